What follows belongs to an exercise in optimizing a design on an open flow for small area; a production flow would make more cautious choices.
The RTL was checked by simulation tests, not by an equivalence proof against the original design.
The runs stand in the order in which they began. Some may have run side by side, so a run need not build on the results above it, and the first need not be the original design.
Some runs may be left out. An edit can pass the tests and still lose a function that they never use.
Power and IR drop assume default switching activity.

### flow/design.v
module fdc_bridge_core (
    input  wire         clk,
    input  wire         rst,
    input  wire [3:0]   op,
    input  wire [1:0]   op_idx,         
    input  wire [15:0]  op_wdata,       
    input  wire         op_drive,       
    input  wire         op_level,       
    input  wire [2:0]   op_bit,         
    input  wire [127:0] key_matrix,     
    input  wire [7:0]   ctl_data_in,    
    input  wire [7:0]   ctl_reg_in,     
    output wire [15:0]  bus_rdata,
    output wire         irq,
    output wire         dmar,
    output reg          ctl_data_wr,
    output reg          ctl_data_rd,
    output reg  [7:0]   ctl_data_out,
    output reg          ctl_reg_wr,
    output reg          ctl_reg_rd,
    output reg  [1:0]   ctl_reg_addr,
    output reg  [7:0]   ctl_reg_out,
    output reg          ctl_soft_reset,
    output reg          ctl_set_floppy,
    output wire [1:0]   ctl_floppy,
    output wire         drv_side,
    output wire [1:0]   drv_motor,
    output wire [6:0]   key_pos,
    output wire         key_pressed,
    output reg  [3:0]   rep_an,
    output reg          rep_dg1
);
    localparam [3:0] OP_NOP     = 4'd0,
                     OP_RD      = 4'd1,
                     OP_WR      = 4'd2,
                     OP_DRQ     = 4'd3,
                     OP_FIRQ    = 4'd4,
                     OP_RDY     = 4'd5,
                     OP_WP      = 4'd6,
                     OP_IDX     = 4'd7,
                     OP_MCHG    = 4'd8,
                     OP_KTICK   = 4'd9,
                     OP_KACK    = 4'd10,
                     OP_SETMASK = 4'd11,
                     OP_SETPEND = 4'd12;
    localparam [2:0] BS_IDLE = 3'd0,
                     BS_WR1  = 3'd1,
                     BS_WR2  = 3'd2,
                     BS_RD1  = 3'd3,
                     BS_RD2  = 3'd4;
    localparam [1:0] SEL_NONE = 2'd0,
                     SEL_D0   = 2'd1,
                     SEL_D1   = 2'd2;
    localparam [15:0] IDX3_READ_VALUE = 16'h64C0;
    localparam CLI = 7, DDW = 6, DEN = 5, RSC = 4, ADW = 3, SCT = 2;
    reg [2:0]   bs;
    reg [7:0]   icr;
    reg [7:0]   dcr;
    reg [15:0]  ol;
    reg [15:0]  wl;
    reg         dip;
    reg [1:0]   mc;
    reg [1:0]   mci;
    reg [1:0]   wps;
    reg [1:0]   sel;
    reg [7:0]   mask;
    reg [7:0]   pend;
    reg [127:0] kprev;
    reg [6:0]   kcur;
    reg         kevt;
    reg         kprs;
    reg         drq;
    reg         firq;
    reg [1:0]   rdy;
    reg [2:0]   bs_n;
    reg [7:0]   icr_n;
    reg [7:0]   dcr_n;
    reg [15:0]  ol_n;
    reg [15:0]  wl_n;
    reg         dip_n;
    reg [1:0]   mc_n;
    reg [1:0]   mci_n;
    reg [1:0]   wps_n;
    reg [1:0]   sel_n;
    reg [7:0]   mask_n;
    reg [7:0]   pend_n;
    reg [127:0] kprev_n;
    reg [6:0]   kcur_n;
    reg         kevt_n;
    reg         kprs_n;
    reg         drq_n;
    reg         firq_n;
    reg [1:0]   rdy_n;
    wire [127:0] kdiff  = key_matrix ^ kprev;
    wire [6:0]   kstart = kcur + 7'd1;
    wire [255:0] kdd    = {kdiff, kdiff} >> kstart;
    wire [127:0] krot   = kdd[127:0];
    reg          kfound;
    reg  [6:0]   koff;
    integer      i;
    always @(*) begin
        kfound = 1'b0;
        koff   = 7'd0;
        for (i = 127; i >= 0; i = i - 1) begin
            if (krot[i]) begin
                kfound = 1'b1;
                koff   = i[6:0];
            end
        end
    end
    wire [6:0] kpos = kstart + koff;
    reg [7:0] c;
    reg [7:0] d;
    reg [1:0] newsel;
    always @(*) begin
        bs_n    = bs;
        icr_n   = icr;
        dcr_n   = dcr;
        ol_n    = ol;
        wl_n    = wl;
        dip_n   = dip;
        mc_n    = mc;
        mci_n   = mci;
        wps_n   = wps;
        sel_n   = sel;
        mask_n  = mask;
        pend_n  = pend;
        kprev_n = kprev;
        kcur_n  = kcur;
        kevt_n  = kevt;
        kprs_n  = kprs;
        drq_n   = drq;
        firq_n  = firq;
        rdy_n   = rdy;
        ctl_data_wr    = 1'b0;
        ctl_data_rd    = 1'b0;
        ctl_data_out   = 8'h00;
        ctl_reg_wr     = 1'b0;
        ctl_reg_rd     = 1'b0;
        ctl_reg_addr   = 2'd0;
        ctl_reg_out    = 8'h00;
        ctl_soft_reset = 1'b0;
        ctl_set_floppy = 1'b0;
        rep_an         = 4'b0000;
        rep_dg1        = 1'b0;
        c      = op_wdata[15:8];
        d      = op_wdata[7:0];
        newsel = SEL_NONE;
        case (op)
        OP_RD: begin
            if (op_idx == 2'd0 || op_idx == 2'd2) begin
                if (bs == BS_RD2) begin
                    bs_n = BS_IDLE;
                    if (op_idx == 2'd2) begin
                        icr_n[DEN] = 1'b0;
                        dip_n      = 1'b1;
                        pend_n[4]  = 1'b1;
                    end
                end else begin
                    rep_an[0] = 1'b1;
                end
            end
        end
        OP_WR: begin
            if (op_idx == 2'd1) begin
                if (c[RSC]) begin
                    bs_n    = BS_IDLE;
                    icr_n   = 8'h00;
                    dcr_n   = 8'hFF;
                    ol_n    = 16'h0000;
                    wl_n    = 16'h0000;
                    dip_n   = 1'b0;
                    mc_n    = 2'b00;
                    mci_n   = 2'b00;
                    wps_n   = 2'b00;
                    sel_n   = SEL_NONE;
                    mask_n  = 8'h00;
                    pend_n  = 8'h00;
                    kprev_n = 128'd0;
                    kcur_n  = 7'd0;
                    kevt_n  = 1'b0;
                    kprs_n  = 1'b0;
                    ctl_set_floppy = 1'b1;
                    ctl_soft_reset = 1'b1;
                end
                icr_n = c;
                if (c[CLI]) begin
                    dip_n = 1'b0;
                    mci_n = 2'b00;
                end
                if (c[ADW]) begin
                    if (c[SCT]) begin
                        ctl_reg_wr   = 1'b1;
                        ctl_reg_addr = c[1:0];
                        ctl_reg_out  = ~d;
                    end else begin
                        dcr_n = d;
                        if (d[2]) mc_n[0] = 1'b0;
                        if (d[5]) mc_n[1] = 1'b0;
                        if (!d[3] && !d[0]) rep_dg1 = 1'b1;
                        if (!d[3])      newsel = SEL_D1;
                        else if (!d[0]) newsel = SEL_D0;
                        else            newsel = SEL_NONE;
                        if (newsel != sel_n) begin
                            sel_n          = newsel;
                            ctl_set_floppy = 1'b1;
                        end
                    end
                end else begin
                    if (c[SCT]) begin
                        ctl_reg_rd   = 1'b1;
                        ctl_reg_addr = c[1:0];
                        ol_n[7:0]    = ~ctl_reg_in;
                    end else begin
                        ol_n[7:0] = dcr_n;
                    end
                end
                ol_n[15:8] = {firq, dip_n, mc_n[1], wps_n[1], rdy[1],
                              mc_n[0], wps_n[0], rdy[0]};
                pend_n[4] = dip_n | mci_n[0] | mci_n[1];
                if (bs_n == BS_IDLE && icr_n[DEN] && drq) begin
                    if (icr_n[DDW]) begin
                        bs_n = BS_WR1;
                    end else begin
                        ctl_data_rd = 1'b1;
                        ol_n[15:8]  = ~ctl_data_in;
                        bs_n        = BS_RD1;
                    end
                end
            end else if (op_idx == 2'd0 || op_idx == 2'd2) begin
                if (bs == BS_WR1) begin
                    wl_n         = op_wdata;
                    ctl_data_wr  = 1'b1;
                    ctl_data_out = ~op_wdata[15:8];
                    bs_n         = BS_WR2;
                    if (op_idx == 2'd2) begin
                        icr_n[DEN] = 1'b0;
                        dip_n      = 1'b1;
                        pend_n[4]  = 1'b1;
                    end
                end else begin
                    rep_an[1] = 1'b1;
                end
            end
        end
        OP_DRQ: begin
            drq_n = op_level;
            if (!drq && op_level) begin
                case (bs)
                BS_IDLE: begin
                    if (icr[DEN]) begin
                        if (icr[DDW]) begin
                            bs_n = BS_WR1;
                        end else begin
                            ctl_data_rd = 1'b1;
                            ol_n[15:8]  = ~ctl_data_in;
                            bs_n        = BS_RD1;
                        end
                    end else begin
                        rep_an[2] = 1'b1;
                    end
                end
                BS_WR2: begin
                    ctl_data_wr  = 1'b1;
                    ctl_data_out = ~wl[7:0];
                    bs_n         = BS_IDLE;
                end
                BS_RD1: begin
                    ctl_data_rd = 1'b1;
                    ol_n[7:0]   = ~ctl_data_in;
                    bs_n        = BS_RD2;
                end
                default: begin
                    rep_an[3] = 1'b1;
                end
                endcase
            end
        end
        OP_FIRQ: begin
            firq_n = op_level;
        end
        OP_RDY: begin
            rdy_n[op_drive] = op_level;
        end
        OP_WP: begin
            if ((!op_drive && sel == SEL_D0) || (op_drive && sel == SEL_D1))
                wps_n[op_drive] = ~op_level;
        end
        OP_MCHG: begin
            mc_n[op_drive]  = 1'b1;
            mci_n[op_drive] = 1'b1;
            pend_n[4]       = 1'b1;
        end
        OP_KTICK: begin
            if (!kevt && kfound) begin
                kcur_n        = kpos;
                kprev_n[kpos] = key_matrix[kpos];
                kprs_n        = key_matrix[kpos];
                kevt_n        = 1'b1;
                pend_n[0]     = 1'b1;
            end
        end
        OP_KACK: begin
            kevt_n    = 1'b0;
            pend_n[0] = 1'b0;
        end
        OP_SETMASK: begin
            mask_n[op_bit] = op_level;
        end
        OP_SETPEND: begin
            if (op_bit != 3'd0 && op_bit != 3'd4)
                pend_n[op_bit] = op_level;
        end
        default: ;
        endcase
        if (rst) begin
            ctl_data_wr    = 1'b0;
            ctl_data_rd    = 1'b0;
            ctl_reg_wr     = 1'b0;
            ctl_reg_rd     = 1'b0;
            ctl_soft_reset = 1'b0;
            ctl_set_floppy = 1'b1;
            rep_an         = 4'b0000;
            rep_dg1        = 1'b0;
        end
    end
    always @(posedge clk) begin
        if (rst) begin
            bs    <= BS_IDLE;
            icr   <= 8'h00;
            dcr   <= 8'hFF;
            ol    <= 16'h0000;
            wl    <= 16'h0000;
            dip   <= 1'b0;
            mc    <= 2'b00;
            mci   <= 2'b00;
            wps   <= 2'b00;
            sel   <= SEL_NONE;
            mask  <= 8'h00;
            pend  <= 8'h00;
            kprev <= 128'd0;
            kcur  <= 7'd0;
            kevt  <= 1'b0;
            kprs  <= 1'b0;
        end else begin
            bs    <= bs_n;
            icr   <= icr_n;
            dcr   <= dcr_n;
            ol    <= ol_n;
            wl    <= wl_n;
            dip   <= dip_n;
            mc    <= mc_n;
            mci   <= mci_n;
            wps   <= wps_n;
            sel   <= sel_n;
            mask  <= mask_n;
            pend  <= pend_n;
            kprev <= kprev_n;
            kcur  <= kcur_n;
            kevt  <= kevt_n;
            kprs  <= kprs_n;
        end
    end
    always @(posedge clk) begin
        if (!rst) begin
            drq  <= drq_n;
            firq <= firq_n;
            rdy  <= rdy_n;
        end
    end
    assign bus_rdata   = (op_idx == 2'd3) ? IDX3_READ_VALUE : ol;
    assign irq         = |(mask & pend);
    assign dmar        = (bs == BS_WR1) || (bs == BS_RD2);
    assign ctl_floppy  = rst ? SEL_NONE : sel_n;
    assign drv_side    = ~dcr[7];
    assign drv_motor   = {~dcr[4], ~dcr[1]};
    assign key_pos     = kcur;
    assign key_pressed = kprs;
endmodule
### flow/config.mk
export PLATFORM = sky130hd
export DESIGN_NAME = fdc_bridge_core
export DESIGN_NICKNAME = fdc_bridge_core
export VERILOG_FILES = /design/flow/design.v
export SDC_FILE = /design/flow/constraint.sdc
export NUM_CORES = 4
export LEC_CHECK = 0
export CAP_MARGIN = 20
export CORE_MARGIN = 2
export CORE_UTILIZATION = 40
export PLACE_DENSITY = 0.6
export SLEW_MARGIN = 20
### flow/run.sh
#!/bin/bash
# synth_recipe.tcl (not shown) runs the flow's synth.tcl, then flattens the netlist and writes it again
# the make line also repeats each setting of config.mk as NAME=value (left out here)
make -C /OpenROAD-flow-scripts/flow DESIGN_CONFIG=/design/flow/config.mk WORK_HOME=/design/flow/orfs CLKGATE_MAP_FILE= SYNTH_SCRIPT=/design/flow/synth_recipe.tcl finish
### flow/constraint.sdc
create_clock -name core_clock -period 14.0 [get_ports {clk}]
set_input_delay 2.8000 -clock core_clock [delete_from_list [all_inputs] [get_ports {clk}]]
set_output_delay 2.8000 -clock core_clock [all_outputs]
set_load 0.01 [all_outputs]
==> key figures, run 1 <==
Logic synthesis
  – Main combinational cell family by area after synthesis: multiplexers
  – Net count after synthesis: 3812
  – Mean cell area of the mapped netlist: 8.50 um^2
  – Asr flop ratio synth: 0%
  – Compound-gate portion of the synthesized area: 26.7%
  – Netlist cell types: 108
  – Most frequently used flop master after synthesis: sky130_fd_sc_hd__dfxtp_1
  – Gate count after technology mapping: 3625
  – Number of enable-type register cells in the synthesized netlist: 4
  – Arithmetic-cell share of the synthesized area counting full adders, half adders and majority gates: 0.593%
  – Seq/Total Area, Yosys: 13.3%
  – Number of storage elements in the synthesis netlist: 203
  – Syn. warnings: 1
  – Share of synthesized area spent on multiplexers: 30.5%
  – Post-Syn Area: 30800 um^2
  – Xor/xnor cell area share of the yosys netlist: 7.34%
  – Area fraction in and, or, nand and nor cells after synthesis: 16.1%

Route
  – WL/cell: 36.4 um
  – DRC violation total after the first TritonRoute iteration: 5345
  – Via count normalized by instance count: 7.44
  – Detail Route Antenna Nets: 0
  – Total number of vias: 35067
  – First drt pass iteration count: 9
  – Drt total wl: 172000 um
  – DRC violation count after routing: 0

Critical path
  – Most used cell along the critical path: sky130_fd_sc_hd__or3_1
  – Worst setup path category: input port to flop
  – Family with the most delay on the worst path: simple AND/OR/NAND/NOR gates
  – Worst Path Max Fanout: 20
  – Nature of the critical path endpoint: flop
  – Startpoint Class: input port
  – Buf/Inv on CP: 2
  – Cell at the slowest stage of the critical path: sky130_fd_sc_hd__nor3_1
  – Critical Path RT: 14390 ps
  – Crit path DAT: 12900 ps
  – Delay of the slowest cell on the worst path: 920 ps

Clocking
  – CTS Hold Bufs: 0
  – Source-to-sink clock delay at the later pin of the worst-skew pair: 550 ps
  – Clock slew at reported path FFs: 70 ps
  – CTS tree: done
  – Clock Root Buffer: sky130_fd_sc_hd__clkbuf_16
  – TritonCTS buffer count: 23
  – H-Tree Level Count: 1
  – Total number of clock tree sinks: 203
  – Resized Gates After CTS: 0
  – Number of buffers added for setup after CTS: 0
  – CTS max path bufs: 3

Pwr
  – Internal power: 0.00143 W
  – Portion of total power attributed to sequential cells: 22.1%
  – Relative contribution of the clock network to total power: 23.6%
  – Maximum resistive drop on vdd: 0.0918 mV
  – Part of the power in combinational logic: 54.3%
  – Power Dens Cells: 77.1 nW/um^2
  – Reported leakage power: 12.2 nW
  – Total net switching power: 0.00124 W
  – Switching part of the total: 46.4%

Final layout
  – Synth-to-layout area growth: 12.2%
  – Most frequent cells in the layout: sky130_fd_sc_hd__nor2_1 (293), sky130_fd_sc_hd__nand2_1 (286), sky130_fd_sc_hd__mux4_2 (278)
  – Filler instances: 7714
  – Share of post-route cells with drive strength above 1: 14.7%
  – Final Util: 45.4%
  – Fin nets: 3846
  – Most common library cell in the layout ignoring fill and taps: sky130_fd_sc_hd__nor2_1

Floorplanning
  – Starting density of the core: 40.5%
  – Cell Rows: 101
  – Chip Width: 282 um
  – Die Area: 79200 um^2
  – Number of top-level design ports: 233
  – Core Region: 76100 um^2
  – Die span in y: 282 um

Placement
  – Half-perimeter wire length after detailed placement: 138000 um
  – Final weighted congestion in routability-driven placement: 1.11
  – Worst setup slack after placement: 1510 ps
  – Total of buffers placed on input and output ports: 232

STA
  – Unrepaired setup endpoints after global routing: no
  – Pin slew with the least headroom to its limit: 1230 ps
  – Clock skew after layout: 14.5 ps
  – Final count of pins violating max slew: 0
  – Smallest hold slack: 455 ps
  – Final setup violation count: 0
  – Peak Freq: 0.0799 GHz
  – Clock period minus worst slack: 12510 ps
  – Summed negative setup slack over all endpoints: 0 ps
  – Slew Limit Headroom: 17.4%
  – Final Worst Setup Slack: 1490 ps
  – Total count of hold-check failures in the final report: 0
  – Final critical-path share of the clock period: 89.3%

Global route
  – Maximum number of pins on one net before global-route repair: 124
  – Wire length of the first global-routing pass: 242000 um
  – Number of antenna violations at the first check in global routing: 14
  – Aggregate global-route resource usage: 42.1%
  – Total overflow reported by the global router: 0
  – Number of global-route vias before repair: 32196

Outcome
  – Outcome: timing/DRC/antenna clean

Worst hold path
  – Class of the tightest hold or removal check: flop to flop

Flow run
  – Max-Cap Viols: 0
[power by group through the flow]
stage / Clock [W] / Combinational [W] / Sequential (W)
global route: 0.000653 / 0.00147 / 0.000589
global placement: 0 / 0.00137 / 0.000601
floorplan: 0 / 0.000836 / 0.000598
CTS: 0.000633 / 0.00137 / 0.000588
detailed placement: 0 / 0.00137 / 0.000601
finish: 0.000630 / 0.00145 / 0.000589
[flip-flops by register name, summed over array words and instances, names as in the netlist, named ones only]
name	count
kprev	128
ol	16
dcr	8
mask	8
pend	8
wl	8
kcur	7
bs	3
icr	2
mc	2
mci	2
sel	2
dip	1
drq	1
firq	1
kevt	1
kprs	1
[cell usage after synthesis (33+ instances only)]
cell type,instances,area [um^2]
sky130_fd_sc_hd__xnor2_1,109,955
sky130_fd_sc_hd__buf_2,89,445
sky130_fd_sc_hd__and2_1,33,206
sky130_fd_sc_hd__mux4_2,278,6260
sky130_fd_sc_hd__mux2_2,54,608
sky130_fd_sc_hd__a211oi_1,57,428
sky130_fd_sc_hd__dfxtp_1,199,3980
sky130_fd_sc_hd__a22oi_1,42,315
sky130_fd_sc_hd__nand2_1,288,1080
sky130_fd_sc_hd__inv_1,42,158
sky130_fd_sc_hd__clkbuf_1,148,556
sky130_fd_sc_hd__mux2i_1,246,2460
sky130_fd_sc_hd__nand3_1,110,551
sky130_fd_sc_hd__o31ai_1,97,728
sky130_fd_sc_hd__nor2_1,296,1110
sky130_fd_sc_hd__a21oi_1,188,941
sky130_fd_sc_hd__nand2b_1,33,206
sky130_fd_sc_hd__xor2_1,134,1170
sky130_fd_sc_hd__o22ai_1,166,1040
sky130_fd_sc_hd__nor3_1,81,405
sky130_fd_sc_hd__o21ai_0,148,741
sky130_fd_sc_hd__o211ai_1,119,893
sky130_fd_sc_hd__a21o_1,39,293
[metal layers]
metal	track usage (%)	vias up	part of all wire, %
met5	0	-	0.0070
met4	31.6	2	9.1
met3	10.6	656	12
met2	60.6	2758	41
met1	54.1	17163	37
li1	-	14488	-
[path summary, 6_finish.rpt]
kind	start	to	slack [ps]	depth (start not counted)
worst min register to register	wl[6]$_SDFFE_PP0P_	wl[6]$_SDFFE_PP0P_	460	2
worst max-delay path	key_matrix[72]	kprev[120]$_SDFFE_PP0P_	1490	26
worst max register to register	kcur[0]$_SDFFE_PP0P_	kprev[120]$_SDFFE_PP0P_	2490	27
worst min-delay path	wl[6]$_SDFFE_PP0P_	wl[6]$_SDFFE_PP0P_	460	2
[logic make-up after synthesis]
group / after synthesis
muxes: 584
DFF: 203
adders and majority gates: 14
and+or+nand+nor: 1036
buffers and inverters: 351
AOI/OAI and AO/OA: 1188
xor gates and xnor gates: 249
[area by class of cell]
class / count / area [um^2] / share of cell area [%]
Clock inverter: 11 / 143 / 0.413
Timing Repair Buffer: 312 / 3000 / 8.68
Tap cell: 1030 / 1290 / 3.73
Multi-Input combinational cell: 3071 / 25200 / 72.9
Clock buffer: 28 / 604 / 1.75
Inverter: 48 / 204 / 0.590
Antenna cell: 11 / 27.5 / 0.0796
Sequential cell: 203 / 4110 / 11.9
[stage by stage]
step                      total power, W  cell area, um^2  instances
after global routing             0.00271            34600       4710
after global placement           0.00197            33700       4660
after CTS                        0.00259            34500       4701
after detailed placement         0.00197            33700       4662
final                            0.00267            34600       4714
after floorplan                  0.00143            30800       3625
[worst min-delay path: stages (launching register included)]
cell                      delay [ps]
sky130_fd_sc_hd__dfxtp_1         310
sky130_fd_sc_hd__nand2_1          50
sky130_fd_sc_hd__a21oi_1          50
==> run 2, diff against run 1 <==
==> flow/design.v (replaced) <==
module fdc_bridge_core (
    input  wire         clk,
    input  wire         rst,
    input  wire [3:0]   op,
    input  wire [1:0]   op_idx,         
    input  wire [15:0]  op_wdata,       
    input  wire         op_drive,       
    input  wire         op_level,       
    input  wire [2:0]   op_bit,         
    input  wire [127:0] key_matrix,     
    input  wire [7:0]   ctl_data_in,    
    input  wire [7:0]   ctl_reg_in,     
    output wire [15:0]  bus_rdata,
    output wire         irq,
    output wire         dmar,
    output wire         ctl_data_wr,
    output wire         ctl_data_rd,
    output wire [7:0]   ctl_data_out,
    output wire         ctl_reg_wr,
    output wire         ctl_reg_rd,
    output wire [1:0]   ctl_reg_addr,
    output wire [7:0]   ctl_reg_out,
    output wire         ctl_soft_reset,
    output wire         ctl_set_floppy,
    output wire [1:0]   ctl_floppy,
    output wire         drv_side,
    output wire [1:0]   drv_motor,
    output wire [6:0]   key_pos,
    output wire         key_pressed,
    output wire [3:0]   rep_an,
    output wire         rep_dg1
);
    localparam [2:0] BS_IDLE = 3'd0,
                     BS_WR1  = 3'd1,
                     BS_WR2  = 3'd2,
                     BS_RD1  = 3'd3,
                     BS_RD2  = 3'd4;
    reg [2:0]   bs;
    reg         den, ddw;           
    reg [7:0]   dcr;
    reg [15:0]  ol;
    reg [7:0]   wl;                 
    reg         dip;
    reg         p4;                 
    reg [1:0]   mc;
    reg [1:0]   wps;
    reg [7:0]   mask;
    reg [7:1]   pend;               
    reg [127:0] kprev;
    reg [6:0]   kcur;
    reg         kevt;
    reg         kprs;
    reg         drq, firq;
    reg [1:0]   rdy;
    wire [7:0] c = op_wdata[15:8];
    wire [7:0] d = op_wdata[7:0];
    wire op_rd   = (op == 4'd1);
    wire op_wr   = (op == 4'd2);
    wire idx02   = ~op_idx[0];
    wire idx2    = op_idx[1];
    wire cw      = op_wr & (op_idx == 2'd1);       
    wire srst    = cw & c[4];                      
    wire clr     = rst | srst;
    wire st_idle = (bs == BS_IDLE);
    wire st_wr1  = (bs == BS_WR1);
    wire st_wr2  = (bs == BS_WR2);
    wire st_rd1  = (bs == BS_RD1);
    wire st_rd2  = (bs == BS_RD2);
    wire drd      = op_rd & idx02;
    wire dwr      = op_wr & idx02;
    wire drd_ok   = drd & st_rd2;
    wire dwr_ok   = dwr & st_wr1;
    wire tc       = (drd_ok | dwr_ok) & idx2;      
    wire drq_op   = (op == 4'd3);
    wire rise     = drq_op & ~drq & op_level;
    wire r_idle   = rise & st_idle;
    wire r_start  = r_idle & den;
    wire cw_start = cw & (st_idle | c[4]) & c[5] & drq;
    wire start    = r_start | cw_start;
    wire start_dd = cw ? c[6] : ddw;               
    wire start_rd = start & ~start_dd;
    wire start_wr = start & start_dd;
    wire rd1_go   = rise & st_rd1;
    wire wr2_go   = rise & st_wr2;
    wire adw = c[3], sct = c[2];
    wire [1:0] sel    = {~dcr[3], dcr[3] & ~dcr[0]};
    wire [1:0] newsel = {~d[3], d[3] & ~d[0]};
    wire [1:0] selb   = c[4] ? 2'b00 : sel;
    wire       dcr_wr = cw & adw & ~sct;
    wire nr = ~rst;
    assign ctl_data_rd    = nr & (start_rd | rd1_go);
    assign ctl_data_wr    = nr & (dwr_ok | wr2_go);
    assign ctl_data_out   = op_wr ? ~op_wdata[15:8] : ~wl;
    assign ctl_reg_wr     = nr & cw & adw & sct;
    assign ctl_reg_rd     = nr & cw & ~adw & sct;
    assign ctl_reg_addr   = c[1:0];
    assign ctl_reg_out    = ~d;
    assign ctl_soft_reset = nr & srst;
    assign ctl_set_floppy = rst | srst | (dcr_wr & (newsel != selb));
    assign ctl_floppy     = (nr & adw & ~sct) ? newsel : 2'b00;
    assign rep_an[0]      = nr & drd & ~st_rd2;
    assign rep_an[1]      = nr & dwr & ~st_wr1;
    assign rep_an[2]      = nr & r_idle & ~den;
    assign rep_an[3]      = nr & rise & (st_wr1 | st_rd2);
    assign rep_dg1        = nr & dcr_wr & ~d[3] & ~d[0];
    assign bus_rdata   = (op_idx == 2'd3) ? 16'h64C0 : ol;
    assign irq         = |(mask & {pend[7:5], p4, pend[3:1], kevt});
    assign dmar        = st_wr1 | st_rd2;
    assign drv_side    = ~dcr[7];
    assign drv_motor   = {~dcr[4], ~dcr[1]};
    assign key_pos     = kcur;
    assign key_pressed = kprs;
    wire [127:0] kdiff = key_matrix ^ kprev;
    wire [127:0] kgt;
    genvar gi, gl;
    generate
        for (gi = 0; gi < 128; gi = gi + 1) begin : g_gt
            assign kgt[gi] = (gi > kcur);
        end
    endgenerate
    wire [127:0] tv0 = kdiff;
    wire [127:0] th0 = kdiff & kgt;
    wire [63:0]  tv1, th1;  wire [63:0]  ti1;
    wire [31:0]  tv2, th2;  wire [63:0]  ti2;
    wire [15:0]  tv3, th3;  wire [47:0]  ti3;
    wire [7:0]   tv4, th4;  wire [31:0]  ti4;
    wire [3:0]   tv5, th5;  wire [19:0]  ti5;
    wire [1:0]   tv6, th6;  wire [11:0]  ti6;
    wire         tv7, th7;  wire [6:0]   ti7;
    generate
        for (gi = 0; gi < 64; gi = gi + 1) begin : g_l1
            wire lv = tv0[2*gi], lh = th0[2*gi], rv = tv0[2*gi+1], rh = th0[2*gi+1];
            wire cr = ~lh & (rh | ~lv);
            assign tv1[gi] = lv | rv;
            assign th1[gi] = lh | rh;
            assign ti1[gi] = cr;
        end
        for (gi = 0; gi < 32; gi = gi + 1) begin : g_l2
            wire lv = tv1[2*gi], lh = th1[2*gi], rv = tv1[2*gi+1], rh = th1[2*gi+1];
            wire cr = ~lh & (rh | ~lv);
            assign tv2[gi] = lv | rv;
            assign th2[gi] = lh | rh;
            assign ti2[2*gi +: 2] = cr ? {1'b1, ti1[2*gi+1]} : {1'b0, ti1[2*gi]};
        end
        for (gi = 0; gi < 16; gi = gi + 1) begin : g_l3
            wire lv = tv2[2*gi], lh = th2[2*gi], rv = tv2[2*gi+1], rh = th2[2*gi+1];
            wire cr = ~lh & (rh | ~lv);
            assign tv3[gi] = lv | rv;
            assign th3[gi] = lh | rh;
            assign ti3[3*gi +: 3] = cr ? {1'b1, ti2[2*(2*gi+1) +: 2]} : {1'b0, ti2[2*(2*gi) +: 2]};
        end
        for (gi = 0; gi < 8; gi = gi + 1) begin : g_l4
            wire lv = tv3[2*gi], lh = th3[2*gi], rv = tv3[2*gi+1], rh = th3[2*gi+1];
            wire cr = ~lh & (rh | ~lv);
            assign tv4[gi] = lv | rv;
            assign th4[gi] = lh | rh;
            assign ti4[4*gi +: 4] = cr ? {1'b1, ti3[3*(2*gi+1) +: 3]} : {1'b0, ti3[3*(2*gi) +: 3]};
        end
        for (gi = 0; gi < 4; gi = gi + 1) begin : g_l5
            wire lv = tv4[2*gi], lh = th4[2*gi], rv = tv4[2*gi+1], rh = th4[2*gi+1];
            wire cr = ~lh & (rh | ~lv);
            assign tv5[gi] = lv | rv;
            assign th5[gi] = lh | rh;
            assign ti5[5*gi +: 5] = cr ? {1'b1, ti4[4*(2*gi+1) +: 4]} : {1'b0, ti4[4*(2*gi) +: 4]};
        end
        for (gi = 0; gi < 2; gi = gi + 1) begin : g_l6
            wire lv = tv5[2*gi], lh = th5[2*gi], rv = tv5[2*gi+1], rh = th5[2*gi+1];
            wire cr = ~lh & (rh | ~lv);
            assign tv6[gi] = lv | rv;
            assign th6[gi] = lh | rh;
            assign ti6[6*gi +: 6] = cr ? {1'b1, ti5[5*(2*gi+1) +: 5]} : {1'b0, ti5[5*(2*gi) +: 5]};
        end
    endgenerate
    wire cr7 = ~th6[0] & (th6[1] | ~tv6[0]);
    assign tv7 = tv6[0] | tv6[1];
    assign ti7 = cr7 ? {1'b1, ti6[11:6]} : {1'b0, ti6[5:0]};
    wire       kfound = tv7;
    wire [6:0] kpos   = ti7;
    wire       ktick  = (op == 4'd9) & ~kevt & kfound;
    wire [127:0] kdec = ktick ? (128'd1 << kpos) : 128'd0;
    wire         kval = |(kdec & key_matrix);
    wire [1:0] mc_b  = c[4] ? 2'b00 : mc;
    wire [1:0] wps_b = c[4] ? 2'b00 : wps;
    wire [7:0] dcr_b = c[4] ? 8'hFF : dcr;
    wire       dip_c = dip & ~c[4] & ~c[7];        
    wire [1:0] mc_c  = dcr_wr ? (mc_b & ~{d[5], d[2]}) : mc_b;
    always @(posedge clk) begin
        if (rst) begin
            bs   <= BS_IDLE;
            den  <= 1'b0;
            ddw  <= 1'b0;
            dcr  <= 8'hFF;
            ol   <= 16'h0000;
            wl   <= 8'h00;
            dip  <= 1'b0;
            p4   <= 1'b0;
            mc   <= 2'b00;
            wps  <= 2'b00;
            mask <= 8'h00;
            pend <= 7'h00;
            kcur <= 7'd0;
            kevt <= 1'b0;
            kprs <= 1'b0;
        end else begin
            if (start_rd)             bs <= BS_RD1;
            else if (start_wr)        bs <= BS_WR1;
            else if (srst)            bs <= BS_IDLE;
            else if (dwr_ok)          bs <= BS_WR2;
            else if (rd1_go)          bs <= BS_RD2;
            else if (drd_ok | wr2_go) bs <= BS_IDLE;
            if (cw) begin
                den <= c[5];
                ddw <= c[6];
            end else if (tc) begin
                den <= 1'b0;
            end
            if (srst | dcr_wr)
                dcr <= dcr_wr ? d : 8'hFF;
            if (cw) begin
                ol[15:8] <= start_rd ? ~ctl_data_in
                          : {firq, dip_c, mc_c[1], wps_b[1], rdy[1],
                             mc_c[0], wps_b[0], rdy[0]};
                if (~adw)
                    ol[7:0] <= sct ? ~ctl_reg_in : dcr_b;
                else if (c[4])
                    ol[7:0] <= 8'h00;
            end else begin
                if (start_rd) ol[15:8] <= ~ctl_data_in;
                if (rd1_go)   ol[7:0]  <= ~ctl_data_in;
            end
            if (dwr_ok)     wl <= op_wdata[7:0];
            else if (srst)  wl <= 8'h00;
            if (cw) begin
                dip <= dip_c;
                p4  <= p4 & ~c[4] & ~c[7];
            end else begin
                if (tc) dip <= 1'b1;
                if (tc | (op == 4'd8)) p4 <= 1'b1;
            end
            if (cw)              mc <= mc_c;
            else if (op == 4'd8) mc[op_drive] <= 1'b1;
            if (srst)
                wps <= 2'b00;
            else if (op == 4'd6 && sel == {op_drive, ~op_drive})
                wps[op_drive] <= ~op_level;
            if (srst) begin
                mask <= 8'h00;
                pend <= 7'h00;
            end else begin
                if (op == 4'd11) mask[op_bit] <= op_level;
                if (op == 4'd12 && op_bit != 3'd0 && op_bit != 3'd4)
                    pend[op_bit] <= op_level;
            end
            if (srst) begin
                kcur <= 7'd0;
                kevt <= 1'b0;
                kprs <= 1'b0;
            end else if (ktick) begin
                kcur <= kpos;
                kevt <= 1'b1;
                kprs <= kval;
            end else if (op == 4'd10) begin
                kevt <= 1'b0;
            end
        end
    end
    always @(posedge clk) begin
        if (clr) kprev <= 128'd0;
        else     kprev <= kprev ^ kdec;
    end
    always @(posedge clk) begin
        if (!rst) begin
            if (drq_op)       drq  <= op_level;
            if (op == 4'd4)   firq <= op_level;
            if (op == 4'd5)   rdy[op_drive] <= op_level;
        end
    end
endmodule
==> run 2 against run 1 <==
Flip-flop and latch count fell by 5. Clock-buffer cell count fell by 6. Non-clock buffer count fell by 46. Final area fell by 38%. Via count fell by 40%. Global-route usage fell by 2.2 points. Maximum frequency rose by 42%. Sequential share of layout area rose by 6.9 points. Critical path depth fell by 16. Clock skew rose by 4.1 ps. Sequential power fell by 3%.
==> key figures, run 2 <==
Outcome
  – Outcome: timing/DRC/antenna clean (unchanged)

Final layout
  – Most common library cell in the layout ignoring fill and taps: sky130_fd_sc_hd__nor2_1 (unchanged)
  – Final Util: 47.3% (was 45.4%)
  – Fin nets: 2706 (was 3846)
  – Most frequent cells in the layout: sky130_fd_sc_hd__nor2_1 (332), sky130_fd_sc_hd__clkdlybuf4s50_1 (231), sky130_fd_sc_hd__dfxtp_1 (187) (was sky130_fd_sc_hd__nor2_1 (293), sky130_fd_sc_hd__nand2_1 (286), sky130_fd_sc_hd__mux4_2 (278))
  – Post-route insts no fill: 3134 (was 4714)
  – Share of post-route cells with drive strength above 1: 8.06% (was 14.7%)
  – Register with the highest flop count: kprev (unchanged)
  – Largest register FFs: 128 (unchanged)
  – Filler instances: 4556 (was 7714)
  – Registers with the most flip-flops: kprev (128), ol (16) (unchanged)
  – Synth-to-layout area growth: 17.4% (was 12.2%)

Logic synthesis
  – Netlist cell types: 128 (was 108)
  – Mean cell area of the mapped netlist: 7.64 um^2 (was 8.50 um^2)
  – Number of storage elements in the synthesis netlist: 198 (was 203)
  – Net count after synthesis: 2569 (was 3812)
  – Library cell occupying the most area in the post-synthesis netlist: sky130_fd_sc_hd__dfxtp_1 (was sky130_fd_sc_hd__mux4_2)
  – Asr flop ratio synth: 0% (unchanged)
  – Top cell types by occurrence after synthesis: sky130_fd_sc_hd__nor2_1 (332), sky130_fd_sc_hd__dfxtp_1 (194), sky130_fd_sc_hd__xnor2_1 (182) (was sky130_fd_sc_hd__nor2_1 (296), sky130_fd_sc_hd__nand2_1 (288), sky130_fd_sc_hd__mux4_2 (278))
  – Most frequently used flop master after synthesis: sky130_fd_sc_hd__dfxtp_1 (unchanged)
  – Syn. warnings: 1 (unchanged)
  – Number of enable-type register cells in the synthesized netlist: 4 (unchanged)
  – Post-Syn Area: 18200 um^2 (was 30800 um^2)
  – Cell with the most instances after synthesis: sky130_fd_sc_hd__nor2_1 (unchanged)
  – Fraction of synthesized cell area taken by the top area cell type: 21.3% (was 20.3%)
  – Leading post-synthesis cells by cell area: sky130_fd_sc_hd__dfxtp_1 (21%), sky130_fd_sc_hd__xnor2_1 (8.8%), sky130_fd_sc_hd__nor2_1 (6.8%) (was sky130_fd_sc_hd__mux4_2 (20%), sky130_fd_sc_hd__dfxtp_1 (13%), sky130_fd_sc_hd__mux2i_1 (8.0%))
  – Gate count after technology mapping: 2383 (was 3625)
  – Seq/Total Area, Yosys: 22.0% (was 13.3%)

STA
  – Final setup violation count: 0 (unchanged)
  – Unrepaired setup endpoints after global routing: no (unchanged)
  – Clock skew after layout: 18.6 ps (was 14.5 ps)
  – Final count of pins violating max slew: 0 (unchanged)
  – Pin slew with the least headroom to its limit: 1160 ps (was 1230 ps)
  – Clock period minus worst slack: 8800 ps (was 12510 ps)
  – Peak Freq: 0.114 GHz (was 0.0799 GHz)
  – Summed negative setup slack over all endpoints: 0 ps (unchanged)
  – Total count of hold-check failures in the final report: 0 (unchanged)
  – Final Worst Setup Slack: 5200 ps (was 1490 ps)
  – Final critical-path share of the clock period: 62.9% (was 89.3%)
  – Slew Limit Headroom: 21.7% (was 17.4%)

Critical path
  – Nature of the critical path endpoint: output pin (was flop)
  – Family with the most delay on the worst path: buffers and inverters (was simple AND/OR/NAND/NOR gates)
  – Cell at the slowest stage of the critical path: sky130_fd_sc_hd__clkdlybuf4s50_1 (was sky130_fd_sc_hd__nor3_1)
  – Crit path DAT: 6000 ps (was 12900 ps)
  – Internal reg-to-reg setup slack: 6620 ps (was 2490 ps)
  – Delay of the slowest cell on the worst path: 580 ps (was 920 ps)
  – Startpoint Class: input port (unchanged)
  – Critical path cell sequence: clkdlybuf4s50_1 > nand2b_1 > or3_1 > nor3b_2 > buf_4 > nand2_1 > o22ai_1 > nand2_1 > a21oi_1 > clkdlybuf4s50_1
  – Critical Path RT: 11200 ps (was 14390 ps)
  – Buf/Inv on CP: 3 (was 2)
  – Worst setup path category: input port to output pin (was input port to flop)
  – Worst Path Max Fanout: 18 (was 20)

Pwr
  – Power Dens Cells: 69.4 nW/um^2 (was 77.1 nW/um^2)
  – Portion of total power attributed to sequential cells: 38.6% (was 22.1%)
  – Part of the power in combinational logic: 26.4% (was 54.3%)
  – Internal power: 0.000983 W (was 0.00143 W)
  – Total net switching power: 0.000501 W (was 0.00124 W)
  – Relative contribution of the clock network to total power: 35.0% (was 23.6%)
  – Reported leakage power: 7.22 nW (was 12.2 nW)
  – Maximum resistive drop on vdd: 0.0702 mV (was 0.0918 mV)
  – Switching part of the total: 33.8% (was 46.4%)

Route
  – DRC violation total after the first TritonRoute iteration: 3195 (was 5345)
  – WL/cell: 31.1 um (was 36.4 um)
  – DRC violation count after routing: 0 (unchanged)
  – Detail Route Antenna Nets: 0 (unchanged)
  – Total number of vias: 20983 (was 35067)
  – First drt pass iteration count: 9 (unchanged)
  – Via count normalized by instance count: 6.70 (was 7.44)
  – Drt total wl: 97300 um (was 172000 um)

Global route
  – Wire length of the first global-routing pass: 137000 um (was 242000 um)
  – Number of antenna violations at the first check in global routing: 2 (was 14)
  – Maximum number of pins on one net before global-route repair: 89 (was 124)
  – Number of global-route vias before repair: 19176 (was 32196)
  – Aggregate global-route resource usage: 39.9% (was 42.1%)
  – Total overflow reported by the global router: 0 (unchanged)

Placement
  – Worst setup slack after placement: 5120 ps (was 1510 ps)
  – Total of buffers placed on input and output ports: 232 (unchanged)
  – Half-perimeter wire length after detailed placement: 77100 um (was 138000 um)
  – Final weighted congestion in routability-driven placement: 1.03 (was 1.11)
  – Number of placed instances with taps included: 3101 (was 4662)

Floorplanning
  – Chip Width: 217 um (was 282 um)
  – Die Area: 47300 um^2 (was 79200 um^2)
  – Cell Rows: 78 (was 101)
  – Number of top-level design ports: 233 (unchanged)
  – Starting density of the core: 40.3% (was 40.5%)
  – Die span in y: 217 um (was 282 um)
  – Core Region: 45200 um^2 (was 76100 um^2)

Clocking
  – H-Tree Level Count: 4 (was 1)
  – CTS max path bufs: 2 (was 3)
  – Clock slew at reported path FFs: 70 ps (about the same)
  – Clock Root Buffer: sky130_fd_sc_hd__clkbuf_16 (unchanged)
  – CTS Hold Bufs: 0 (unchanged)
  – Source-to-sink clock delay at the later pin of the worst-skew pair: 460 ps (was 550 ps)
  – Total number of clock tree sinks: 198 (was 203)
  – CTS tree: done (unchanged)
  – TritonCTS buffer count: 17 (was 23)
  – Resized Gates After CTS: 0 (unchanged)
  – Number of buffers added for setup after CTS: 0 (unchanged)

Flow run
  – Max-Cap Viols: 0 (unchanged)

Worst hold path
  – Class of the tightest hold or removal check: flop to flop (unchanged)
[run 2: cell count changes in the layout (fill, tap and decap cells not counted), moves of 36 or more]
cell / previous run / this run
sky130_fd_sc_hd__o211ai_1: 119 / 22
sky130_fd_sc_hd__nor2_1: 293 / 332
sky130_fd_sc_hd__a21oi_1: 188 / 110
sky130_fd_sc_hd__xor2_1: 133 / 89
sky130_fd_sc_hd__xnor2_1: 106 / 182
sky130_fd_sc_hd__o31ai_1: 95 / 6
sky130_fd_sc_hd__nand2_1: 286 / 163
sky130_fd_sc_hd__mux4_2: 278 / 0
sky130_fd_sc_hd__mux2i_1: 246 / 28
sky130_fd_sc_hd__o22ai_1: 166 / 30
sky130_fd_sc_hd__o21ai_0: 147 / 81
sky130_fd_sc_hd__buf_4: 71 / 34
sky130_fd_sc_hd__nand3_1: 110 / 74
sky130_fd_sc_hd__mux2_2: 54 / 11
[run 2: power by group through the flow]
| stage | Sequential (W) | Clock (W) | Combinational, W |
|---|---|---|---|
| 6_report | 0.000572 | 0.000519 | 0.000392 |
| 3_5_place_dp | 0.000585 | 0 | 0.000373 |
| 4_1_cts | 0.000572 | 0.000519 | 0.000375 |
| 3_3_place_gp | 0.000585 | 0 | 0.000374 |
| 2_1_floorplan | 0.000581 | 0 | 0.000204 |
| 5_1_grt | 0.000572 | 0.000541 | 0.000403 |
[run 2: metrics by stage]
step,power (W),area [um^2],hold slack (ps)
6_report,0.00148,21400,462
5_1_grt,0.00152,21400,485
4_1_cts,0.00147,21400,461
3_5_place_dp,0.000958,20800,452
3_3_place_gp,0.000959,20800,444
2_1_floorplan,0.000785,18200,432
[run 2: final timing paths]
kind                        startpoint                    to  cells past startpoint
setup / recovery                 op[0]           ctl_data_rd                     10
hold / removal    mask[5]$_SDFFE_PP0N_  mask[5]$_SDFFE_PP0N_                      2
setup reg to reg  kcur[6]$_SDFFE_PP0P_     kprs$_SDFFE_PP0P_                     16
hold reg to reg   mask[5]$_SDFFE_PP0N_  mask[5]$_SDFFE_PP0N_                      2
[run 2: routing by layer]
| metal | global-route usage (%) | wire length (um) | part of all wire (%) | up-vias |
|---|---|---|---|---|
| met5 | 0 | 11 | 0.011 | - |
| met4 | 17.6 | 5040 | 5.2 | 2 |
| met3 | 10.3 | 11800 | 12 | 240 |
| met2 | 59.0 | 40200 | 41 | 1455 |
| met1 | 54.3 | 40200 | 41 | 10155 |
| li1 | - | - | - | 9131 |
[run 2: worst min-delay path, stage by stage, from the launching register on]
cell,delay [ps]
sky130_fd_sc_hd__dfxtp_1,310
sky130_fd_sc_hd__nand2_1,50
sky130_fd_sc_hd__a21oi_1,50
[run 2: logic make-up after synthesis]
kind of cell / share of synthesized area [%]
buf+inv: 5.17
mux: 2.28
simple gates: 29.5
xor+xnor: 13.1
flops: 22.0
fa+ha+maj: 0.893
compound gates: 27.1
[run 2: area by class of cell]
class                   instances  area (um^2)  area share, %
clock buffers                  22          474           2.22
diodes                          2         5.00         0.0234
flip-flops and latches        198         4010           18.8
well taps                     600          751           3.51
inverters                      42          158          0.737
repair buffers                266         2570           12.0
clock inverters                 9          116          0.544
multi-input cells            1995        13300           62.2
==> run 3, diff against run 2 <==
==> flow/flow/run.sh (new file) <==
#!/bin/bash
# Standard ORFS layout, with the port buffers that buffer_ports inserts
# made of the smallest buffer cell instead of the resizer's default pick.
set -euo pipefail
export BUFFER_PORTS_ARGS="-buffer_cell sky130_fd_sc_hd__buf_1"
bash standard.sh > standard_flow.log 2>&1
==> flow/standard.sh (new file) <==
#!/bin/bash
# synth_recipe.tcl (not shown) runs the flow's synth.tcl, then flattens the netlist and writes it again
# the make line also repeats each setting of config.mk as NAME=value (left out here)
make -C /OpenROAD-flow-scripts/flow DESIGN_CONFIG=/design/flow/config.mk WORK_HOME=/design/flow/orfs CLKGATE_MAP_FILE= SYNTH_SCRIPT=/design/flow/synth_recipe.tcl "${@:-finish}"
removed: flow/run.sh
==> run 3 against run 2 <==
Still clean. Highest routed layer is now met4. Clock power up 1%. Largest power group unchanged. Combinational power down about 10%. Synthesized cell count unchanged. Flip-flop and latch count unchanged. Sequential power about the same. Sequential share of layout area up 1.3 points. First-iteration DRC count down 15%. Maximum frequency up 3.1%. Power down 2.5%.
==> key figures, run 3 <==
Floorplanning
  – Die Area: 47300 um^2 (unchanged)
  – Chip Width: 217 um (unchanged)
  – Core Region: 45200 um^2 (unchanged)
  – Number of top-level design ports: 233 (unchanged)
  – Cell Rows: 78 (unchanged)
  – Die span in y: 217 um (unchanged)
  – Starting density of the core: 40.3% (unchanged)

Global route
  – Aggregate global-route resource usage: 40.6% (was 39.9%)
  – Number of global-route vias before repair: 18932 (was 19176)
  – Number of antenna violations at the first check in global routing: 1 (was 2)
  – Total overflow reported by the global router: 0 (unchanged)
  – Maximum number of pins on one net before global-route repair: 98 (was 89)
  – Wire length of the first global-routing pass: 138000 um (was 137000 um)

Clocking
  – Number of buffers added for setup after CTS: 0 (unchanged)
  – Clock Root Buffer: sky130_fd_sc_hd__clkbuf_16 (unchanged)
  – Source-to-sink clock delay at the later pin of the worst-skew pair: 470 ps (was 460 ps)
  – H-Tree Level Count: 4 (unchanged)
  – Resized Gates After CTS: 0 (unchanged)
  – CTS tree: done (unchanged)
  – CTS max path bufs: 2 (unchanged)
  – Total number of clock tree sinks: 198 (unchanged)
  – TritonCTS buffer count: 17 (unchanged)
  – CTS Hold Bufs: 0 (unchanged)
  – Clock slew at reported path FFs: 80 ps (was 70 ps)

Pwr
  – Part of the power in combinational logic: 24.3% (was 26.4%)
  – Maximum resistive drop on vdd: 0.0941 mV (was 0.0702 mV)
  – Reported leakage power: 6.63 nW (was 7.22 nW)
  – Total net switching power: 0.000509 W (was 0.000501 W)
  – Relative contribution of the clock network to total power: 36.2% (was 35.0%)
  – Portion of total power attributed to sequential cells: 39.5% (was 38.6%)
  – Internal power: 0.000937 W (was 0.000983 W)
  – Switching part of the total: 35.2% (was 33.8%)
  – Power Dens Cells: 72.3 nW/um^2 (was 69.4 nW/um^2)

Critical path
  – Delay of the slowest cell on the worst path: 670 ps (was 580 ps)
  – Critical path cell sequence: buf_1 > xor2_1 > or4_4 > or4_4 > nand4bb_1 > nor4_2 > o311a_1 > o31a_1 > a22o_1 > nor2_1 > nand2_1 > o221ai_1 > a2111o_1 > nor4_1 > a31oi_1 (was clkdlybuf4s50_1 > nand2b_1 > or3_1 > nor3b_2 > buf_4 > nand2_1 > o22ai_1 > nand2_1 > a21oi_1 > clkdlybuf4s50_1)
  – Crit path DAT: 8880 ps (was 6000 ps)
  – Most used cell along the critical path: sky130_fd_sc_hd__or4_4
  – Worst Path Max Fanout: 13 (was 18)
  – Startpoint Class: input port (unchanged)
  – Worst setup path start: key_matrix[1] (was op[0])
  – Cell at the slowest stage of the critical path: sky130_fd_sc_hd__o311a_1 (was sky130_fd_sc_hd__clkdlybuf4s50_1)
  – Worst setup path category: input port to flop (was input port to output pin)
  – Critical Path RT: 14340 ps (was 11200 ps)
  – Nature of the critical path endpoint: flop (was output pin)
  – FF-to-FF Start: kcur[6]$_SDFFE_PP0P_ (unchanged)

Route
  – Total number of vias: 20789 (was 20983)
  – Detail Route Antenna Nets: 0 (unchanged)
  – Via count normalized by instance count: 6.62 (was 6.70)
  – DRC violation count after routing: 0 (unchanged)
  – WL/cell: 31.4 um (was 31.1 um)
  – DRC violation total after the first TritonRoute iteration: 2720 (was 3195)
  – Drt total wl: 98500 um (was 97300 um)
  – First drt pass iteration count: 5 (was 9)

STA
  – Clock skew after layout: 11.9 ps (was 18.6 ps)
  – Final setup violation count: 0 (unchanged)
  – Summed negative setup slack over all endpoints: 0 ps (unchanged)
  – Slew Limit Headroom: 19.2% (was 21.7%)
  – Peak Freq: 0.117 GHz (was 0.114 GHz)
  – Final critical-path share of the clock period: 61.0% (was 62.9%)
  – Final count of pins violating max slew: 0 (unchanged)
  – Unrepaired setup endpoints after global routing: no (unchanged)
  – Pin slew with the least headroom to its limit: 1200 ps (was 1160 ps)
  – Clock period minus worst slack: 8540 ps (was 8800 ps)
  – Total count of hold-check failures in the final report: 0 (unchanged)

Final layout
  – Largest register FFs: 128 (unchanged)
  – Final Util: 44.3% (was 47.3%)
  – Fin nets: 2710 (was 2706)
  – Most common library cell in the layout ignoring fill and taps: sky130_fd_sc_hd__nor2_1 (unchanged)
  – Share of post-route cells with drive strength above 1: 8.36% (was 8.06%)
  – Filler instances: 4679 (was 4556)
  – Synth-to-layout area growth: 9.79% (was 17.4%)
  – Most frequent cells in the layout: sky130_fd_sc_hd__nor2_1 (331), sky130_fd_sc_hd__buf_1 (231), sky130_fd_sc_hd__dfxtp_1 (187) (was sky130_fd_sc_hd__nor2_1 (332), sky130_fd_sc_hd__clkdlybuf4s50_1 (231), sky130_fd_sc_hd__dfxtp_1 (187))
  – Register with the highest flop count: kprev (unchanged)
  – Registers with the most flip-flops: kprev (128), ol (16) (unchanged)

Worst hold path
  – Class of the tightest hold or removal check: flop to flop (unchanged)
  – Worst Min Path Start: mask[1]$_SDFFE_PP0N_ (was mask[5]$_SDFFE_PP0N_)

Logic synthesis
  – Most frequently used flop master after synthesis: sky130_fd_sc_hd__dfxtp_1 (unchanged)
  – Top cell types by occurrence after synthesis: sky130_fd_sc_hd__nor2_1 (332), sky130_fd_sc_hd__dfxtp_1 (194), sky130_fd_sc_hd__xnor2_1 (182) (unchanged)
  – Syn. warnings: 1 (unchanged)
  – Number of storage elements in the synthesis netlist: 198 (unchanged)
  – Net count after synthesis: 2569 (unchanged)
  – Mean cell area of the mapped netlist: 7.64 um^2 (unchanged)
  – Library cell occupying the most area in the post-synthesis netlist: sky130_fd_sc_hd__dfxtp_1 (unchanged)
  – Netlist cell types: 128 (unchanged)
  – Fraction of synthesized cell area taken by the top area cell type: 21.3% (unchanged)
  – Leading post-synthesis cells by cell area: sky130_fd_sc_hd__dfxtp_1 (21%), sky130_fd_sc_hd__xnor2_1 (8.8%), sky130_fd_sc_hd__nor2_1 (6.8%) (unchanged)
  – Asr flop ratio synth: 0% (unchanged)
  – Cell with the most instances after synthesis: sky130_fd_sc_hd__nor2_1 (unchanged)
  – Gate count after technology mapping: 2383 (unchanged)
  – Seq/Total Area, Yosys: 22.0% (unchanged)
  – Number of enable-type register cells in the synthesized netlist: 4 (unchanged)
  – Post-Syn Area: 18200 um^2 (unchanged)

Flow run
  – Max-Cap Viols: 0 (unchanged)

Placement
  – Final weighted congestion in routability-driven placement: 1.05 (was 1.03)
  – Total of buffers placed on input and output ports: 232 (unchanged)
  – Half-perimeter wire length after detailed placement: 78800 um (was 77100 um)

Outcome
  – Outcome: timing/DRC/antenna clean (unchanged)
run 3: critical path, delay by kind of cell:
kind / cells / cell delay, ps
buf+inv: 1 / 290
simple gates: 7 / 3130
compound gates: 6 / 2420
xor+xnor: 1 / 210
run 3: routing by layer:
layer | GRT usage (%) | share of wire [%] | up-vias
met2 | 58.8 | 41 | 1274
met4 | 21.6 | 5.9 | 0
met5 | 0 | 0 | -
li1 | - | - | 9158
met3 | 7.23 | 9.9 | 227
met1 | 56.9 | 43 | 10130
run 3: cell families after synthesis:
logic type               after synthesis  synth area share (%)
AND/OR/NAND/NOR                     1008                  29.5
buffers and inverters                190                  5.17
XOR/XNOR                             272                  13.1
AO/OA/AOI/OAI                        662                  27.1
adder cells (fa/ha/maj)               13                 0.893
flip-flops                           198                  22.0
multiplexers                          40                  2.28
run 3: area by class of cell:
cell class	count	area, um^2	area share [%]
Clock buffer	17	425	2.13
Clock inverter	15	191	0.957
Inverter	42	158	0.788
Tap cell	600	751	3.75
Multi-Input combinational cell	1995	13300	66.5
Sequential cell	198	4010	20.1
Antenna cell	2	5.00	0.0250
Timing Repair Buffer	270	1160	5.79
run 3: path summary, 6_finish.rpt:
path | slack [ps] | depth (start not counted) | to
max | 5460 | 15 | kprs$_SDFFE_PP0P_
min | 460 | 2 | mask[1]$_SDFFE_PP0N_
max reg2reg | 6440 | 15 | kprs$_SDFFE_PP0P_
min reg2reg | 460 | 2 | mask[1]$_SDFFE_PP0N_
run 3: power groups by stage:
stage | registers, W | logic [W] | clock network, W
6_report | 0.000571 | 0.000351 | 0.000524
5_1_grt | 0.000571 | 0.000365 | 0.000549
4_1_cts | 0.000571 | 0.000337 | 0.000529
3_5_place_dp | 0.000584 | 0.000336 | 0
3_3_place_gp | 0.000584 | 0.000337 | 0
2_1_floorplan | 0.000581 | 0.000204 | 0
run 3: through the flow:
step           total power (W)  worst slack (ps)  cells  instance area [um^2]  hold WS [ps]
3_5_place_dp          0.000920              5220   3105                 19400           453
2_1_floorplan         0.000785              6200   2383                 18200           432
3_3_place_gp          0.000921              5330   3105                 19400           446
6_report               0.00145              5460   3139                 20000           464
4_1_cts                0.00144              5650   3137                 20000           465
5_1_grt                0.00149              5410   3138                 20000           476
==> run 4, diff against run 3 <==
--- a/flow/design.v
+++ b/flow/design.v
@@ -111,73 +111,12 @@
     assign key_pos     = kcur;
     assign key_pressed = kprs;
-    wire [127:0] kdiff = key_matrix ^ kprev;
-    wire [127:0] kgt;
-    genvar gi, gl;
-    generate
-        for (gi = 0; gi < 128; gi = gi + 1) begin : g_gt
-            assign kgt[gi] = (gi > kcur);
-        end
-    endgenerate
-    wire [127:0] tv0 = kdiff;
-    wire [127:0] th0 = kdiff & kgt;
-    wire [63:0]  tv1, th1;  wire [63:0]  ti1;
-    wire [31:0]  tv2, th2;  wire [63:0]  ti2;
-    wire [15:0]  tv3, th3;  wire [47:0]  ti3;
-    wire [7:0]   tv4, th4;  wire [31:0]  ti4;
-    wire [3:0]   tv5, th5;  wire [19:0]  ti5;
-    wire [1:0]   tv6, th6;  wire [11:0]  ti6;
-    wire         tv7, th7;  wire [6:0]   ti7;
-    generate
-        for (gi = 0; gi < 64; gi = gi + 1) begin : g_l1
-            wire lv = tv0[2*gi], lh = th0[2*gi], rv = tv0[2*gi+1], rh = th0[2*gi+1];
-            wire cr = ~lh & (rh | ~lv);
-            assign tv1[gi] = lv | rv;
-            assign th1[gi] = lh | rh;
-            assign ti1[gi] = cr;
-        end
-        for (gi = 0; gi < 32; gi = gi + 1) begin : g_l2
-            wire lv = tv1[2*gi], lh = th1[2*gi], rv = tv1[2*gi+1], rh = th1[2*gi+1];
-            wire cr = ~lh & (rh | ~lv);
-            assign tv2[gi] = lv | rv;
-            assign th2[gi] = lh | rh;
-            assign ti2[2*gi +: 2] = cr ? {1'b1, ti1[2*gi+1]} : {1'b0, ti1[2*gi]};
-        end
-        for (gi = 0; gi < 16; gi = gi + 1) begin : g_l3
-            wire lv = tv2[2*gi], lh = th2[2*gi], rv = tv2[2*gi+1], rh = th2[2*gi+1];
-            wire cr = ~lh & (rh | ~lv);
-            assign tv3[gi] = lv | rv;
-            assign th3[gi] = lh | rh;
-            assign ti3[3*gi +: 3] = cr ? {1'b1, ti2[2*(2*gi+1) +: 2]} : {1'b0, ti2[2*(2*gi) +: 2]};
-        end
-        for (gi = 0; gi < 8; gi = gi + 1) begin : g_l4
-            wire lv = tv3[2*gi], lh = th3[2*gi], rv = tv3[2*gi+1], rh = th3[2*gi+1];
-            wire cr = ~lh & (rh | ~lv);
-            assign tv4[gi] = lv | rv;
-            assign th4[gi] = lh | rh;
-            assign ti4[4*gi +: 4] = cr ? {1'b1, ti3[3*(2*gi+1) +: 3]} : {1'b0, ti3[3*(2*gi) +: 3]};
-        end
-        for (gi = 0; gi < 4; gi = gi + 1) begin : g_l5
-            wire lv = tv4[2*gi], lh = th4[2*gi], rv = tv4[2*gi+1], rh = th4[2*gi+1];
-            wire cr = ~lh & (rh | ~lv);
-            assign tv5[gi] = lv | rv;
-            assign th5[gi] = lh | rh;
-            assign ti5[5*gi +: 5] = cr ? {1'b1, ti4[4*(2*gi+1) +: 4]} : {1'b0, ti4[4*(2*gi) +: 4]};
-        end
-        for (gi = 0; gi < 2; gi = gi + 1) begin : g_l6
-            wire lv = tv5[2*gi], lh = th5[2*gi], rv = tv5[2*gi+1], rh = th5[2*gi+1];
-            wire cr = ~lh & (rh | ~lv);
-            assign tv6[gi] = lv | rv;
-            assign th6[gi] = lh | rh;
-            assign ti6[6*gi +: 6] = cr ? {1'b1, ti5[5*(2*gi+1) +: 5]} : {1'b0, ti5[5*(2*gi) +: 5]};
-        end
-    endgenerate
-    wire cr7 = ~th6[0] & (th6[1] | ~tv6[0]);
-    assign tv7 = tv6[0] | tv6[1];
-    assign ti7 = cr7 ? {1'b1, ti6[11:6]} : {1'b0, ti6[5:0]};
-    wire       kfound = tv7;
-    wire [6:0] kpos   = ti7;
-    wire       ktick  = (op == 4'd9) & ~kevt & kfound;
-    wire [127:0] kdec = ktick ? (128'd1 << kpos) : 128'd0;
-    wire         kval = |(kdec & key_matrix);
+    wire       kfound;
+    wire [6:0] kpos;
+    wire [127:0] kdec;
+    wire       kval;
+    wire       ktick = (op == 4'd9) & ~kevt;
+    fdc_kscan u_kscan (.key_matrix(key_matrix), .kprev(kprev), .kcur(kcur),
+                       .en(ktick), .found(kfound), .pos(kpos), .kdec(kdec),
+                       .kval(kval));
     wire [1:0] mc_b  = c[4] ? 2'b00 : mc;
     wire [1:0] wps_b = c[4] ? 2'b00 : wps;
@@ -256,5 +195,5 @@
                 kevt <= 1'b0;
                 kprs <= 1'b0;
-            end else if (ktick) begin
+            end else if (ktick & kfound) begin
                 kcur <= kpos;
                 kevt <= 1'b1;
@@ -277,2 +216,44 @@
     end
 endmodule
+module fdc_kscan(input [127:0] key_matrix, input [127:0] kprev, input [6:0] kcur, input en,
+             output found, output [6:0] pos, output [127:0] kdec, output kval);
+    wire [127:0] kdiff = key_matrix ^ kprev;
+    genvar gi;
+    function automatic [5:0] ffs; input [31:0] x; integer l, n; reg [31:0] v; reg [159:0] id; reg [31:0] v2; reg [159:0] id2; begin
+        v = x; id = 0;
+        for (l = 0; l < 5; l = l + 1) begin
+            v2 = 0; id2 = 0;
+            for (n = 0; n < (32 >> (l+1)); n = n + 1) begin
+                v2[n] = v[2*n] | v[2*n+1];
+                id2[5*n +: 5] = v[2*n] ? id[5*(2*n) +: 5] : (id[5*(2*n+1) +: 5] | (1 << l));
+            end
+            v = v2; id = id2;
+        end
+        ffs = {v[0], id[4:0]};
+    end endfunction
+    wire [1:0] kb = kcur[6:5];
+    wire [4:0] kl = kcur[4:0];
+    wire [3:0] bv; wire [19:0] bi;
+    generate for (gi = 0; gi < 4; gi = gi + 1) begin : gbf
+        assign {bv[gi], bi[5*gi +: 5]} = ffs(kdiff[32*gi +: 32]);
+    end endgenerate
+    reg [31:0] e; integer j;
+    always @(*) begin e = 0; for (j = 0; j < 4; j = j + 1) e = e | (kdiff[32*j +: 32] & {32{kb == j}}); end
+    wire [31:0] egt;
+    generate for (gi = 0; gi < 32; gi = gi + 1) begin : gg
+        assign egt[gi] = gi > kl;
+    end endgenerate
+    wire ehit; wire [4:0] eidx;
+    assign {ehit, eidx} = ffs(e & egt);
+    reg [1:0] cb; reg cf; integer m;
+    reg [1:0] bb;
+    always @(*) begin cb = kb; cf = 1'b0;
+        for (m = 4; m >= 1; m = m - 1) begin bb = kb + m; if (bv[bb]) begin cb = bb; cf = 1'b1; end end
+    end
+    wire [4:0] cidx = bi[5*cb +: 5];
+    assign found = cf;
+    assign pos = ehit ? {kb, eidx} : {cb, cidx};
+    wire go = en & cf;
+    assign kdec = go ? (128'd1 << pos) : 128'd0;
+    assign kval = |(kdec & key_matrix);
+endmodule
==> run 4 against run 3 <==
Critical path depth is 6 lower. Final area shrank 17%. Still clean on timing, DRC and antenna. Register-to-register slack improved by 120 ps. Core utilization is 1.2 points higher. Critical endpoint is now ctl_data_rd. Sequential power about the same. Final cell count is 18% lower. Flip-flop and latch count stayed put.
==> key figures, run 4 <==
STA
  – Pin slew with the least headroom to its limit: 1230 ps (was 1200 ps)
  – Final count of pins violating max slew: 0 (unchanged)
  – Clock skew after layout: 18.3 ps (was 11.9 ps)
  – Peak Freq: 0.108 GHz (was 0.117 GHz)
  – Total count of hold-check failures in the final report: 0 (unchanged)
  – Final critical-path share of the clock period: 66.0% (was 61.0%)
  – Unrepaired setup endpoints after global routing: no (unchanged)
  – Smallest hold slack: 456 ps (was 464 ps)
  – Slew Limit Headroom: 17.8% (was 19.2%)
  – Final setup violation count: 0 (unchanged)
  – Clock period minus worst slack: 9250 ps (was 8540 ps)
  – Summed negative setup slack over all endpoints: 0 ps (unchanged)

Final layout
  – Registers with the most flip-flops: kprev (128), ol (16) (unchanged)
  – Share of post-route cells with drive strength above 1: 5.23% (was 8.36%)
  – Most frequent cells in the layout: sky130_fd_sc_hd__nor2_1 (267), sky130_fd_sc_hd__buf_1 (231), sky130_fd_sc_hd__dfxtp_1 (194) (was sky130_fd_sc_hd__nor2_1 (331), sky130_fd_sc_hd__buf_1 (231), sky130_fd_sc_hd__dfxtp_1 (187))
  – Fin nets: 2278 (was 2710)
  – Synth-to-layout area growth: 12.8% (was 9.79%)
  – Largest register FFs: 128 (unchanged)
  – Most common library cell in the layout ignoring fill and taps: sky130_fd_sc_hd__nor2_1 (unchanged)
  – Register with the highest flop count: kprev (unchanged)

Clocking
  – CTS max path bufs: 2 (unchanged)
  – Resized Gates After CTS: 0 (unchanged)
  – H-Tree Level Count: 4 (unchanged)
  – CTS Hold Bufs: 0 (unchanged)
  – TritonCTS buffer count: 17 (unchanged)
  – CTS tree: done (unchanged)
  – Number of buffers added for setup after CTS: 0 (unchanged)
  – Clock Root Buffer: sky130_fd_sc_hd__clkbuf_16 (unchanged)
  – Total number of clock tree sinks: 198 (unchanged)
  – Source-to-sink clock delay at the later pin of the worst-skew pair: 480 ps (was 470 ps)
  – Clock slew at reported path FFs: 70 ps (was 80 ps)

Global route
  – Maximum number of pins on one net before global-route repair: 77 (was 98)
  – Total overflow reported by the global router: 0 (unchanged)
  – Number of antenna violations at the first check in global routing: 2 (was 1)
  – Wire length of the first global-routing pass: 102000 um (was 138000 um)
  – Aggregate global-route resource usage: 36.3% (was 40.6%)
  – Number of global-route vias before repair: 15371 (was 18932)

Critical path
  – Startpoint Class: input port (unchanged)
  – Critical Path RT: 11200 ps (was 14340 ps)
  – Nature of the critical path endpoint: output pin (was flop)
  – Worst setup path category: input port to output pin (was input port to flop)
  – Worst Path Max Fanout: 31 (was 13)
  – Crit path DAT: 6450 ps (was 8880 ps)

Logic synthesis
  – Library cell occupying the most area in the post-synthesis netlist: sky130_fd_sc_hd__dfxtp_1 (unchanged)
  – Seq/Total Area, Yosys: 27.3% (was 22.0%)
  – Number of enable-type register cells in the synthesized netlist: 4 (unchanged)
  – Top cell types by occurrence after synthesis: sky130_fd_sc_hd__nor2_1 (269), sky130_fd_sc_hd__dfxtp_1 (194), sky130_fd_sc_hd__xor2_1 (189) (was sky130_fd_sc_hd__nor2_1 (332), sky130_fd_sc_hd__dfxtp_1 (194), sky130_fd_sc_hd__xnor2_1 (182))
  – Post-Syn Area: 14700 um^2 (was 18200 um^2)
  – Net count after synthesis: 2112 (was 2569)
  – Netlist cell types: 89 (was 128)
  – Most frequently used flop master after synthesis: sky130_fd_sc_hd__dfxtp_1 (unchanged)
  – Syn. warnings: 2 (was 1)
  – Mean cell area of the mapped netlist: 7.61 um^2 (was 7.64 um^2)
  – Number of storage elements in the synthesis netlist: 198 (unchanged)
  – Gate count after technology mapping: 1924 (was 2383)
  – Leading post-synthesis cells by cell area: sky130_fd_sc_hd__dfxtp_1 (27%), sky130_fd_sc_hd__xor2_1 (11%), sky130_fd_sc_hd__nor2_1 (6.9%) (was sky130_fd_sc_hd__dfxtp_1 (21%), sky130_fd_sc_hd__xnor2_1 (8.8%), sky130_fd_sc_hd__nor2_1 (6.8%))
  – Asr flop ratio synth: 0% (unchanged)
  – Cell with the most instances after synthesis: sky130_fd_sc_hd__nor2_1 (unchanged)
  – Fraction of synthesized cell area taken by the top area cell type: 26.5% (was 21.3%)

Pwr
  – Part of the power in combinational logic: 16.8% (was 24.3%)
  – Internal power: 0.000899 W (was 0.000937 W)
  – Maximum resistive drop on vdd: 0.0913 mV (was 0.0941 mV)
  – Switching part of the total: 32.4% (was 35.2%)
  – Final Power: 0.00133 W (was 0.00145 W)
  – Power Dens Cells: 80.4 nW/um^2 (was 72.3 nW/um^2)
  – Relative contribution of the clock network to total power: 40.5% (was 36.2%)
  – Total net switching power: 0.000431 W (was 0.000509 W)
  – Reported leakage power: 5.81 nW (was 6.63 nW)
  – Portion of total power attributed to sequential cells: 42.7% (was 39.5%)

Worst hold path
  – Class of the tightest hold or removal check: flop to flop (unchanged)

Flow run
  – Max-Cap Viols: 0 (unchanged)

Route
  – WL/cell: 27.5 um (was 31.4 um)
  – Drt total wl: 70800 um (was 98500 um)
  – DR WL met3: 6370 um (was 9760 um)
  – Total number of vias: 16470 (was 20789)
  – Detail Route Antenna Nets: 0 (unchanged)
  – Total length of routed met2 wires: 30800 um (was 40500 um)
  – Top metal layer carrying routed signals: met5 (was met4)
  – First drt pass iteration count: 6 (was 5)
  – Via count normalized by instance count: 6.40 (was 6.62)
  – DRC violation total after the first TritonRoute iteration: 1830 (was 2720)
  – DRC violation count after routing: 0 (unchanged)
  – Wire length on met1: 29200 um (was 42500 um)

Placement
  – Total of buffers placed on input and output ports: 232 (unchanged)
  – Half-perimeter wire length after detailed placement: 54800 um (was 78800 um)
  – Final weighted congestion in routability-driven placement: 1.00 (was 1.05)

Floorplanning
  – Core Region: 36300 um^2 (was 45200 um^2)
  – Starting density of the core: 40.3% (about the same)
  – Die Area: 38200 um^2 (was 47300 um^2)
  – Number of top-level design ports: 233 (unchanged)
  – Chip Width: 195 um (was 217 um)
  – Cell Rows: 70 (was 78)
  – Die span in y: 195 um (was 217 um)

Outcome
  – Outcome: timing/DRC/antenna clean (unchanged)
==> run 4: changes by cell type in the layout (fill, tap and decap cells not counted), sizes merged, moves of 27 or more <==
cell / previous run / this run
a21o: 35 / 7
a22oi: 35 / 101
nand3: 79 / 52
nor2: 340 / 270
nor3: 94 / 35
xnor2: 183 / 62
xor2: 89 / 189
==> run 4: layout make-up <==
| type | instances | area, um^2 |
|---|---|---|
| inverter | 35 | 131 |
| clock inverter | 13 | 181 |
| multi-input combinational | 1573 | 10100 |
| antenna | 2 | 5.00 |
| tap | 468 | 586 |
| sequential | 198 | 4000 |
| clock buffer | 19 | 433 |
| fill | 3772 | 19800 |
| timing repair buffer | 265 | 1120 |
==> run 4: final timing paths <==
check,from,to,slack [ps],cells after the start
hold reg to reg,mask[0]$_SDFFE_PP0N_,mask[0]$_SDFFE_PP0N_,460,2
setup / recovery,op[0],ctl_data_rd,4750,9
hold / removal,mask[0]$_SDFFE_PP0N_,mask[0]$_SDFFE_PP0N_,460,2
setup reg to reg,kcur[5]$_SDFFE_PP0P_,kprs$_SDFFE_PP0P_,6560,18
==> run 4: layer usage <==
metal / vias to the layer above / GRT usage [%]
met1: 7901 / 47.6
met3: 243 / 6.77
met5: - / 0
li1: 7320 / -
met2: 1004 / 56.2
met4: 2 / 20.5
==> run 4: metrics by stage <==
step / std cells / setup slack, ps / utilization (%) / cell area [um^2]
CTS: 2571 / 4870 / 45.5 / 16500
detailed placement: 2539 / 4850 / 43.8 / 15900
floorplan: 1924 / 6340 / - / 14700
global placement: 2539 / 4730 / 43.8 / 15900
global route: 2571 / 4510 / 45.5 / 16500
finish: 2573 / 4750 / 45.5 / 16500
==> run 4: logic make-up after synthesis <==
kind of cell	count (synthesis)	synth area share (%)
and+or+nand+nor	786	26.3
AOI/OAI and AO/OA	494	23.9
xor gates and xnor gates	251	15.0
DFF	198	27.3
buffers and inverters	153	4.26
muxes	27	1.90
adders and majority gates	15	1.28
==> run 4: worst max-delay path, cell delays in order <==
cell and delay, ps:
sky130_fd_sc_hd__buf_1 120, sky130_fd_sc_hd__nand2b_1 250, sky130_fd_sc_hd__nor3_2 750, sky130_fd_sc_hd__and3b_1 960, sky130_fd_sc_hd__nand2_1 180, sky130_fd_sc_hd__o22ai_1 500
sky130_fd_sc_hd__nand2_1 390, sky130_fd_sc_hd__a21oi_1 300, sky130_fd_sc_hd__buf_1 180
==> run 4: power by group through the flow <==
stage          Sequential (W)  Combinational, W  Clock [W]
2_1_floorplan        0.000581          0.000115          0
3_3_place_gp         0.000582          0.000214          0
3_5_place_dp         0.000582          0.000214          0
4_1_cts              0.000568          0.000215   0.000542
5_1_grt              0.000569          0.000233   0.000562
6_report             0.000568          0.000223   0.000539
==> run 5, diff against run 4 <==
==> flow/flow/run.sh (replaced) <==
#!/bin/bash
# Standard ORFS layout, with the port buffers that buffer_ports inserts
# made of the smallest buffer cell, and clock tree synthesis with small
# clock buffers and without dummy loads.
set -euo pipefail
export BUFFER_PORTS_ARGS="-buffer_cell sky130_fd_sc_hd__buf_1"
export CTS_ARGS="-sink_clustering_enable -repair_clock_nets -root_buf sky130_fd_sc_hd__clkbuf_16 -buf_list sky130_fd_sc_hd__clkbuf_8 -dont_use_dummy_load"
bash standard.sh > standard_flow.log 2>&1
--- a/flow/config.mk
+++ b/flow/config.mk
@@ -6,7 +6,7 @@
 export NUM_CORES = 4
 export LEC_CHECK = 0
-export CAP_MARGIN = 20
+export CAP_MARGIN = 0
 export CORE_MARGIN = 2
 export CORE_UTILIZATION = 40
 export PLACE_DENSITY = 0.6
-export SLEW_MARGIN = 20
+export SLEW_MARGIN = 0
==> run 5 against run 4 <==
Clock power fell by 41%. Maximum frequency rose by 0.66%. Synthesized cell count did not move. First-iteration DRC count rose by 1.7%. Final area fell by 2.3%. Flip-flop and latch count did not move. Non-clock buffer count did not move. Critical path depth did not move. Die area did not move. Global-route usage barely moved. Register-to-register slack improved by 40 ps. Final cell count fell by 0.66%. Largest power group unchanged.
==> key figures, run 5 <==
Critical path
  – Crit path DAT: 6390 ps (was 6450 ps)
  – Nature of the critical path endpoint: output pin (unchanged)
  – Startpoint Class: input port (unchanged)
  – Delay of the slowest cell on the worst path: 960 ps (about the same)
  – Internal reg-to-reg setup slack: 6600 ps (was 6560 ps)
  – Family with the most delay on the worst path: simple AND/OR/NAND/NOR gates (unchanged)
  – Buf/Inv on CP: 2 (unchanged)
  – Critical Path RT: 11200 ps (about the same)
  – Reg-to-reg endpoint: kprs$_SDFFE_PP0P_ (unchanged)
  – FF-to-FF Start: kcur[5]$_SDFFE_PP0P_ (unchanged)
  – Critical path cell sequence: buf_1 > nand2b_1 > nor3_2 > and3b_1 > nand2_1 > o22ai_1 > nand2_1 > a21oi_1 > buf_1 (unchanged)
  – Count of cells along the worst register-to-register path: 18 (unchanged)
  – Cell at the slowest stage of the critical path: sky130_fd_sc_hd__and3b_1 (unchanged)
  – Worst setup path category: input port to output pin (unchanged)
  – Worst Path Max Fanout: 31 (unchanged)

STA
  – Final Worst Setup Slack: 4810 ps (was 4750 ps)
  – Slew Limit Headroom: 14.9% (was 17.8%)
  – Final setup violation count: 0 (unchanged)
  – Smallest hold slack: 459 ps (was 456 ps)
  – Total count of hold-check failures in the final report: 0 (unchanged)
  – Clock skew after layout: 40.8 ps (was 18.3 ps)
  – Summed negative setup slack over all endpoints: 0 ps (unchanged)
  – Pin slew with the least headroom to its limit: 1270 ps (was 1230 ps)
  – Peak Freq: 0.109 GHz (was 0.108 GHz)
  – Unrepaired setup endpoints after global routing: no (unchanged)
  – Final critical-path share of the clock period: 65.6% (was 66.0%)
  – Final count of pins violating max slew: 0 (unchanged)
  – Clock period minus worst slack: 9190 ps (was 9250 ps)

Logic synthesis
  – Number of enable-type register cells in the synthesized netlist: 4 (unchanged)
  – Mean cell area of the mapped netlist: 7.61 um^2 (unchanged)
  – Post-Syn Area: 14700 um^2 (unchanged)
  – Number of storage elements in the synthesis netlist: 198 (unchanged)
  – Cell with the most instances after synthesis: sky130_fd_sc_hd__nor2_1 (unchanged)
  – Netlist cell types: 89 (unchanged)
  – Gate count after technology mapping: 1924 (unchanged)
  – Top cell types by occurrence after synthesis: sky130_fd_sc_hd__nor2_1 (269), sky130_fd_sc_hd__dfxtp_1 (194), sky130_fd_sc_hd__xor2_1 (189) (unchanged)
  – Most frequently used flop master after synthesis: sky130_fd_sc_hd__dfxtp_1 (unchanged)
  – Syn. warnings: 2 (unchanged)
  – Net count after synthesis: 2112 (unchanged)
  – Library cell occupying the most area in the post-synthesis netlist: sky130_fd_sc_hd__dfxtp_1 (unchanged)
  – Fraction of synthesized cell area taken by the top area cell type: 26.5% (unchanged)
  – Seq/Total Area, Yosys: 27.3% (unchanged)
  – Asr flop ratio synth: 0% (unchanged)
  – Leading post-synthesis cells by cell area: sky130_fd_sc_hd__dfxtp_1 (27%), sky130_fd_sc_hd__xor2_1 (11%), sky130_fd_sc_hd__nor2_1 (6.9%) (unchanged)

Pwr
  – Maximum resistive drop on vdd: 0.0697 mV (was 0.0913 mV)
  – Portion of total power attributed to sequential cells: 51.1% (was 42.7%)
  – Total net switching power: 0.000371 W (was 0.000431 W)
  – Switching part of the total: 33.3% (was 32.4%)
  – Internal power: 0.000742 W (was 0.000899 W)
  – Relative contribution of the clock network to total power: 28.8% (was 40.5%)
  – Part of the power in combinational logic: 20.1% (was 16.8%)
  – Reported leakage power: 5.65 nW (was 5.81 nW)
  – Power Dens Cells: 68.9 nW/um^2 (was 80.4 nW/um^2)

Floorplanning
  – Starting density of the core: 40.3% (unchanged)
  – Core Region: 36300 um^2 (unchanged)
  – Die span in y: 195 um (unchanged)
  – Cell Rows: 70 (unchanged)
  – Die Area: 38200 um^2 (unchanged)
  – Chip Width: 195 um (unchanged)
  – Number of top-level design ports: 233 (unchanged)

Global route
  – Maximum number of pins on one net before global-route repair: 77 (unchanged)
  – Number of antenna violations at the first check in global routing: 4 (was 2)
  – Number of global-route vias before repair: 15339 (was 15371)
  – Total overflow reported by the global router: 0 (unchanged)
  – Aggregate global-route resource usage: 36.3% (about the same)
  – Wire length of the first global-routing pass: 102000 um (about the same)

Route
  – Detail Route Antenna Nets: 0 (unchanged)
  – First drt pass iteration count: 6 (unchanged)
  – Via count normalized by instance count: 6.39 (was 6.40)
  – Total number of vias: 16340 (was 16470)
  – WL/cell: 27.8 um (was 27.5 um)
  – DRC violation total after the first TritonRoute iteration: 1861 (was 1830)
  – Drt total wl: 70900 um (was 70800 um)
  – DRC violation count after routing: 0 (unchanged)

Flow run
  – Max-Cap Viols: 0 (unchanged)

Worst hold path
  – Class of the tightest hold or removal check: flop to flop (unchanged)
  – Worst Min Path Start: mask[0]$_SDFFE_PP0N_ (unchanged)
  – Instance count along the most critical hold path: 2 (unchanged)
  – Worst hold endpoint: mask[0]$_SDFFE_PP0N_ (unchanged)

Placement
  – Final weighted congestion in routability-driven placement: 1.00 (unchanged)
  – Total of buffers placed on input and output ports: 232 (unchanged)
  – Cell Area, Placed: 15900 um^2 (about the same)
  – Half-perimeter wire length after detailed placement: 54800 um (about the same)
  – Worst setup slack after placement: 4830 ps (was 4850 ps)

Clocking
  – Clock slew at reported path FFs: 80 ps (was 70 ps)
  – CTS Hold Bufs: 0 (unchanged)
  – H-Tree Level Count: 4 (unchanged)
  – Total number of clock tree sinks: 198 (unchanged)
  – Clock Root Buffer: sky130_fd_sc_hd__clkbuf_16 (unchanged)
  – CTS tree: done (unchanged)
  – Source-to-sink clock delay at the later pin of the worst-skew pair: 440 ps (was 480 ps)
  – CTS max path bufs: 2 (unchanged)
  – TritonCTS buffer count: 17 (unchanged)
  – Number of buffers added for setup after CTS: 0 (unchanged)
  – Resized Gates After CTS: 0 (unchanged)

Final layout
  – Most frequent cells in the layout: sky130_fd_sc_hd__nor2_1 (268), sky130_fd_sc_hd__buf_1 (231), sky130_fd_sc_hd__dfxtp_1 (194) (was sky130_fd_sc_hd__nor2_1 (267), sky130_fd_sc_hd__buf_1 (231), sky130_fd_sc_hd__dfxtp_1 (194))
  – Final cell area excluding filler cells: 16200 um^2 (was 16500 um^2)
  – Largest register FFs: 128 (unchanged)
  – Fin nets: 2278 (unchanged)
  – Registers with the most flip-flops: kprev (128), ol (16) (unchanged)
  – Most common library cell in the layout ignoring fill and taps: sky130_fd_sc_hd__nor2_1 (unchanged)
  – Synth-to-layout area growth: 10.3% (was 12.8%)
  – Share of post-route cells with drive strength above 1: 4.60% (was 5.23%)
  – Final Util: 44.4% (was 45.5%)
  – Register with the highest flop count: kprev (unchanged)
  – Inserted Diodes: 0 (was 2)

Outcome
  – Outcome: timing/DRC/antenna clean (unchanged)
## run 5: worst max path at each step
| stage | startpoint | endpoint | slack (ps) | depth (start not counted) |
|---|---|---|---|---|
| 2_1_floorplan | op[0] | ctl_data_rd | 6340 | 10 |
| 3_3_place_gp | key_matrix[113] | kprs$_SDFFE_PP0P_ | 4730 | 17 |
| 3_5_place_dp | key_matrix[113] | kprs$_SDFFE_PP0P_ | 4830 | 17 |
| 4_1_cts | op[0] | ctl_data_rd | 4880 | 9 |
| 5_1_grt | op[0] | ctl_data_rd | 4570 | 9 |
| 6_report | op[0] | ctl_data_rd | 4810 | 9 |
## run 5: logic make-up after synthesis
group                      Yosys count  synth area share, %
AOI/OAI and AO/OA                  494                 23.9
xor gates and xnor gates           251                 15.0
adders and majority gates           15                 1.28
DFF                                198                 27.3
and+or+nand+nor                    786                 26.3
muxes                               27                 1.90
buffers and inverters              153                 4.26
## run 5: final cells by class
cell class / instances / area (um^2)
Tap cell: 468 / 586
Sequential cell: 198 / 4000
Fill cell: 3817 / 20200
Clock buffer: 17 / 245
Timing Repair Buffer: 265 / 1120
Inverter: 35 / 131
Multi-Input combinational cell: 1573 / 10100
## run 5: per-layer routing
layer | up-vias | track usage [%] | routed length, um
li1 | 7297 | - | -
met1 | 7825 | 47.8 | 29300
met2 | 998 | 56.7 | 30800
met3 | 218 | 6.99 | 6790
met4 | 2 | 18.4 | 4070
met5 | - | 0 | 11
## run 5: metrics by stage
step / total power, W / std cells
2_1_floorplan: 0.000696 / 1924
3_3_place_gp: 0.000796 / 2539
3_5_place_dp: 0.000795 / 2539
4_1_cts: 0.00111 / 2556
5_1_grt: 0.00114 / 2556
6_report: 0.00111 / 2556
## run 5: power by group through the flow
| stage | clock network, W | registers [W] | logic [W] |
|---|---|---|---|
| after floorplan | 0 | 0.000581 | 0.000115 |
| after global placement | 0 | 0.000582 | 0.000214 |
| after detailed placement | 0 | 0.000582 | 0.000214 |
| after CTS | 0.000326 | 0.000569 | 0.000215 |
| after global routing | 0.000342 | 0.000569 | 0.000233 |
| final | 0.000320 | 0.000569 | 0.000224 |
## run 5: worst reg2reg max path, delay by kind of cell (launching register included)
family / cells / cell delay, ps
simple gates: 8 / 4000
buf+inv: 3 / 940
fa+ha+maj: 1 / 320
compound gates: 6 / 1340
flops: 1 / 740
==> run 6, diff against run 5 <==
--- a/flow/design.v
+++ b/flow/design.v
@@ -32,8 +32,8 @@
 );
     localparam [2:0] BS_IDLE = 3'd0,
-                     BS_WR1  = 3'd1,
-                     BS_WR2  = 3'd2,
-                     BS_RD1  = 3'd3,
-                     BS_RD2  = 3'd4;
+                     BS_WR1  = 3'b001,
+                     BS_WR2  = 3'b010,
+                     BS_RD1  = 3'b110,
+                     BS_RD2  = 3'b101;
     reg [2:0]   bs;
     reg         den, ddw;           
@@ -62,9 +62,9 @@
     wire srst    = cw & c[4];                      
     wire clr     = rst | srst;
-    wire st_idle = (bs == BS_IDLE);
-    wire st_wr1  = (bs == BS_WR1);
-    wire st_wr2  = (bs == BS_WR2);
-    wire st_rd1  = (bs == BS_RD1);
-    wire st_rd2  = (bs == BS_RD2);
+    wire st_idle = ~bs[0] & ~bs[1];
+    wire st_wr1  = bs[0] & ~bs[2];
+    wire st_wr2  = bs[1] & ~bs[2];
+    wire st_rd1  = bs[1] & bs[2];
+    wire st_rd2  = bs[0] & bs[2];
     wire drd      = op_rd & idx02;
     wire dwr      = op_wr & idx02;
@@ -91,5 +91,5 @@
     assign ctl_data_rd    = nr & (start_rd | rd1_go);
     assign ctl_data_wr    = nr & (dwr_ok | wr2_go);
-    assign ctl_data_out   = op_wr ? ~op_wdata[15:8] : ~wl;
+    assign ctl_data_out   = op_wr ? ~op_wdata[15:8] : wl;
     assign ctl_reg_wr     = nr & cw & adw & sct;
     assign ctl_reg_rd     = nr & cw & ~adw & sct;
@@ -106,5 +106,5 @@
     assign bus_rdata   = (op_idx == 2'd3) ? 16'h64C0 : ol;
     assign irq         = |(mask & {pend[7:5], p4, pend[3:1], kevt});
-    assign dmar        = st_wr1 | st_rd2;
+    assign dmar        = bs[0];
     assign drv_side    = ~dcr[7];
     assign drv_motor   = {~dcr[4], ~dcr[1]};
@@ -128,8 +128,6 @@
             bs   <= BS_IDLE;
             den  <= 1'b0;
-            ddw  <= 1'b0;
             dcr  <= 8'hFF;
             ol   <= 16'h0000;
-            wl   <= 8'h00;
             dip  <= 1'b0;
             p4   <= 1'b0;
@@ -150,5 +148,4 @@
             if (cw) begin
                 den <= c[5];
-                ddw <= c[6];
             end else if (tc) begin
                 den <= 1'b0;
@@ -168,6 +165,4 @@
                 if (rd1_go)   ol[7:0]  <= ~ctl_data_in;
             end
-            if (dwr_ok)     wl <= op_wdata[7:0];
-            else if (srst)  wl <= 8'h00;
             if (cw) begin
                 dip <= dip_c;
@@ -209,4 +204,8 @@
     end
     always @(posedge clk) begin
+        if (cw)     ddw <= c[6];
+        if (st_wr1) wl  <= ~op_wdata[7:0];
+    end
+    always @(posedge clk) begin
         if (!rst) begin
             if (drq_op)       drq  <= op_level;
@@ -255,5 +254,18 @@
     assign pos = ehit ? {kb, eidx} : {cb, cidx};
     wire go = en & cf;
-    assign kdec = go ? (128'd1 << pos) : 128'd0;
-    assign kval = |(kdec & key_matrix);
+    wire [7:0] pa; wire [15:0] pb;
+    generate for (gi = 0; gi < 8; gi = gi + 1) begin : gpa
+        assign pa[gi] = go & (pos[6:4] == gi);
+    end
+    for (gi = 0; gi < 16; gi = gi + 1) begin : gpb
+        assign pb[gi] = (pos[3:0] == gi);
+    end
+    for (gi = 0; gi < 128; gi = gi + 1) begin : gpd
+        assign kdec[gi] = pa[gi/16] & pb[gi%16];
+    end endgenerate
+    wire [7:0] kvr;
+    generate for (gi = 0; gi < 8; gi = gi + 1) begin : gkv
+        assign kvr[gi] = pa[gi] & |(pb & key_matrix[16*gi +: 16]);
+    end endgenerate
+    assign kval = |kvr;
 endmodule
==> run 6 against run 5 <==
Still clean. Area after synthesis shrank 4.1%. Final cell count is 4.4% lower. Global-route usage decreased by 1.6 points. Clock skew down 2.0 ps. Die area fell by 4.1%. Core utilization is 1.0 points higher. Register-to-register slack worse by 740 ps. Final area is 2.8% lower. Largest cell class unchanged. Largest power group unchanged.
==> key figures, run 6 <==
Outcome
  – Outcome: timing/DRC/antenna clean (unchanged)

Critical path
  – Startpoint Class: input port (unchanged)
  – Worst Path Max Fanout: 14 (was 31)
  – Critical path cell sequence: buf_1 > xor2_1 > nor4_1 > nand4_1 > nor4_1 > mux4_2 > a21oi_4 > xnor2_2 > mux2_2 > a221oi_4 > nor2_1 > buf_4 > o21ai_0 > o211a_1 > a31oi_1 > a2111oi_0 > a31oi_1 (was buf_1 > nand2b_1 > nor3_2 > and3b_1 > nand2_1 > o22ai_1 > nand2_1 > a21oi_1 > buf_1)
  – Delay of the slowest cell on the worst path: 1030 ps (was 960 ps)
  – Crit path DAT: 9820 ps (was 6390 ps)
  – Cell at the slowest stage of the critical path: sky130_fd_sc_hd__a221oi_4 (was sky130_fd_sc_hd__and3b_1)
  – Worst setup path category: input port to flop (was input port to output pin)
  – Family with the most delay on the worst path: simple AND/OR/NAND/NOR gates (unchanged)
  – Nature of the critical path endpoint: flop (was output pin)
  – Critical Path RT: 14280 ps (was 11200 ps)
  – Buf/Inv on CP: 2 (unchanged)
  – Internal reg-to-reg setup slack: 5860 ps (was 6600 ps)

Final layout
  – Most common library cell in the layout ignoring fill and taps: sky130_fd_sc_hd__buf_1 (was sky130_fd_sc_hd__nor2_1)
  – Register with the highest flop count: kprev (unchanged)
  – Most frequent cells in the layout: sky130_fd_sc_hd__buf_1 (231), sky130_fd_sc_hd__nor2_1 (206), sky130_fd_sc_hd__xor2_1 (190) (was sky130_fd_sc_hd__nor2_1 (268), sky130_fd_sc_hd__buf_1 (231), sky130_fd_sc_hd__dfxtp_1 (194))
  – Fin nets: 2177 (was 2278)
  – Inserted Diodes: 0 (unchanged)
  – Final cell area excluding filler cells: 15700 um^2 (was 16200 um^2)
  – Largest register FFs: 128 (unchanged)
  – Registers with the most flip-flops: kprev (128), ol (16) (unchanged)
  – Synth-to-layout area growth: 11.8% (was 10.3%)
  – Share of post-route cells with drive strength above 1: 6.09% (was 4.60%)
  – Final Util: 45.5% (was 44.4%)

Logic synthesis
  – Fraction of synthesized cell area taken by the top area cell type: 26.5% (about the same)
  – Net count after synthesis: 1987 (was 2112)
  – Mean cell area of the mapped netlist: 7.80 um^2 (was 7.61 um^2)
  – Most frequently used flop master after synthesis: sky130_fd_sc_hd__dfxtp_1 (unchanged)
  – Library cell occupying the most area in the post-synthesis netlist: sky130_fd_sc_hd__dfxtp_1 (unchanged)
  – Syn. warnings: 2 (unchanged)
  – Leading post-synthesis cells by cell area: sky130_fd_sc_hd__dfxtp_1 (27%), sky130_fd_sc_hd__xor2_1 (12%), sky130_fd_sc_hd__nor2_1 (5.5%) (was sky130_fd_sc_hd__dfxtp_1 (27%), sky130_fd_sc_hd__xor2_1 (11%), sky130_fd_sc_hd__nor2_1 (6.9%))
  – Seq/Total Area, Yosys: 29.1% (was 27.3%)
  – Netlist cell types: 89 (unchanged)
  – Post-Syn Area: 14000 um^2 (was 14700 um^2)
  – Number of storage elements in the synthesis netlist: 198 (unchanged)
  – Cell with the most instances after synthesis: sky130_fd_sc_hd__nor2_1 (unchanged)
  – Number of enable-type register cells in the synthesized netlist: 12 (was 4)
  – Gate count after technology mapping: 1800 (was 1924)
  – Top cell types by occurrence after synthesis: sky130_fd_sc_hd__nor2_1 (206), sky130_fd_sc_hd__xor2_1 (190), sky130_fd_sc_hd__dfxtp_1 (186) (was sky130_fd_sc_hd__nor2_1 (269), sky130_fd_sc_hd__dfxtp_1 (194), sky130_fd_sc_hd__xor2_1 (189))
  – Asr flop ratio synth: 0% (unchanged)

Floorplanning
  – Cell Rows: 68 (was 70)
  – Die span in y: 191 um (was 195 um)
  – Starting density of the core: 40.7% (was 40.3%)
  – Die Area: 36600 um^2 (was 38200 um^2)
  – Core Region: 34500 um^2 (was 36300 um^2)
  – Number of top-level design ports: 233 (unchanged)
  – Chip Width: 191 um (was 195 um)

STA
  – Clock skew after layout: 38.8 ps (was 40.8 ps)
  – Unrepaired setup endpoints after global routing: no (unchanged)
  – Final count of pins violating max slew: 0 (unchanged)
  – Final Worst Setup Slack: 4460 ps (was 4810 ps)
  – Final critical-path share of the clock period: 68.1% (was 65.6%)
  – Summed negative setup slack over all endpoints: 0 ps (unchanged)
  – Total count of hold-check failures in the final report: 0 (unchanged)
  – Final setup violation count: 0 (unchanged)
  – Slew Limit Headroom: 15.2% (was 14.9%)
  – Pin slew with the least headroom to its limit: 1270 ps (about the same)
  – Clock period minus worst slack: 9540 ps (was 9190 ps)
  – Peak Freq: 0.105 GHz (was 0.109 GHz)

Route
  – Drt total wl: 64400 um (was 70900 um)
  – First drt pass iteration count: 6 (unchanged)
  – Via count normalized by instance count: 6.30 (was 6.39)
  – DRC violation total after the first TritonRoute iteration: 1793 (was 1861)
  – DRC violation count after routing: 0 (unchanged)
  – Detail Route Antenna Nets: 0 (unchanged)
  – Total number of vias: 15398 (was 16340)
  – WL/cell: 26.4 um (was 27.8 um)

Placement
  – Final weighted congestion in routability-driven placement: 1.04 (was 1.00)
  – Half-perimeter wire length after detailed placement: 50000 um (was 54800 um)
  – Cell Area, Placed: 15500 um^2 (was 15900 um^2)
  – Total of buffers placed on input and output ports: 232 (unchanged)
  – Worst setup slack after placement: 4310 ps (was 4830 ps)

Clocking
  – Clock Root Buffer: sky130_fd_sc_hd__clkbuf_16 (unchanged)
  – Resized Gates After CTS: 0 (unchanged)
  – Number of buffers added for setup after CTS: 0 (unchanged)
  – CTS Hold Bufs: 0 (unchanged)
  – Source-to-sink clock delay at the later pin of the worst-skew pair: 450 ps (was 440 ps)
  – Total number of clock tree sinks: 198 (unchanged)
  – TritonCTS buffer count: 17 (unchanged)
  – CTS tree: done (unchanged)
  – H-Tree Level Count: 4 (unchanged)
  – Clock slew at reported path FFs: 90 ps (was 80 ps)
  – CTS max path bufs: 2 (unchanged)

Worst hold path
  – Class of the tightest hold or removal check: flop to flop (unchanged)

Global route
  – Aggregate global-route resource usage: 34.7% (was 36.3%)
  – Number of antenna violations at the first check in global routing: 0 (was 4)
  – Wire length of the first global-routing pass: 92900 um (was 102000 um)
  – Number of global-route vias before repair: 14327 (was 15339)
  – Maximum number of pins on one net before global-route repair: 92 (was 77)
  – Total overflow reported by the global router: 0 (unchanged)

Flow run
  – Max-Cap Viols: 0 (unchanged)

Pwr
  – Maximum resistive drop on vdd: 0.0826 mV (was 0.0697 mV)
  – Reported leakage power: 5.58 nW (was 5.65 nW)
  – Power Dens Cells: 77.7 nW/um^2 (was 68.9 nW/um^2)
-- run 6: changes by cell type in the layout (fill, tap and decap cells not counted), sizes merged, moves of 10 or more --
| cell | change |
|---|---|
| mux2 | +12 |
| nand3 | -30 |
| nor2b | +10 |
| a22oi | -24 |
| or3 | +25 |
| xnor2 | -35 |
| o21ai | +34 |
| nor2 | -64 |
| buf | +10 |
-- run 6: final cells by class --
| type | count | area, um^2 |
|---|---|---|
| clock buffers | 17 | 245 |
| fillers | 3630 | 18800 |
| inverters | 44 | 165 |
| multi-input cells | 1454 | 9450 |
| flip-flops and latches | 198 | 4080 |
| well taps | 455 | 569 |
| repair buffers | 275 | 1190 |
-- run 6: stage by stage --
step | power [W] | instances | hold WS (ps)
floorplan | 0.000756 | 1800 | 417
detailed placement | 0.000900 | 2426 | 442
finish | 0.00122 | 2443 | 463
global route | 0.00126 | 2443 | 480
CTS | 0.00121 | 2443 | 463
global placement | 0.000903 | 2426 | 433
-- run 6: kinds of logic after synthesis --
logic type / after synthesis / synth area share (%)
AOI/OAI and AO/OA: 485 / 23.6
and+or+nand+nor: 697 / 25.0
DFF: 198 / 29.1
adders and majority gates: 14 / 1.25
xor gates and xnor gates: 217 / 13.6
muxes: 41 / 3.44
buffers and inverters: 148 / 4.13
-- run 6: worst register-to-register path: stages, from the launching register on --
cell	delay, ps
sky130_fd_sc_hd__dfxtp_1	750
sky130_fd_sc_hd__inv_2	260
sky130_fd_sc_hd__ha_1	420
sky130_fd_sc_hd__buf_4	320
sky130_fd_sc_hd__a22oi_1	410
sky130_fd_sc_hd__a221oi_1	190
sky130_fd_sc_hd__nor4_1	730
sky130_fd_sc_hd__nand4_1	460
sky130_fd_sc_hd__nor3_1	750
sky130_fd_sc_hd__a21boi_1	780
sky130_fd_sc_hd__a2111o_1	280
sky130_fd_sc_hd__nand2_1	350
sky130_fd_sc_hd__buf_4	360
sky130_fd_sc_hd__nand4_1	320
sky130_fd_sc_hd__buf_4	340
sky130_fd_sc_hd__o211ai_1	140
sky130_fd_sc_hd__o31a_1	300
sky130_fd_sc_hd__a2111oi_0	670
sky130_fd_sc_hd__a31oi_1	160
-- run 6: power breakdown --
part / internal (W) / total (W) / switching (W)
clock network: 0.000115 / 0.000316 / 0.000200
registers: 0.000571 / 0.000574 / 0.00000285
logic: 0.0000948 / 0.000331 / 0.000236
total: 0.000781 / 0.00122 / 0.000439
-- run 6: worst paths after layout --
path,cells past startpoint,from,endpoint
worst max register to register,18,kcur[5]$_SDFFE_PP0P_,kprs$_SDFFE_PP0P_
worst min register to register,2,mask[1]$_SDFFE_PP0N_,mask[1]$_SDFFE_PP0N_
worst min-delay path,2,mask[1]$_SDFFE_PP0N_,mask[1]$_SDFFE_PP0N_
worst max-delay path,17,key_matrix[10],kprs$_SDFFE_PP0P_
-- run 6: per-layer routing --
layer | track usage, % | wire, um | vias to the layer above
met3 | 9.11 | 7240 | 213
met4 | 17.1 | 3320 | 0
li1 | - | - | 6922
met1 | 44.7 | 25600 | 7249
met2 | 53.7 | 28200 | 1014
met5 | 0 | 0 | -
==> run 7, diff against run 6 <==
==> flow/design.v: back to that of run 4 <==
==> flow/flow/run.sh (replaced) <==
#!/bin/bash
# Standard ORFS layout, with the port buffers that buffer_ports inserts
# made of the smallest buffer cell, clock tree synthesis with fewer, larger
# sink clusters and without dummy loads, and power recovery (downsizing of
# cells off the critical paths) after global routing.
set -euo pipefail
export BUFFER_PORTS_ARGS="-buffer_cell sky130_fd_sc_hd__buf_1"
export CTS_ARGS="-sink_clustering_enable -repair_clock_nets -root_buf sky130_fd_sc_hd__clkbuf_16 -buf_list sky130_fd_sc_hd__clkbuf_16 -sink_clustering_size 50 -sink_clustering_max_diameter 200 -dont_use_dummy_load"
export RECOVER_POWER=100
bash standard.sh > standard_flow.log 2>&1
==> run 7 against run 6 <==
The layout now fails its checks (capacitance limit, slew limit). Sequential share of layout area decreased by 1.4 points. Combinational power is 33% lower. Clock-buffer cell count stayed put. Critical path depth shrank 9. Maximum frequency decreased by 12%. Worst hold slack got worse by 7.9 ps. Final cell count increased by 4.7%. Via count up 6.6%. Flip-flop and latch count is the same. Non-clock buffer count shrank 10. Critical path type unchanged.
==> key figures, run 7 <==
STA
  – Total count of hold-check failures in the final report: 0 (unchanged)
  – Unrepaired setup endpoints after global routing: no (unchanged)
  – Summed negative setup slack over all endpoints: 0 ps (unchanged)
  – Final setup violation count: 0 (unchanged)
  – Peak Freq: 0.0920 GHz (was 0.105 GHz)
  – Final Worst Setup Slack: 3130 ps (was 4460 ps)
  – Pin slew with the least headroom to its limit: 3920 ps (was 1270 ps)
  – Clock period minus worst slack: 10870 ps (was 9540 ps)
  – Slew Limit Headroom: -161% (was 15.2%)
  – Clock skew after layout: 31.1 ps (was 38.8 ps)
  – Final count of pins violating max slew: 222 (was 0)
  – Final critical-path share of the clock period: 77.6% (was 68.1%)

Clocking
  – Number of buffers added for setup after CTS: 0 (unchanged)
  – TritonCTS buffer count: 17 (unchanged)
  – Total number of clock tree sinks: 198 (unchanged)
  – Resized Gates After CTS: 0 (unchanged)
  – H-Tree Level Count: 4 (unchanged)
  – CTS max path bufs: 2 (unchanged)
  – CTS tree: done (unchanged)
  – CTS Hold Bufs: 0 (unchanged)
  – Clock slew at reported path FFs: 70 ps (was 90 ps)
  – Source-to-sink clock delay at the later pin of the worst-skew pair: 480 ps (was 450 ps)
  – Clock Root Buffer: sky130_fd_sc_hd__clkbuf_16 (unchanged)

Logic synthesis
  – Main combinational cell family by area after synthesis: simple AND/OR/NAND/NOR gates (unchanged)
  – Share of synthesized area spent on multiplexers: 1.90% (was 3.44%)
  – Gate count after technology mapping: 1924 (was 1800)
  – Xor/xnor cell area share of the yosys netlist: 15.0% (was 13.6%)
  – Net count after synthesis: 2112 (was 1987)
  – Netlist cell types: 89 (unchanged)
  – Asr flop ratio synth: 0% (unchanged)
  – Area fraction in and, or, nand and nor cells after synthesis: 26.3% (was 25.0%)
  – Arithmetic-cell share of the synthesized area counting full adders, half adders and majority gates: 1.28% (was 1.25%)
  – Leading post-synthesis cells by cell area: sky130_fd_sc_hd__dfxtp_1 (27%), sky130_fd_sc_hd__xor2_1 (11%), sky130_fd_sc_hd__nor2_1 (6.9%) (was sky130_fd_sc_hd__dfxtp_1 (27%), sky130_fd_sc_hd__xor2_1 (12%), sky130_fd_sc_hd__nor2_1 (5.5%))
  – Number of enable-type register cells in the synthesized netlist: 4 (was 12)
  – Library cell occupying the most area in the post-synthesis netlist: sky130_fd_sc_hd__dfxtp_1 (unchanged)
  – Number of storage elements in the synthesis netlist: 198 (unchanged)
  – Most frequently used flop master after synthesis: sky130_fd_sc_hd__dfxtp_1 (unchanged)
  – Mean cell area of the mapped netlist: 7.61 um^2 (was 7.80 um^2)
  – Top cell types by occurrence after synthesis: sky130_fd_sc_hd__nor2_1 (269), sky130_fd_sc_hd__dfxtp_1 (194), sky130_fd_sc_hd__xor2_1 (189) (was sky130_fd_sc_hd__nor2_1 (206), sky130_fd_sc_hd__xor2_1 (190), sky130_fd_sc_hd__dfxtp_1 (186))
  – Compound-gate portion of the synthesized area: 23.9% (was 23.6%)
  – Fraction of synthesized cell area taken by the top area cell type: 26.5% (about the same)
  – Syn. warnings: 2 (unchanged)
  – Cell with the most instances after synthesis: sky130_fd_sc_hd__nor2_1 (unchanged)
  – Post-Syn Area: 14700 um^2 (was 14000 um^2)
  – Seq/Total Area, Yosys: 27.3% (was 29.1%)

Pwr
  – Internal power: 0.000837 W (was 0.000781 W)
  – Total net switching power: 0.000385 W (was 0.000439 W)
  – Relative contribution of the clock network to total power: 35.3% (was 25.9%)
  – Power Dens Cells: 75.0 nW/um^2 (was 77.7 nW/um^2)
  – Portion of total power attributed to sequential cells: 46.5% (was 47.0%)
  – Reported leakage power: 5.70 nW (was 5.58 nW)
  – Maximum resistive drop on vdd: 0.0901 mV (was 0.0826 mV)
  – Part of the power in combinational logic: 18.2% (was 27.1%)
  – Switching part of the total: 31.5% (was 36.0%)

Critical path
  – Cell at the slowest stage of the critical path: sky130_fd_sc_hd__clkbuf_1 (was sky130_fd_sc_hd__a221oi_4)
  – Delay of the slowest cell on the worst path: 2830 ps (was 1030 ps)
  – Family with the most delay on the worst path: simple AND/OR/NAND/NOR gates (unchanged)
  – Crit path DAT: 11040 ps (was 9820 ps)
  – Worst Path Max Fanout: 76 (was 14)
  – Buf/Inv on CP: 2 (unchanged)
  – Critical Path RT: 14170 ps (was 14280 ps)
  – Worst setup path category: input port to flop (unchanged)
  – Most used cell along the critical path: sky130_fd_sc_hd__nand2b_1
  – Nature of the critical path endpoint: flop (unchanged)
  – Startpoint Class: input port (unchanged)
  – Critical path cell sequence: buf_1 > nand2b_1 > nor3_1 > and3b_1 > nand2_1 > nand2b_1 > clkbuf_1 > nor2_1 (was buf_1 > xor2_1 > nor4_1 > nand4_1 > nor4_1 > mux4_2 > a21oi_4 > xnor2_2 > mux2_2 > a221oi_4 > nor2_1 > buf_4 > o21ai_0 > o211a_1 > a31oi_1 > a2111oi_0 > a31oi_1)

Route
  – DRC violation total after the first TritonRoute iteration: 1880 (was 1793)
  – Drt total wl: 71000 um (was 64400 um)
  – Via count normalized by instance count: 6.42 (was 6.30)
  – Total number of vias: 16408 (was 15398)
  – Detail Route Antenna Nets: 0 (unchanged)
  – DRC violation count after routing: 0 (unchanged)
  – First drt pass iteration count: 6 (unchanged)
  – WL/cell: 27.8 um (was 26.4 um)

Outcome
  – Outcome: failed layout checks (was timing/DRC/antenna clean)
  – Violated checks: capacitance limit, slew limit

Global route
  – Aggregate global-route resource usage: 36.3% (was 34.7%)
  – Number of antenna violations at the first check in global routing: 4 (was 0)
  – Number of global-route vias before repair: 15309 (was 14327)
  – Total overflow reported by the global router: 0 (unchanged)
  – Maximum number of pins on one net before global-route repair: 77 (was 92)
  – Wire length of the first global-routing pass: 102000 um (was 92900 um)

Final layout
  – Fin nets: 2278 (was 2177)
  – Most frequent cells in the layout: sky130_fd_sc_hd__nor2_1 (269), sky130_fd_sc_hd__buf_1 (228), sky130_fd_sc_hd__dfxtp_1 (194) (was sky130_fd_sc_hd__buf_1 (231), sky130_fd_sc_hd__nor2_1 (206), sky130_fd_sc_hd__xor2_1 (190))
  – Filler instances: 3795 (was 3630)
  – Registers with the most flip-flops: kprev (128), ol (16) (unchanged)
  – Post-route insts no fill: 2557 (was 2443)
  – Largest register FFs: 128 (unchanged)
  – Most common library cell in the layout ignoring fill and taps: sky130_fd_sc_hd__nor2_1 (was sky130_fd_sc_hd__buf_1)
  – Synth-to-layout area growth: 11.2% (was 11.8%)
  – Register with the highest flop count: kprev (unchanged)
  – Share of post-route cells with drive strength above 1: 4.12% (was 6.09%)

Floorplanning
  – Starting density of the core: 40.3% (was 40.7%)
  – Die span in y: 195 um (was 191 um)
  – Die Area: 38200 um^2 (was 36600 um^2)
  – Number of top-level design ports: 233 (unchanged)
  – Cell Rows: 70 (was 68)
  – Chip Width: 195 um (was 191 um)
  – Core Region: 36300 um^2 (was 34500 um^2)

Placement
  – Final weighted congestion in routability-driven placement: 1.00 (was 1.04)
  – Number of placed instances with taps included: 2539 (was 2426)
  – Total of buffers placed on input and output ports: 232 (unchanged)
  – Half-perimeter wire length after detailed placement: 54800 um (was 50000 um)
  – Worst setup slack after placement: 4830 ps (was 4310 ps)

Worst hold path
  – Class of the tightest hold or removal check: flop to flop (unchanged)

Flow run
  – Max-Cap Viols: 6 (was 0)
==> run 7: cell count changes after synthesis, sizes merged, moves of 8 or more <==
cell    change
a22oi      +24
a32oi       -8
inv         -8
mux2       -12
o21ai      -34
edfxtp      -8
nor2b      -10
nor2       +64
buf        +12
or3        -25
dfxtp       +8
xnor2      +35
nand2       +8
nand3      +30
==> run 7: final timing paths <==
| check | depth (start not counted) | endpoint | from | slack (ps) |
|---|---|---|---|---|
| hold reg to reg | 2 | mask[0]$_SDFFE_PP0N_ | mask[0]$_SDFFE_PP0N_ | 460 |
| setup / recovery | 8 | kprev[97]$_SDFF_PP0_ | op[0] | 3130 |
| hold / removal | 2 | mask[0]$_SDFFE_PP0N_ | mask[0]$_SDFFE_PP0N_ | 460 |
| setup reg to reg | 18 | kprs$_SDFFE_PP0P_ | kcur[5]$_SDFFE_PP0P_ | 6380 |
==> run 7: worst register-to-register path, cell delays in order (launching register included) <==
cell	delay, ps
sky130_fd_sc_hd__dfxtp_1	730
sky130_fd_sc_hd__inv_1	420
sky130_fd_sc_hd__ha_1	320
sky130_fd_sc_hd__buf_4	250
sky130_fd_sc_hd__a22oi_1	460
sky130_fd_sc_hd__a221oi_1	170
sky130_fd_sc_hd__nor4_1	650
sky130_fd_sc_hd__nand4_1	380
sky130_fd_sc_hd__or3_1	520
sky130_fd_sc_hd__nand2_1	130
sky130_fd_sc_hd__nor2_1	130
sky130_fd_sc_hd__nor2_1	1130
sky130_fd_sc_hd__clkbuf_1	630
sky130_fd_sc_hd__nand3_1	660
sky130_fd_sc_hd__o22ai_1	470
sky130_fd_sc_hd__a21oi_1	70
sky130_fd_sc_hd__a21oi_1	170
sky130_fd_sc_hd__nor4_1	100
sky130_fd_sc_hd__a31oi_1	160
==> run 7: power groups by stage <==
stage                     clock [W]  sequential (W)  combinational, W
after floorplan                   0        0.000581          0.000115
after global placement            0        0.000582          0.000214
after detailed placement          0        0.000582          0.000214
after CTS                  0.000436        0.000569          0.000215
after global routing       0.000452        0.000569          0.000232
final                      0.000431        0.000569          0.000222
==> run 7: metrics by stage <==
stage	total power (W)	hold WS, ps	utilization [%]	instance area (um^2)
floorplan	0.000696	432	-	14700
global placement	0.000796	440	43.8	15900
detailed placement	0.000795	449	43.8	15900
CTS	0.00122	458	44.9	16300
global route	0.00125	485	44.8	16300
finish	0.00122	455	44.8	16300
==> run 7: final cells by class <==
class	count	area (um^2)	area share, %
multi-input combinational	1573	10000	61.6
sequential	198	4000	24.6
antenna	1	2.50	0.0154
inverter	35	131	0.806
clock buffer	17	425	2.61
tap	468	586	3.59
timing repair buffer	265	1100	6.78
==> run 7: metal layers <==
| layer | GRT usage (%) | wire length, um | vias up |
|---|---|---|---|
| met5 | 0 | 12 | - |
| met4 | 18.6 | 3970 | 2 |
| met3 | 6.74 | 6770 | 227 |
| met2 | 56.9 | 31100 | 1057 |
| met1 | 47.8 | 29200 | 7810 |
| li1 | - | - | 7312 |
==> run 7: cells by family (layout without fill, tap and decap cells) <==
group	after synthesis	count (layout)
AOI/OAI and AO/OA	494	494
xor gates and xnor gates	251	251
adders and majority gates	15	15
buffers and inverters	153	317
DFF	198	198
muxes	27	27
other	0	1
and+or+nand+nor	786	786
==> run 8, diff against run 7 <==
==> flow/flow/run.sh (replaced) <==
#!/bin/bash
# Standard ORFS layout, with the port buffers that buffer_ports inserts
# made of the smallest buffer cell, and clock tree synthesis with small
# clock buffers and without dummy loads.
set -euo pipefail
export BUFFER_PORTS_ARGS="-buffer_cell sky130_fd_sc_hd__buf_1"
export CTS_ARGS="-sink_clustering_enable -repair_clock_nets -root_buf sky130_fd_sc_hd__clkbuf_16 -buf_list sky130_fd_sc_hd__clkbuf_8 -dont_use_dummy_load"
bash standard.sh > standard_flow.log 2>&1
--- a/flow/config.mk
+++ b/flow/config.mk
@@ -8,5 +8,5 @@
 export CAP_MARGIN = 0
 export CORE_MARGIN = 2
-export CORE_UTILIZATION = 40
-export PLACE_DENSITY = 0.6
+export CORE_UTILIZATION = 50
+export PLACE_DENSITY = 0.7
 export SLEW_MARGIN = 0
==> run 8 against run 7 <==
Sequential power about the same. Area after synthesis stayed put. Global-route usage up 7.5 points. Clock skew grew 1.4 ps. Setup slack improved by 1700 ps. Final area down 1.6%. Synthesized cell count stayed put. Die area fell by 20%. Largest power group unchanged. Register-to-register slack hardly changed. Maximum frequency increased by 19%. Non-clock buffer count shrank 3. Now clean on timing, DRC and antenna. Sequential share of layout area is 0.40 points higher.
==> key figures, run 8 <==
STA
  – Unrepaired setup endpoints after global routing: no (unchanged)
  – Pin slew with the least headroom to its limit: 1310 ps (was 3920 ps)
  – Final count of pins violating max slew: 0 (was 222)
  – Total count of hold-check failures in the final report: 0 (unchanged)
  – Clock skew after layout: 32.5 ps (was 31.1 ps)
  – Summed negative setup slack over all endpoints: 0 ps (unchanged)
  – Final setup violation count: 0 (unchanged)
  – Clock period minus worst slack: 9120 ps (was 10870 ps)
  – Final critical-path share of the clock period: 65.2% (was 77.6%)
  – Peak Freq: 0.110 GHz (was 0.0920 GHz)
  – Slew Limit Headroom: 10.6% (was -161%)

Logic synthesis
  – Mean cell area of the mapped netlist: 7.61 um^2 (unchanged)
  – Cell with the most instances after synthesis: sky130_fd_sc_hd__nor2_1 (unchanged)
  – Netlist cell types: 89 (unchanged)
  – Post-Syn Area: 14700 um^2 (unchanged)
  – Leading post-synthesis cells by cell area: sky130_fd_sc_hd__dfxtp_1 (27%), sky130_fd_sc_hd__xor2_1 (11%), sky130_fd_sc_hd__nor2_1 (6.9%) (unchanged)
  – Net count after synthesis: 2112 (unchanged)
  – Number of storage elements in the synthesis netlist: 198 (unchanged)
  – Library cell occupying the most area in the post-synthesis netlist: sky130_fd_sc_hd__dfxtp_1 (unchanged)
  – Most frequently used flop master after synthesis: sky130_fd_sc_hd__dfxtp_1 (unchanged)
  – Number of enable-type register cells in the synthesized netlist: 4 (unchanged)
  – Seq/Total Area, Yosys: 27.3% (unchanged)
  – Gate count after technology mapping: 1924 (unchanged)
  – Fraction of synthesized cell area taken by the top area cell type: 26.5% (unchanged)
  – Syn. warnings: 2 (unchanged)
  – Asr flop ratio synth: 0% (unchanged)
  – Top cell types by occurrence after synthesis: sky130_fd_sc_hd__nor2_1 (269), sky130_fd_sc_hd__dfxtp_1 (194), sky130_fd_sc_hd__xor2_1 (189) (unchanged)

Pwr
  – Power Dens Cells: 69.1 nW/um^2 (was 75.0 nW/um^2)
  – Reported leakage power: 5.63 nW (was 5.70 nW)
  – Maximum resistive drop on vdd: 0.0693 mV (was 0.0901 mV)

Floorplanning
  – Cell Rows: 62 (was 70)
  – Die span in y: 175 um (was 195 um)
  – Core Region: 28800 um^2 (was 36300 um^2)
  – Number of top-level design ports: 233 (unchanged)
  – Starting density of the core: 50.9% (was 40.3%)
  – Die Area: 30700 um^2 (was 38200 um^2)
  – Chip Width: 175 um (was 195 um)

Clocking
  – CTS tree: done (unchanged)
  – Source-to-sink clock delay at the later pin of the worst-skew pair: 430 ps (was 480 ps)
  – CTS max path bufs: 2 (unchanged)
  – Number of buffers added for setup after CTS: 0 (unchanged)
  – Clock slew at reported path FFs: 100 ps (was 70 ps)
  – Clock Root Buffer: sky130_fd_sc_hd__clkbuf_16 (unchanged)
  – Resized Gates After CTS: 0 (unchanged)
  – Total number of clock tree sinks: 198 (unchanged)
  – CTS Hold Bufs: 0 (unchanged)
  – H-Tree Level Count: 4 (unchanged)
  – TritonCTS buffer count: 17 (unchanged)

Placement
  – Cell Area, Placed: 15800 um^2 (was 15900 um^2)
  – Number of placed instances with taps included: 2452 (was 2539)
  – Total of buffers placed on input and output ports: 232 (unchanged)
  – Final weighted congestion in routability-driven placement: 1.04 (was 1.00)
  – Half-perimeter wire length after detailed placement: 52900 um (was 54800 um)

Global route
  – Aggregate global-route resource usage: 43.8% (was 36.3%)
  – Total overflow reported by the global router: 0 (unchanged)
  – Number of antenna violations at the first check in global routing: 1 (was 4)
  – Maximum number of pins on one net before global-route repair: 79 (was 77)
  – Number of global-route vias before repair: 15479 (was 15309)
  – Wire length of the first global-routing pass: 99300 um (was 102000 um)

Worst hold path
  – Class of the tightest hold or removal check: flop to flop (unchanged)
  – Instance count along the most critical hold path: 2 (unchanged)

Final layout
  – Largest register FFs: 128 (unchanged)
  – Synth-to-layout area growth: 9.45% (was 11.2%)
  – Most frequent cells in the layout: sky130_fd_sc_hd__nor2_1 (268), sky130_fd_sc_hd__buf_1 (231), sky130_fd_sc_hd__dfxtp_1 (194) (was sky130_fd_sc_hd__nor2_1 (269), sky130_fd_sc_hd__buf_1 (228), sky130_fd_sc_hd__dfxtp_1 (194))
  – Most common library cell in the layout ignoring fill and taps: sky130_fd_sc_hd__nor2_1 (unchanged)
  – Share of post-route cells with drive strength above 1: 4.51% (was 4.12%)
  – Registers with the most flip-flops: kprev (128), ol (16) (unchanged)
  – Post-route insts no fill: 2469 (was 2557)
  – Fin nets: 2275 (was 2278)
  – Final cell area excluding filler cells: 16000 um^2 (was 16300 um^2)
  – Register with the highest flop count: kprev (unchanged)
  – Inserted Diodes: 0 (was 1)

Route
  – Drt total wl: 68300 um (was 71000 um)
  – Total number of vias: 16559 (was 16408)
  – DRC violation count after routing: 0 (unchanged)
  – Detail Route Antenna Nets: 0 (unchanged)
  – DRC violation total after the first TritonRoute iteration: 2420 (was 1880)
  – WL/cell: 27.6 um (was 27.8 um)
  – First drt pass iteration count: 7 (was 6)
  – Via count normalized by instance count: 6.71 (was 6.42)

Critical path
  – Count of cells along the worst register-to-register path: 18 (unchanged)
  – Crit path DAT: 6320 ps (was 11040 ps)
  – Startpoint Class: input port (unchanged)
  – Worst Path Max Fanout: 31 (was 76)
  – Worst setup path category: input port to output pin (was input port to flop)
  – Critical Path RT: 11200 ps (was 14170 ps)
  – Nature of the critical path endpoint: output pin (was flop)

Flow run
  – Max-Cap Viols: 0 (was 6)

Outcome
  – Outcome: timing/DRC/antenna clean (was failed layout checks)
[run 8: cells by family (layout without fill, tap and decap cells)]
| family | after synthesis | count (layout) | synth area share (%) |
|---|---|---|---|
| and+or+nand+nor | 786 | 786 | 26.3 |
| buffers and inverters | 153 | 314 | 4.26 |
| muxes | 27 | 27 | 1.90 |
| xor gates and xnor gates | 251 | 251 | 15.0 |
| adders and majority gates | 15 | 15 | 1.28 |
| AOI/OAI and AO/OA | 494 | 494 | 23.9 |
| DFF | 198 | 198 | 27.3 |
[run 8: layout make-up]
type	count	area (um^2)
inverter	35	131
fill	2854	12700
tap	384	480
timing repair buffer	262	1100
multi-input combinational	1573	10100
sequential	198	4000
clock buffer	17	245
[run 8: final timing paths]
kind                             start  slack (ps)              endpoint
hold / removal    mask[5]$_SDFFE_PP0N_         480  mask[5]$_SDFFE_PP0N_
setup / recovery                 op[0]        4880           ctl_data_rd
setup reg to reg  kcur[5]$_SDFFE_PP0P_        6380     kprs$_SDFFE_PP0P_
hold reg to reg   mask[5]$_SDFFE_PP0N_         480  mask[5]$_SDFFE_PP0N_
[run 8: where the power goes]
| group | leakage (nW) | internal, W | switching (W) | total (W) |
|---|---|---|---|---|
| Combinational | 3.91 | 0.0000591 | 0.000162 | 0.000221 |
| Clock | 0.127 | 0.000116 | 0.000203 | 0.000319 |
| Sequential | 1.60 | 0.000566 | 0.00000225 | 0.000569 |
[run 8: metrics by stage]
step	total power (W)	hold slack (ps)	setup slack [ps]	util [%]
global route	0.00114	504	4540	55.7
floorplan	0.000696	432	6340	-
global placement	0.000791	440	5050	54.9
CTS	0.00110	470	4960	55.7
detailed placement	0.000790	455	4950	54.9
finish	0.00111	477	4880	55.7
[run 8: per-layer routing]
metal	global-route usage (%)	part of all wire (%)	vias to the layer above
met2	67.1	43	1180
met5	0	0	-
li1	-	-	7306
met1	56.3	39	7817
met3	9.64	11	256
met4	26.4	7.1	0
[run 8: critical path, cell delays in order]
cell and delay, ps:
sky130_fd_sc_hd__buf_1 130, sky130_fd_sc_hd__nand2b_1 240, sky130_fd_sc_hd__nor3_2 760, sky130_fd_sc_hd__and3b_1 940
sky130_fd_sc_hd__nand2_1 180, sky130_fd_sc_hd__o22ai_1 460, sky130_fd_sc_hd__nand2_1 380, sky130_fd_sc_hd__a21oi_1 250
sky130_fd_sc_hd__buf_1 170
==> run 9, diff against run 8 <==
--- a/flow/design.v
+++ b/flow/design.v
@@ -32,8 +32,8 @@
 );
     localparam [2:0] BS_IDLE = 3'd0,
-                     BS_WR1  = 3'd1,
-                     BS_WR2  = 3'd2,
-                     BS_RD1  = 3'd3,
-                     BS_RD2  = 3'd4;
+                     BS_WR1  = 3'b001,
+                     BS_WR2  = 3'b010,
+                     BS_RD1  = 3'b110,
+                     BS_RD2  = 3'b101;
     reg [2:0]   bs;
     reg         den, ddw;           
@@ -62,9 +62,9 @@
     wire srst    = cw & c[4];                      
     wire clr     = rst | srst;
-    wire st_idle = (bs == BS_IDLE);
-    wire st_wr1  = (bs == BS_WR1);
-    wire st_wr2  = (bs == BS_WR2);
-    wire st_rd1  = (bs == BS_RD1);
-    wire st_rd2  = (bs == BS_RD2);
+    wire st_idle = ~bs[0] & ~bs[1];
+    wire st_wr1  = bs[0] & ~bs[2];
+    wire st_wr2  = bs[1] & ~bs[2];
+    wire st_rd1  = bs[1] & bs[2];
+    wire st_rd2  = bs[0] & bs[2];
     wire drd      = op_rd & idx02;
     wire dwr      = op_wr & idx02;
@@ -86,10 +86,9 @@
     wire [1:0] sel    = {~dcr[3], dcr[3] & ~dcr[0]};
     wire [1:0] newsel = {~d[3], d[3] & ~d[0]};
-    wire [1:0] selb   = c[4] ? 2'b00 : sel;
     wire       dcr_wr = cw & adw & ~sct;
     wire nr = ~rst;
     assign ctl_data_rd    = nr & (start_rd | rd1_go);
     assign ctl_data_wr    = nr & (dwr_ok | wr2_go);
-    assign ctl_data_out   = op_wr ? ~op_wdata[15:8] : ~wl;
+    assign ctl_data_out   = op_wr ? ~op_wdata[15:8] : wl;
     assign ctl_reg_wr     = nr & cw & adw & sct;
     assign ctl_reg_rd     = nr & cw & ~adw & sct;
@@ -97,5 +96,5 @@
     assign ctl_reg_out    = ~d;
     assign ctl_soft_reset = nr & srst;
-    assign ctl_set_floppy = rst | srst | (dcr_wr & (newsel != selb));
+    assign ctl_set_floppy = rst | srst | (dcr_wr & (newsel != sel));
     assign ctl_floppy     = (nr & adw & ~sct) ? newsel : 2'b00;
     assign rep_an[0]      = nr & drd & ~st_rd2;
@@ -106,5 +105,5 @@
     assign bus_rdata   = (op_idx == 2'd3) ? 16'h64C0 : ol;
     assign irq         = |(mask & {pend[7:5], p4, pend[3:1], kevt});
-    assign dmar        = st_wr1 | st_rd2;
+    assign dmar        = bs[0];
     assign drv_side    = ~dcr[7];
     assign drv_motor   = {~dcr[4], ~dcr[1]};
@@ -128,8 +127,6 @@
             bs   <= BS_IDLE;
             den  <= 1'b0;
-            ddw  <= 1'b0;
             dcr  <= 8'hFF;
             ol   <= 16'h0000;
-            wl   <= 8'h00;
             dip  <= 1'b0;
             p4   <= 1'b0;
@@ -150,5 +147,4 @@
             if (cw) begin
                 den <= c[5];
-                ddw <= c[6];
             end else if (tc) begin
                 den <= 1'b0;
@@ -168,6 +164,4 @@
                 if (rd1_go)   ol[7:0]  <= ~ctl_data_in;
             end
-            if (dwr_ok)     wl <= op_wdata[7:0];
-            else if (srst)  wl <= 8'h00;
             if (cw) begin
                 dip <= dip_c;
@@ -209,4 +203,8 @@
     end
     always @(posedge clk) begin
+        if (cw)     ddw <= c[6];
+        if (st_wr1) wl  <= ~op_wdata[7:0];
+    end
+    always @(posedge clk) begin
         if (!rst) begin
             if (drq_op)       drq  <= op_level;
@@ -238,6 +236,5 @@
         assign {bv[gi], bi[5*gi +: 5]} = ffs(kdiff[32*gi +: 32]);
     end endgenerate
-    reg [31:0] e; integer j;
-    always @(*) begin e = 0; for (j = 0; j < 4; j = j + 1) e = e | (kdiff[32*j +: 32] & {32{kb == j}}); end
+    wire [31:0] e = kdiff[32*kb +: 32];
     wire [31:0] egt;
     generate for (gi = 0; gi < 32; gi = gi + 1) begin : gg
@@ -255,5 +252,18 @@
     assign pos = ehit ? {kb, eidx} : {cb, cidx};
     wire go = en & cf;
-    assign kdec = go ? (128'd1 << pos) : 128'd0;
-    assign kval = |(kdec & key_matrix);
+    wire [7:0] pa; wire [15:0] pb;
+    generate for (gi = 0; gi < 8; gi = gi + 1) begin : gpa
+        assign pa[gi] = go & (pos[6:4] == gi);
+    end
+    for (gi = 0; gi < 16; gi = gi + 1) begin : gpb
+        assign pb[gi] = (pos[3:0] == gi);
+    end
+    for (gi = 0; gi < 128; gi = gi + 1) begin : gpd
+        assign kdec[gi] = pa[gi/16] & pb[gi%16];
+    end endgenerate
+    wire [7:0] kvr;
+    generate for (gi = 0; gi < 8; gi = gi + 1) begin : gkv
+        assign kvr[gi] = pa[gi] & |(pb & key_matrix[16*gi +: 16]);
+    end endgenerate
+    assign kval = |kvr;
 endmodule
--- a/flow/config.mk
+++ b/flow/config.mk
@@ -8,5 +8,5 @@
 export CAP_MARGIN = 0
 export CORE_MARGIN = 2
-export CORE_UTILIZATION = 50
-export PLACE_DENSITY = 0.7
+export CORE_UTILIZATION = 40
+export PLACE_DENSITY = 0.6
 export SLEW_MARGIN = 0
==> run 9 against run 8 <==
The layout now fails its checks (capacitance limit, slew limit). Sequential power grew 0.7%. Setup slack improved by 63 ps. Non-clock buffer count decreased by 12. Critical path type is now input port to flop. Largest cell class unchanged. Highest routed layer is now met5.
==> key figures, run 9 <==
Logic synthesis
  – Asr flop ratio synth: 0% (unchanged)
  – Fraction of synthesized cell area taken by the top area cell type: 25.7% (was 26.5%)
  – Cell with the most instances after synthesis: sky130_fd_sc_hd__dfxtp_1 (was sky130_fd_sc_hd__nor2_1)
  – Leading post-synthesis cells by cell area: sky130_fd_sc_hd__dfxtp_1 (26%), sky130_fd_sc_hd__xor2_1 (8.6%), sky130_fd_sc_hd__xnor2_1 (5.7%) (was sky130_fd_sc_hd__dfxtp_1 (27%), sky130_fd_sc_hd__xor2_1 (11%), sky130_fd_sc_hd__nor2_1 (6.9%))
  – Net count after synthesis: 2002 (was 2112)
  – Netlist cell types: 103 (was 89)
  – Post-Syn Area: 14500 um^2 (was 14700 um^2)
  – Most frequently used flop master after synthesis: sky130_fd_sc_hd__dfxtp_1 (unchanged)
  – Number of enable-type register cells in the synthesized netlist: 12 (was 4)
  – Seq/Total Area, Yosys: 28.2% (was 27.3%)
  – Library cell occupying the most area in the post-synthesis netlist: sky130_fd_sc_hd__dfxtp_1 (unchanged)
  – Syn. warnings: 2 (unchanged)
  – Top cell types by occurrence after synthesis: sky130_fd_sc_hd__dfxtp_1 (186), sky130_fd_sc_hd__nor2_1 (177), sky130_fd_sc_hd__nand2_1 (155) (was sky130_fd_sc_hd__nor2_1 (269), sky130_fd_sc_hd__dfxtp_1 (194), sky130_fd_sc_hd__xor2_1 (189))
  – Number of storage elements in the synthesis netlist: 198 (unchanged)
  – Mean cell area of the mapped netlist: 7.97 um^2 (was 7.61 um^2)
  – Gate count after technology mapping: 1819 (was 1924)

Critical path
  – Total stage count of the critical path: 16 (was 9)
  – Delay of the slowest cell on the worst path: 1310 ps (was 940 ps)
  – Worst Setup EP: kprs$_SDFFE_PP0P_ (was ctl_data_rd)
  – Internal reg-to-reg setup slack: 7140 ps (was 6380 ps)
  – Nature of the critical path endpoint: flop (was output pin)
  – Cell at the slowest stage of the critical path: sky130_fd_sc_hd__nor3_2 (was sky130_fd_sc_hd__and3b_1)
  – Worst Path Max Fanout: 37 (was 31)
  – Family with the most delay on the worst path: simple AND/OR/NAND/NOR gates (unchanged)
  – Crit path DAT: 9410 ps (was 6320 ps)
  – Critical Path RT: 14350 ps (was 11200 ps)
  – FF-to-FF Start: kprev[43]$_SDFF_PP0_ (was kcur[5]$_SDFFE_PP0P_)
  – Reg-to-reg endpoint: kprs$_SDFFE_PP0P_ (unchanged)
  – Count of cells along the worst register-to-register path: 15 (was 18)
  – Startpoint Class: input port (unchanged)
  – Worst setup path category: input port to flop (was input port to output pin)
  – Buf/Inv on CP: 2 (unchanged)
  – Worst setup path start: key_matrix[43] (was op[0])
  – Critical path cell sequence: buf_1 > xor2_1 > nor4_1 > nand4_1 > a2111oi_0 > a31oi_1 > mux2i_1 > o221a_2 > buf_4 > o21ai_2 > nor3_2 > a22oi_1 > and4b_1 > a31o_1 > o2111ai_1 > o221a_1 (was buf_1 > nand2b_1 > nor3_2 > and3b_1 > nand2_1 > o22ai_1 > nand2_1 > a21oi_1 > buf_1)

Final layout
  – Register with the highest flop count: kprev (unchanged)
  – Fin nets: 2167 (was 2275)
  – Most frequent cells in the layout: sky130_fd_sc_hd__buf_1 (231), sky130_fd_sc_hd__dfxtp_1 (186), sky130_fd_sc_hd__nor2_1 (177) (was sky130_fd_sc_hd__nor2_1 (268), sky130_fd_sc_hd__buf_1 (231), sky130_fd_sc_hd__dfxtp_1 (194))
  – Synth-to-layout area growth: 9.52% (was 9.45%)
  – Filler instances: 3729 (was 2854)
  – Registers with the most flip-flops: kprev (128), ol (16) (unchanged)
  – Most common library cell in the layout ignoring fill and taps: sky130_fd_sc_hd__buf_1 (was sky130_fd_sc_hd__nor2_1)
  – Share of post-route cells with drive strength above 1: 5.90% (was 4.51%)
  – Inserted Diodes: 0 (unchanged)
  – Largest register FFs: 128 (unchanged)
  – Final cell area excluding filler cells: 15900 um^2 (was 16000 um^2)

STA
  – Summed negative setup slack over all endpoints: 0 ps (unchanged)
  – Total count of hold-check failures in the final report: 0 (unchanged)
  – Unrepaired setup endpoints after global routing: no (unchanged)
  – Peak Freq: 0.110 GHz (about the same)
  – Final setup violation count: 0 (unchanged)
  – Pin slew with the least headroom to its limit: 1600 ps (was 1310 ps)
  – Smallest hold slack: 467 ps (was 477 ps)
  – Final count of pins violating max slew: 8 (was 0)
  – Clock skew after layout: 35.1 ps (was 32.5 ps)
  – Final critical-path share of the clock period: 64.7% (was 65.2%)
  – Clock period minus worst slack: 9060 ps (was 9120 ps)
  – Slew Limit Headroom: -7.49% (was 10.6%)

Floorplanning
  – Chip Width: 194 um (was 175 um)
  – Cell Rows: 69 (was 62)
  – Starting density of the core: 40.7% (was 50.9%)
  – Die Area: 37800 um^2 (was 30700 um^2)
  – Number of top-level design ports: 233 (unchanged)
  – Core Region: 35700 um^2 (was 28800 um^2)
  – Die span in y: 194 um (was 175 um)

Flow run
  – Max-Cap Viols: 1 (was 0)

Route
  – WL/cell: 28.9 um (was 27.6 um)
  – Drt total wl: 70500 um (was 68300 um)
  – Detail Route Antenna Nets: 0 (unchanged)
  – Total number of vias: 15626 (was 16559)
  – DRC violation count after routing: 0 (unchanged)
  – First drt pass iteration count: 28 (was 7)
  – DRC violation total after the first TritonRoute iteration: 1799 (was 2420)
  – Via count normalized by instance count: 6.40 (was 6.71)

Worst hold path
  – Class of the tightest hold or removal check: flop to flop (unchanged)

Clocking
  – Total number of clock tree sinks: 198 (unchanged)
  – TritonCTS buffer count: 17 (unchanged)
  – Number of buffers added for setup after CTS: 0 (unchanged)
  – CTS tree: done (unchanged)
  – Source-to-sink clock delay at the later pin of the worst-skew pair: 430 ps (about the same)
  – Clock Root Buffer: sky130_fd_sc_hd__clkbuf_16 (unchanged)
  – H-Tree Level Count: 4 (unchanged)
  – CTS max path bufs: 2 (unchanged)
  – Clock slew at reported path FFs: 80 ps (was 100 ps)
  – Resized Gates After CTS: 0 (unchanged)
  – CTS Hold Bufs: 0 (unchanged)

Global route
  – Wire length of the first global-routing pass: 99600 um (was 99300 um)
  – Aggregate global-route resource usage: 36.4% (was 43.8%)
  – Number of antenna violations at the first check in global routing: 3 (was 1)
  – Number of global-route vias before repair: 14160 (was 15479)
  – Maximum number of pins on one net before global-route repair: 83 (was 79)
  – Total overflow reported by the global router: 0 (unchanged)

Outcome
  – Outcome: failed layout checks (was timing/DRC/antenna clean)
  – Violated checks: capacitance limit, slew limit

Placement
  – Cell Area, Placed: 15600 um^2 (was 15800 um^2)
  – Half-perimeter wire length after detailed placement: 55200 um (was 52900 um)
  – Final weighted congestion in routability-driven placement: 1.05 (was 1.04)
  – Total of buffers placed on input and output ports: 232 (unchanged)

Pwr
  – Power Dens Cells: 71.6 nW/um^2 (was 69.1 nW/um^2)
  – Maximum resistive drop on vdd: 0.104 mV (was 0.0693 mV)
  – Reported leakage power: 5.28 nW (was 5.63 nW)
## run 9: cell count changes in the layout (fill, tap and decap cells not counted), moves of 15 or more
| cell | delta |
|---|---|
| sky130_fd_sc_hd__nand2_1 | -17 |
| sky130_fd_sc_hd__xor2_1 | -46 |
| sky130_fd_sc_hd__o21ai_0 | +45 |
| sky130_fd_sc_hd__nand3_1 | -15 |
| sky130_fd_sc_hd__xnor2_1 | +33 |
| sky130_fd_sc_hd__or3_1 | +40 |
| sky130_fd_sc_hd__nor4_1 | -29 |
| sky130_fd_sc_hd__nor2_1 | -91 |
| sky130_fd_sc_hd__a22oi_1 | -87 |
| sky130_fd_sc_hd__a21oi_1 | +30 |
| sky130_fd_sc_hd__mux2i_1 | +16 |
## run 9: power breakdown
| part | internal, W | switching (W) | leakage [nW] |
|---|---|---|---|
| Clock | 0.000115 | 0.000195 | 0.127 |
| Combinational | 0.0000729 | 0.000181 | 3.55 |
| Sequential | 0.000570 | 0.00000250 | 1.61 |
| Total | 0.000759 | 0.000378 | 5.28 |
## run 9: worst min path at each step
| stage | startpoint | end | slack [ps] | depth (start not counted) |
|---|---|---|---|---|
| global placement | pend[7]$_SDFFE_PP0P_ | pend[7]$_SDFFE_PP0P_ | 440 | 2 |
| CTS | pend[7]$_SDFFE_PP0P_ | pend[7]$_SDFFE_PP0P_ | 470 | 2 |
| detailed placement | ddw$_DFF_P_ | ddw$_DFF_P_ | 450 | 2 |
| finish | ddw$_DFF_P_ | ddw$_DFF_P_ | 470 | 2 |
| global route | mask[5]$_SDFFE_PP0N_ | mask[5]$_SDFFE_PP0N_ | 490 | 2 |
| floorplan | ddw$_DFF_P_ | ddw$_DFF_P_ | 420 | 2 |
## run 9: per-stage QoR
stage	utilization [%]	cells	power (W)	setup WS, ps
2_1_floorplan	-	1819	0.000717	5810
3_3_place_gp	43.9	2426	0.000830	4900
3_5_place_dp	43.9	2426	0.000828	4970
4_1_cts	44.5	2443	0.00113	5360
5_1_grt	44.5	2443	0.00117	5150
6_report	44.5	2443	0.00114	4940
## run 9: metal layers
metal  track usage, %  part of all wire [%]  vias up
met5                0                 0.034        -
met4             14.2                   4.2        4
met3             9.18                    11      144
met2             53.4                    42      969
met1             50.9                    43     7529
li1                 -                     -     6980
## run 9: layout make-up
type                    instances  area (um^2)  area share, %
clock buffers                  17          245           1.54
multi-input cells            1490         9870           62.1
repair buffers                250         1010           6.34
inverters                      27          101          0.638
flip-flops and latches        198         4080           25.7
well taps                     461          577           3.63
## run 9: cell families after synthesis
group	after synthesis	synth area share, %
AO/OA/AOI/OAI	486	22.3
XOR/XNOR	238	14.4
adder cells (fa/ha/maj)	10	0.863
buffers and inverters	131	3.96
flip-flops	198	28.2
multiplexers	60	5.30
AND/OR/NAND/NOR	696	25.0
## run 9: worst min-delay path, cell delays in order (launching register included)
cell	delay [ps]
sky130_fd_sc_hd__dfxtp_1	310
sky130_fd_sc_hd__mux2i_1	80
sky130_fd_sc_hd__inv_1	50
==> run 10, diff against run 9 <==
==> flow/design.v: back to that of run 4 <==
==> flow/flow/run.sh (replaced) <==
#!/bin/bash
# Standard ORFS layout, with the port buffers that buffer_ports inserts
# made of the smallest buffer cell, and clock tree synthesis with small
# clock buffers and without dummy loads.
set -euo pipefail
export BUFFER_PORTS_ARGS="-buffer_cell sky130_fd_sc_hd__buf_1"
export CTS_ARGS="-repair_clock_nets -root_buf sky130_fd_sc_hd__clkbuf_16 -buf_list sky130_fd_sc_hd__clkbuf_8 -dont_use_dummy_load"
bash standard.sh > standard_flow.log 2>&1
==> run 10 against run 9 <==
The run now finishes clean. Area after synthesis grew 1.0%. Sequential power shrank 0.7%. Clock skew grew 5.6 ps. Combinational power shrank 11%. Maximum frequency shrank 1.4%.
==> key figures, run 10 <==
Floorplanning
  – Chip Width: 195 um (was 194 um)
  – Number of top-level design ports: 233 (unchanged)
  – Die span in y: 195 um (was 194 um)
  – Core Region: 36300 um^2 (was 35700 um^2)
  – Die Area: 38200 um^2 (was 37800 um^2)
  – Cell Rows: 70 (was 69)
  – Starting density of the core: 40.3% (was 40.7%)

STA
  – Clock skew after layout: 40.8 ps (was 35.1 ps)
  – Final count of pins violating max slew: 0 (was 8)
  – Summed negative setup slack over all endpoints: 0 ps (unchanged)
  – Final setup violation count: 0 (unchanged)
  – Total count of hold-check failures in the final report: 0 (unchanged)
  – Pin slew with the least headroom to its limit: 1270 ps (was 1600 ps)
  – Final critical-path share of the clock period: 65.6% (was 64.7%)
  – Peak Freq: 0.109 GHz (was 0.110 GHz)
  – Unrepaired setup endpoints after global routing: no (unchanged)
  – Final Worst Setup Slack: 4810 ps (was 4940 ps)
  – Clock period minus worst slack: 9190 ps (was 9060 ps)
  – Slew Limit Headroom: 14.9% (was -7.49%)

Critical path
  – Startpoint Class: input port (unchanged)
  – Crit path DAT: 6390 ps (was 9410 ps)
  – Worst Path Max Fanout: 31 (was 37)
  – Critical Path RT: 11200 ps (was 14350 ps)
  – Worst setup path category: input port to output pin (was input port to flop)
  – Nature of the critical path endpoint: output pin (was flop)

Final layout
  – Filler instances: 3817 (was 3729)
  – Final cell area excluding filler cells: 16200 um^2 (was 15900 um^2)
  – Most frequent cells in the layout: sky130_fd_sc_hd__nor2_1 (268), sky130_fd_sc_hd__buf_1 (231), sky130_fd_sc_hd__dfxtp_1 (194) (was sky130_fd_sc_hd__buf_1 (231), sky130_fd_sc_hd__dfxtp_1 (186), sky130_fd_sc_hd__nor2_1 (177))
  – Largest register FFs: 128 (unchanged)
  – Share of post-route cells with drive strength above 1: 4.60% (was 5.90%)
  – Synth-to-layout area growth: 10.3% (was 9.52%)
  – Inserted Diodes: 0 (unchanged)
  – Fin nets: 2278 (was 2167)
  – Registers with the most flip-flops: kprev (128), ol (16) (unchanged)
  – Register with the highest flop count: kprev (unchanged)
  – Most common library cell in the layout ignoring fill and taps: sky130_fd_sc_hd__nor2_1 (was sky130_fd_sc_hd__buf_1)

Logic synthesis
  – Number of enable-type register cells in the synthesized netlist: 4 (was 12)
  – Cell with the most instances after synthesis: sky130_fd_sc_hd__nor2_1 (was sky130_fd_sc_hd__dfxtp_1)
  – Post-Syn Area: 14700 um^2 (was 14500 um^2)
  – Seq/Total Area, Yosys: 27.3% (was 28.2%)
  – Netlist cell types: 89 (was 103)
  – Number of storage elements in the synthesis netlist: 198 (unchanged)
  – Asr flop ratio synth: 0% (unchanged)
  – Gate count after technology mapping: 1924 (was 1819)
  – Top cell types by occurrence after synthesis: sky130_fd_sc_hd__nor2_1 (269), sky130_fd_sc_hd__dfxtp_1 (194), sky130_fd_sc_hd__xor2_1 (189) (was sky130_fd_sc_hd__dfxtp_1 (186), sky130_fd_sc_hd__nor2_1 (177), sky130_fd_sc_hd__nand2_1 (155))
  – Mean cell area of the mapped netlist: 7.61 um^2 (was 7.97 um^2)
  – Most frequently used flop master after synthesis: sky130_fd_sc_hd__dfxtp_1 (unchanged)
  – Library cell occupying the most area in the post-synthesis netlist: sky130_fd_sc_hd__dfxtp_1 (unchanged)
  – Fraction of synthesized cell area taken by the top area cell type: 26.5% (was 25.7%)
  – Net count after synthesis: 2112 (was 2002)
  – Leading post-synthesis cells by cell area: sky130_fd_sc_hd__dfxtp_1 (27%), sky130_fd_sc_hd__xor2_1 (11%), sky130_fd_sc_hd__nor2_1 (6.9%) (was sky130_fd_sc_hd__dfxtp_1 (26%), sky130_fd_sc_hd__xor2_1 (8.6%), sky130_fd_sc_hd__xnor2_1 (5.7%))
  – Syn. warnings: 2 (unchanged)

Route
  – Drt total wl: 70900 um (was 70500 um)
  – Via count normalized by instance count: 6.39 (was 6.40)
  – Detail Route Antenna Nets: 0 (unchanged)
  – Total number of vias: 16340 (was 15626)
  – First drt pass iteration count: 6 (was 28)
  – DRC violation count after routing: 0 (unchanged)
  – WL/cell: 27.8 um (was 28.9 um)
  – DRC violation total after the first TritonRoute iteration: 1861 (was 1799)

Global route
  – Maximum number of pins on one net before global-route repair: 77 (was 83)
  – Wire length of the first global-routing pass: 102000 um (was 99600 um)
  – Number of antenna violations at the first check in global routing: 4 (was 3)
  – Total overflow reported by the global router: 0 (unchanged)
  – Aggregate global-route resource usage: 36.3% (was 36.4%)
  – Number of global-route vias before repair: 15339 (was 14160)

Clocking
  – Total number of clock tree sinks: 198 (unchanged)
  – CTS Hold Bufs: 0 (unchanged)
  – CTS max path bufs: 2 (unchanged)
  – Clock slew at reported path FFs: 80 ps (about the same)
  – H-Tree Level Count: 4 (unchanged)
  – Source-to-sink clock delay at the later pin of the worst-skew pair: 440 ps (was 430 ps)
  – CTS tree: done (unchanged)
  – TritonCTS buffer count: 17 (unchanged)
  – Resized Gates After CTS: 0 (unchanged)
  – Clock Root Buffer: sky130_fd_sc_hd__clkbuf_16 (unchanged)
  – Number of buffers added for setup after CTS: 0 (unchanged)

Placement
  – Final weighted congestion in routability-driven placement: 1.00 (was 1.05)
  – Half-perimeter wire length after detailed placement: 54800 um (was 55200 um)
  – Worst setup slack after placement: 4830 ps (was 4970 ps)
  – Total of buffers placed on input and output ports: 232 (unchanged)
  – Cell Area, Placed: 15900 um^2 (was 15600 um^2)

Worst hold path
  – Class of the tightest hold or removal check: flop to flop (unchanged)

Pwr
  – Power Dens Cells: 68.9 nW/um^2 (was 71.6 nW/um^2)
  – Maximum resistive drop on vdd: 0.0697 mV (was 0.104 mV)
  – Reported leakage power: 5.65 nW (was 5.28 nW)

Flow run
  – Max-Cap Viols: 0 (was 1)

Outcome
  – Outcome: timing/DRC/antenna clean (was failed layout checks)
==> run 10: changes by cell type in the layout (fill, tap and decap cells not counted), moves of 16 or more <==
cell | previous run | this run
sky130_fd_sc_hd__a21oi_1 | 121 | 91
sky130_fd_sc_hd__a22oi_1 | 14 | 101
sky130_fd_sc_hd__mux2i_1 | 37 | 21
sky130_fd_sc_hd__nand2_1 | 155 | 172
sky130_fd_sc_hd__nor2_1 | 177 | 268
sky130_fd_sc_hd__nor4_1 | 24 | 53
sky130_fd_sc_hd__o21ai_0 | 111 | 66
sky130_fd_sc_hd__or3_1 | 71 | 31
sky130_fd_sc_hd__xnor2_1 | 95 | 62
sky130_fd_sc_hd__xor2_1 | 143 | 189
==> run 10: worst paths after layout <==
kind | startpoint | cells past startpoint | endpoint | slack [ps]
worst max register to register | kcur[5]$_SDFFE_PP0P_ | 18 | kprs$_SDFFE_PP0P_ | 6600
worst max-delay path | op[0] | 9 | ctl_data_rd | 4810
worst min register to register | mask[0]$_SDFFE_PP0N_ | 2 | mask[0]$_SDFFE_PP0N_ | 460
worst min-delay path | mask[0]$_SDFFE_PP0N_ | 2 | mask[0]$_SDFFE_PP0N_ | 460
==> run 10: kinds of logic (layout without fill, tap and decap cells) <==
| group | Yosys count | after routing | share of synthesized area [%] |
|---|---|---|---|
| AND/OR/NAND/NOR | 786 | 786 | 26.3 |
| flip-flops | 198 | 198 | 27.3 |
| AO/OA/AOI/OAI | 494 | 494 | 23.9 |
| adder cells (fa/ha/maj) | 15 | 15 | 1.28 |
| buffers and inverters | 153 | 317 | 4.26 |
| multiplexers | 27 | 27 | 1.90 |
| XOR/XNOR | 251 | 251 | 15.0 |
==> run 10: worst max-delay path, cell delays in order <==
cell,delay (ps)
sky130_fd_sc_hd__buf_1,130
sky130_fd_sc_hd__nand2b_1,250
sky130_fd_sc_hd__nor3_2,740
sky130_fd_sc_hd__and3b_1,960
sky130_fd_sc_hd__nand2_1,190
sky130_fd_sc_hd__o22ai_1,480
sky130_fd_sc_hd__nand2_1,380
sky130_fd_sc_hd__a21oi_1,270
sky130_fd_sc_hd__buf_1,170
==> run 10: routing by layer <==
metal / up-vias / part of all wire, % / GRT usage, %
met2: 998 / 43 / 56.7
li1: 7297 / - / -
met1: 7825 / 41 / 47.8
met4: 2 / 5.7 / 18.4
met5: - / 0.016 / 0
met3: 218 / 9.6 / 6.99
==> run 10: area by class of cell <==
class | count | area [um^2] | share of cell area, %
Sequential cell | 198 | 4000 | 24.8
Timing Repair Buffer | 265 | 1120 | 6.93
Tap cell | 468 | 586 | 3.62
Multi-Input combinational cell | 1573 | 10100 | 62.3
Clock buffer | 17 | 245 | 1.52
Inverter | 35 | 131 | 0.813
==> run 10: metrics by stage <==
stage               utilization (%)  hold slack [ps]  total power, W  cells
floorplan                         -              432        0.000696   1924
global placement               43.8              440        0.000796   2539
detailed placement             43.8              449        0.000795   2539
CTS                            44.4              462         0.00111   2556
global route                   44.4              489         0.00114   2556
finish                         44.4              459         0.00111   2556
==> run 10: report_power, final <==
part	internal (W)	switching, W	leakage [nW]
logic	0.0000596	0.000164	3.92
registers	0.000566	0.00000217	1.60
clock network	0.000116	0.000205	0.127
total	0.000742	0.000371	5.65
==> run 11, diff against run 10 <==
==> flow/design.v: back to that of run 9 <==
==> flow/flow/run.sh (replaced) <==
#!/bin/bash
# Standard ORFS layout, with the port buffers that buffer_ports inserts
# made of the smallest buffer cell, and clock tree synthesis with small
# clock buffers and without dummy loads.
set -euo pipefail
export BUFFER_PORTS_ARGS="-buffer_cell sky130_fd_sc_hd__buf_1"
export CTS_ARGS="-sink_clustering_enable -repair_clock_nets -root_buf sky130_fd_sc_hd__clkbuf_16 -buf_list sky130_fd_sc_hd__clkbuf_8 -dont_use_dummy_load"
bash standard.sh > standard_flow.log 2>&1
--- a/flow/config.mk
+++ b/flow/config.mk
@@ -6,7 +6,7 @@
 export NUM_CORES = 4
 export LEC_CHECK = 0
-export CAP_MARGIN = 0
+export CAP_MARGIN = 20
 export CORE_MARGIN = 2
 export CORE_UTILIZATION = 40
 export PLACE_DENSITY = 0.6
-export SLEW_MARGIN = 0
+export SLEW_MARGIN = 20
==> run 11 against run 10 <==
Still clean. Final cell count fell by 4.4%. Maximum frequency up 5.3%. Sequential power up 0.7%. Non-clock buffer count down 15. First-iteration DRC count down 2.7%. Via count down 4.6%. Combinational power up 13%.
==> key figures, run 11 <==
Route
  – WL/cell: 28.8 um (was 27.8 um)
  – Via count normalized by instance count: 6.38 (was 6.39)
  – Drt total wl: 70500 um (was 70900 um)
  – First drt pass iteration count: 28 (was 6)
  – Detail Route Antenna Nets: 0 (unchanged)
  – DRC violation count after routing: 0 (unchanged)
  – Total number of vias: 15585 (was 16340)
  – DRC violation total after the first TritonRoute iteration: 1810 (was 1861)

Final layout
  – Fin nets: 2167 (was 2278)
  – Largest register FFs: 128 (unchanged)
  – Share of post-route cells with drive strength above 1: 5.95% (was 4.60%)
  – Register with the highest flop count: kprev (unchanged)
  – Most frequent cells in the layout: sky130_fd_sc_hd__buf_1 (231), sky130_fd_sc_hd__dfxtp_1 (186), sky130_fd_sc_hd__nor2_1 (176) (was sky130_fd_sc_hd__nor2_1 (268), sky130_fd_sc_hd__buf_1 (231), sky130_fd_sc_hd__dfxtp_1 (194))
  – Most common library cell in the layout ignoring fill and taps: sky130_fd_sc_hd__buf_1 (was sky130_fd_sc_hd__nor2_1)
  – Registers with the most flip-flops: kprev (128), ol (16) (unchanged)
  – Inserted Diodes: 0 (unchanged)
  – Synth-to-layout area growth: 9.58% (was 10.3%)

Critical path
  – Reg-to-reg endpoint: kprs$_SDFFE_PP0P_ (unchanged)
  – Worst Path Max Fanout: 20 (was 31)
  – FF-to-FF Start: kcur[6]$_SDFFE_PP0P_ (was kcur[5]$_SDFFE_PP0P_)
  – Startpoint Class: input port (unchanged)
  – Crit path DAT: 5930 ps (was 6390 ps)
  – Worst setup path category: input port to output pin (unchanged)
  – Worst setup path start: op[2] (was op[0])
  – Count of cells along the worst register-to-register path: 16 (was 18)
  – Critical Path RT: 11200 ps (about the same)
  – Nature of the critical path endpoint: output pin (unchanged)
  – Internal reg-to-reg setup slack: 7280 ps (was 6600 ps)

Floorplanning
  – Chip Width: 194 um (was 195 um)
  – Core Region: 35700 um^2 (was 36300 um^2)
  – Starting density of the core: 40.7% (was 40.3%)
  – Die Area: 37800 um^2 (was 38200 um^2)
  – Number of top-level design ports: 233 (unchanged)
  – Cell Rows: 69 (was 70)
  – Die span in y: 194 um (was 195 um)

STA
  – Peak Freq: 0.115 GHz (was 0.109 GHz)
  – Final critical-path share of the clock period: 62.3% (was 65.6%)
  – Unrepaired setup endpoints after global routing: no (unchanged)
  – Slew Limit Headroom: 21.4% (was 14.9%)
  – Final setup violation count: 0 (unchanged)
  – Total count of hold-check failures in the final report: 0 (unchanged)
  – Clock period minus worst slack: 8730 ps (was 9190 ps)
  – Clock skew after layout: 30.6 ps (was 40.8 ps)
  – Summed negative setup slack over all endpoints: 0 ps (unchanged)
  – Smallest hold slack: 465 ps (was 459 ps)
  – Pin slew with the least headroom to its limit: 1170 ps (was 1270 ps)
  – Final count of pins violating max slew: 0 (unchanged)

Flow run
  – Max-Cap Viols: 0 (unchanged)

Logic synthesis
  – Mean cell area of the mapped netlist: 7.97 um^2 (was 7.61 um^2)
  – Fraction of synthesized cell area taken by the top area cell type: 25.7% (was 26.5%)
  – Syn. warnings: 2 (unchanged)
  – Most frequently used flop master after synthesis: sky130_fd_sc_hd__dfxtp_1 (unchanged)
  – Net count after synthesis: 2002 (was 2112)
  – Number of storage elements in the synthesis netlist: 198 (unchanged)
  – Number of enable-type register cells in the synthesized netlist: 12 (was 4)
  – Gate count after technology mapping: 1819 (was 1924)
  – Library cell occupying the most area in the post-synthesis netlist: sky130_fd_sc_hd__dfxtp_1 (unchanged)
  – Cell with the most instances after synthesis: sky130_fd_sc_hd__dfxtp_1 (was sky130_fd_sc_hd__nor2_1)
  – Seq/Total Area, Yosys: 28.2% (was 27.3%)
  – Asr flop ratio synth: 0% (unchanged)
  – Leading post-synthesis cells by cell area: sky130_fd_sc_hd__dfxtp_1 (26%), sky130_fd_sc_hd__xor2_1 (8.6%), sky130_fd_sc_hd__xnor2_1 (5.7%) (was sky130_fd_sc_hd__dfxtp_1 (27%), sky130_fd_sc_hd__xor2_1 (11%), sky130_fd_sc_hd__nor2_1 (6.9%))
  – Netlist cell types: 103 (was 89)
  – Top cell types by occurrence after synthesis: sky130_fd_sc_hd__dfxtp_1 (186), sky130_fd_sc_hd__nor2_1 (177), sky130_fd_sc_hd__nand2_1 (155) (was sky130_fd_sc_hd__nor2_1 (269), sky130_fd_sc_hd__dfxtp_1 (194), sky130_fd_sc_hd__xor2_1 (189))
  – Post-Syn Area: 14500 um^2 (was 14700 um^2)

Clocking
  – Clock Root Buffer: sky130_fd_sc_hd__clkbuf_16 (unchanged)
  – H-Tree Level Count: 4 (unchanged)
  – Clock slew at reported path FFs: 100 ps (was 80 ps)
  – CTS tree: done (unchanged)
  – CTS max path bufs: 2 (unchanged)
  – CTS Hold Bufs: 0 (unchanged)
  – Total number of clock tree sinks: 198 (unchanged)
  – TritonCTS buffer count: 17 (unchanged)
  – Number of buffers added for setup after CTS: 0 (unchanged)
  – Resized Gates After CTS: 0 (unchanged)
  – Source-to-sink clock delay at the later pin of the worst-skew pair: 430 ps (was 440 ps)

Outcome
  – Outcome: timing/DRC/antenna clean (unchanged)

Global route
  – Number of antenna violations at the first check in global routing: 3 (was 4)
  – Wire length of the first global-routing pass: 101000 um (was 102000 um)
  – Total overflow reported by the global router: 0 (unchanged)
  – Aggregate global-route resource usage: 36.4% (was 36.3%)
  – Maximum number of pins on one net before global-route repair: 83 (was 77)
  – Number of global-route vias before repair: 14461 (was 15339)

Worst hold path
  – Worst Min Path Start: pend[7]$_SDFFE_PP0P_ (was mask[0]$_SDFFE_PP0N_)
  – Worst hold endpoint: pend[7]$_SDFFE_PP0P_ (was mask[0]$_SDFFE_PP0N_)
  – Class of the tightest hold or removal check: flop to flop (unchanged)
  – Instance count along the most critical hold path: 2 (unchanged)

Pwr
  – Power Dens Cells: 71.5 nW/um^2 (was 68.9 nW/um^2)
  – Reported leakage power: 5.29 nW (was 5.65 nW)
  – Maximum resistive drop on vdd: 0.0686 mV (was 0.0697 mV)

Placement
  – Total of buffers placed on input and output ports: 232 (unchanged)
  – Final weighted congestion in routability-driven placement: 1.05 (was 1.00)
  – Half-perimeter wire length after detailed placement: 55200 um (was 54800 um)
-- run 11: cell count changes in the layout (fill, tap and decap cells not counted), moves of 16 or more --
cell,change
sky130_fd_sc_hd__mux2i_1,+16
sky130_fd_sc_hd__nor4_1,-29
sky130_fd_sc_hd__nor2_1,-92
sky130_fd_sc_hd__nand2_1,-17
sky130_fd_sc_hd__xor2_1,-46
sky130_fd_sc_hd__xnor2_1,+33
sky130_fd_sc_hd__or3_1,+40
sky130_fd_sc_hd__a22oi_1,-87
sky130_fd_sc_hd__o21ai_0,+45
sky130_fd_sc_hd__a21oi_1,+30
-- run 11: kinds of logic (layout without fill, tap and decap cells) --
| logic type | Yosys count | after routing | synth area share, % |
|---|---|---|---|
| xor gates and xnor gates | 238 | 238 | 14.4 |
| DFF | 198 | 198 | 28.2 |
| and+or+nand+nor | 696 | 696 | 25.0 |
| adders and majority gates | 10 | 10 | 0.863 |
| AOI/OAI and AO/OA | 486 | 486 | 22.3 |
| buffers and inverters | 131 | 294 | 3.96 |
| muxes | 60 | 60 | 5.30 |
-- run 11: cell type report --
cell class	count	area [um^2]
Clock buffer	17	245
Fill cell	3688	19800
Inverter	27	101
Multi-Input combinational cell	1490	9880
Sequential cell	198	4080
Tap cell	461	577
Timing Repair Buffer	250	1010
-- run 11: worst max-delay path, cell delays in order --
cell and delay, ps:
sky130_fd_sc_hd__buf_1 110, sky130_fd_sc_hd__or2_2 350, sky130_fd_sc_hd__or2_2 480, sky130_fd_sc_hd__or3b_2 740, sky130_fd_sc_hd__o21ai_0 390, sky130_fd_sc_hd__and2_1 520
sky130_fd_sc_hd__a21oi_1 150, sky130_fd_sc_hd__nor2_1 200, sky130_fd_sc_hd__buf_1 180
-- run 11: layer usage --
metal / vias up / part of all wire (%) / global-route usage [%]
met2: 963 / 42 / 54.0
met1: 7479 / 44 / 51.5
met3: 146 / 10 / 8.31
met4: 4 / 3.5 / 13.0
met5: - / 0.041 / 0
li1: 6993 / - / -
-- run 11: per-stage QoR --
step                utilization, %  total power, W  cell area [um^2]  instances  worst slack [ps]
finish                        44.6         0.00114             15900       2443              5270
CTS                           44.6         0.00113             15900       2443              5310
global placement              43.9        0.000830             15600       2426              4900
detailed placement            43.9        0.000828             15600       2426              5260
global route                  44.6         0.00117             15900       2443              5100
floorplan                        -        0.000717             14500       1819              5810
-- run 11: report_power, final --
group	internal [W]	switching, W
clock network	0.000115	0.000195
logic	0.0000729	0.000180
registers	0.000570	0.00000245
-- run 11: worst max-delay path by stage --
stage	cells after the start	end	slack, ps
2_1_floorplan	10	ctl_data_rd	5810
3_3_place_gp	16	kprs$_SDFFE_PP0P_	4900
3_5_place_dp	17	kprs$_SDFFE_PP0P_	5260
4_1_cts	9	ctl_data_rd	5310
5_1_grt	9	ctl_data_rd	5100
6_report	9	ctl_data_rd	5270
==> run 12, diff against run 11 <==
--- a/flow/config.mk
+++ b/flow/config.mk
@@ -6,7 +6,7 @@
 export NUM_CORES = 4
 export LEC_CHECK = 0
-export CAP_MARGIN = 20
+export CAP_MARGIN = 10
 export CORE_MARGIN = 2
 export CORE_UTILIZATION = 40
 export PLACE_DENSITY = 0.6
-export SLEW_MARGIN = 20
+export SLEW_MARGIN = 10
==> run 12 against run 11 <==
Still clean. Area after synthesis stayed put. Sequential power hardly changed. Non-clock buffer count is 1 higher. Routed wire length is 0.56% lower. Critical path depth stayed put. Via count hardly changed. Final area hardly changed. Clock-buffer cell count stayed put. Setup slack better by 46 ps. Critical path type unchanged. Largest power group unchanged. Highest routed layer unchanged.
==> key figures, run 12 <==
Critical path
  – Startpoint Class: input port (unchanged)
  – Family with the most delay on the worst path: simple AND/OR/NAND/NOR gates (unchanged)
  – Crit path DAT: 5880 ps (was 5930 ps)
  – Worst setup path category: input port to output pin (unchanged)
  – Buf/Inv on CP: 2 (unchanged)
  – Critical Path RT: 11200 ps (about the same)
  – Internal reg-to-reg setup slack: 7330 ps (was 7280 ps)
  – Nature of the critical path endpoint: output pin (unchanged)
  – Worst Path Max Fanout: 20 (unchanged)
  – Cell at the slowest stage of the critical path: sky130_fd_sc_hd__or3b_2 (unchanged)
  – Critical path cell sequence: buf_1 > or2_2 > or2_2 > or3b_2 > o21ai_0 > and2_1 > a21oi_1 > nor2_1 > buf_1 (unchanged)
  – Delay of the slowest cell on the worst path: 750 ps (was 740 ps)

Flow run
  – Max-Cap Viols: 0 (unchanged)

Logic synthesis
  – Mean cell area of the mapped netlist: 7.97 um^2 (unchanged)
  – Fraction of synthesized cell area taken by the top area cell type: 25.7% (unchanged)
  – Arithmetic-cell share of the synthesized area counting full adders, half adders and majority gates: 0.863% (unchanged)
  – Area fraction in and, or, nand and nor cells after synthesis: 25.0% (unchanged)
  – Most frequently used flop master after synthesis: sky130_fd_sc_hd__dfxtp_1 (unchanged)
  – Top cell types by occurrence after synthesis: sky130_fd_sc_hd__dfxtp_1 (186), sky130_fd_sc_hd__nor2_1 (177), sky130_fd_sc_hd__nand2_1 (155) (unchanged)
  – Post-Syn Area: 14500 um^2 (unchanged)
  – Cell with the most instances after synthesis: sky130_fd_sc_hd__dfxtp_1 (unchanged)
  – Library cell occupying the most area in the post-synthesis netlist: sky130_fd_sc_hd__dfxtp_1 (unchanged)
  – Gate count after technology mapping: 1819 (unchanged)
  – Share of synthesized area spent on multiplexers: 5.30% (unchanged)
  – Xor/xnor cell area share of the yosys netlist: 14.4% (unchanged)
  – Main combinational cell family by area after synthesis: simple AND/OR/NAND/NOR gates (unchanged)
  – Net count after synthesis: 2002 (unchanged)
  – Leading post-synthesis cells by cell area: sky130_fd_sc_hd__dfxtp_1 (26%), sky130_fd_sc_hd__xor2_1 (8.6%), sky130_fd_sc_hd__xnor2_1 (5.7%) (unchanged)
  – Asr flop ratio synth: 0% (unchanged)
  – Seq/Total Area, Yosys: 28.2% (unchanged)
  – Netlist cell types: 103 (unchanged)
  – Number of storage elements in the synthesis netlist: 198 (unchanged)
  – Compound-gate portion of the synthesized area: 22.3% (unchanged)
  – Syn. warnings: 2 (unchanged)
  – Number of enable-type register cells in the synthesized netlist: 12 (unchanged)

Final layout
  – Most common library cell in the layout ignoring fill and taps: sky130_fd_sc_hd__buf_1 (unchanged)
  – Largest register FFs: 128 (unchanged)
  – Registers with the most flip-flops: kprev (128), ol (16) (unchanged)
  – Register with the highest flop count: kprev (unchanged)
  – Fin nets: 2168 (was 2167)
  – Inserted Diodes: 0 (unchanged)
  – Most frequent cells in the layout: sky130_fd_sc_hd__buf_1 (231), sky130_fd_sc_hd__dfxtp_1 (186), sky130_fd_sc_hd__nor2_1 (176) (unchanged)
  – Share of post-route cells with drive strength above 1: 6.00% (was 5.95%)
  – Post-route insts no fill: 2444 (was 2443)
  – Synth-to-layout area growth: 9.61% (was 9.58%)

Clocking
  – Total number of clock tree sinks: 198 (unchanged)
  – TritonCTS buffer count: 17 (unchanged)
  – H-Tree Level Count: 4 (unchanged)
  – CTS tree: done (unchanged)
  – Source-to-sink clock delay at the later pin of the worst-skew pair: 440 ps (was 430 ps)
  – Clock slew at reported path FFs: 100 ps (about the same)
  – Number of buffers added for setup after CTS: 0 (unchanged)
  – Resized Gates After CTS: 0 (unchanged)
  – Clock Root Buffer: sky130_fd_sc_hd__clkbuf_16 (unchanged)
  – CTS max path bufs: 2 (unchanged)
  – CTS Hold Bufs: 0 (unchanged)

Pwr
  – Power Dens Cells: 71.7 nW/um^2 (was 71.5 nW/um^2)
  – Reported leakage power: 5.29 nW (about the same)
  – Final Power: 0.00114 W (about the same)
  – Maximum resistive drop on vdd: 0.0702 mV (was 0.0686 mV)

STA
  – Clock skew after layout: 41.3 ps (was 30.6 ps)
  – Peak Freq: 0.115 GHz (about the same)
  – Final Worst Setup Slack: 5320 ps (was 5270 ps)
  – Clock period minus worst slack: 8680 ps (was 8730 ps)
  – Final critical-path share of the clock period: 62.0% (was 62.3%)
  – Total count of hold-check failures in the final report: 0 (unchanged)
  – Pin slew with the least headroom to its limit: 1100 ps (was 1170 ps)
  – Final setup violation count: 0 (unchanged)
  – Slew Limit Headroom: 26.1% (was 21.4%)
  – Final count of pins violating max slew: 0 (unchanged)
  – Unrepaired setup endpoints after global routing: no (unchanged)
  – Summed negative setup slack over all endpoints: 0 ps (unchanged)

Route
  – Detail Route Antenna Nets: 0 (unchanged)
  – DRC violation total after the first TritonRoute iteration: 1839 (was 1810)
  – WL/cell: 28.7 um (was 28.8 um)
  – Drt total wl: 70100 um (was 70500 um)
  – DRC violation count after routing: 0 (unchanged)
  – Via count normalized by instance count: 6.38 (about the same)
  – Total number of vias: 15598 (was 15585)
  – First drt pass iteration count: 29 (was 28)

Outcome
  – Outcome: timing/DRC/antenna clean (unchanged)

Global route
  – Number of antenna violations at the first check in global routing: 4 (was 3)
  – Wire length of the first global-routing pass: 99800 um (was 101000 um)
  – Number of global-route vias before repair: 14356 (was 14461)
  – Total overflow reported by the global router: 0 (unchanged)
  – Maximum number of pins on one net before global-route repair: 83 (unchanged)
  – Aggregate global-route resource usage: 36.3% (was 36.4%)

Floorplanning
  – Core Region: 35700 um^2 (unchanged)
  – Chip Width: 194 um (unchanged)
  – Starting density of the core: 40.7% (unchanged)
  – Number of top-level design ports: 233 (unchanged)
  – Die Area: 37800 um^2 (unchanged)
  – Cell Rows: 69 (unchanged)
  – Die span in y: 194 um (unchanged)

Placement
  – Half-perimeter wire length after detailed placement: 55100 um (was 55200 um)
  – Worst setup slack after placement: 5300 ps (was 5260 ps)
  – Total of buffers placed on input and output ports: 232 (unchanged)
  – Final weighted congestion in routability-driven placement: 1.05 (unchanged)
  – Number of placed instances with taps included: 2427 (was 2426)

Worst hold path
  – Class of the tightest hold or removal check: flop to flop (unchanged)
-- run 12: cell counts after synthesis --
Identical to the previous run, type by type.
-- run 12: stage by stage --
stage,utilization [%],hold WS [ps],cell area [um^2]
2_1_floorplan,-,417,14500
3_3_place_gp,43.9,445,15600
3_5_place_dp,43.9,455,15700
4_1_cts,44.6,469,15900
5_1_grt,44.6,486,15900
6_report,44.6,468,15900
-- run 12: per-layer routing --
layer	share of wire [%]	wire (um)	GRT usage (%)	vias up
li1	-	-	-	7002
met1	45	31300	52.6	7495
met2	42	29400	53.2	962
met3	9.9	6900	6.80	137
met4	3.5	2470	13.5	2
met5	0.017	12	0	-
-- run 12: worst paths after layout --
path,startpoint,to,cells past startpoint
worst max-delay path,op[2],ctl_data_rd,9
worst min-delay path,mask[1]$_SDFFE_PP0N_,mask[1]$_SDFFE_PP0N_,2
worst max register to register,kcur[6]$_SDFFE_PP0P_,kprs$_SDFFE_PP0P_,17
worst min register to register,mask[1]$_SDFFE_PP0N_,mask[1]$_SDFFE_PP0N_,2
-- run 12: cell families (layout without fill, tap and decap cells) --
kind of cell	Yosys count	in the layout
XOR/XNOR	238	238
adder cells (fa/ha/maj)	10	10
flip-flops	198	198
AND/OR/NAND/NOR	696	696
multiplexers	60	60
buffers and inverters	131	295
AO/OA/AOI/OAI	486	486
-- run 12: power by group --
part,switching (W),total (W),internal [W],leakage [nW]
Combinational,0.000180,0.000253,0.0000729,3.55
Clock,0.000199,0.000314,0.000115,0.127
Sequential,0.00000240,0.000573,0.000570,1.61
Total,0.000381,0.00114,0.000759,5.29
-- run 12: layout make-up --
type	instances	area [um^2]
well taps	461	577
flip-flops and latches	198	4080
clock buffers	17	245
repair buffers	251	1020
inverters	27	101
fillers	3785	19800
multi-input cells	1490	9870
-- run 12: worst min-delay path, cell delays in order, from the launching register on --
cell	delay (ps)
sky130_fd_sc_hd__dfxtp_1	330
sky130_fd_sc_hd__nand2_1	50
sky130_fd_sc_hd__a21oi_1	50

[afterwards: timing with drivers on the ports]
Ports are ideal in the flow. The routed layouts listed here were re-timed in OpenROAD. Step 1 sets driving cells, clkbuf_16 on the clock port and buf_2 on the other inputs (assumed; they add their load-dependent delay and slew). Step 2 times the ports against the registers' clock, not the clock port: input delays grow and output delays shrink by t, the midpoint of the rising clock arrivals with the driver on. Slacks: no drivers / after step 1 / after step 2; pairs: no drivers / after step 1.
run	t (ns)	setup slack, ns	worst hold slack (ns)	clock arrival spread, ns
run 1	0.599	1.492 / 1.521 / 0.922	0.455 / 0.455 / 0.455	0.016 / 0.015
run 2	0.504	5.198 / 5.177 / 4.859	0.462 / 0.462 / 0.462	0.018 / 0.018
run 3	0.515	5.460 / 5.491 / 4.976	0.464 / 0.464 / 0.464	0.012 / 0.012
run 4	0.530	4.754 / 4.730 / 4.596	0.456 / 0.456 / 0.456	0.018 / 0.019
run 5	0.477	4.815 / 4.792 / 4.536	0.459 / 0.459 / 0.459	0.041 / 0.040
run 6	0.484	4.464 / 4.497 / 4.013	0.463 / 0.463 / 0.463	0.039 / 0.039
run 7	0.520	3.130 / 3.166 / 2.646	0.455 / 0.455 / 0.455	0.032 / 0.031
run 8	0.473	4.879 / 4.859 / 4.541	0.477 / 0.477 / 0.477	0.033 / 0.033
run 9	0.475	4.942 / 4.975 / 4.501	0.467 / 0.467 / 0.467	0.036 / 0.035
run 10	0.477	4.815 / 4.792 / 4.536	0.459 / 0.459 / 0.459	0.041 / 0.040
run 11	0.476	5.275 / 5.255 / 4.974	0.465 / 0.465 / 0.465	0.030 / 0.031
run 12	0.481	5.320 / 5.298 / 5.043	0.468 / 0.468 / 0.468	0.042 / 0.042
The setup slack of run 1, which loses most, moves by +0.029 ns with the drivers and by -0.570 ns with both steps.
